Source: an optimization exercise on an open RTL-to-GDS flow (aim: small area). Production flows keep margins and buffers that such runs may drop.
In this exercise RTL edits were held to simulation tests only and were not proved equivalent to the original.
Runs are listed by start time; runs that overlapped did not see each other's results, and the first one shown may already differ from the original design.
Not every run is shown, and edits may drop behaviour that the tests do not exercise.
The flow treats the clock pin as an ideal source, which a real chip does not have.
No activity file was given, so power comes from the tool's default toggle rates.

`constraint.sdc`:
```
create_clock -name core_clock -period 15.0 [get_ports {clk}]
set_input_delay 3.0000 -clock core_clock [delete_from_list [all_inputs] [get_ports {clk}]]
set_output_delay 3.0000 -clock core_clock [all_outputs]
set_load 0.01 [all_outputs]
```
`design.v`:
```
module nezoba_maptab (
    input  wire       cfg0,     
    input  wire       cfg1,     
    input  wire       cfg2,     
    input  wire       cfg15,    
    input  wire [3:0] btn,
    input  wire [1:0] slot,
    output reg        press,
    output reg        turbo,
    output reg        bad,
    output reg  [3:0] key
);
    always @(*) begin
        press = 1'b0;
        turbo = 1'b0;
        bad   = 1'b0;
        key   = 4'd0;
        if (cfg0 && slot == 2'd1 && btn >= 4'd4 && btn <= 4'd14) begin
            press = 1'b1;
            key   = btn - 4'd4;
        end
        if (cfg1 && btn == 4'd8 && slot == 2'd1) begin
            turbo = 1'b1;
            key   = 4'd0;
        end
        if (cfg1 && btn == 4'd9 && slot != 2'd0) begin
            press = (slot != 2'd3);
            turbo = (slot == 2'd3);
            key   = {2'b00, slot};
        end
        if (cfg2 && btn == 4'd9 && slot == 2'd2) begin
            press = 1'b1;
            key   = 4'd5;
        end
        if (cfg15 && btn == 4'd0 && slot == 2'd1)
            bad = 1'b1;
        if (cfg15 && btn == 4'd1 && slot != 2'd0) begin
            press = (slot != 2'd2);
            bad   = (slot == 2'd2);
            key   = (slot == 2'd3) ? 4'd2 : 4'd1;
        end
    end
endmodule
module nezoba_debounce #(
    parameter integer W = 8
) (
    input  wire         clk,
    input  wire         rst,
    input  wire         sample,    
    input  wire [7:0]   raw,
    input  wire         stable,    
    output wire         changed,   
    output reg  [W-1:0] acc
);
    reg [7:0] prev;
    assign changed = (raw != prev);
    always @(posedge clk) begin
        if (rst) begin
            acc  <= {W{1'b1}};
            prev <= 8'hFF;
        end else if (sample) begin
            prev <= raw;
            if (!changed && stable)
                acc <= raw[W-1:0];
        end
    end
endmodule
module nezoba_core (
    input  wire        clk,
    input  wire        rst,           
    input  wire [31:0] now,
    output reg  [1:0]  exp_op,
    input  wire [7:0]  exp_data,
    input  wire        exp_done,
    output wire [2:0]  pin_pullup,
    input  wire [2:0]  cfg_pin,
    output reg  [7:0]  evt,
    output reg         evt_valid,
    output wire        halted,
    output wire [1:0]  fault
);
    localparam [4:0] S_INIT   = 5'd0,    
                     S_BRD    = 5'd1,    
                     S_COPY   = 5'd2,    
                     S_BWAIT  = 5'd3,    
                     S_TLOAD  = 5'd4,    
                     S_BEGIN  = 5'd5,
                     S_RELALL = 5'd6,
                     S_CMP    = 5'd7,    
                     S_RDA    = 5'd8,
                     S_RDB    = 5'd9,
                     S_SYNC   = 5'd10,   
                     S_WALK0  = 5'd11,   
                     S_WALK1  = 5'd12,   
                     S_DPAD   = 5'd13,
                     S_COMMIT = 5'd14,
                     S_DIAG   = 5'd15,
                     S_HALT   = 5'd16;
    reg  [4:0]  st;
    reg  [4:0]  k;
    reg  [31:0] rta, rtb, rtt;       
    reg         ca, cb, ct;          
    reg         ga, gb, gt;          
    reg         tphase;              
    reg         pv, pr;              
    reg         cfg0, cfg1, cfg2, cfg15;
    wire k0   = (k == 5'd0);
    wire k31  = (k == 5'd31);
    wire nowk = now[k];
    reg c5000, c4999, c13299;
    always @(*) begin
        c5000  = 1'b0;
        c4999  = 1'b0;
        c13299 = 1'b0;
        case (k)
            5'd0, 5'd1:                           begin c4999 = 1'b1; c13299 = 1'b1; end
            5'd2:                                 c4999 = 1'b1;
            5'd3:                                 c5000 = 1'b1;
            5'd4, 5'd5, 5'd6, 5'd13:              c13299 = 1'b1;
            5'd7, 5'd8, 5'd9, 5'd12:              begin c5000 = 1'b1; c4999 = 1'b1; c13299 = 1'b1; end
            default: ;
        endcase
    end
    wire boot = (st == S_BWAIT);
    wire xa = nowk, ya = rta[0];
    wire xb = nowk, yb = rtb[0];
    wire xt = boot ? rta[0] : nowk, yt = rtt[0];
    wire cta = boot ? c4999 : c13299;
    wire ca_in = k0 | ca, cb_in = k0 | cb, ct_in = k0 | ct;
    wire sa = xa ^ ~ya ^ ca_in;
    wire sb = xb ^ ~yb ^ cb_in;
    wire stt = xt ^ ~yt ^ ct_in;
    wire ga_in = ~k0 & ga, gb_in = ~k0 & gb, gt_in = ~k0 & gt;
    wire ga_nx = (sa  != c5000) ? sa  : ga_in;
    wire gb_nx = (sb  != c5000) ? sb  : gb_in;
    wire gt_nx = (stt != cta)   ? stt : gt_in;
    wire       smp_a = (st == S_RDA) && exp_done;
    wire       smp_b = (st == S_RDB) && exp_done;
    wire       chg_a, chg_b;
    wire [7:0] acc_a;
    wire [6:0] acc_b;                 
    nezoba_debounce #(.W(8)) u_bank_a (
        .clk(clk), .rst(rst), .sample(smp_a), .raw(exp_data),
        .stable(ga), .changed(chg_a), .acc(acc_a)
    );
    nezoba_debounce #(.W(7)) u_bank_b (
        .clk(clk), .rst(rst), .sample(smp_b), .raw(exp_data),
        .stable(gb), .changed(chg_b), .acc(acc_b)
    );
    wire [15:0] accv = {1'b1, acc_b, acc_a};
    wire       walk  = (st == S_WALK0) || (st == S_WALK1);
    wire [3:0] wbtn  = {st == S_WALK1, k[4:2]};
    wire [1:0] wslot = k[1:0];
    wire       pressed = ~accv[wbtn];
    wire       m_press, m_turbo, m_bad;
    wire [3:0] m_key;
    nezoba_maptab u_map (
        .cfg0(cfg0), .cfg1(cfg1), .cfg2(cfg2), .cfg15(cfg15),
        .btn(wbtn), .slot(wslot),
        .press(m_press), .turbo(m_turbo), .bad(m_bad), .key(m_key)
    );
    wire emit_press = walk && pressed && (m_press || (m_turbo && tphase));
    wire hit_bad    = walk && pressed && m_bad;
    wire [15:0] p = ~accv;
    wire [2:0] npos = {2'b00, p[0]} + {2'b00, p[1]} + {2'b00, p[2]} + {2'b00, p[4]};
    wire [2:0] nneg = {2'b00, p[3]} + {2'b00, p[5]} + {2'b00, p[10]};
    reg xpos, xneg, ypos, yneg;
    always @(*) begin
        xpos = 1'b0; xneg = 1'b0; ypos = 1'b0; yneg = 1'b0;
        if (cfg0) begin
            xpos = p[3] & ~p[2];
            xneg = p[2] & ~p[3];
            ypos = p[0] & ~p[1];
            yneg = p[1] & ~p[0];
        end
        if (cfg2) begin
            xpos = npos > nneg;
            xneg = nneg > npos;
            ypos = p[6] | (p[4] & ~p[5]);
            yneg = ~p[6] & p[5] & ~p[4];
        end
    end
    reg [3:0] dcode;
    always @(*) begin
        case ({xpos, xneg, ypos, yneg})
            4'b0010: dcode = 4'd1;    
            4'b1010: dcode = 4'd2;    
            4'b1000: dcode = 4'd3;    
            4'b1001: dcode = 4'd4;    
            4'b0001: dcode = 4'd5;    
            4'b0101: dcode = 4'd6;    
            4'b0100: dcode = 4'd7;    
            4'b0110: dcode = 4'd8;    
            default: dcode = 4'd0;    
        endcase
    end
    assign pin_pullup = 3'b111;
    assign halted     = (st == S_DIAG) || (st == S_HALT);
    assign fault      = {halted, halted};
    always @(*) begin
        case (st)
            S_INIT:          exp_op = 2'd1;
            S_BRD, S_RDB:    exp_op = 2'd3;
            S_RDA:           exp_op = 2'd2;
            default:         exp_op = 2'd0;
        endcase
    end
    always @(*) begin
        evt_valid = 1'b0;
        evt       = 8'h00;
        case (st)
            S_BEGIN:  begin evt_valid = 1'b1; evt = 8'h00; end
            S_RELALL: begin evt_valid = k31;  evt = 8'h20; end
            S_WALK0, S_WALK1:
                      begin evt_valid = emit_press; evt = {4'h4, m_key}; end
            S_DPAD:   begin evt_valid = 1'b1; evt = {4'h6, dcode}; end
            S_COMMIT: begin evt_valid = 1'b1; evt = 8'h80; end
            S_DIAG:   begin evt_valid = 1'b1; evt = 8'hE3; end
            default: ;
        endcase
    end
    wire pl_a  = ((st == S_BRD) && exp_done) || (((st == S_COPY) || (st == S_BWAIT)) && k31);
    wire ld_a  = (st == S_WALK0) && ga;
    wire ld_b  = (st == S_WALK0) && gb;
    wire ld_t  = (st == S_TLOAD) || ((st == S_WALK0) && gt);
    always @(posedge clk) begin
        rta <= pl_a ? now : {(ld_a ? nowk : rta[0]), rta[31:1]};
        rtb <= {(ld_b ? nowk : rtb[0]), rtb[31:1]};
        rtt <= {((st == S_COPY) ? rta[0] : ld_t ? nowk : rtt[0]), rtt[31:1]};
        ca  <= (xa & ~ya) | (xa & ca_in) | (~ya & ca_in);
        cb  <= (xb & ~yb) | (xb & cb_in) | (~yb & cb_in);
        ct  <= (xt & ~yt) | (xt & ct_in) | (~yt & ct_in);
    end
    wire cfg_r = ~exp_data[7];
    always @(posedge clk) begin
        if (rst) begin
            st     <= S_INIT;
            k      <= 5'd0;
            tphase <= 1'b0;
            pv     <= 1'b0;
        end else begin
            k <= ((st == S_BRD) && exp_done) ? 5'd0 : k + 5'd1;
            if (st == S_CMP) begin
                ga <= ga_nx;
                gb <= gb_nx;
            end
            if (smp_a) ga <= chg_a;
            if (smp_b) gb <= chg_b;
            if (st == S_CMP || st == S_BWAIT) gt <= gt_nx;
            case (st)
                S_INIT:   if (exp_done) st <= S_BRD;
                S_BRD: begin
                    if (exp_done) begin
                        if (pv && cfg_r == pr) begin
                            cfg0  <= (cfg_pin == 3'b111) && !cfg_r;
                            cfg1  <= (cfg_pin == 3'b111) &&  cfg_r;
                            cfg2  <= (cfg_pin == 3'b011) && !cfg_r;
                            cfg15 <= (cfg_pin == 3'b000) &&  cfg_r;
                            st    <= S_TLOAD;
                        end else begin
                            pr <= cfg_r;
                            pv <= 1'b1;
                            st <= S_COPY;
                        end
                    end
                end
                S_COPY:   if (k31) st <= S_BWAIT;
                S_BWAIT:  if (k31 && gt_nx) st <= S_BRD;
                S_TLOAD:  if (k31) st <= S_BEGIN;
                S_BEGIN:  st <= S_RELALL;
                S_RELALL: if (k31) st <= S_CMP;
                S_CMP: begin
                    if (k31) begin
                        tphase <= tphase ^ gt_nx;
                        st     <= S_RDA;
                    end
                end
                S_RDA:    if (exp_done) st <= S_RDB;
                S_RDB:    if (exp_done) st <= S_SYNC;
                S_SYNC:   if (k31) st <= S_WALK0;
                S_WALK0, S_WALK1: begin
                    if (hit_bad)  st <= S_DIAG;
                    else if (k31) st <= (st == S_WALK0) ? S_WALK1 : S_DPAD;
                end
                S_DPAD:   st <= S_COMMIT;
                S_COMMIT: st <= S_RELALL;
                default:  st <= S_HALT;      
            endcase
        end
    end
endmodule
```
`config.mk`:
```
export PLATFORM = sky130hd
export DESIGN_NAME = nezoba_core
export DESIGN_NICKNAME = nezoba_core
export VERILOG_FILES = /design/flow/design.v
export SDC_FILE = /design/flow/constraint.sdc
export NUM_CORES = 4
export LEC_CHECK = 0
export CAP_MARGIN = 20
export CORE_MARGIN = 2
export CORE_UTILIZATION = 40
export PLACE_DENSITY = 0.6
export SLEW_MARGIN = 20
```
`run.sh`:
```
#!/bin/bash
# synth_recipe.tcl (not shown) runs the flow's synth.tcl, then flattens the netlist and writes it again
# the make line also repeats each setting of config.mk as NAME=value (left out here)
make -C /OpenROAD-flow-scripts/flow DESIGN_CONFIG=/design/flow/config.mk WORK_HOME=/design/flow/orfs CLKGATE_MAP_FILE= SYNTH_SCRIPT=/design/flow/synth_recipe.tcl finish
```
==> flow_metrics.tcl, run 1 <==
set metrics [dict create \
    ys_seq_area_frac 0.496 \
    criticalPathCategory "register to primary output" \
    clk_latency_ns 0.43 \
    dp_hpwl_um 9650 \
    first_pass_iters 4 \
    final-max-slew-violation-count 0 \
    static-leakage-power_nw 3.02 \
    grt_setup_unrepaired "false" \
    powerDensity_nw_per_um2 154 \
    io_pins 63 \
    cap_violations 0 \
    cts-buffers-inserted 17 \
    drt-initial-drc-count 333 \
    fillers 1442 \
    timing.fmax_ghz 0.147 \
    fin_crit_ns 6.79 \
    cts.sinks 153 \
    core_area_sq_um 15700 \
    yosys_warnings 4 \
    vias 4577 \
    portBuffers 58 \
    fin_crit_sh 0.453 \
    ir_drop_v 0.0000990 \
    grt_pass1_wl_um 22600 \
    grt_pass1_vias 4415 \
    ctsResizeCount 0 \
    drive_above_1_share 0.125 \
    viasPerCell 5.20 \
    drc 0 \
    grtUsageTotal 0.175 \
    die_w_um 130 \
    fin_tns_setup_ns 0 \
    p_total_mw 1.18 \
    holdBufCountCts 0 \
    row_count 46 \
    slew_headroom 0.400 \
    startpoint_type "register" \
    ys_types 64 \
    ys_async_sr_fraction 0 \
    synth_seq_cells 153 \
    fin_skew_ns 0.0112 \
    finalHoldViolCount 0 \
    antenna_found_initial 0 \
    clkSlewWorstSetupHoldPaths_ns 0.07 \
    wire_per_inst_um 15.8 \
    nets 719 \
    area_growth_pct 20.5 \
    overflow 0 \
    syn-cell-area_sq_um 6340 \
    cts_root_buffer "clkbuf_16" \
    worstMarginPinSlew_ns 0.893 \
    finalSetupViolations 0 \
    hold_path.class "register to register" \
    synth_edf_count 8 \
    wl_um 13900 \
    cp_max_fo 22 \
    cts_buffer_depth 2 \
    die-area_sq_um 16900 \
    gp_congestion 0.815 \
    cts_tree "done" \
    avgSynthCellArea_sq_um 10.4 \
    cp.arrival_ns 3.79 \
    syn-instance-count 607 \
    antennaDiodeCount 0 \
    die_h_um 130 \
    synthFlopType "dfxtp_1" \
    h-tree-depth 4 \
    outcome "no timing/DRC/antenna violations" \
    cp.required_ns 12.00 \
    start_util 0.403 \
    antenna_left 0 \
    end_kind "primary output" \
    grt_max_degree 48 \
    post_cts.repair.setup_buffers 0 \
]
==> area by class of cell <==
cell class                 count  area [sq um]  share of cell area
sequential                   153          3140               0.412
multi-input combinational    390          2930               0.383
timing repair buffer          61           603              0.0790
clock buffer                  19           443              0.0580
tap                          216           270              0.0354
clock inverter                13           148              0.0193
inverter                      28           105              0.0138
==> sequential cells by signal, summed over array words and instances, names as in the netlist, 5 cells and up, named ones only <==
| name | flops |
|---|---|
| u_bank_b.prev | 8 |
| rtb | 32 |
| k | 5 |
| rtt | 32 |
| u_bank_b.acc | 7 |
| u_bank_a.acc | 8 |
| rta | 32 |
| st | 5 |
| u_bank_a.prev | 8 |
==> cells in the final DEF, fill, tap and decap left out, types with 12 or more instances in the layout <==
master	instances
xnor2_1	18
nand3b_1	17
a21oi_1	22
nor2_1	28
and3_1	18
clkdlybuf4s50_1	58
inv_1	28
mux2_2	33
nand2_1	58
a211o_1	17
o21ai_0	14
ha_1	17
nand2b_1	12
dfxtp_1	145
clkbuf_16	17
nand3_1	15
==> per-stage QoR <==
step | cells | hold slack, ns | utilization | setup slack (ns) | cell area, sq um
after floorplan | 609 | 0.310 | - | 8.86 | 6350
final | 880 | 0.324 | 0.486 | 8.21 | 7640
after global routing | 880 | 0.330 | 0.486 | 7.96 | 7640
after detailed placement | 848 | 0.312 | 0.448 | 8.16 | 7050
after global placement | 848 | 0.313 | 0.448 | 8.22 | 7050
after CTS | 880 | 0.328 | 0.486 | 8.24 | 7640
==> metal layers <==
| layer | up-vias | GRT usage | wire [um] |
|---|---|---|---|
| li1 | 2245 | - | - |
| met1 | 2210 | 0.226 | 6490 |
| met2 | 107 | 0.285 | 6610 |
| met3 | 15 | 0.0500 | 578 |
| met4 | 0 | 0.0588 | 200 |
| met5 | - | 0 | 0 |
==> path summary, 6_finish.rpt <==
kind	start	to	slack, ns	cells past startpoint
min	rtb[10]	rtb[9]	0.32	0
max	st[2]	evt_valid	8.21	11
max reg2reg	k[0]	tphase	10.62	12
min reg2reg	rtb[10]	rtb[9]	0.32	0
==> worst max-delay path, cell delays in order, from the launching register on <==
cell and delay, ns:
dfxtp_1 0.77, nor2b_1 0.34, nand3_1 0.25, inv_1 0.17, ha_1 0.18, nand2_1 0.08
nor3_1 0.41, nand2b_1 0.14, a22o_1 0.22, o311ai_0 0.09, a21o_1 0.19, clkdlybuf4s50_1 0.54
==> cells in the mapped netlist, drive strengths merged (4+ instances only) <==
cell type | instances | area (sq um)
nor3 | 11 | 55.1
nand4 | 8 | 50.1
ha | 17 | 213
nand3 | 15 | 75.1
and2 | 5 | 31.3
nand2 | 58 | 218
inv | 28 | 105
clkbuf | 29 | 109
a21oi | 22 | 110
xnor2 | 18 | 158
a31oi | 4 | 25.0
mux4 | 13 | 300
nor2 | 28 | 105
edfxtp | 8 | 240
a211o | 17 | 149
nor2b | 6 | 37.5
mux2 | 34 | 383
buf | 9 | 63.8
and3 | 18 | 113
nor3b | 5 | 37.5
fa | 5 | 100
nor4 | 4 | 25.0
dfxtp | 145 | 2900
a21o | 4 | 30.0
nand3b | 17 | 128
o21ai | 14 | 70.1
nand2b | 12 | 75.1
==> power breakdown <==
group          switching, mW  internal, mW  leakage (nW)
logic                 0.0940         0.111          1.47
clock network          0.184         0.241         0.293
registers             0.0471         0.502          1.27
total                  0.325         0.854          3.02
==> cell families (layout without fill, tap and decap cells) <==
group / after synthesis / count (layout) / share of synthesized area
adder cells (fa/ha/maj): 24 / 24 / 0.0525
AND/OR/NAND/NOR: 197 / 197 / 0.162
multiplexers: 47 / 47 / 0.108
buffers and inverters: 66 / 121 / 0.0438
AO/OA/AOI/OAI: 98 / 98 / 0.109
flip-flops: 153 / 153 / 0.496
other: 2 / 4 / 0.00118
XOR/XNOR: 20 / 20 / 0.0276
==> run 2, diff against run 1 <==
==> design.v (replaced) <==
module nezoba_maptab (
    input  wire        cfg0,      
    input  wire        cfg1,      
    input  wire        cfg2,      
    input  wire        cfg15,     
    input  wire [3:0]  step,
    input  wire [14:0] p,         
    input  wire        tphase,    
    output wire        press,     
    output wire        bad        
);
    wire [15:0] q    = {5'b00000, p[14:4]};         
    wire        s0   = (step == 4'd0);
    wire        s1   = (step == 4'd1);
    wire        s2   = (step == 4'd2);
    wire        s3   = (step == 4'd3);
    wire c0_press  = cfg0 & q[step];
    wire c1_press  = cfg1 & (s0 ? p[8] & tphase :
                             (s1 | s2) ? p[9] :
                             s3 ? p[9] & tphase : 1'b0);
    wire c2_press  = cfg2 & (step == 4'd5) & p[9];
    wire c15_press = cfg15 & s1 & p[1];
    assign press = c0_press | c1_press | c2_press | c15_press;
    assign bad   = cfg15 & ((s0 & p[0]) | (s2 & p[1]));
endmodule
module nezoba_debounce #(
    parameter integer W = 8
) (
    input  wire         clk,
    input  wire         rst,
    input  wire         sample,    
    input  wire [7:0]   raw,
    input  wire         stable,    
    output wire         changed,   
    output reg  [W-1:0] acc
);
    reg [7:0] prev;
    assign changed = (raw != prev);
    wire [7:0] d = raw | {8{rst}};
    always @(posedge clk) begin
        if (rst || sample)
            prev <= d;
        if (rst || (sample && !changed && stable))
            acc <= d[W-1:0];
    end
endmodule
module nezoba_core (
    input  wire        clk,
    input  wire        rst,           
    input  wire [31:0] now,
    output reg  [1:0]  exp_op,
    input  wire [7:0]  exp_data,
    input  wire        exp_done,
    output wire [2:0]  pin_pullup,
    input  wire [2:0]  cfg_pin,
    output reg  [7:0]  evt,
    output reg         evt_valid,
    output wire        halted,
    output wire [1:0]  fault
);
    localparam [3:0] S_INIT  = 4'd0,    
                     S_BRD   = 4'd1,    
                     S_COPY  = 4'd2,    
                     S_BWAIT = 4'd3,    
                     S_TLOAD = 4'd4,    
                     S_CMPT  = 4'd5,    
                     S_CMPA  = 4'd6,    
                     S_CMPB  = 4'd7,    
                     S_RDA   = 4'd8,
                     S_RDB   = 4'd9,
                     S_SYNC  = 4'd10,   
                     S_WALK  = 4'd11,
                     S_DIAG  = 4'd12,
                     S_HALT  = 4'd13;
    reg  [3:0]  st;
    reg  [4:0]  k;
    reg  [31:0] rta, rtb, rtt;       
    reg         cy, gr;              
    reg         fa, fb, ft;          
    reg         tphase;              
    reg         cfg0, cfg1, cfg2, cfg15;
    wire k0   = (k == 5'd0);
    wire k31  = (k == 5'd31);
    wire nowk = now[k];
    reg c5000, c4999, c13299;
    always @(*) begin
        c5000  = 1'b0;
        c4999  = 1'b0;
        c13299 = 1'b0;
        case (k)
            5'd0, 5'd1:                           begin c4999 = 1'b1; c13299 = 1'b1; end
            5'd2:                                 c4999 = 1'b1;
            5'd3:                                 c5000 = 1'b1;
            5'd4, 5'd5, 5'd6, 5'd13:              c13299 = 1'b1;
            5'd7, 5'd8, 5'd9, 5'd12:              begin c5000 = 1'b1; c4999 = 1'b1; c13299 = 1'b1; end
            default: ;
        endcase
    end
    wire boot = (st == S_BWAIT);
    wire x    = boot ? rta[0] : nowk;
    wire y    = (st == S_CMPA) ? rta[0] : (st == S_CMPB) ? rtb[0] : rtt[0];
    wire cst  = boot ? c4999 : (st == S_CMPT) ? c13299 : c5000;
    wire cin  = k0 | cy;
    wire sd   = x ^ ~y ^ cin;
    wire g_nx = (sd != cst) ? sd : (~k0 & gr);
    always @(posedge clk) begin
        cy <= (x & ~y) | (x & cin) | (~y & cin);
        gr <= g_nx;
    end
    wire       smp_a = (st == S_RDA) && exp_done;
    wire       smp_b = (st == S_RDB) && exp_done;
    wire       chg_a, chg_b;
    wire [7:0] acc_a;
    wire [6:0] acc_b;                 
    nezoba_debounce #(.W(8)) u_bank_a (
        .clk(clk), .rst(rst), .sample(smp_a), .raw(exp_data),
        .stable(fa), .changed(chg_a), .acc(acc_a)
    );
    nezoba_debounce #(.W(7)) u_bank_b (
        .clk(clk), .rst(rst), .sample(smp_b), .raw(exp_data),
        .stable(fb), .changed(chg_b), .acc(acc_b)
    );
    wire [14:0] p = ~{acc_b, acc_a};     
    wire walk = (st == S_WALK);
    wire m_press, m_bad;
    nezoba_maptab u_map (
        .cfg0(cfg0), .cfg1(cfg1), .cfg2(cfg2), .cfg15(cfg15),
        .step(k[3:0]), .p(p), .tphase(tphase),
        .press(m_press), .bad(m_bad)
    );
    wire hit_bad = walk && !k[4] && m_bad;
    wire [2:0] n7 = {2'b00, p[0]} + {2'b00, p[1]} + {2'b00, p[2]} + {2'b00, p[4]}
                  + {2'b00, ~p[3]} + {2'b00, ~p[5]} + {2'b00, ~p[10]};
    reg xpos, xneg, ypos, yneg;
    always @(*) begin
        xpos = 1'b0; xneg = 1'b0; ypos = 1'b0; yneg = 1'b0;
        if (cfg0) begin
            xpos = p[3] & ~p[2];
            xneg = p[2] & ~p[3];
            ypos = p[0] & ~p[1];
            yneg = p[1] & ~p[0];
        end
        if (cfg2) begin
            xpos = n7[2];
            xneg = ~n7[2] & ~(n7[1] & n7[0]);
            ypos = p[6] | (p[4] & ~p[5]);
            yneg = ~p[6] & p[5] & ~p[4];
        end
    end
    reg [3:0] dcode;
    always @(*) begin
        case ({xpos, xneg, ypos, yneg})
            4'b0010: dcode = 4'd1;    
            4'b1010: dcode = 4'd2;    
            4'b1000: dcode = 4'd3;    
            4'b1001: dcode = 4'd4;    
            4'b0001: dcode = 4'd5;    
            4'b0101: dcode = 4'd6;    
            4'b0100: dcode = 4'd7;    
            4'b0110: dcode = 4'd8;    
            default: dcode = 4'd0;    
        endcase
    end
    assign pin_pullup = 3'b111;
    assign halted     = (st == S_DIAG) || (st == S_HALT);
    assign fault      = {halted, halted};
    always @(*) begin
        case (st)
            S_INIT:          exp_op = 2'd1;
            S_BRD, S_RDB:    exp_op = 2'd3;
            S_RDA:           exp_op = 2'd2;
            default:         exp_op = 2'd0;
        endcase
    end
    always @(*) begin
        evt_valid = 1'b0;
        evt       = 8'h00;
        case (st)
            S_TLOAD: begin evt_valid = k31; evt = 8'h00; end                
            S_CMPT:  begin evt_valid = k0;  evt = 8'h20; end                
            S_WALK: begin
                if (!k[4]) begin
                    evt_valid = m_press;  evt = {4'h4, k[3:0]};              
                end else if (k[3:1] == 3'b111) begin
                    evt_valid = 1'b1;
                    evt = k[0] ? 8'h80 : {4'h6, dcode};                     
                end
            end
            S_DIAG:  begin evt_valid = 1'b1; evt = 8'hE3; end
            default: ;
        endcase
    end
    wire pl_a = ((st == S_BRD) && exp_done) || (((st == S_COPY) || (st == S_BWAIT)) && k31);
    wire ld_a = walk && fa;
    wire ld_b = walk && fb;
    wire ld_t = (st == S_TLOAD) || (walk && ft);
    always @(posedge clk) begin
        rta <= pl_a ? now : {(ld_a ? nowk : rta[0]), rta[31:1]};
        rtb <= {(ld_b ? nowk : rtb[0]), rtb[31:1]};
        rtt <= {((st == S_COPY) ? rta[0] : ld_t ? nowk : rtt[0]), rtt[31:1]};
    end
    wire cfg_r = ~exp_data[7];
    always @(posedge clk) begin
        if (rst) begin
            st     <= S_INIT;
            k      <= 5'd0;
            tphase <= 1'b0;
            fa     <= 1'b0;
        end else begin
            k <= ((st == S_BRD) && exp_done) ? 5'd0 : k + 5'd1;
            if (smp_a) fa <= chg_a;
            if (smp_b) fb <= chg_b;
            case (st)
                S_INIT:   if (exp_done) st <= S_BRD;
                S_BRD: begin
                    if (exp_done) begin
                        if (fa && cfg_r == fb) begin
                            cfg0  <= (cfg_pin == 3'b111) && !cfg_r;
                            cfg1  <= (cfg_pin == 3'b111) &&  cfg_r;
                            cfg2  <= (cfg_pin == 3'b011) && !cfg_r;
                            cfg15 <= (cfg_pin == 3'b000) &&  cfg_r;
                            st    <= S_TLOAD;
                        end else begin
                            fa <= 1'b1;
                            fb <= cfg_r;
                            st <= S_COPY;
                        end
                    end
                end
                S_COPY:   if (k31) st <= S_BWAIT;
                S_BWAIT:  if (k31 && g_nx) st <= S_BRD;
                S_TLOAD:  if (k31) st <= S_CMPT;
                S_CMPT: begin
                    if (k31) begin
                        ft     <= g_nx;
                        tphase <= tphase ^ g_nx;
                        st     <= S_CMPA;
                    end
                end
                S_CMPA:   if (k31) begin fa <= g_nx; st <= S_CMPB; end
                S_CMPB:   if (k31) begin fb <= g_nx; st <= S_RDA; end
                S_RDA:    if (exp_done) st <= S_RDB;
                S_RDB:    if (exp_done) st <= S_SYNC;
                S_SYNC:   if (k31) st <= S_WALK;
                S_WALK: begin
                    if (hit_bad)  st <= S_DIAG;
                    else if (k31) st <= S_CMPT;
                end
                default:  st <= S_HALT;      
            endcase
        end
    end
endmodule
--- a/config.mk
+++ b/config.mk
@@ -9,4 +9,7 @@
 export CORE_MARGIN = 2
 export CORE_UTILIZATION = 40
+export CTS_BUF_LIST = sky130_fd_sc_hd__clkbuf_8
+export CTS_CLUSTER_DIAMETER = 200
+export CTS_CLUSTER_SIZE = 60
 export PLACE_DENSITY = 0.6
 export SLEW_MARGIN = 20
==> run 2 against run 1 <==
Net effect:
- still clean on timing, DRC and antenna
- cell count decreased by 15%
- clock power is 28% lower
- sequential share of layout area grew 6.3 points
- non-clock buffer count unchanged
- register-to-register slack better by 0.51 ns
- design area fell by 7.5%
- hold slack improved by 0.0082 ns
- combinational power increased by about 10%
- largest power group unchanged
==> flow_metrics.tcl, run 2 <==
set metrics [dict create \
    outcome "no timing/DRC/antenna violations" \
    ir_drop_v 0.0000870 \
    antenna_found_initial 0 \
    cts_root_buffer "clkbuf_8" \
    yosys.area.top_type "dfxtp_1" \
    grtUsageTotal 0.158 \
    row_count 44 \
    cts_buffer_depth 2 \
    antenna_left 0 \
    clk_latency_ns 0.45 \
    timing.fmax_ghz 0.142 \
    rr_worst_depth 11 \
    die-area_sq_um 15900 \
    drt-initial-drc-count 270 \
    first_pass_iters 7 \
    cts.sinks 149 \
    layout_commonest_cell "dfxtp_1" \
    cpMostUsedCell "fa_1" \
    cts-buffers-inserted 17 \
    place_ws_ns 8.42 \
    powerDensity_nw_per_um2 151 \
    fin_crit_sh 0.470 \
    overflow 0 \
    viasPerCell 5.09 \
    worstPathCellList "inv_1 > fa_1 > inv_1 > fa_1 > fa_1 > inv_1 > fa_1 > nand2b_1 > a32oi_1 > nand2_1 > mux2i_1 > o21ai_0 > clkdlybuf4s50_1" \
    sw_frac_of_total 0.305 \
    hold_path.class "register to register" \
    final-max-slew-violation-count 0 \
    die_w_um 126 \
    cts_tree "done" \
    wl_um 11800 \
    internal_power_mw 0.740 \
    cp_max_fo 4 \
    timing.hold.ws_ns 0.332 \
    cp.required_ns 12.00 \
    ys_async_sr_fraction 0 \
    gp_congestion 0.854 \
    fin_skew_ns 0.0119 \
    io_pins 63 \
    cp_slowest_cell "clkdlybuf4s50_1" \
    drive_above_1_share 0.167 \
    comb_power_share 0.212 \
    syn-cell-area_sq_um 5970 \
    ys_types 71 \
    synth_edf_count 37 \
    wire_per_inst_um 15.7 \
    post_cts.repair.setup_buffers 0 \
    grt_pass1_vias 3886 \
    nets 616 \
    static-leakage-power_nw 2.72 \
    synthFlopType "dfxtp_1" \
    worst_path_largest_cell_delay_ns 0.56 \
    syn-instance-count 502 \
    drc 0 \
    ys_seq_area_frac 0.561 \
    criticalPathCategory "register to primary output" \
    switching_power_mw 0.324 \
    dp_hpwl_um 8370 \
    area_growth_pct 18.2 \
    synth.area.top_cells "dfxtp_1, edfxtp_1, mux2_2, mux2i_1, xor2_1" \
    min_path_cells 0 \
    synth_common_cells "dfxtp_1, edfxtp_1, mux2_2, nand2_1, inv_1" \
    h-tree-depth 4 \
    finalHoldViolCount 0 \
    cap_violations 0 \
    end_kind "primary output" \
    worstMarginPinSlew_ns 1.02 \
    fillers 1265 \
    core_area_sq_um 14600 \
    fin_crit_ns 7.05 \
    grt_max_degree 34 \
    fin_tns_setup_ns 0 \
    start_util 0.409 \
    clkSlewWorstSetupHoldPaths_ns 0.09 \
    slew_headroom 0.316 \
    avgSynthCellArea_sq_um 11.9 \
    startpoint_type "register" \
    die_h_um 126 \
    ctsResizeCount 0 \
    antennaDiodeCount 0 \
    portBuffers 58 \
    grt_pass1_wl_um 19700 \
    regToRegStartpoint "k[0]" \
    vias 3825 \
    startpoint "u_bank_a.acc[0]" \
    hold_path.startpoint "rtb[4]" \
    finalSetupViolations 0 \
    setup_ws_ns 7.95 \
    holdBufCountCts 0 \
    synth_seq_cells 149 \
    synthMostInstantiatedCell "dfxtp_1" \
    grt_setup_unrepaired "false" \
    mostFrequentLayoutCells "dfxtp_1, clkdlybuf4s50_1, edfxtp_1" \
    synth_top_area_share 0.375 \
    clkPwrFrac 0.286 \
    yosys_warnings 3 \
    pwr-share-seq 0.501 \
    cp.arrival_ns 4.05 \
    top_regs "rta (32), rtb (32), rtt (32)" \
]
run 2: changes by cell type after synthesis, moves of 14 or more:
cell / change
a211o_1: -17
and3_1: -14
clkbuf_1: -20
dfxtp_1: -33
edfxtp_1: +29
mux2i_1: +21
nand2_1: -31
nand3b_1: -14
xnor2_1: -16
xor2_1: +17
run 2: critical path, delay by kind of cell (launching register included):
family,cells,cell delay [ns]
and+or+nand+nor,2,0.18
AOI/OAI and AO/OA,2,0.49
DFF,1,0.38
muxes,1,0.13
buffers and inverters,4,0.75
adders and majority gates,4,1.68
run 2: path summary, 6_finish.rpt:
check	endpoint	slack (ns)
worst max register to register	st[0]	11.13
worst min-delay path	rtb[3]	0.33
worst max-delay path	evt[0]	7.95
worst min register to register	rtb[3]	0.33
run 2: logic make-up after synthesis:
| kind of cell | Yosys count | synth area share |
|---|---|---|
| compound gates | 66 | 0.0775 |
| xor+xnor | 21 | 0.0308 |
| fa+ha+maj | 15 | 0.0377 |
| buf+inv | 55 | 0.0448 |
| flops | 149 | 0.561 |
| mux | 62 | 0.124 |
| other cells | 2 | 0.00126 |
| simple gates | 132 | 0.122 |
run 2: through the flow:
stage	utilization	total power [mW]	instances	instance area, sq um
final	0.484	1.06	752	7060
after global routing	0.484	1.13	752	7060
after CTS	0.484	1.08	752	7060
after detailed placement	0.456	0.769	720	6650
after global placement	0.456	0.762	720	6650
after floorplan	-	0.708	504	5980
run 2: final cells by class:
class                   instances  area (sq um)  share of cell area
clock buffers                  17           234              0.0331
clock inverters                15           178              0.0252
inverters                      26          97.6              0.0138
multi-input cells             300          2370               0.335
flip-flops and latches        149          3350               0.475
well taps                     184           230              0.0326
repair buffers                 61           603              0.0854
run 2: per-layer routing:
layer  global-route usage  part of all wire  wire (um)  up-vias
met2                0.243              0.45       5320       96
met4               0.0692             0.020        232        0
met1                0.210              0.48       5670     1840
li1                     -                 -          -     1874
met5                    0                 0          0        -
met3               0.0408             0.050        594       15
run 2: power by group through the flow:
stage	logic, mW	registers [mW]	clock network (mW)
final	0.226	0.534	0.305
after global routing	0.252	0.543	0.330
after CTS	0.228	0.534	0.315
after floorplan	0.189	0.519	0
after detailed placement	0.226	0.543	0
after global placement	0.222	0.541	0
==> run 3, diff against run 2 <==
==> flow/run.sh (new file) <==
#!/bin/bash
# Standard layout, with the smallest buffer on the ports and a lighter clock tree.
set -euo pipefail
export BUFFER_PORTS_ARGS="-buffer_cell sky130_fd_sc_hd__buf_1"
export CTS_ARGS="-sink_clustering_enable -repair_clock_nets -buf_list sky130_fd_sc_hd__clkbuf_8 -root_buf sky130_fd_sc_hd__clkbuf_8 -dont_use_dummy_load -sink_clustering_size 30 -sink_clustering_max_diameter 100"
bash standard.sh > standard.log 2>&1
==> standard.sh (new file) <==
#!/bin/bash
# synth_recipe.tcl (not shown) runs the flow's synth.tcl, then flattens the netlist and writes it again
# the make line also repeats each setting of config.mk as NAME=value (left out here)
make -C /OpenROAD-flow-scripts/flow DESIGN_CONFIG=/design/flow/config.mk WORK_HOME=/design/flow/orfs CLKGATE_MAP_FILE= SYNTH_SCRIPT=/design/flow/synth_recipe.tcl "${@:-finish}"
removed: run.sh
==> run 3 against run 2 <==
Net effect:
- still clean on timing, DRC and antenna
- synthesized cell count unchanged
- clock power shrank 28%
- first-iteration DRC count fell by 17%
- critical path depth did not move
- hold slack worse by 0.019 ns
- clock skew grew 0.0096 ns
- cell count shrank 2.0%
- sequential power is essentially flat
- routed wire length is 2.0% lower
- via count shrank 2.1%
- die area unchanged
- utilization decreased by 3.7 points
- highest routed layer unchanged
==> flow_metrics.tcl, run 3 <==
set metrics [dict create \
    outcome "no timing/DRC/antenna violations" \
    cts-buffers-inserted 17 \
    switching_power_mw 0.266 \
    timing.fmax_ghz 0.152 \
    ir_drop_v 0.0000654 \
    sw_frac_of_total 0.275 \
    wire_per_inst_um 15.7 \
    vias 3745 \
    powerDensity_nw_per_um2 149 \
    grt_setup_unrepaired "false" \
    setup_ws_ns 8.41 \
    synth_common_cells "dfxtp_1, edfxtp_1, mux2_2, nand2_1, inv_1" \
    post-route-util 0.447 \
    final-max-slew-violation-count 0 \
    clk_latency_ns 0.43 \
    h-tree-depth 4 \
    worstMarginPinSlew_ns 0.944 \
    p_total_mw 0.969 \
    internal_power_mw 0.703 \
    yosys.area.top_type "dfxtp_1" \
    drt-initial-drc-count 225 \
    drc 0 \
    top_regs "rta (32), rtb (32), rtt (32)" \
    fin_crit_sh 0.439 \
    syn-cell-area_sq_um 5970 \
    cts_buffer_depth 2 \
    end_kind "primary output" \
    fin_tns_setup_ns 0 \
    die-area_sq_um 15900 \
    row_count 44 \
    holdBufCountCts 0 \
    cp_max_fo 4 \
    startpoint_type "register" \
    syn-instance-count 502 \
    synthMostInstantiatedCell "dfxtp_1" \
    synth.area.top_cells "dfxtp_1, edfxtp_1, mux2_2, mux2i_1, xor2_1" \
    finalHoldViolCount 0 \
    area_growth_pct 9.20 \
    final_area_sq_um 6520 \
    placed_cell_area_sq_um 6290 \
    ys_async_sr_fraction 0 \
    fillers 1354 \
    pwr-share-seq 0.553 \
    io_pins 63 \
    overflow 0 \
    viasPerCell 5.08 \
    portBuffers 58 \
    dp_hpwl_um 8330 \
    avgSynthCellArea_sq_um 11.9 \
    criticalPathCategory "register to primary output" \
    ys_seq_area_frac 0.561 \
    comb_power_share 0.220 \
    cp.arrival_ns 3.59 \
    clkPwrFrac 0.227 \
    antenna_left 0 \
    drive_above_1_share 0.145 \
    antennaDiodeCount 0 \
    synth_seq_cells 149 \
    nets 616 \
    cts.sinks 149 \
    fin_skew_ns 0.0215 \
    ys_types 71 \
    mostFrequentLayoutCells "dfxtp_1, buf_1, edfxtp_1" \
    antenna_found_initial 0 \
    layout_commonest_cell "dfxtp_1" \
    grtUsageTotal 0.154 \
    finalSetupViolations 0 \
    cts_tree "done" \
    hold_path.class "register to register" \
    cap_violations 0 \
    start_util 0.409 \
    place_ws_ns 8.80 \
    core_area_sq_um 14600 \
    cp.required_ns 12.00 \
    cts_root_buffer "clkbuf_8" \
    die_w_um 126 \
    static-leakage-power_nw 2.48 \
    grt_pass1_wl_um 19300 \
    grt_max_degree 34 \
    fin_crit_ns 6.59 \
    wl_um 11600 \
    synth_top_area_share 0.375 \
    clkSlewWorstSetupHoldPaths_ns 0.07 \
    ctsResizeCount 0 \
    slew_headroom 0.364 \
    synth_edf_count 37 \
    synthFlopType "dfxtp_1" \
    die_h_um 126 \
    yosys_warnings 3 \
    first_pass_iters 4 \
    gp_congestion 0.858 \
    grt_pass1_vias 3854 \
    post_cts.repair.setup_buffers 0 \
]
-- run 3: cell types whose count changed in the layout (fill, tap and decap cells not counted) --
cell and delta:
buf_1 +58, clkdlybuf4s50_1 -58, clkinv_4 -1, clkinv_8 -5, clkinvlp_4 -1, inv_6 -4
inv_8 -4
-- run 3: area by class of cell --
class | count | area, sq um | share of cell area
flip-flops and latches | 149 | 3350 | 0.514
multi-input cells | 300 | 2370 | 0.363
repair buffers | 61 | 240 | 0.0368
clock buffers | 17 | 234 | 0.0359
well taps | 184 | 230 | 0.0353
inverters | 26 | 97.6 | 0.0150
-- run 3: logic make-up after synthesis --
family	count (synthesis)	synth area share
buffers and inverters	55	0.0448
AOI/OAI and AO/OA	66	0.0775
xor gates and xnor gates	21	0.0308
adders and majority gates	15	0.0377
other	2	0.00126
and+or+nand+nor	132	0.122
muxes	62	0.124
DFF	149	0.561
-- run 3: critical path, stage by stage, from the launching register on --
cell and delay [ns]:
edfxtp_1 0.37, inv_1 0.09, fa_1 0.53, inv_1 0.05, fa_1 0.50, fa_1 0.17
inv_1 0.05, fa_1 0.47, nand2b_1 0.05, a32oi_1 0.34, nand2_1 0.13, mux2i_1 0.13
o21ai_0 0.14, buf_1 0.17
-- run 3: per-layer routing --
metal  up-vias  track usage  routed length (um)
met2        85        0.228                5130
met5         -            0                   0
met1      1782        0.212                5710
li1       1856            -                   -
met3        22       0.0433                 485
met4         0       0.0646                 246
-- run 3: worst paths after layout --
| check | from | slack [ns] | depth (start not counted) | to |
|---|---|---|---|---|
| setup / recovery | u_bank_a.acc[0] | 8.41 | 13 | evt[0] |
| hold reg to reg | rtb[1] | 0.31 | 0 | rtb[0] |
| hold / removal | rtb[1] | 0.31 | 0 | rtb[0] |
| setup reg to reg | k[0] | 10.85 | 11 | st[0] |
-- run 3: power by group through the flow --
stage,combinational (mW),clock (mW),sequential [mW]
detailed placement,0.213,0,0.545
CTS,0.214,0.229,0.537
global placement,0.207,0,0.543
floorplan,0.189,0,0.519
global route,0.237,0.242,0.546
finish,0.213,0.220,0.536
-- run 3: through the flow --
step	cells	hold WS, ns
final	737	0.313
after global routing	737	0.316
after CTS	737	0.316
after detailed placement	720	0.312
after global placement	720	0.312
after floorplan	504	0.310
==> run 4, diff against run 3 <==
==> config.mk (replaced) <==
export PLATFORM = sky130hd
export DESIGN_NAME = nezoba_core
export DESIGN_NICKNAME = nezoba_core
export VERILOG_FILES = /design/flow/design.v
export SDC_FILE = /design/flow/constraint.sdc
export NUM_CORES = 4
export LEC_CHECK = 0
export ABC_AREA = 1
export CAP_MARGIN = 20
export CORE_MARGIN = 2
export CORE_UTILIZATION = 65
export PLACE_DENSITY = 0.75
export SLEW_MARGIN = 20
==> run 4 against run 3 <==
Net effect:
- design area shrank 1.4%
- clock skew rose by 0.0063 ns
- combinational power rose by 18%
- via count is 14% higher
- die area decreased by 37%
- area after synthesis increased by 0.38%
- routed wire length grew 1.5%
- register-to-register slack better by 0.42 ns
- global-route usage grew 9.7 points
- sequential power increased by 4%
- setup slack got worse by 0.25 ns
- critical path type unchanged
- critical endpoint is now evt[1]
- highest routed layer unchanged
==> flow_metrics.tcl, run 4 <==
set metrics [dict create \
    met3_wirelength_um 901 \
    antenna_found_initial 0 \
    avgSynthCellArea_sq_um 9.86 \
    fin_crit_ns 6.84 \
    grt_pass1_vias 4248 \
    ys_seq_area_frac 0.559 \
    gp_congestion 0.999 \
    startpoint "u_bank_a.acc[0]" \
    fin_crit_sh 0.456 \
    worst_path_largest_cell_delay_ns 0.53 \
    cp_max_fo 3 \
    cp_slowest_cell "fa_1" \
    antennaDiodeCount 0 \
    die_h_um 100 \
    final_area_sq_um 6430 \
    clkSlewWorstSetupHoldPaths_ns 0.09 \
    min_path_cells 0 \
    grt_max_degree 34 \
    highest_layer "met4" \
    synth_top_area_share 0.374 \
    syn-instance-count 608 \
    nets 725 \
    cp_top_family "adder cells" \
    first_pass_iters 6 \
    dp.cells 756 \
    yosys.area.top_type "dfxtp_1" \
    end_kind "primary output" \
    ys_types 46 \
    wl_met1_um 4890 \
    wire_per_inst_um 15.2 \
    hold_path.startpoint "rtt[31]" \
    cts.sinks 149 \
    die_w_um 100 \
    antenna_left 0 \
    finalNonFillerCells 773 \
    cp.arrival_ns 3.84 \
    criticalPathCategory "register to primary output" \
    slew_headroom 0.299 \
    die-area_sq_um 10000 \
    vias 4280 \
    fin_tns_setup_ns 0 \
    io_pins 63 \
    startpoint_type "register" \
    layout_commonest_cell "dfxtp_1" \
    grtUsageTotal 0.251 \
    drive_above_1_share 0.0831 \
    worstMarginPinSlew_ns 1.04 \
    synth_common_cells "dfxtp_1, nand2_1, inv_1, nor2_1, edfxtp_1" \
    worstPathCellList "inv_1 > fa_1 > inv_1 > fa_1 > fa_1 > inv_1 > fa_1 > inv_1 > nor2_1 > o21ai_0 > inv_1 > nor2_1 > a21oi_1 > o221ai_1 > buf_1" \
    p_total_mw 1.03 \
    static-leakage-power_nw 2.65 \
    clk_latency_ns 0.43 \
    crit_buf_inv 6 \
    synth_edf_count 37 \
    holdBufCountCts 0 \
    overflow 0 \
    cap_violations 0 \
    h-tree-depth 4 \
    reg2reg_to "st[2]" \
    top_regs "rta (32), rtb (32), rtt (32)" \
    start_util 0.658 \
    r2r_setup_slack_ns 11.27 \
    synth_seq_cells 149 \
    drt-initial-drc-count 342 \
    cts_buffer_depth 2 \
    core_area_sq_um 9110 \
    row_count 35 \
    wl_um 11800 \
    hold_path.class "register to register" \
    post-route-util 0.706 \
    ys_async_sr_fraction 0 \
    cp.required_ns 12.00 \
    regToRegStartpoint "k[0]" \
    post_cts.repair.setup_buffers 0 \
    cpMostUsedCell "inv_1" \
    dp_hpwl_um 8280 \
    cts_root_buffer "clkbuf_8" \
    fillers 732 \
    synthFlopType "dfxtp_1" \
    grt_pass1_wl_um 19400 \
    wl_met2_um 5660 \
    mostFrequentLayoutCells "dfxtp_1, nand2_1, inv_1, nor2_1, buf_1" \
    whs_endpoint "rtt[30]" \
    placed_cell_area_sq_um 6190 \
    finalHoldViolCount 0 \
    final-max-slew-violation-count 0 \
    synth.area.top_cells "dfxtp_1, edfxtp_1, nand2_1, mux2_1, inv_1" \
    rr_worst_depth 16 \
    synthMostInstantiatedCell "dfxtp_1" \
    cts-buffers-inserted 17 \
    finalSetupViolations 0 \
    grt_setup_unrepaired "false" \
    fin_skew_ns 0.0278 \
    viasPerCell 5.54 \
    syn-cell-area_sq_um 6000 \
    drc 0 \
    outcome "no timing/DRC/antenna violations" \
    ir_drop_v 0.0000819 \
    area_growth_pct 7.22 \
    yosys_warnings 3 \
    portBuffers 58 \
    timing.fmax_ghz 0.146 \
    powerDensity_nw_per_um2 160 \
    cts_tree "done" \
    ctsResizeCount 0 \
]
run 4: changes by cell type in the layout (fill, tap and decap cells not counted), sizes merged, moves of 5 or more:
cell    before  now
nor2b       11    0
nor3         6   12
and2         5    0
nor4         8    1
a21oi       12   20
o21ai       19   37
inv         25   63
nand2       27   97
xor2        19   11
nand3       13   41
nand2b       7    0
mux4         6    0
nor2        21   63
mux2i       21    0
run 4: worst register-to-register path, stage by stage, from the launching register on:
cell and delay (ns):
dfxtp_1 0.97, inv_2 0.48, o21ai_0 0.30, o21ai_0 0.12
a21oi_1 0.15, nand2_1 0.11, nand2_1 0.13, nand2_1 0.06
o21ai_0 0.11, fa_1 0.47, nand3b_1 0.19, nand3_2 0.11
nand3_2 0.07, nand2_2 0.14, nand3_1 0.09, nand2_1 0.09
nor2_1 0.05
run 4: cell families (layout without fill, tap and decap cells):
kind of cell	count (synthesis)	after routing	share of synthesized area
other	2	4	0.00125
adder cells (fa/ha/maj)	15	15	0.0376
AO/OA/AOI/OAI	75	75	0.0707
multiplexers	31	31	0.0582
buffers and inverters	89	141	0.0691
AND/OR/NAND/NOR	230	230	0.179
flip-flops	149	149	0.559
XOR/XNOR	17	17	0.0248
run 4: routing by layer:
| layer | vias to the layer above | global-route usage |
|---|---|---|
| met1 | 1972 | 0.316 |
| met2 | 190 | 0.413 |
| met5 | - | 0 |
| met3 | 29 | 0.0620 |
| li1 | 2089 | - |
| met4 | 0 | 0.109 |
run 4: where the power goes:
group | switching (mW) | leakage, nW | internal, mW
clock network | 0.122 | 0.122 | 0.0999
logic | 0.150 | 1.26 | 0.101
registers | 0.0430 | 1.27 | 0.511
total | 0.315 | 2.65 | 0.712
run 4: through the flow:
step                      hold slack, ns  setup slack [ns]
after global routing               0.300              7.83
after CTS                          0.298              8.13
after detailed placement           0.312              8.60
final                              0.297              8.16
after global placement             0.311              8.78
after floorplan                    0.310              8.92
run 4: cell type report:
cell class	count	area, sq um	area share
Sequential cell	149	3350	0.522
Multi-Input combinational cell	372	2240	0.348
Inverter	66	249	0.0387
Clock buffer	17	234	0.0364
Timing Repair Buffer	58	218	0.0339
Tap cell	111	139	0.0216
run 4: how the worst max path moves through the flow:
| stage | to | cells after the start |
|---|---|---|
| after detailed placement | evt[1] | 15 |
| after global placement | evt[1] | 15 |
| after CTS | evt[1] | 15 |
| after floorplan | evt[1] | 14 |
| final | evt[1] | 15 |
| after global routing | evt[1] | 15 |
==> run 5, diff against run 4 <==
==> flow/run.sh (replaced) <==
#!/bin/bash
# Standard layout, with the smallest buffer on the ports and a lighter clock
# tree: clkbuf_4 leaves without dummy loads, upsized after CTS where a leaf
# drives many flip-flops (flow/post_cts.tcl).
set -euo pipefail
export BUFFER_PORTS_ARGS="-buffer_cell sky130_fd_sc_hd__buf_1"
export CTS_ARGS="-sink_clustering_enable -repair_clock_nets -buf_list sky130_fd_sc_hd__clkbuf_4 -root_buf sky130_fd_sc_hd__clkbuf_8 -dont_use_dummy_load"
export POST_CTS_TCL="$(pwd)/flow/post_cts.tcl"
bash standard.sh > standard.log 2>&1
==> flow/post_cts.tcl (new file) <==
# After CTS: a leaf clock buffer that drives many flip-flops gets the next
# drive strength, so that every flip-flop clock pin keeps a sharp slew.
set resized 0
foreach inst [get_cells -quiet clkbuf_*] {
  if {[get_property $inst ref_name] != "sky130_fd_sc_hd__clkbuf_4"} { continue }
  set out [get_pins -of_objects $inst -filter "direction==output"]
  set fanout [expr {[llength [get_pins -of_objects [get_nets -of_objects $out]]] - 1}]
  if {$fanout > 9} {
    replace_cell $inst sky130_fd_sc_hd__clkbuf_8
    incr resized
  }
}
puts "post_cts: resized $resized leaf clock buffers"
if {$resized > 0} {
  detailed_placement
  check_placement -verbose
  estimate_parasitics -placement
}
--- a/config.mk
+++ b/config.mk
@@ -6,8 +6,10 @@
 export NUM_CORES = 4
 export LEC_CHECK = 0
-export ABC_AREA = 1
 export CAP_MARGIN = 20
 export CORE_MARGIN = 2
-export CORE_UTILIZATION = 65
-export PLACE_DENSITY = 0.75
+export CORE_UTILIZATION = 40
+export CTS_BUF_LIST = sky130_fd_sc_hd__clkbuf_8
+export CTS_CLUSTER_DIAMETER = 200
+export CTS_CLUSTER_SIZE = 60
+export PLACE_DENSITY = 0.6
 export SLEW_MARGIN = 20
==> run 5 against run 4 <==
Net effect:
- setup slack improved by 0.24 ns
- count of clock-buffer cells in the layout unchanged
- die area grew 59%
- register-to-register slack got worse by 0.43 ns
- largest cell class unchanged
- highest routed layer unchanged
==> flow_metrics.tcl, run 5 <==
set metrics [dict create \
    place_ws_ns 8.80 \
    slew_headroom 0.355 \
    synthMuxAreaShare 0.124 \
    synth.area.top_cells "dfxtp_1, edfxtp_1, mux2_2, mux2i_1, xor2_1" \
    nets 616 \
    die_h_um 126 \
    grtUsageTotal 0.154 \
    hold_path.class "register to register" \
    clkSlewWorstSetupHoldPaths_ns 0.10 \
    layout_commonest_cell "dfxtp_1" \
    switching_power_mw 0.263 \
    worstPathCellList "inv_1 > fa_1 > inv_1 > fa_1 > fa_1 > inv_1 > fa_1 > nand2b_1 > a32oi_1 > nand2_1 > mux2i_1 > o21ai_0 > buf_1" \
    antennaDiodeCount 0 \
    yosys.area_share.adder 0.0377 \
    static-leakage-power_nw 2.46 \
    gp_congestion 0.858 \
    wire_per_inst_um 15.7 \
    top_regs "rta (32), rtb (32), rtt (32)" \
    cp.required_ns 12.00 \
    ys_types 71 \
    synthXorXnorAreaFrac 0.0308 \
    portBuffers 58 \
    drc 0 \
    finalSetupViolations 0 \
    antenna_found_initial 0 \
    synth_comb_area_leader "multiplexers" \
    synth_edf_count 37 \
    yosys_warnings 3 \
    clkPwrFrac 0.201 \
    finalHoldViolCount 0 \
    criticalPathCategory "register to primary output" \
    ys_async_sr_fraction 0 \
    wl_um 11600 \
    ir_drop_v 0.0000613 \
    overflow 0 \
    drive_above_1_share 0.145 \
    grt_setup_unrepaired "false" \
    yosys.area.top_type "dfxtp_1" \
    startpoint_type "register" \
    cp.arrival_ns 3.60 \
    syn-instance-count 502 \
    fin_skew_ns 0.0266 \
    dp_hpwl_um 8330 \
    cpMostUsedCell "fa_1" \
    synthFlopType "dfxtp_1" \
    synth_common_cells "dfxtp_1, edfxtp_1, mux2_2, nand2_1, inv_1" \
    worst_path_largest_cell_delay_ns 0.53 \
    worstMarginPinSlew_ns 0.957 \
    fillers 1355 \
    timing.fmax_ghz 0.152 \
    multiInputGateArea_sq_um 2370 \
    final-max-slew-violation-count 0 \
    fin_crit_ns 6.60 \
    synth_top_area_share 0.375 \
    end_kind "primary output" \
    row_count 44 \
    outcome "no timing/DRC/antenna violations" \
    area_growth_pct 8.15 \
    fin_crit_sh 0.440 \
    grt_pass1_vias 3844 \
    grt_pass1_wl_um 19200 \
    dp.cells 720 \
    first_pass_iters 5 \
    cts.sinks 149 \
    crit_buf_inv 4 \
    io_pins 63 \
    fin_tns_setup_ns 0 \
    finalNonFillerCells 737 \
    ff_latch_area_sq_um 3350 \
    timing.hold.ws_ns 0.314 \
    synthSimpleGateAreaFrac 0.122 \
    grt_max_degree 34 \
    synth_seq_cells 149 \
    avgSynthCellArea_sq_um 11.9 \
    p_total_mw 0.937 \
    start_util 0.409 \
    cts_tree "done" \
    core_area_sq_um 14600 \
    die_w_um 126 \
    cp_slowest_cell "fa_1" \
    powerDensity_nw_per_um2 145 \
    vias 3760 \
    syn-cell-area_sq_um 5970 \
    viasPerCell 5.10 \
    synth_compound_area_frac 0.0775 \
    pwr-share-seq 0.571 \
    cp_max_fo 4 \
    internal_power_mw 0.675 \
    comb_power_share 0.228 \
    die-area_sq_um 15900 \
    cap_violations 0 \
    synthMostInstantiatedCell "dfxtp_1" \
    sw_frac_of_total 0.280 \
    ys_seq_area_frac 0.561 \
    cp_top_family "adder cells" \
    setup_ws_ns 8.40 \
    drt-initial-drc-count 235 \
    mostFrequentLayoutCells "dfxtp_1, buf_1, edfxtp_1" \
    clk_latency_ns 0.42 \
    antenna_left 0 \
]
run 5: cell count changes after synthesis, moves of 8 or more:
cell / delta
clkbuf_1: +8
inv_1: -33
mux2_1: -27
mux2_2: +31
mux2i_1: +21
nand2_1: -63
nand3_1: -24
nor2_1: -37
nor2b_1: +11
o21ai_0: -18
xor2_1: +8
run 5: layout make-up:
class                      count  share of cell area
sequential                   149               0.519
tap                          184              0.0356
multi-input combinational    300               0.366
clock buffer                  17              0.0265
timing repair buffer          61              0.0372
inverter                      26              0.0151
run 5: kinds of logic after synthesis:
family	after synthesis
other	2
adders and majority gates	15
muxes	62
AOI/OAI and AO/OA	66
buffers and inverters	55
and+or+nand+nor	132
xor gates and xnor gates	21
DFF	149
run 5: power groups by stage:
| stage | sequential (mW) | combinational (mW) | clock, mW |
|---|---|---|---|
| global route | 0.546 | 0.237 | 0.210 |
| detailed placement | 0.545 | 0.213 | 0 |
| floorplan | 0.519 | 0.189 | 0 |
| global placement | 0.543 | 0.207 | 0 |
| finish | 0.536 | 0.214 | 0.188 |
run 5: path summary, 6_finish.rpt:
path,cells past startpoint,to,slack (ns),start
max,13,evt[0],8.40,u_bank_a.acc[0]
min,0,rtb[0],0.31,rtb[1]
max reg2reg,11,st[0],10.84,k[0]
min reg2reg,0,rtb[0],0.31,rtb[1]
run 5: per-stage QoR:
step | area (sq um) | util
2_1_floorplan | 5980 | -
3_3_place_gp | 6290 | 0.431
3_5_place_dp | 6290 | 0.431
5_1_grt | 6460 | 0.443
6_report | 6460 | 0.443
run 5: layer usage:
layer | GRT usage | wire (um) | vias up
met2 | 0.229 | 5160 | 90
met3 | 0.0425 | 505 | 18
met4 | 0.0627 | 230 | 0
met1 | 0.211 | 5670 | 1798
met5 | 0 | 0 | -
li1 | - | - | 1854
run 5: worst reg2reg max path, delay by kind of cell (launching register included):
family,cells,cell delay [ns]
compound gates,3,0.63
fa+ha+maj,1,0.50
buf+inv,1,0.42
flops,1,0.75
mux,2,0.62
simple gates,4,1.15
==> run 6, diff against run 5 <==
==> flow/run.sh (replaced) <==
#!/bin/bash
# Standard layout, with the smallest buffer on the ports and a lighter clock tree.
set -euo pipefail
export BUFFER_PORTS_ARGS="-buffer_cell sky130_fd_sc_hd__buf_1"
export CTS_ARGS="-sink_clustering_enable -repair_clock_nets -buf_list sky130_fd_sc_hd__clkbuf_8 -root_buf sky130_fd_sc_hd__clkbuf_8 -dont_use_dummy_load -sink_clustering_size 30 -sink_clustering_max_diameter 100"
bash standard.sh > standard.log 2>&1
--- a/config.mk
+++ b/config.mk
@@ -9,7 +9,4 @@
 export CORE_MARGIN = 2
 export CORE_UTILIZATION = 40
-export CTS_BUF_LIST = sky130_fd_sc_hd__clkbuf_8
-export CTS_CLUSTER_DIAMETER = 200
-export CTS_CLUSTER_SIZE = 60
 export PLACE_DENSITY = 0.6
 export SLEW_MARGIN = 20
removed: flow/post_cts.tcl
==> run 6 against run 5 <==
Net effect:
- clock skew fell by 0.0051 ns
- area after synthesis did not move
- design area rose by 0.97%
- largest power group unchanged
==> flow_metrics.tcl, run 6 <==
set metrics [dict create \
    slew_headroom 0.364 \
    final_area_sq_um 6520 \
    portBuffers 58 \
    cpMostUsedCell "fa_1" \
    row_count 44 \
    cap_violations 0 \
    worst_path_largest_cell_delay_ns 0.53 \
    grt_max_degree 34 \
    criticalPathCategory "register to primary output" \
    fillers 1354 \
    layout_commonest_cell "dfxtp_1" \
    ir_drop_v 0.0000654 \
    grt_pass1_wl_um 19300 \
    avgSynthCellArea_sq_um 11.9 \
    multiInputGateArea_sq_um 2370 \
    cp.required_ns 12.00 \
    yosys_warnings 3 \
    clkSlewWorstSetupHoldPaths_ns 0.07 \
    vias 3745 \
    cts_tree "done" \
    cp.arrival_ns 3.59 \
    grtUsageTotal 0.154 \
    fin_crit_ns 6.59 \
    ys_types 71 \
    worstPathCellList "inv_1 > fa_1 > inv_1 > fa_1 > fa_1 > inv_1 > fa_1 > nand2b_1 > a32oi_1 > nand2_1 > mux2i_1 > o21ai_0 > buf_1" \
    grt_pass1_vias 3854 \
    synth_compound_area_frac 0.0775 \
    die_h_um 126 \
    setup_ws_ns 8.41 \
    synthMostInstantiatedCell "dfxtp_1" \
    final-max-slew-violation-count 0 \
    fin_skew_ns 0.0215 \
    antenna_left 0 \
    synthSimpleGateAreaFrac 0.122 \
    antennaDiodeCount 0 \
    synthMuxAreaShare 0.124 \
    ff_latch_area_sq_um 3350 \
    powerDensity_nw_per_um2 149 \
    synth_edf_count 37 \
    ys_seq_area_frac 0.561 \
    cp_slowest_cell "fa_1" \
    fin_tns_setup_ns 0 \
    fin_crit_sh 0.439 \
    drive_above_1_share 0.145 \
    timing.fmax_ghz 0.152 \
    yosys.area.top_type "dfxtp_1" \
    cts_buffer_depth 2 \
    top_regs "rta (32), rtb (32), rtt (32)" \
    core_area_sq_um 14600 \
    nets 616 \
    syn-instance-count 502 \
    grt_setup_unrepaired "false" \
    clk_latency_ns 0.43 \
    overflow 0 \
    area_growth_pct 9.20 \
    cts_root_buffer "clkbuf_8" \
    end_kind "primary output" \
    wire_per_inst_um 15.7 \
    die-area_sq_um 15900 \
    synthFlopType "dfxtp_1" \
    synth_top_area_share 0.375 \
    finalHoldViolCount 0 \
    synth_comb_area_leader "multiplexers" \
    holdBufCountCts 0 \
    synthXorXnorAreaFrac 0.0308 \
    static-leakage-power_nw 2.48 \
    cts.sinks 149 \
    cts-buffers-inserted 17 \
    placed_cell_area_sq_um 6290 \
    yosys.area_share.adder 0.0377 \
    antenna_found_initial 0 \
    cp_max_fo 4 \
    h-tree-depth 4 \
    ctsResizeCount 0 \
    post_cts.repair.setup_buffers 0 \
    cp_top_family "adder cells" \
    worstMarginPinSlew_ns 0.944 \
    io_pins 63 \
    outcome "no timing/DRC/antenna violations" \
    syn-cell-area_sq_um 5970 \
    die_w_um 126 \
    gp_congestion 0.858 \
    ys_async_sr_fraction 0 \
    hold_path.class "register to register" \
    startpoint_type "register" \
    finalSetupViolations 0 \
    synth_seq_cells 149 \
    place_ws_ns 8.80 \
    viasPerCell 5.08 \
    drc 0 \
    drt-initial-drc-count 225 \
    mostFrequentLayoutCells "dfxtp_1, buf_1, edfxtp_1" \
    crit_buf_inv 4 \
    first_pass_iters 4 \
    dp_hpwl_um 8330 \
    start_util 0.409 \
    synth_common_cells "dfxtp_1, edfxtp_1, mux2_2, nand2_1, inv_1" \
    wl_um 11600 \
    synth.area.top_cells "dfxtp_1, edfxtp_1, mux2_2, mux2i_1, xor2_1" \
]
==> run 6: cell counts after synthesis <==
No cell type changed its count.
==> run 6: kinds of logic after synthesis <==
group                      Yosys count
xor gates and xnor gates            21
adders and majority gates           15
AOI/OAI and AO/OA                   66
and+or+nand+nor                    132
DFF                                149
buffers and inverters               55
other                                2
muxes                               62
==> run 6: worst reg2reg max path, cell delays in order, from the launching register on <==
cell and delay (ns):
dfxtp_1 0.74, buf_4 0.42, mux2i_1 0.13, mux4_2 0.49
a22oi_2 0.14, nand3_2 0.15, o21a_1 0.22, fa_1 0.50
nor3_1 0.39, nor4_1 0.16, or3_1 0.45, o31ai_1 0.27
==> run 6: final timing paths <==
path	start	to	slack (ns)	cells after the start
min reg2reg	rtb[1]	rtb[0]	0.31	0
max reg2reg	k[0]	st[0]	10.85	11
min	rtb[1]	rtb[0]	0.31	0
max	u_bank_a.acc[0]	evt[0]	8.41	13
==> run 6: stage by stage <==
stage          utilization  cells  total power [mW]  hold WS, ns
2_1_floorplan            -    504             0.708        0.310
3_5_place_dp         0.431    720             0.757        0.312
5_1_grt              0.447    737              1.03        0.316
4_1_cts              0.447    737             0.980        0.316
3_3_place_gp         0.431    720             0.751        0.312
6_report             0.447    737             0.969        0.313
==> run 6: routing by layer <==
layer  vias up  GRT usage  wire length, um
met4         0     0.0646              246
met2        85      0.228             5130
li1       1856          -                -
met1      1782      0.212             5710
met3        22     0.0433              485
met5         -          0                0
==> run 6: report_power, final <==
group,total [mW],internal (mW),switching (mW)
combinational,0.213,0.110,0.104
clock,0.220,0.0997,0.120
sequential,0.536,0.493,0.0425
==> run 6: area by class of cell <==
type / count / area share
sequential: 149 / 0.514
multi-input combinational: 300 / 0.363
timing repair buffer: 61 / 0.0368
clock buffer: 17 / 0.0359
tap: 184 / 0.0353
inverter: 26 / 0.0150
==> run 7, diff against run 6 <==
==> flow/run.sh (replaced) <==
#!/bin/bash
# Standard layout, with the smallest buffer on the ports and a lighter clock
# tree: clkbuf_4 leaves without dummy loads, upsized after CTS where a leaf
# drives many flip-flops (flow/post_cts.tcl).
set -euo pipefail
export BUFFER_PORTS_ARGS="-buffer_cell sky130_fd_sc_hd__buf_1"
export CTS_ARGS="-sink_clustering_enable -repair_clock_nets -buf_list sky130_fd_sc_hd__clkbuf_16 -root_buf sky130_fd_sc_hd__clkbuf_16 -dont_use_dummy_load"
export POST_CTS_TCL="$(pwd)/flow/post_cts.tcl"
bash standard.sh > standard.log 2>&1
==> flow/post_cts.tcl (new file) <==
# After CTS: a leaf clock buffer that drives many flip-flops gets the next
# drive strength, so that every flip-flop clock pin keeps a sharp slew.
set resized 0
foreach inst [get_cells -quiet clkbuf_*] {
  if {[get_property $inst ref_name] != "sky130_fd_sc_hd__clkbuf_4"} { continue }
  set out [get_pins -of_objects $inst -filter "direction==output"]
  set fanout [expr {[llength [get_pins -of_objects [get_nets -of_objects $out]]] - 1}]
  if {$fanout > 9} {
    replace_cell $inst sky130_fd_sc_hd__clkbuf_8
    incr resized
  }
}
puts "post_cts: resized $resized leaf clock buffers"
if {$resized > 0} {
  detailed_placement
  check_placement -verbose
  estimate_parasitics -placement
}
--- a/config.mk
+++ b/config.mk
@@ -9,4 +9,7 @@
 export CORE_MARGIN = 2
 export CORE_UTILIZATION = 40
+export CTS_BUF_LIST = sky130_fd_sc_hd__clkbuf_8
+export CTS_CLUSTER_DIAMETER = 200
+export CTS_CLUSTER_SIZE = 60
 export PLACE_DENSITY = 0.6
 export SLEW_MARGIN = 20
==> run 7 against run 6 <==
Net effect:
- combinational power about the same
- routed wire length up 0.57%
- sequential power about the same
- sequential share of layout area down 1.5 points
- cell count unchanged
- register-to-register slack about the same
- clock power up 51%
==> flow_metrics.tcl, run 7 <==
set metrics [dict create \
    switching_power_mw 0.283 \
    worst_path_largest_cell_delay_ns 0.53 \
    worstPathCellList "inv_1 > fa_1 > inv_1 > fa_1 > fa_1 > inv_1 > fa_1 > nand2b_1 > a32oi_1 > nand2_1 > mux2i_1 > o21ai_0 > buf_1" \
    die_w_um 126 \
    io_pins 63 \
    fin_crit_sh 0.440 \
    row_count 44 \
    powerDensity_nw_per_um2 161 \
    gp_congestion 0.858 \
    comb_power_share 0.197 \
    syn-cell-area_sq_um 5970 \
    grt_pass1_wl_um 19400 \
    synth_edf_count 37 \
    syn-instance-count 502 \
    final_area_sq_um 6710 \
    wire_per_inst_um 15.8 \
    finalHoldViolCount 0 \
    antenna_found_initial 0 \
    fillers 1328 \
    vias 3758 \
    avgSynthCellArea_sq_um 11.9 \
    synth_top_area_share 0.375 \
    grtUsageTotal 0.157 \
    criticalPathCategory "register to primary output" \
    antenna_left 0 \
    fin_tns_setup_ns 0 \
    drc 0 \
    synthMostInstantiatedCell "dfxtp_1" \
    yosys_warnings 3 \
    cp_slowest_cell "fa_1" \
    grt_setup_unrepaired "false" \
    pwr-share-seq 0.496 \
    cp.arrival_ns 3.60 \
    grt_pass1_vias 3842 \
    final-max-slew-violation-count 0 \
    die-area_sq_um 15900 \
    clk_latency_ns 0.42 \
    timing.fmax_ghz 0.152 \
    drive_above_1_share 0.145 \
    timing.hold.ws_ns 0.313 \
    ys_async_sr_fraction 0 \
    die_h_um 126 \
    portBuffers 58 \
    area_growth_pct 12.4 \
    start_util 0.409 \
    static-leakage-power_nw 2.57 \
    fin_crit_ns 6.60 \
    cpMostUsedCell "fa_1" \
    core_area_sq_um 14600 \
    cap_violations 0 \
    ff_latch_area_sq_um 3350 \
    layout_commonest_cell "dfxtp_1" \
    cp.required_ns 12.00 \
    drt-initial-drc-count 264 \
    ys_types 71 \
    dp_hpwl_um 8330 \
    cts.sinks 149 \
    sw_frac_of_total 0.262 \
    worstMarginPinSlew_ns 0.938 \
    cp_max_fo 4 \
    top_regs "rta (32), rtb (32), rtt (32)" \
    cts_tree "done" \
    synthFlopType "dfxtp_1" \
    clkPwrFrac 0.306 \
    internal_power_mw 0.799 \
    nets 616 \
    hold_path.class "register to register" \
    grt_max_degree 34 \
    synth.area.top_cells "dfxtp_1, edfxtp_1, mux2_2, mux2i_1, xor2_1" \
    finalSetupViolations 0 \
    fin_skew_ns 0.0160 \
    ys_seq_area_frac 0.561 \
    antennaDiodeCount 0 \
    overflow 0 \
    clkSlewWorstSetupHoldPaths_ns 0.05 \
    synth_common_cells "dfxtp_1, edfxtp_1, mux2_2, nand2_1, inv_1" \
    viasPerCell 5.10 \
    ir_drop_v 0.000101 \
    post-route-util 0.460 \
    synth_seq_cells 149 \
    multiInputGateArea_sq_um 2370 \
    wl_um 11600 \
    placed_cell_area_sq_um 6290 \
    startpoint_type "register" \
    outcome "no timing/DRC/antenna violations" \
    slew_headroom 0.368 \
    end_kind "primary output" \
    mostFrequentLayoutCells "dfxtp_1, buf_1, edfxtp_1" \
    first_pass_iters 4 \
    yosys.area.top_type "dfxtp_1" \
]
## run 7: through the flow
| step | total power [mW] | setup slack [ns] | std cells |
|---|---|---|---|
| final | 1.08 | 8.40 | 737 |
| after global routing | 1.14 | 8.11 | 737 |
| after detailed placement | 0.757 | 8.80 | 720 |
| after global placement | 0.751 | 8.91 | 720 |
| after floorplan | 0.708 | 9.00 | 504 |
## run 7: area by class of cell
cell class                      instances  area share
Tap cell                              184      0.0343
Sequential cell                       149       0.499
Clock buffer                           17      0.0634
Timing Repair Buffer                   61      0.0358
Multi-Input combinational cell        300       0.353
Inverter                               26      0.0145
## run 7: routing by layer
metal	vias to the layer above	routed length (um)	track usage
li1	1857	-	-
met4	0	263	0.0705
met1	1788	5680	0.212
met3	23	565	0.0510
met5	-	0	0
met2	90	5140	0.230
## run 7: cells by family after synthesis
family / synth area share
adders and majority gates: 0.0377
xor gates and xnor gates: 0.0308
and+or+nand+nor: 0.122
buffers and inverters: 0.0448
AOI/OAI and AO/OA: 0.0775
DFF: 0.561
muxes: 0.124
other: 0.00126
## run 7: final timing paths
check / start / end / slack (ns) / cells after the start
worst max register to register: k[0] / st[0] / 10.84 / 11
worst max-delay path: u_bank_a.acc[0] / evt[0] / 8.40 / 13
worst min register to register: rtt[1] / rtt[0] / 0.31 / 0
worst min-delay path: rtt[1] / rtt[0] / 0.31 / 0
## run 7: worst max-delay path, delay by kind of cell (launching register included)
family,cells,cell delay [ns]
compound gates,2,0.48
fa+ha+maj,4,1.68
buf+inv,4,0.36
flops,1,0.38
mux,1,0.13
simple gates,2,0.18
## run 7: power by group through the flow
stage / clock [mW] / combinational (mW) / sequential, mW
2_1_floorplan: 0 / 0.189 / 0.519
3_3_place_gp: 0 / 0.207 / 0.543
3_5_place_dp: 0 / 0.213 / 0.545
5_1_grt: 0.355 / 0.237 / 0.546
6_report: 0.332 / 0.214 / 0.537
==> run 8, diff against run 7 <==
==> flow/run.sh (replaced) <==
#!/bin/bash
# Standard layout, with the smallest buffer on the ports and a lighter clock
# tree: clkbuf_4 leaves without dummy loads, upsized after CTS where a leaf
# drives many flip-flops (flow/post_cts.tcl).
set -euo pipefail
export BUFFER_PORTS_ARGS="-buffer_cell sky130_fd_sc_hd__buf_1"
export CTS_ARGS="-sink_clustering_enable -repair_clock_nets -buf_list sky130_fd_sc_hd__clkbuf_4 -root_buf sky130_fd_sc_hd__clkbuf_8 -dont_use_dummy_load -sink_clustering_size 24 -sink_clustering_max_diameter 300 -sink_clustering_levels 1"
export POST_CTS_TCL="$(pwd)/flow/post_cts.tcl"
bash standard.sh > standard.log 2>&1
==> run 8 against run 7 <==
Net effect:
- still clean
- register-to-register slack about the same
- design area shrank 3.8%
- critical path depth unchanged
- global-route usage decreased by 0.34 points
- count of clock-buffer cells in the layout did not move
- setup slack got worse by 0.0027 ns
- critical endpoint unchanged
==> flow_metrics.tcl, run 8 <==
set metrics [dict create \
    ys_async_sr_fraction 0 \
    area_growth_pct 8.15 \
    avgSynthCellArea_sq_um 11.9 \
    die-area_sq_um 15900 \
    grt_max_degree 34 \
    cts.sinks 149 \
    drive_above_1_share 0.145 \
    row_count 44 \
    grtUsageTotal 0.154 \
    synth_top_area_share 0.375 \
    antenna_left 0 \
    r2r_setup_slack_ns 10.84 \
    mostFrequentLayoutCells "dfxtp_1, buf_1, edfxtp_1" \
    clkSlewWorstSetupHoldPaths_ns 0.10 \
    end_kind "primary output" \
    first_pass_iters 5 \
    layout_commonest_cell "dfxtp_1" \
    vias 3760 \
    portBuffers 58 \
    top_regs "rta (32), rtb (32), rtt (32)" \
    gp_congestion 0.858 \
    synthMostInstantiatedCell "dfxtp_1" \
    fin_crit_sh 0.440 \
    dp_hpwl_um 8330 \
    drt-initial-drc-count 235 \
    antennaDiodeCount 0 \
    synth_common_cells "dfxtp_1, edfxtp_1, mux2_2, nand2_1, inv_1" \
    timing.fmax_ghz 0.152 \
    slew_headroom 0.355 \
    synthFlopType "dfxtp_1" \
    dp.cells 720 \
    start_util 0.409 \
    synth_edf_count 37 \
    final-max-slew-violation-count 0 \
    drc 0 \
    grt_setup_unrepaired "false" \
    ir_drop_v 0.0000613 \
    nets 616 \
    powerDensity_nw_per_um2 145 \
    syn-instance-count 502 \
    io_pins 63 \
    ys_types 71 \
    syn-cell-area_sq_um 5970 \
    fin_crit_ns 6.60 \
    cp_max_fo 4 \
    ys_seq_area_frac 0.561 \
    finalNonFillerCells 737 \
    finalSetupViolations 0 \
    outcome "no timing/DRC/antenna violations" \
    worstMarginPinSlew_ns 0.957 \
    grt_pass1_vias 3844 \
    fin_skew_ns 0.0266 \
    cp.required_ns 12.00 \
    die_w_um 126 \
    finalHoldViolCount 0 \
    fin_tns_setup_ns 0 \
    cp.arrival_ns 3.60 \
    static-leakage-power_nw 2.46 \
    synth.area.top_cells "dfxtp_1, edfxtp_1, mux2_2, mux2i_1, xor2_1" \
    wire_per_inst_um 15.7 \
    timing.hold.ws_ns 0.314 \
    startpoint_type "register" \
    grt_pass1_wl_um 19200 \
    overflow 0 \
    synth_seq_cells 149 \
    viasPerCell 5.10 \
    criticalPathCategory "register to primary output" \
    cap_violations 0 \
    core_area_sq_um 14600 \
    wl_um 11600 \
    yosys_warnings 3 \
    hold_path.class "register to register" \
    die_h_um 126 \
    yosys.area.top_type "dfxtp_1" \
    clk_latency_ns 0.42 \
    cts_tree "done" \
    antenna_found_initial 0 \
]
-- run 8: cell count changes in the layout (fill, tap and decap cells not counted) --
cell       delta
clkbuf_16    -17
clkbuf_4     +10
clkbuf_8      +7
-- run 8: critical path: stages (launching register included) --
cell and delay (ns):
edfxtp_1 0.38, inv_1 0.09, fa_1 0.53, inv_1 0.05, fa_1 0.50, fa_1 0.17
inv_1 0.05, fa_1 0.48, nand2b_1 0.05, a32oi_1 0.34, nand2_1 0.13, mux2i_1 0.13
o21ai_0 0.14, buf_1 0.17
-- run 8: where the power goes --
| group | switching, mW | internal [mW] | total [mW] | leakage [nW] |
|---|---|---|---|---|
| Clock | 0.116 | 0.0724 | 0.188 | 0.0963 |
| Sequential | 0.0427 | 0.493 | 0.536 | 1.26 |
| Combinational | 0.104 | 0.110 | 0.214 | 1.10 |
| Total | 0.263 | 0.675 | 0.937 | 2.46 |
-- run 8: final cells by class --
| cell class | count | area (sq um) |
|---|---|---|
| Inverter | 26 | 97.6 |
| Timing Repair Buffer | 61 | 240 |
| Fill cell | 1355 | 8130 |
| Multi-Input combinational cell | 300 | 2370 |
| Clock buffer | 17 | 171 |
| Tap cell | 184 | 230 |
| Sequential cell | 149 | 3350 |
-- run 8: layer usage --
metal  GRT usage  vias up  wire length, um
met1       0.211     1798             5670
met3      0.0425       18              505
met5           0        -                0
met2       0.229       90             5160
li1            -     1854                -
met4      0.0627        0              230
-- run 8: logic make-up after synthesis --
kind of cell               synth area share
xor gates and xnor gates             0.0308
other                               0.00126
and+or+nand+nor                       0.122
buffers and inverters                0.0448
muxes                                 0.124
DFF                                   0.561
adders and majority gates            0.0377
AOI/OAI and AO/OA                    0.0775
-- run 8: per-stage QoR --
| step | area [sq um] | power, mW | utilization | worst slack, ns |
|---|---|---|---|---|
| after floorplan | 5980 | 0.708 | - | 9.00 |
| after global placement | 6290 | 0.751 | 0.431 | 8.91 |
| after detailed placement | 6290 | 0.757 | 0.431 | 8.80 |
| after global routing | 6460 | 0.993 | 0.443 | 8.08 |
| final | 6460 | 0.937 | 0.443 | 8.40 |
-- run 8: final timing paths --
kind,depth (start not counted),to,from
setup / recovery,13,evt[0],u_bank_a.acc[0]
hold / removal,0,rtb[0],rtb[1]
setup reg to reg,11,st[0],k[0]
hold reg to reg,0,rtb[0],rtb[1]
==> run 9, diff against run 8 <==
==> flow/run.sh (replaced) <==
#!/bin/bash
# Standard layout, with the smallest buffer on the ports and a lighter clock
# tree: clkbuf_4 leaves without dummy loads, upsized after CTS where a leaf
# drives many flip-flops (flow/post_cts.tcl).
set -euo pipefail
export BUFFER_PORTS_ARGS="-buffer_cell sky130_fd_sc_hd__buf_1"
export CTS_ARGS="-sink_clustering_enable -repair_clock_nets -buf_list sky130_fd_sc_hd__clkbuf_4 -root_buf sky130_fd_sc_hd__clkbuf_8 -dont_use_dummy_load"
export POST_CTS_TCL="$(pwd)/flow/post_cts.tcl"
bash standard.sh > standard.log 2>&1
--- a/config.mk
+++ b/config.mk
@@ -9,7 +9,4 @@
 export CORE_MARGIN = 2
 export CORE_UTILIZATION = 40
-export CTS_BUF_LIST = sky130_fd_sc_hd__clkbuf_8
-export CTS_CLUSTER_DIAMETER = 200
-export CTS_CLUSTER_SIZE = 60
 export PLACE_DENSITY = 0.6
 export SLEW_MARGIN = 20
==> run 9 against run 8 <==
Net effect:
- global-route usage unchanged
- setup slack unchanged
- hold slack unchanged
- utilization unchanged
- power unchanged
- fmax unchanged
- flip-flop and latch count unchanged
- area after synthesis unchanged
- routed wire length unchanged
- non-clock buffer count unchanged
- count of clock-buffer cells in the layout unchanged
- synthesized cell count unchanged
- critical path type unchanged
- largest cell class unchanged
- highest routed layer unchanged
==> flow_metrics.tcl, run 9 <==
set metrics [dict create \
    die_h_um 126 \
    grt_pass1_wl_um 19200 \
    antenna_found_initial 0 \
    ys_types 71 \
    synth_top_area_share 0.375 \
    wl_um 11600 \
    cap_violations 0 \
    syn-instance-count 502 \
    wl_met1_um 5670 \
    finalHoldViolCount 0 \
    synthMostInstantiatedCell "dfxtp_1" \
    die_w_um 126 \
    final-max-slew-violation-count 0 \
    cts.sinks 149 \
    slew_headroom 0.355 \
    fin_crit_sh 0.440 \
    yosys_warnings 3 \
    hold_path.class "register to register" \
    start_util 0.409 \
    viasPerCell 5.10 \
    yosys.area.top_type "dfxtp_1" \
    clk_latency_ns 0.42 \
    drc 0 \
    avgSynthCellArea_sq_um 11.9 \
    portBuffers 58 \
    syn-cell-area_sq_um 5970 \
    area_growth_pct 8.15 \
    grt_pass1_vias 3844 \
    cp_slowest_cell "fa_1" \
    cp.required_ns 12.00 \
    antenna_left 0 \
    cpMostUsedCell "fa_1" \
    worstMarginPinSlew_ns 0.957 \
    fin_skew_ns 0.0266 \
    top_regs "rta (32), rtb (32), rtt (32)" \
    cp_max_fo 4 \
    grt_setup_unrepaired "false" \
    drive_above_1_share 0.145 \
    ys_async_sr_fraction 0 \
    fillers 1355 \
    finalSetupViolations 0 \
    timing.hold.ws_ns 0.314 \
    mostFrequentLayoutCells "dfxtp_1, buf_1, edfxtp_1" \
    static-leakage-power_nw 2.46 \
    synth_edf_count 37 \
    place_ws_ns 8.80 \
    core_area_sq_um 14600 \
    cts_tree "done" \
    grtUsageTotal 0.154 \
    startpoint_type "register" \
    grt_max_degree 34 \
    fin_tns_setup_ns 0 \
    synth.area.top_cells "dfxtp_1, edfxtp_1, mux2_2, mux2i_1, xor2_1" \
    ir_drop_v 0.0000613 \
    row_count 44 \
    synth_seq_cells 149 \
    wire_per_inst_um 15.7 \
    synth_common_cells "dfxtp_1, edfxtp_1, mux2_2, nand2_1, inv_1" \
    io_pins 63 \
    worstPathCellList "inv_1 > fa_1 > inv_1 > fa_1 > fa_1 > inv_1 > fa_1 > nand2b_1 > a32oi_1 > nand2_1 > mux2i_1 > o21ai_0 > buf_1" \
    end_kind "primary output" \
    wl_met2_um 5160 \
    clkSlewWorstSetupHoldPaths_ns 0.10 \
    setup_ws_ns 8.40 \
    nets 616 \
    outcome "no timing/DRC/antenna violations" \
    final_area_sq_um 6460 \
    powerDensity_nw_per_um2 145 \
    vias 3760 \
    drt-initial-drc-count 235 \
    layout_commonest_cell "dfxtp_1" \
    criticalPathCategory "register to primary output" \
    fin_crit_ns 6.60 \
    first_pass_iters 5 \
    die-area_sq_um 15900 \
    synthFlopType "dfxtp_1" \
    worst_path_largest_cell_delay_ns 0.53 \
    antennaDiodeCount 0 \
    met3_wirelength_um 505 \
    highest_layer "met4" \
    gp_congestion 0.858 \
    timing.fmax_ghz 0.152 \
    dp_hpwl_um 8330 \
    cp.arrival_ns 3.60 \
    overflow 0 \
    ys_seq_area_frac 0.561 \
    placed_cell_area_sq_um 6290 \
]
run 9: cell counts after synthesis:
Identical to the previous run, type by type.
run 9: worst paths after layout:
path,slack [ns],cells past startpoint,end,from
worst max-delay path,8.40,13,evt[0],u_bank_a.acc[0]
worst min-delay path,0.31,0,rtb[0],rtb[1]
worst max register to register,10.84,11,st[0],k[0]
worst min register to register,0.31,0,rtb[0],rtb[1]
run 9: power breakdown:
part           switching [mW]  total, mW  internal, mW  leakage [nW]
sequential             0.0427      0.536         0.493          1.26
combinational           0.104      0.214         0.110          1.10
clock                   0.116      0.188        0.0724        0.0963
total                   0.263      0.937         0.675          2.46
run 9: metal layers:
layer	up-vias	GRT usage
met5	-	0
met4	0	0.0627
met3	18	0.0425
met2	90	0.229
met1	1798	0.211
li1	1854	-
run 9: final cells by class:
class | count | area [sq um] | area share
Sequential cell | 149 | 3350 | 0.519
Multi-Input combinational cell | 300 | 2370 | 0.366
Timing Repair Buffer | 61 | 240 | 0.0372
Tap cell | 184 | 230 | 0.0356
Clock buffer | 17 | 171 | 0.0265
Inverter | 26 | 97.6 | 0.0151
run 9: logic make-up after synthesis:
family,synth area share
AOI/OAI and AO/OA,0.0775
xor gates and xnor gates,0.0308
adders and majority gates,0.0377
buffers and inverters,0.0448
DFF,0.561
muxes,0.124
other,0.00126
and+or+nand+nor,0.122
run 9: per-stage QoR:
stage | power, mW | util | cells
final | 0.937 | 0.443 | 737
after global routing | 0.993 | 0.443 | 737
after detailed placement | 0.757 | 0.431 | 720
after global placement | 0.751 | 0.431 | 720
after floorplan | 0.708 | - | 504
run 9: critical path, delay by kind of cell, from the launching register on:
| family | cells | cell delay (ns) |
|---|---|---|
| adder cells (fa/ha/maj) | 4 | 1.68 |
| AO/OA/AOI/OAI | 2 | 0.48 |
| flip-flops | 1 | 0.38 |
| buffers and inverters | 4 | 0.36 |
| AND/OR/NAND/NOR | 2 | 0.18 |
| multiplexers | 1 | 0.13 |
==> run 10, diff against run 9 <==
--- a/flow/run.sh
+++ b/flow/run.sh
@@ -7,3 +7,4 @@
 export CTS_ARGS="-sink_clustering_enable -repair_clock_nets -buf_list sky130_fd_sc_hd__clkbuf_4 -root_buf sky130_fd_sc_hd__clkbuf_8 -dont_use_dummy_load"
 export POST_CTS_TCL="$(pwd)/flow/post_cts.tcl"
+export RECOVER_POWER=100
 bash standard.sh > standard.log 2>&1
==> run 10 against run 9 <==
Net effect:
- the layout now fails its checks (capacitance limit, slew limit)
- via count about the same
- hold slack got worse by 0.0023 ns
- sequential share of layout area increased by 0.25 points
- non-clock buffer count unchanged
- cell count unchanged
- largest cell class unchanged
- largest power group unchanged
- highest routed layer unchanged
==> flow_metrics.tcl, run 10 <==
set metrics [dict create \
    grt_max_degree 34 \
    cts.sinks 149 \
    antenna_found_initial 0 \
    viasPerCell 5.11 \
    worstMarginPinSlew_ns 1.74 \
    startpoint_type "register" \
    criticalPathCategory "register to primary output" \
    yosys.area.top_type "dfxtp_1" \
    fin_crit_sh 0.457 \
    slew_headroom -0.160 \
    start_util 0.409 \
    overflow 0 \
    vias 3763 \
    dp_hpwl_um 8330 \
    synthFlopType "dfxtp_1" \
    gp_congestion 0.858 \
    cp_top_family "buffers and inverters" \
    placed_cell_area_sq_um 6290 \
    finalHoldViolCount 0 \
    final-max-slew-violation-count 34 \
    regToRegStartpoint "k[0]" \
    cp.depth 8 \
    mostFrequentLayoutCells "dfxtp_1, buf_1, edfxtp_1" \
    grt_pass1_wl_um 19200 \
    drive_above_1_share 0.127 \
    die_w_um 126 \
    synth_top_area_share 0.375 \
    wl_um 11600 \
    row_count 44 \
    antennaDiodeCount 0 \
    ys_async_sr_fraction 0 \
    grtUsageTotal 0.154 \
    cp.required_ns 12.00 \
    worstPathCellList "clkbuf_1 > ha_1 > and3_1 > ha_1 > nor2_1 > o21ai_0 > a22o_1 > buf_1" \
    place_ws_ns 8.80 \
    clkSlewWorstSetupHoldPaths_ns 0.10 \
    outcome "finished with violations" \
    die_h_um 126 \
    avgSynthCellArea_sq_um 11.9 \
    post-route-util 0.441 \
    fillers 1357 \
    static-leakage-power_nw 2.43 \
    yosys_warnings 3 \
    syn-instance-count 502 \
    crit_buf_inv 2 \
    synth_edf_count 37 \
    crit_end "evt_valid" \
    synth.area.top_cells "dfxtp_1, edfxtp_1, mux2_2, mux2i_1, xor2_1" \
    multiInputGateArea_sq_um 2350 \
    final_area_sq_um 6430 \
    wire_per_inst_um 15.7 \
    drc 0 \
    first_pass_iters 4 \
    drt-initial-drc-count 228 \
    grt_setup_unrepaired "false" \
    synth_seq_cells 149 \
    layout_commonest_cell "dfxtp_1" \
    clk_latency_ns 0.43 \
    area_growth_pct 7.62 \
    rr_worst_depth 11 \
    cts_tree "done" \
    ys_types 71 \
    cp_slowest_cell "clkbuf_1" \
    cap_violations 1 \
    setup_ws_ns 8.15 \
    cpMostUsedCell "ha_1" \
    r2r_setup_slack_ns 10.16 \
    timing.fmax_ghz 0.146 \
    die-area_sq_um 15900 \
    nets 616 \
    synthMostInstantiatedCell "dfxtp_1" \
    core_area_sq_um 14600 \
    end_kind "primary output" \
    cp_max_fo 23 \
    ys_seq_area_frac 0.561 \
    cp.arrival_ns 3.85 \
    so_faults "capacitance limit, slew limit" \
    portBuffers 58 \
    io_pins 63 \
    min_path_cells 0 \
    fin_crit_ns 6.85 \
    ff_latch_area_sq_um 3350 \
    fin_tns_setup_ns 0 \
    timing.hold.ws_ns 0.311 \
    grt_pass1_vias 3844 \
    worst_path_largest_cell_delay_ns 0.97 \
    fin_skew_ns 0.0286 \
    reg2reg_to "st[0]" \
    finalSetupViolations 0 \
    synth_common_cells "dfxtp_1, edfxtp_1, mux2_2, nand2_1, inv_1" \
    startpoint "k[0]" \
    powerDensity_nw_per_um2 146 \
    top_regs "rta (32), rtb (32), rtt (32)" \
    hold_path.class "register to register" \
    syn-cell-area_sq_um 5970 \
    ir_drop_v 0.0000620 \
    antenna_left 0 \
]
[run 10: worst min path at each step]
stage             from  endpoint
3_3_place_gp    rtt[5]    rtt[4]
6_report        rtb[1]    rtb[0]
3_5_place_dp   rtb[16]   rtb[15]
5_1_grt         rtb[1]    rtb[0]
2_1_floorplan   rtb[1]    rtb[0]
[run 10: layout make-up]
class / count / share of cell area
flip-flops and latches: 149 / 0.522
multi-input cells: 300 / 0.365
well taps: 184 / 0.0358
repair buffers: 61 / 0.0356
clock buffers: 17 / 0.0267
inverters: 26 / 0.0152
[run 10: metrics by stage]
| step | power [mW] | instances |
|---|---|---|
| 6_report | 0.936 | 737 |
| 2_1_floorplan | 0.708 | 504 |
| 3_3_place_gp | 0.751 | 720 |
| 3_5_place_dp | 0.757 | 720 |
| 5_1_grt | 0.990 | 737 |
[run 10: report_power, final]
| part | switching [mW] | leakage (nW) | internal, mW |
|---|---|---|---|
| logic | 0.103 | 1.07 | 0.108 |
| clock network | 0.117 | 0.0963 | 0.0724 |
| registers | 0.0426 | 1.26 | 0.493 |
[run 10: logic make-up after synthesis]
group | count (synthesis) | synth area share
compound gates | 66 | 0.0775
xor+xnor | 21 | 0.0308
fa+ha+maj | 15 | 0.0377
buf+inv | 55 | 0.0448
flops | 149 | 0.561
mux | 62 | 0.124
other cells | 2 | 0.00126
simple gates | 132 | 0.122
[run 10: per-layer routing]
metal,up-vias,track usage,part of all wire
met2,87,0.229,0.45
met1,1803,0.211,0.49
met4,0,0.0627,0.019
li1,1854,-,-
met5,-,0,0
met3,19,0.0425,0.045
==> run 11, diff against run 10 <==
--- a/flow/run.sh
+++ b/flow/run.sh
@@ -7,4 +7,3 @@
 export CTS_ARGS="-sink_clustering_enable -repair_clock_nets -buf_list sky130_fd_sc_hd__clkbuf_4 -root_buf sky130_fd_sc_hd__clkbuf_8 -dont_use_dummy_load"
 export POST_CTS_TCL="$(pwd)/flow/post_cts.tcl"
-export RECOVER_POWER=100
 bash standard.sh > standard.log 2>&1
--- a/flow/post_cts.tcl
+++ b/flow/post_cts.tcl
@@ -17,2 +17,35 @@
   estimate_parasitics -placement
 }
+
+# Area recovery: every combinational cell whose drive is larger than its
+# smallest variant goes back to the smallest one; repair_design then restores
+# drive wherever that breaks a slew or capacitance limit.
+set lib_area {}
+foreach lc [get_lib_cells sky130_fd_sc_hd__tt_025C_1v80/*] {
+  dict set lib_area [get_name $lc] [get_property $lc area]
+}
+set dont_use $::env(DONT_USE_CELLS)
+set downsized 0
+foreach inst [get_cells *] {
+  set m [get_property $inst ref_name]
+  if {![regexp {^(sky130_fd_sc_hd__[a-z0-9]+)_([0-9]+)$} $m - base drv]} { continue }
+  if {[string match "*clk*" $base] || [string match "*df*" $base] || [string match "*buf*" $base] || [string match "*conb*" $base]} { continue }
+  set best $m
+  set best_area [dict get $lib_area $m]
+  dict for {name a} $lib_area {
+    if {[regexp "^${base}_\[0-9\]+\$" $name] && $a < $best_area && [lsearch -exact $dont_use $name] < 0} {
+      set best $name
+      set best_area $a
+    }
+  }
+  if {$best != $m} {
+    replace_cell $inst $best
+    incr downsized
+  }
+}
+puts "post_cts: downsized $downsized cells"
+estimate_parasitics -placement
+repair_design -slew_margin 20 -cap_margin 20
+detailed_placement
+check_placement -verbose
+estimate_parasitics -placement
==> run 11 against run 10 <==
Net effect:
- synthesized cell count stayed put
- the flow now stops in clock tree synthesis
- area after synthesis stayed put
==> flow_metrics.tcl, run 11 <==
set metrics [dict create \
    dp_hpwl_um 8330 \
    io_pins 63 \
    die_h_um 126 \
    synth_top_area_share 0.375 \
    synth_edf_count 37 \
    synth_common_cells "dfxtp_1, edfxtp_1, mux2_2, nand2_1, inv_1" \
    yosys_warnings 3 \
    synth_seq_cells 149 \
    avgSynthCellArea_sq_um 11.9 \
    syn-cell-area_sq_um 5970 \
    ys_async_sr_fraction 0 \
    portBuffers 58 \
    start_util 0.409 \
    place_ws_ns 8.80 \
    gp_congestion 0.858 \
    row_count 44 \
    synth.area.top_cells "dfxtp_1, edfxtp_1, mux2_2, mux2i_1, xor2_1" \
    ys_types 71 \
    die_w_um 126 \
    outcome "aborted with a tool error" \
    toolErrorMsg "Error: cts.tcl, 90 key \"sky130_fd_sc_hd__tapvpwrvgnd_1\" not known in dictionary" \
    cts.sinks 149 \
    ys_seq_area_frac 0.561 \
    synthFlopType "dfxtp_1" \
    synthMostInstantiatedCell "dfxtp_1" \
    syn-instance-count 502 \
    lastStage "clock tree synthesis" \
    yosys.area.top_type "dfxtp_1" \
]
## run 11: cell counts after synthesis
Identical to the previous run, type by type.
## run 11: cells by family after synthesis
kind of cell / Yosys count / share of synthesized area
buffers and inverters: 55 / 0.0448
xor gates and xnor gates: 21 / 0.0308
AOI/OAI and AO/OA: 66 / 0.0775
other: 2 / 0.00126
DFF: 149 / 0.561
adders and majority gates: 15 / 0.0377
muxes: 62 / 0.124
and+or+nand+nor: 132 / 0.122
## run 11: stage by stage
| stage | hold slack, ns | cell area, sq um | instances | total power [mW] |
|---|---|---|---|---|
| 2_1_floorplan | 0.310 | 5980 | 504 | 0.708 |
| 3_3_place_gp | 0.312 | 6290 | 720 | 0.751 |
| 3_5_place_dp | 0.312 | 6290 | 720 | 0.757 |
## run 11: how the worst min path moves through the flow
| stage | start | endpoint | slack [ns] | cells past startpoint |
|---|---|---|---|---|
| after global placement | rtt[5] | rtt[4] | 0.31 | 0 |
| after detailed placement | rtb[16] | rtb[15] | 0.31 | 0 |
| after floorplan | rtb[1] | rtb[0] | 0.31 | 0 |
## run 11: power by group through the flow
stage	clock (mW)	sequential, mW	combinational [mW]
after floorplan	0	0.519	0.189
after global placement	0	0.543	0.207
after detailed placement	0	0.545	0.213
==> run 12, diff against run 11 <==
--- a/flow/post_cts.tcl
+++ b/flow/post_cts.tcl
@@ -31,4 +31,5 @@
   if {![regexp {^(sky130_fd_sc_hd__[a-z0-9]+)_([0-9]+)$} $m - base drv]} { continue }
   if {[string match "*clk*" $base] || [string match "*df*" $base] || [string match "*buf*" $base] || [string match "*conb*" $base]} { continue }
+  if {![dict exists $lib_area $m]} { continue }
   set best $m
   set best_area [dict get $lib_area $m]
==> run 12 against run 11 <==
Net effect:
- now clean on timing, DRC and antenna
- area after synthesis unchanged
- synthesized cell count did not move
==> flow_metrics.tcl, run 12 <==
set metrics [dict create \
    outcome "no timing/DRC/antenna violations" \
    place_ws_ns 8.80 \
    multiInputGateArea_sq_um 2320 \
    row_count 44 \
    sw_frac_of_total 0.280 \
    antennaDiodeCount 0 \
    cts.sinks 149 \
    ys_types 71 \
    post-route-util 0.440 \
    vias 3753 \
    setup_ws_ns 8.40 \
    syn-instance-count 502 \
    cp.required_ns 12.00 \
    startpoint_type "register" \
    top_regs "rta (32), rtb (32), rtt (32)" \
    synth_seq_cells 149 \
    timing.fmax_ghz 0.151 \
    hold_path.class "register to register" \
    gp_congestion 0.858 \
    ys_async_sr_fraction 0 \
    antenna_found_initial 0 \
    clkSlewWorstSetupHoldPaths_ns 0.10 \
    p_total_mw 0.934 \
    yosys.area.top_type "dfxtp_1" \
    first_pass_iters 4 \
    core_area_sq_um 14600 \
    criticalPathCategory "register to primary output" \
    wl_um 11600 \
    internal_power_mw 0.673 \
    area_growth_pct 7.42 \
    synthMostInstantiatedCell "dfxtp_1" \
    end_kind "primary output" \
    yosys_warnings 3 \
    finalHoldViolCount 0 \
    grt_max_degree 34 \
    min_path_cells 0 \
    fin_skew_ns 0.0279 \
    rr_worst_depth 11 \
    nets 616 \
    syn-cell-area_sq_um 5970 \
    comb_power_share 0.224 \
    grt_pass1_wl_um 19200 \
    clkPwrFrac 0.202 \
    reg2reg_to "st[0]" \
    viasPerCell 5.09 \
    drive_above_1_share 0.134 \
    grtUsageTotal 0.154 \
    final-max-slew-violation-count 0 \
    portBuffers 58 \
    mostFrequentLayoutCells "dfxtp_1, buf_1, edfxtp_1" \
    cap_violations 0 \
    switching_power_mw 0.261 \
    io_pins 63 \
    fin_tns_setup_ns 0 \
    worstMarginPinSlew_ns 0.959 \
    whs_endpoint "rtb[0]" \
    regToRegStartpoint "k[0]" \
    fillers 1362 \
    pwr-share-seq 0.574 \
    wire_per_inst_um 15.7 \
    die_w_um 126 \
    ir_drop_v 0.0000615 \
    r2r_setup_slack_ns 10.79 \
    powerDensity_nw_per_um2 146 \
    overflow 0 \
    die-area_sq_um 15900 \
    ys_seq_area_frac 0.561 \
    ff_latch_area_sq_um 3350 \
    synth_top_area_share 0.375 \
    antenna_left 0 \
    static-leakage-power_nw 2.43 \
    dp_hpwl_um 8330 \
    grt_pass1_vias 3835 \
    avgSynthCellArea_sq_um 11.9 \
    grt_setup_unrepaired "false" \
    synthFlopType "dfxtp_1" \
    fin_crit_ns 6.60 \
    synth_edf_count 37 \
    cp_max_fo 4 \
    die_h_um 126 \
    drc 0 \
    startpoint "u_bank_a.acc[0]" \
    slew_headroom 0.354 \
    clk_latency_ns 0.43 \
    synth.area.top_cells "dfxtp_1, edfxtp_1, mux2_2, mux2i_1, xor2_1" \
    start_util 0.409 \
    synth_common_cells "dfxtp_1, edfxtp_1, mux2_2, nand2_1, inv_1" \
    cts_tree "done" \
    fin_crit_sh 0.440 \
    layout_commonest_cell "dfxtp_1" \
    cp.arrival_ns 3.60 \
    timing.hold.ws_ns 0.312 \
    finalSetupViolations 0 \
    drt-initial-drc-count 240 \
    hold_path.startpoint "rtb[1]" \
]
## run 12: worst max path at each step
| stage | endpoint | cells after the start | slack [ns] |
|---|---|---|---|
| global route | evt[0] | 13 | 8.08 |
| floorplan | evt[0] | 12 | 9.00 |
| detailed placement | evt[0] | 13 | 8.80 |
| finish | evt[0] | 13 | 8.40 |
| global placement | evt[0] | 13 | 8.91 |
## run 12: routing by layer
metal	vias to the layer above	global-route usage	wire length, um
li1	1858	-	-
met1	1793	0.212	5700
met2	83	0.229	5100
met3	19	0.0425	535
met4	0	0.0627	243
met5	-	0	0
## run 12: worst max-delay path, stage by stage, from the launching register on
cell	delay (ns)
edfxtp_1	0.38
inv_1	0.09
fa_1	0.53
inv_1	0.05
fa_1	0.50
fa_1	0.17
inv_1	0.05
fa_1	0.48
nand2b_1	0.05
a32oi_1	0.34
nand2_1	0.13
mux2i_1	0.13
o21ai_0	0.14
buf_1	0.17
## run 12: cell families (layout without fill, tap and decap cells)
| kind of cell | after synthesis | after routing | synth area share |
|---|---|---|---|
| and+or+nand+nor | 132 | 132 | 0.122 |
| other | 2 | 4 | 0.00126 |
| xor gates and xnor gates | 21 | 21 | 0.0308 |
| DFF | 149 | 149 | 0.561 |
| buffers and inverters | 55 | 104 | 0.0448 |
| adders and majority gates | 15 | 15 | 0.0377 |
| AOI/OAI and AO/OA | 66 | 66 | 0.0775 |
| muxes | 62 | 62 | 0.124 |
## run 12: final cells by class
type                            instances  share of cell area
Inverter                               26              0.0152
Tap cell                              184              0.0359
Timing Repair Buffer                   61              0.0374
Sequential cell                       149               0.523
Multi-Input combinational cell        300               0.362
Clock buffer                           17              0.0267
## run 12: metrics by stage
| stage | area [sq um] | instances |
|---|---|---|
| global route | 6420 | 737 |
| floorplan | 5980 | 504 |
| global placement | 6290 | 720 |
| finish | 6420 | 737 |
| detailed placement | 6290 | 720 |
## run 12: power by group through the flow
stage	combinational, mW	sequential (mW)	clock, mW
2_1_floorplan	0.189	0.519	0
3_5_place_dp	0.213	0.545	0
3_3_place_gp	0.207	0.543	0
5_1_grt	0.233	0.546	0.210
6_report	0.210	0.536	0.189
==> run 13, diff against run 12 <==
--- a/flow/post_cts.tcl
+++ b/flow/post_cts.tcl
@@ -30,5 +30,5 @@
   set m [get_property $inst ref_name]
   if {![regexp {^(sky130_fd_sc_hd__[a-z0-9]+)_([0-9]+)$} $m - base drv]} { continue }
-  if {[string match "*clk*" $base] || [string match "*df*" $base] || [string match "*buf*" $base] || [string match "*conb*" $base]} { continue }
+  if {[string match "*clk*" $base] || [string match "*df*" $base] || [string match "*conb*" $base]} { continue }
   if {![dict exists $lib_area $m]} { continue }
   set best $m
==> run 13 against run 12 <==
Net effect:
- routed wire length about the same
- hold slack barely moved
- highest routed layer unchanged
- power increased by 0.24%
- die area unchanged
- clock power about the same
- sequential share of layout area decreased by 0.092 points
- critical path type unchanged
- global-route usage about the same
==> flow_metrics.tcl, run 13 <==
set metrics [dict create \
    setup_ws_ns 8.40 \
    mostFrequentLayoutCells "dfxtp_1, buf_1, edfxtp_1" \
    drt-initial-drc-count 270 \
    ir_drop_v 0.0000550 \
    drive_above_1_share 0.134 \
    end_kind "primary output" \
    startpoint_type "register" \
    fin_tns_setup_ns 0 \
    grt_max_degree 32 \
    ys_seq_area_frac 0.561 \
    synth_seq_cells 149 \
    post-route-util 0.441 \
    fin_skew_ns 0.0289 \
    criticalPathCategory "register to primary output" \
    portBuffers 58 \
    hold_path.class "register to register" \
    synthMostInstantiatedCell "dfxtp_1" \
    powerDensity_nw_per_um2 146 \
    wire_per_inst_um 15.7 \
    row_count 44 \
    antenna_left 0 \
    core_area_sq_um 14600 \
    start_util 0.409 \
    grt_pass1_wl_um 19200 \
    timing.fmax_ghz 0.152 \
    synth_top_area_share 0.375 \
    finalNonFillerCells 738 \
    gp_congestion 0.858 \
    layout_commonest_cell "dfxtp_1" \
    antenna_found_initial 0 \
    yosys.area.top_type "dfxtp_1" \
    grt_pass1_vias 3833 \
    place_ws_ns 8.80 \
    yosys_warnings 3 \
    syn-instance-count 502 \
    synth_common_cells "dfxtp_1, edfxtp_1, mux2_2, nand2_1, inv_1" \
    overflow 0 \
    grt_setup_unrepaired "false" \
    drc 0 \
    area_growth_pct 7.60 \
    synth_edf_count 37 \
    nets 617 \
    avgSynthCellArea_sq_um 11.9 \
    fin_crit_sh 0.440 \
    placed_cell_area_sq_um 6290 \
    cp.arrival_ns 3.60 \
    die_w_um 126 \
    antennaDiodeCount 0 \
    static-leakage-power_nw 2.44 \
    clkSlewWorstSetupHoldPaths_ns 0.10 \
    top_regs "rta (32), rtb (32), rtt (32)" \
    timing.hold.ws_ns 0.312 \
    cap_violations 0 \
    first_pass_iters 4 \
    p_total_mw 0.936 \
    die-area_sq_um 15900 \
    final-max-slew-violation-count 0 \
    viasPerCell 5.08 \
    dp.cells 720 \
    clk_latency_ns 0.43 \
    slew_headroom 0.354 \
    finalSetupViolations 0 \
    ys_types 71 \
    die_h_um 126 \
    grtUsageTotal 0.154 \
    r2r_setup_slack_ns 10.56 \
    synth.area.top_cells "dfxtp_1, edfxtp_1, mux2_2, mux2i_1, xor2_1" \
    cts.sinks 149 \
    fin_crit_ns 6.60 \
    wl_um 11600 \
    cp_max_fo 4 \
    outcome "no timing/DRC/antenna violations" \
    io_pins 63 \
    synthFlopType "dfxtp_1" \
    cts_tree "done" \
    final_area_sq_um 6430 \
    worstMarginPinSlew_ns 0.959 \
    syn-cell-area_sq_um 5970 \
    cp.required_ns 12.00 \
    finalHoldViolCount 0 \
    dp_hpwl_um 8330 \
    vias 3746 \
    ys_async_sr_fraction 0 \
]
[run 13: cell counts after synthesis]
Identical to the previous run, type by type.
[run 13: cell families (layout without fill, tap and decap cells)]
group | Yosys count | in the layout | share of synthesized area
flip-flops | 149 | 149 | 0.561
AND/OR/NAND/NOR | 132 | 132 | 0.122
AO/OA/AOI/OAI | 66 | 66 | 0.0775
multiplexers | 62 | 62 | 0.124
buffers and inverters | 55 | 105 | 0.0448
XOR/XNOR | 21 | 21 | 0.0308
adder cells (fa/ha/maj) | 15 | 15 | 0.0377
other | 2 | 4 | 0.00126
[run 13: final cells by class]
cell class	instances	area (sq um)
fill	1361	8160
sequential	149	3350
multi-input combinational	300	2320
timing repair buffer	62	251
tap	184	230
clock buffer	17	171
inverter	26	97.6
[run 13: final timing paths]
kind                        start  depth (start not counted)  endpoint
setup / recovery  u_bank_a.acc[0]                         13    evt[0]
hold reg to reg            rtb[1]                          0    rtb[0]
hold / removal             rtb[1]                          0    rtb[0]
setup reg to reg             k[0]                         11     st[0]
[run 13: critical path, cell delays in order, from the launching register on]
cell and delay [ns]:
edfxtp_1 0.38, inv_1 0.09, fa_1 0.53, inv_1 0.05, fa_1 0.50, fa_1 0.17, inv_1 0.05, fa_1 0.47
nand2b_1 0.05, a32oi_1 0.34, nand2_1 0.13, mux2i_1 0.13, o21ai_0 0.14, buf_1 0.17
[run 13: routing by layer]
metal / up-vias / global-route usage / wire [um]
li1: 1850 / - / -
met1: 1791 / 0.211 / 5630
met2: 86 / 0.229 / 5150
met3: 19 / 0.0425 / 575
met4: 0 / 0.0627 / 227
met5: - / 0 / 0
[run 13: report_power, final]
| group | internal [mW] | leakage [nW] | switching (mW) |
|---|---|---|---|
| logic | 0.109 | 1.08 | 0.102 |
| registers | 0.493 | 1.26 | 0.0427 |
| clock network | 0.0724 | 0.0963 | 0.116 |
==> run 14, diff against run 13 <==
--- a/flow/run.sh
+++ b/flow/run.sh
@@ -2,5 +2,6 @@
 # Standard layout, with the smallest buffer on the ports and a lighter clock
 # tree: clkbuf_4 leaves without dummy loads, upsized after CTS where a leaf
-# drives many flip-flops (flow/post_cts.tcl).
+# drives many flip-flops, and combinational cells brought back to their
+# smallest drive where limits allow (flow/post_cts.tcl).
 set -euo pipefail
 export BUFFER_PORTS_ARGS="-buffer_cell sky130_fd_sc_hd__buf_1"
--- a/flow/post_cts.tcl
+++ b/flow/post_cts.tcl
@@ -30,5 +30,5 @@
   set m [get_property $inst ref_name]
   if {![regexp {^(sky130_fd_sc_hd__[a-z0-9]+)_([0-9]+)$} $m - base drv]} { continue }
-  if {[string match "*clk*" $base] || [string match "*df*" $base] || [string match "*conb*" $base]} { continue }
+  if {[string match "*clk*" $base] || [string match "*df*" $base] || [string match "*buf*" $base] || [string match "*conb*" $base]} { continue }
   if {![dict exists $lib_area $m]} { continue }
   set best $m
==> run 14 against run 13 <==
Net effect:
- still clean
- area after synthesis did not move
- clock power is essentially flat
- global-route usage barely moved
- synthesized cell count unchanged
- cell count down 0.14%
- sequential share of layout area increased by 0.092 points
- sequential power hardly changed
- via count grew 0.19%
- critical path depth stayed put
- setup slack worse by 0.0040 ns
- critical path type unchanged
==> flow_metrics.tcl, run 14 <==
set metrics [dict create \
    nets 616 \
    final-max-slew-violation-count 0 \
    io_pins 63 \
    syn-instance-count 502 \
    ys_async_sr_fraction 0 \
    dp_hpwl_um 8330 \
    drc 0 \
    antenna_found_initial 0 \
    row_count 44 \
    clk_latency_ns 0.43 \
    clkSlewWorstSetupHoldPaths_ns 0.10 \
    first_pass_iters 4 \
    timing.hold.ws_ns 0.312 \
    top_regs "rta (32), rtb (32), rtt (32)" \
    startpoint_type "register" \
    slew_headroom 0.354 \
    powerDensity_nw_per_um2 146 \
    syn-cell-area_sq_um 5970 \
    antenna_left 0 \
    antennaDiodeCount 0 \
    cts.sinks 149 \
    grt_pass1_wl_um 19200 \
    area_growth_pct 7.42 \
    synth.area.top_cells "dfxtp_1, edfxtp_1, mux2_2, mux2i_1, xor2_1" \
    finalNonFillerCells 737 \
    timing.fmax_ghz 0.151 \
    criticalPathCategory "register to primary output" \
    ir_drop_v 0.0000615 \
    synth_common_cells "dfxtp_1, edfxtp_1, mux2_2, nand2_1, inv_1" \
    grtUsageTotal 0.154 \
    die_w_um 126 \
    finalSetupViolations 0 \
    cp_max_fo 4 \
    viasPerCell 5.09 \
    wire_per_inst_um 15.7 \
    ys_seq_area_frac 0.561 \
    fin_crit_sh 0.440 \
    die_h_um 126 \
    fin_crit_ns 6.60 \
    synthMostInstantiatedCell "dfxtp_1" \
    outcome "no timing/DRC/antenna violations" \
    finalHoldViolCount 0 \
    dp.cells 720 \
    synth_top_area_share 0.375 \
    min_path_cells 0 \
    mostFrequentLayoutCells "dfxtp_1, buf_1, edfxtp_1" \
    cts_tree "done" \
    grt_pass1_vias 3835 \
    avgSynthCellArea_sq_um 11.9 \
    grt_setup_unrepaired "false" \
    core_area_sq_um 14600 \
    fin_skew_ns 0.0279 \
    static-leakage-power_nw 2.43 \
    yosys.area.top_type "dfxtp_1" \
    fin_tns_setup_ns 0 \
    gp_congestion 0.858 \
    synth_seq_cells 149 \
    die-area_sq_um 15900 \
    cp.arrival_ns 3.60 \
    synth_edf_count 37 \
    ys_types 71 \
    hold_path.class "register to register" \
    portBuffers 58 \
    worstMarginPinSlew_ns 0.959 \
    overflow 0 \
    layout_commonest_cell "dfxtp_1" \
    rr_worst_depth 11 \
    yosys_warnings 3 \
    drt-initial-drc-count 240 \
    wl_um 11600 \
    start_util 0.409 \
    synthFlopType "dfxtp_1" \
    drive_above_1_share 0.134 \
    cap_violations 0 \
    cp.required_ns 12.00 \
    vias 3753 \
    grt_max_degree 34 \
    end_kind "primary output" \
]
## run 14: cell counts after synthesis
No cell type changed its count.
## run 14: cells by family (layout without fill, tap and decap cells)
kind of cell | count (synthesis) | after routing | synth area share
flip-flops | 149 | 149 | 0.561
AO/OA/AOI/OAI | 66 | 66 | 0.0775
adder cells (fa/ha/maj) | 15 | 15 | 0.0377
XOR/XNOR | 21 | 21 | 0.0308
AND/OR/NAND/NOR | 132 | 132 | 0.122
other | 2 | 4 | 0.00126
multiplexers | 62 | 62 | 0.124
buffers and inverters | 55 | 104 | 0.0448
## run 14: area by class of cell
class	count	area, sq um
inverter	26	97.6
timing repair buffer	61	240
clock buffer	17	171
fill	1362	8170
tap	184	230
multi-input combinational	300	2320
sequential	149	3350
## run 14: worst paths after layout
path                   startpoint      to  slack (ns)
setup / recovery  u_bank_a.acc[0]  evt[0]        8.40
hold / removal             rtb[1]  rtb[0]        0.31
setup reg to reg             k[0]   st[0]       10.79
hold reg to reg            rtb[1]  rtb[0]        0.31
## run 14: report_power, final
part / internal [mW] / switching [mW] / total, mW
combinational: 0.107 / 0.102 / 0.210
clock: 0.0724 / 0.116 / 0.189
sequential: 0.493 / 0.0427 / 0.536
total: 0.673 / 0.261 / 0.934
## run 14: per-stage QoR
step,area [sq um],util,setup slack [ns],power [mW]
final,6420,0.440,8.40,0.934
after global placement,6290,0.431,8.91,0.751
after global routing,6420,0.440,8.08,0.989
after floorplan,5980,-,9.00,0.708
after detailed placement,6290,0.431,8.80,0.757
## run 14: critical path, stage by stage (launching register included)
cell and delay [ns]:
edfxtp_1 0.38, inv_1 0.09, fa_1 0.53, inv_1 0.05
fa_1 0.50, fa_1 0.17, inv_1 0.05, fa_1 0.48
nand2b_1 0.05, a32oi_1 0.34, nand2_1 0.13, mux2i_1 0.13
o21ai_0 0.14, buf_1 0.17
## run 14: routing by layer
| metal | up-vias | share of wire | global-route usage |
|---|---|---|---|
| met3 | 19 | 0.046 | 0.0425 |
| met5 | - | 0 | 0 |
| met1 | 1793 | 0.49 | 0.212 |
| met2 | 83 | 0.44 | 0.229 |
| met4 | 0 | 0.021 | 0.0627 |
| li1 | 1858 | - | - |
==> run 15, diff against run 14 <==
--- a/config.mk
+++ b/config.mk
@@ -6,4 +6,5 @@
 export NUM_CORES = 4
 export LEC_CHECK = 0
+export ABC_AREA = 1
 export CAP_MARGIN = 20
 export CORE_MARGIN = 2
==> run 15 against run 14 <==
Net effect:
- still clean on timing, DRC and antenna
- sequential share of layout area up 0.42 points
- first-iteration DRC count up 28%
- die area up 0.36%
- via count up 11%
- hold slack better by 0.00079 ns
- critical path type unchanged
- largest cell class unchanged
- highest routed layer unchanged
==> flow_metrics.tcl, run 15 <==
set metrics [dict create \
    worstPathCellList "inv_1 > fa_1 > inv_1 > fa_1 > fa_1 > inv_1 > fa_1 > inv_1 > nor2_1 > o21ai_0 > inv_1 > nor2_1 > a21oi_1 > o221ai_1 > buf_1" \
    cts_tree "done" \
    antennaDiodeCount 0 \
    area_growth_pct 6.16 \
    cp.required_ns 12.00 \
    grtUsageTotal 0.161 \
    finalNonFillerCells 847 \
    slew_headroom 0.293 \
    dp_hpwl_um 9020 \
    fin_skew_ns 0.0312 \
    syn-cell-area_sq_um 6000 \
    nets 726 \
    finalHoldViolCount 0 \
    worstMarginPinSlew_ns 1.05 \
    end_kind "primary output" \
    fin_crit_ns 6.78 \
    overflow 0 \
    synth.area.top_cells "dfxtp_1, edfxtp_1, nand2_1, mux2_1, inv_1" \
    first_pass_iters 6 \
    static-leakage-power_nw 2.61 \
    drc 0 \
    timing.fmax_ghz 0.147 \
    portBuffers 58 \
    cts.sinks 149 \
    synth_common_cells "dfxtp_1, nand2_1, inv_1, nor2_1, edfxtp_1" \
    clkSlewWorstSetupHoldPaths_ns 0.08 \
    dp.cells 829 \
    antenna_found_initial 0 \
    final-max-slew-violation-count 0 \
    io_pins 63 \
    vias 4169 \
    yosys.area.top_type "dfxtp_1" \
    cpMostUsedCell "inv_1" \
    wire_per_inst_um 14.5 \
    die-area_sq_um 16000 \
    gp_congestion 0.884 \
    ys_async_sr_fraction 0 \
    cp_top_family "adder cells" \
    clk_latency_ns 0.42 \
    fin_crit_sh 0.452 \
    post-route-util 0.436 \
    synth_top_area_share 0.374 \
    grt_pass1_vias 4107 \
    wl_um 12300 \
    top_regs "rta (32), rtb (32), rtt (32)" \
    grt_max_degree 34 \
    start_util 0.411 \
    mostFrequentLayoutCells "dfxtp_1, nand2_1, nor2_1" \
    synthMostInstantiatedCell "dfxtp_1" \
    cp_slowest_cell "fa_1" \
    crit_buf_inv 6 \
    worst_path_largest_cell_delay_ns 0.54 \
    synth_seq_cells 149 \
    die_w_um 126 \
    avgSynthCellArea_sq_um 9.86 \
    layout_commonest_cell "dfxtp_1" \
    grt_setup_unrepaired "false" \
    ys_types 46 \
    antenna_left 0 \
    viasPerCell 4.92 \
    ys_seq_area_frac 0.559 \
    cap_violations 0 \
    row_count 44 \
    drive_above_1_share 0.0543 \
    fin_tns_setup_ns 0 \
    startpoint_type "register" \
    grt_pass1_wl_um 20200 \
    cp_max_fo 3 \
    synthFlopType "dfxtp_1" \
    outcome "no timing/DRC/antenna violations" \
    powerDensity_nw_per_um2 154 \
    core_area_sq_um 14600 \
    drt-initial-drc-count 308 \
    yosys_warnings 3 \
    ir_drop_v 0.0000581 \
    p_total_mw 0.979 \
    hold_path.class "register to register" \
    syn-instance-count 608 \
    die_h_um 126 \
    synth_edf_count 37 \
    criticalPathCategory "register to primary output" \
    finalSetupViolations 0 \
    cp.arrival_ns 3.78 \
]
run 15: cell types whose count changed in the layout (fill, tap and decap cells not counted), sizes merged, moves of 18 or more:
| cell | change |
|---|---|
| nand2 | +70 |
| nor2 | +42 |
| inv | +38 |
| nand3 | +28 |
| mux2i | -21 |
| o21ai | +18 |
run 15: cell families after synthesis:
kind of cell	synth area share
and+or+nand+nor	0.179
DFF	0.559
buffers and inverters	0.0691
AOI/OAI and AO/OA	0.0707
muxes	0.0582
xor gates and xnor gates	0.0248
adders and majority gates	0.0376
other	0.00125
run 15: power breakdown:
group          leakage, nW  switching [mW]  internal [mW]
Clock               0.0963           0.115         0.0724
Sequential            1.27          0.0419          0.511
Combinational         1.24           0.142         0.0966
Total                 2.61           0.299          0.680
run 15: worst paths after layout:
check,cells past startpoint,startpoint,slack (ns),to
max,15,u_bank_a.acc[0],8.22,evt[1]
min,0,rtb[19],0.31,rtb[18]
max reg2reg,16,k[0],11.18,st[1]
min reg2reg,0,rtb[19],0.31,rtb[18]
run 15: per-stage QoR:
step | setup slack [ns] | instance area (sq um) | hold slack [ns]
2_1_floorplan | 8.92 | 6000 | 0.310
3_3_place_gp | 8.76 | 6290 | 0.313
3_5_place_dp | 8.63 | 6290 | 0.312
5_1_grt | 7.83 | 6360 | 0.324
6_report | 8.22 | 6360 | 0.313
run 15: final cells by class:
type / count / area (sq um)
multi-input cells: 372 / 2140
inverters: 66 / 249
flip-flops and latches: 149 / 3350
clock buffers: 17 / 171
well taps: 184 / 230
repair buffers: 59 / 223
fillers: 1441 / 8220
run 15: metal layers:
| layer | GRT usage | up-vias | share of wire |
|---|---|---|---|
| met5 | 0 | - | 0 |
| met4 | 0.0452 | 0 | 0.0050 |
| met3 | 0.0493 | 6 | 0.057 |
| met2 | 0.259 | 104 | 0.46 |
| met1 | 0.210 | 1964 | 0.48 |
| li1 | - | 2095 | - |
==> run 16, diff against run 15 <==
--- a/design.v
+++ b/design.v
@@ -130,36 +130,21 @@
     );
     wire hit_bad = walk && !k[4] && m_bad;
-    wire [2:0] n7 = {2'b00, p[0]} + {2'b00, p[1]} + {2'b00, p[2]} + {2'b00, p[4]}
-                  + {2'b00, ~p[3]} + {2'b00, ~p[5]} + {2'b00, ~p[10]};
-    reg xpos, xneg, ypos, yneg;
-    always @(*) begin
-        xpos = 1'b0; xneg = 1'b0; ypos = 1'b0; yneg = 1'b0;
-        if (cfg0) begin
-            xpos = p[3] & ~p[2];
-            xneg = p[2] & ~p[3];
-            ypos = p[0] & ~p[1];
-            yneg = p[1] & ~p[0];
-        end
-        if (cfg2) begin
-            xpos = n7[2];
-            xneg = ~n7[2] & ~(n7[1] & n7[0]);
-            ypos = p[6] | (p[4] & ~p[5]);
-            yneg = ~p[6] & p[5] & ~p[4];
-        end
-    end
-    reg [3:0] dcode;
-    always @(*) begin
-        case ({xpos, xneg, ypos, yneg})
-            4'b0010: dcode = 4'd1;    
-            4'b1010: dcode = 4'd2;    
-            4'b1000: dcode = 4'd3;    
-            4'b1001: dcode = 4'd4;    
-            4'b0001: dcode = 4'd5;    
-            4'b0101: dcode = 4'd6;    
-            4'b0100: dcode = 4'd7;    
-            4'b0110: dcode = 4'd8;    
-            default: dcode = 4'd0;    
-        endcase
-    end
+    wire h0 = ~p[3], h1 = ~p[5], h2 = ~p[10];
+    wire s1 = p[0] ^ p[1] ^ p[2];
+    wire c1 = (p[0] & p[1]) | (p[0] & p[2]) | (p[1] & p[2]);
+    wire s2 = p[4] ^ h0 ^ h1;
+    wire c2 = (p[4] & h0) | (p[4] & h1) | (h0 & h1);
+    wire s3 = s1 ^ s2 ^ h2;
+    wire c3 = (s1 & s2) | (s1 & h2) | (s2 & h2);
+    wire [2:0] n7 = {(c1 & c2) | (c1 & c3) | (c2 & c3), c1 ^ c2 ^ c3, s3};
+    wire xpos = (cfg0 & p[3] & ~p[2]) | (cfg2 & n7[2]);
+    wire xneg = (cfg0 & p[2] & ~p[3]) | (cfg2 & ~n7[2] & ~(n7[1] & n7[0]));
+    wire ypos = (cfg0 & p[0] & ~p[1]) | (cfg2 & (p[6] | (p[4] & ~p[5])));
+    wire yneg = (cfg0 & p[1] & ~p[0]) | (cfg2 & ~p[6] & p[5] & ~p[4]);
+    wire [3:0] dcode;
+    assign dcode[3] = xneg & ypos;
+    assign dcode[2] = yneg | (xneg & ~ypos);
+    assign dcode[1] = (xpos & ~yneg) | (xneg & ~ypos);
+    assign dcode[0] = (~xpos & ~xneg & (ypos | yneg)) | (~ypos & ~yneg & (xpos | xneg));
     assign pin_pullup = 3'b111;
     assign halted     = (st == S_DIAG) || (st == S_HALT);
@@ -173,21 +158,14 @@
         endcase
     end
+    wire is_walk = (st == S_WALK), is_diag = (st == S_DIAG), is_cmpt = (st == S_CMPT);
+    wire tail_c  = k[4] & k[0];        
     always @(*) begin
-        evt_valid = 1'b0;
-        evt       = 8'h00;
-        case (st)
-            S_TLOAD: begin evt_valid = k31; evt = 8'h00; end                
-            S_CMPT:  begin evt_valid = k0;  evt = 8'h20; end                
-            S_WALK: begin
-                if (!k[4]) begin
-                    evt_valid = m_press;  evt = {4'h4, k[3:0]};              
-                end else if (k[3:1] == 3'b111) begin
-                    evt_valid = 1'b1;
-                    evt = k[0] ? 8'h80 : {4'h6, dcode};                     
-                end
-            end
-            S_DIAG:  begin evt_valid = 1'b1; evt = 8'hE3; end
-            default: ;
-        endcase
+        evt_valid = ((st == S_TLOAD) & k31) | (is_cmpt & k0) | is_diag
+                  | (is_walk & (k[4] ? (k[3:1] == 3'b111) : m_press));
+        evt[7]    = is_diag | (is_walk & tail_c);
+        evt[6]    = is_diag | (is_walk & ~tail_c);
+        evt[5]    = is_diag | is_cmpt | (is_walk & k[4] & ~k[0]);
+        evt[4]    = 1'b0;
+        evt[3:0]  = is_diag ? 4'd3 : ~is_walk ? 4'd0 : ~k[4] ? k[3:0] : k[0] ? 4'd0 : dcode;
     end
     wire pl_a = ((st == S_BRD) && exp_done) || (((st == S_COPY) || (st == S_BWAIT)) && k31);
==> run 16 against run 15 <==
Net effect:
- clock power up 3%
- die area down 2.8%
- critical path depth down 5
- sequential share of layout area up 0.95 points
- first-iteration DRC count down 13%
- count of clock-buffer cells in the layout unchanged
- clock skew up 0.0033 ns
- largest power group unchanged
- flip-flop and latch count unchanged
- critical endpoint is now evt[0]
==> flow_metrics.tcl, run 16 <==
set metrics [dict create \
    fin_crit_sh 0.422 \
    final_area_sq_um 6250 \
    ys_async_sr_fraction 0 \
    placed_cell_area_sq_um 6150 \
    io_pins 63 \
    static-leakage-power_nw 2.59 \
    first_pass_iters 5 \
    cpMostUsedCell "fa_1" \
    grtUsageTotal 0.165 \
    grt_max_degree 46 \
    drc 0 \
    finalSetupViolations 0 \
    powerDensity_nw_per_um2 135 \
    grt_pass1_vias 4121 \
    grt_setup_unrepaired "false" \
    drt-initial-drc-count 269 \
    worst_path_largest_cell_delay_ns 0.54 \
    synth_common_cells "nand2_1, dfxtp_1, inv_1, nor2_1" \
    wire_per_inst_um 14.2 \
    synth_edf_count 37 \
    vias 4282 \
    cp.arrival_ns 3.33 \
    final-max-slew-violation-count 0 \
    start_util 0.405 \
    die_w_um 125 \
    antennaDiodeCount 0 \
    die-area_sq_um 15500 \
    nets 748 \
    drive_above_1_share 0.0565 \
    mostFrequentLayoutCells "nand2_1, dfxtp_1, buf_1" \
    criticalPathCategory "register to primary output" \
    top_regs "rta (32), rtb (32), rtt (32)" \
    cts_tree "done" \
    finalHoldViolCount 0 \
    cp_max_fo 4 \
    cts.sinks 149 \
    yosys_warnings 3 \
    syn-instance-count 635 \
    outcome "no timing/DRC/antenna violations" \
    portBuffers 58 \
    cp.required_ns 12.00 \
    hold_path.class "register to register" \
    ir_drop_v 0.0000494 \
    fin_crit_ns 6.33 \
    synthFlopType "dfxtp_1" \
    cp_slowest_cell "fa_1" \
    overflow 0 \
    cap_violations 0 \
    viasPerCell 4.90 \
    synthMostInstantiatedCell "nand2_1" \
    antenna_left 0 \
    slew_headroom 0.433 \
    end_kind "primary output" \
    core_area_sq_um 14400 \
    antenna_found_initial 0 \
    fillers 1399 \
    clk_latency_ns 0.43 \
    synth_seq_cells 149 \
    worstMarginPinSlew_ns 0.850 \
    synth.area.top_cells "dfxtp_1, edfxtp_1, nand2_1, inv_1, o21ai_0" \
    clkSlewWorstSetupHoldPaths_ns 0.08 \
    row_count 44 \
    syn-cell-area_sq_um 5820 \
    gp_congestion 0.884 \
    worstPathCellList "fa_1 > fa_1 > fa_1 > o211ai_1 > o31ai_1 > nor2_1 > a21oi_1 > o21ai_0 > a31oi_1 > buf_1" \
    avgSynthCellArea_sq_um 9.17 \
    synth_top_area_share 0.385 \
    yosys.area.top_type "dfxtp_1" \
    layout_commonest_cell "nand2_1" \
    startpoint_type "register" \
    die_h_um 125 \
    fin_skew_ns 0.0345 \
    area_growth_pct 7.39 \
    ys_seq_area_frac 0.576 \
    grt_pass1_wl_um 20300 \
    wl_um 12400 \
    fin_tns_setup_ns 0 \
    timing.fmax_ghz 0.158 \
    dp_hpwl_um 9140 \
    ys_types 38 \
]
-- run 16: metal layers --
layer	vias to the layer above	GRT usage	part of all wire	wire length, um
met3	22	0.0490	0.043	532
met5	-	0	0	0
met4	0	0.0668	0.024	297
met2	107	0.264	0.46	5660
li1	2164	-	-	-
met1	1989	0.208	0.48	5930
-- run 16: per-stage QoR --
stage	std cells	util	worst slack [ns]	power, mW	hold WS, ns
finish	874	0.435	8.67	0.845	0.308
global route	874	0.435	8.48	0.900	0.315
detailed placement	857	0.428	9.14	0.666	0.312
global placement	857	0.428	9.17	0.659	0.313
floorplan	637	-	9.49	0.624	0.310
-- run 16: where the power goes --
part           internal (mW)  leakage (nW)  switching, mW
clock network         0.0778         0.102          0.115
registers              0.479          1.26         0.0289
logic                 0.0536          1.23         0.0912
-- run 16: worst paths after layout --
kind	startpoint	to	slack (ns)	cells after the start
setup / recovery	u_bank_a.acc[0]	evt[0]	8.67	10
hold / removal	rtt[13]	rtt[12]	0.31	0
setup reg to reg	k[0]	st[3]	11.18	17
hold reg to reg	rtt[13]	rtt[12]	0.31	0
-- run 16: cells by family (layout without fill, tap and decap cells) --
family / after synthesis / count (layout) / share of synthesized area
other cells: 2 / 4 / 0.00129
fa+ha+maj: 10 / 10 / 0.0279
mux: 1 / 1 / 0.00172
flops: 149 / 149 / 0.576
simple gates: 271 / 271 / 0.209
xor+xnor: 18 / 18 / 0.0271
compound gates: 96 / 96 / 0.0905
buf+inv: 88 / 141 / 0.0666
-- run 16: cell type report --
cell class	instances	area, sq um	area share
tap	184	230	0.0368
timing repair buffer	61	240	0.0384
sequential	149	3350	0.536
multi-input combinational	400	2010	0.321
inverter	63	236	0.0378
clock buffer	17	184	0.0294
-- run 16: critical path, delay by kind of cell (launching register included) --
kind                     cells  cell delay [ns]
AND/OR/NAND/NOR              1             0.10
buffers and inverters        1             0.23
AO/OA/AOI/OAI                5             0.66
flip-flops                   1             0.46
adder cells (fa/ha/maj)      3             1.45
==> run 17, diff against run 16 <==
--- a/design.v
+++ b/design.v
@@ -16,7 +16,5 @@
     wire        s3   = (step == 4'd3);
     wire c0_press  = cfg0 & q[step];
-    wire c1_press  = cfg1 & (s0 ? p[8] & tphase :
-                             (s1 | s2) ? p[9] :
-                             s3 ? p[9] & tphase : 1'b0);
+    wire c1_press  = cfg1 & ((s0 & p[8]) | ((s1 | s2 | s3) & p[9])) & (tphase | s1 | s2);
     wire c2_press  = cfg2 & (step == 4'd5) & p[9];
     wire c15_press = cfg15 & s1 & p[1];
==> run 17 against run 16 <==
Net effect:
- largest power group unchanged
- flip-flop and latch count stayed put
- global-route usage is 0.34 points lower
- cell count is 5.5% lower
- power is 0.84% higher
- critical endpoint unchanged
- hold slack worse by 0.0070 ns
- fmax hardly changed
- setup slack better by 0.0042 ns
- via count is 4.0% lower
- clock power hardly changed
- critical path depth stayed put
- sequential power hardly changed
==> flow_metrics.tcl, run 17 <==
set metrics [dict create \
    grt_max_degree 45 \
    antenna_left 0 \
    synth_top_area_share 0.387 \
    cp_top_family "adder cells" \
    synthFlopType "dfxtp_1" \
    clk_latency_ns 0.44 \
    drt-initial-drc-count 316 \
    fin_crit_ns 6.33 \
    portBuffers 58 \
    gp_congestion 0.880 \
    synth.area.top_cells "dfxtp_1, edfxtp_1, nand2_1, o21ai_0, inv_1" \
    placed_cell_area_sq_um 6110 \
    min_path_cells 0 \
    antennaDiodeCount 0 \
    cts.sinks 149 \
    row_count 43 \
    yosys.area.top_type "dfxtp_1" \
    cpMostUsedCell "fa_1" \
    reg2reg_to "st[3]" \
    worstPathCellList "fa_1 > fa_1 > fa_1 > o211ai_1 > o31ai_1 > nor2_1 > a21oi_1 > o21ai_0 > a31oi_1 > buf_1" \
    ys_async_sr_fraction 0 \
    final_area_sq_um 6220 \
    vias 4112 \
    hold_path.startpoint "rtt[23]" \
    dp_hpwl_um 8630 \
    final-max-slew-violation-count 0 \
    synth_common_cells "dfxtp_1, nand2_1, inv_1, nor2_1, o21ai_0" \
    syn-instance-count 591 \
    hold_path.class "register to register" \
    finalSetupViolations 0 \
    fin_crit_sh 0.422 \
    synth_edf_count 37 \
    io_pins 63 \
    syn-cell-area_sq_um 5790 \
    grt_pass1_vias 3995 \
    grtUsageTotal 0.161 \
    core_area_sq_um 14000 \
    first_pass_iters 5 \
    start_util 0.414 \
    fin_skew_ns 0.0326 \
    top_regs "rta (32), rtb (32), rtt (32)" \
    p_total_mw 0.852 \
    cap_violations 0 \
    cts_tree "done" \
    ys_types 38 \
    criticalPathCategory "register to primary output" \
    cp.required_ns 12.00 \
    powerDensity_nw_per_um2 137 \
    grt_pass1_wl_um 19700 \
    cp_max_fo 4 \
    area_growth_pct 7.48 \
    clkSlewWorstSetupHoldPaths_ns 0.09 \
    die-area_sq_um 15500 \
    r2r_setup_slack_ns 11.49 \
    layout_commonest_cell "dfxtp_1" \
    dp.cells 809 \
    end_kind "primary output" \
    wire_per_inst_um 14.5 \
    synthMostInstantiatedCell "dfxtp_1" \
    wl_um 12000 \
    finalHoldViolCount 0 \
    worstMarginPinSlew_ns 1.03 \
    regToRegStartpoint "k[1]" \
    static-leakage-power_nw 2.48 \
    die_h_um 124 \
    ys_seq_area_frac 0.579 \
    crit_buf_inv 1 \
    fillers 1337 \
    yosys_warnings 3 \
    mostFrequentLayoutCells "dfxtp_1, nand2_1, buf_1" \
    cp_slowest_cell "fa_1" \
    startpoint_type "register" \
    viasPerCell 4.98 \
    grt_setup_unrepaired "false" \
    fin_tns_setup_ns 0 \
    drc 0 \
    ir_drop_v 0.0000434 \
    antenna_found_initial 0 \
    slew_headroom 0.305 \
    rr_worst_depth 16 \
    nets 704 \
    post-route-util 0.445 \
    overflow 0 \
    drive_above_1_share 0.0697 \
    timing.fmax_ghz 0.158 \
    avgSynthCellArea_sq_um 9.80 \
    whs_endpoint "rtt[22]" \
    synth_seq_cells 149 \
    die_w_um 124 \
    finalNonFillerCells 826 \
    outcome "no timing/DRC/antenna violations" \
    worst_path_largest_cell_delay_ns 0.53 \
    cp.arrival_ns 3.33 \
]
## run 17: per-layer routing
metal	GRT usage	wire (um)	share of wire
met5	0	0	0
met4	0.0674	138	0.011
met3	0.0550	686	0.057
met2	0.240	5400	0.45
met1	0.214	5790	0.48
## run 17: cell type report
| cell class | count | area [sq um] | share of cell area |
|---|---|---|---|
| sequential | 149 | 3350 | 0.539 |
| timing repair buffer | 60 | 233 | 0.0374 |
| clock buffer | 17 | 184 | 0.0296 |
| inverter | 60 | 225 | 0.0362 |
| multi-input combinational | 360 | 2000 | 0.322 |
| tap | 180 | 225 | 0.0362 |
## run 17: cells by family after synthesis
family	after synthesis	synth area share
compound gates	95	0.0914
xor+xnor	18	0.0272
fa+ha+maj	10	0.0281
buf+inv	84	0.0646
flops	149	0.579
mux	20	0.0389
other cells	2	0.00130
simple gates	213	0.169
## run 17: worst max path at each step
stage | start | end | slack, ns | cells after the start
floorplan | u_bank_a.acc[0] | evt[0] | 9.49 | 9
global placement | u_bank_a.acc[0] | evt[0] | 9.13 | 10
detailed placement | u_bank_a.acc[0] | evt[0] | 9.10 | 10
global route | u_bank_a.acc[0] | evt[0] | 8.47 | 10
finish | u_bank_a.acc[0] | evt[0] | 8.67 | 10
## run 17: power breakdown
part	leakage, nW	internal (mW)	total [mW]	switching [mW]
combinational	1.11	0.0629	0.147	0.0842
clock	0.102	0.0778	0.196	0.118
sequential	1.27	0.482	0.510	0.0275
total	2.48	0.623	0.852	0.229
## run 17: per-stage QoR
stage / hold WS, ns / worst slack (ns)
after detailed placement: 0.312 / 9.10
after global routing: 0.292 / 8.47
after global placement: 0.311 / 9.13
after floorplan: 0.310 / 9.49
final: 0.301 / 8.67
==> run 18, diff against run 17 <==
--- a/config.mk
+++ b/config.mk
@@ -10,4 +10,6 @@
 export CORE_MARGIN = 2
 export CORE_UTILIZATION = 40
+export GPL_ROUTABILITY_DRIVEN = 0
+export GPL_TIMING_DRIVEN = 0
 export PLACE_DENSITY = 0.6
 export SLEW_MARGIN = 20
==> run 18 against run 17 <==
Net effect:
- critical path type unchanged
- critical path depth is the same
- routed wire length increased by 3.7%
- flip-flop and latch count did not move
- die area unchanged
==> flow_metrics.tcl, run 18 <==
set metrics [dict create \
    outcome "no timing/DRC/antenna violations" \
    first_pass_iters 5 \
    wire_per_inst_um 14.7 \
    finalSetupViolations 0 \
    antenna_found_initial 0 \
    wl_um 12500 \
    worst_path_largest_cell_delay_ns 0.52 \
    fin_tns_setup_ns 0 \
    die-area_sq_um 15500 \
    ys_async_sr_fraction 0 \
    yosys.area.top_type "dfxtp_1" \
    worstPathCellList "fa_1 > fa_1 > fa_1 > o211ai_1 > o31ai_1 > nor2_1 > a21oi_1 > o21ai_0 > a31oi_1 > buf_1" \
    top_regs "rta (32), rtb (32), rtt (32)" \
    fin_crit_sh 0.419 \
    hold_path.class "register to register" \
    clkSlewWorstSetupHoldPaths_ns 0.09 \
    final-max-slew-violation-count 0 \
    drt-initial-drc-count 321 \
    io_pins 63 \
    ys_seq_area_frac 0.579 \
    final_area_sq_um 6340 \
    multiInputGateArea_sq_um 2010 \
    ys_types 38 \
    fin_crit_ns 6.29 \
    start_util 0.414 \
    cts_tree "done" \
    synth_edf_count 37 \
    ff_latch_area_sq_um 3350 \
    place_ws_ns 9.10 \
    cp.arrival_ns 3.29 \
    synthFlopType "dfxtp_1" \
    startpoint_type "register" \
    cts.sinks 149 \
    cpMostUsedCell "fa_1" \
    cp_max_fo 4 \
    portBuffers 57 \
    nets 725 \
    row_count 43 \
    worstMarginPinSlew_ns 0.806 \
    cap_violations 0 \
    avgSynthCellArea_sq_um 9.80 \
    dp_hpwl_um 9270 \
    criticalPathCategory "register to primary output" \
    vias 4230 \
    grtUsageTotal 0.164 \
    antennaDiodeCount 0 \
    synth.area.top_cells "dfxtp_1, edfxtp_1, nand2_1, o21ai_0, inv_1" \
    die_w_um 124 \
    crit_buf_inv 1 \
    mostFrequentLayoutCells "dfxtp_1, nand2_1, buf_1" \
    placed_cell_area_sq_um 6240 \
    end_kind "primary output" \
    grt_pass1_vias 4146 \
    cp_top_family "adder cells" \
    syn-cell-area_sq_um 5790 \
    timing.fmax_ghz 0.159 \
    powerDensity_nw_per_um2 134 \
    grt_max_degree 17 \
    dp.cells 830 \
    fin_skew_ns 0.0334 \
    synth_common_cells "dfxtp_1, nand2_1, inv_1, nor2_1, o21ai_0" \
    cp_slowest_cell "fa_1" \
    drc 0 \
    timing.hold.ws_ns 0.314 \
    drive_above_1_share 0.0900 \
    static-leakage-power_nw 2.56 \
    die_h_um 124 \
    finalNonFillerCells 847 \
    synthMostInstantiatedCell "dfxtp_1" \
    syn-instance-count 591 \
    fillers 1371 \
    slew_headroom 0.459 \
    synth_seq_cells 149 \
    overflow 0 \
    antenna_left 0 \
    grt_setup_unrepaired "false" \
    finalHoldViolCount 0 \
    synth_top_area_share 0.387 \
    grt_pass1_wl_um 20300 \
    viasPerCell 4.99 \
    layout_commonest_cell "dfxtp_1" \
    clk_latency_ns 0.42 \
    setup_ws_ns 8.71 \
    area_growth_pct 9.60 \
    core_area_sq_um 14000 \
    ir_drop_v 0.0000425 \
    yosys_warnings 3 \
    cp.required_ns 12.00 \
]
==> run 18: final cells by class <==
| class | instances | area share |
|---|---|---|
| Inverter | 60 | 0.0355 |
| Sequential cell | 149 | 0.528 |
| Multi-Input combinational cell | 360 | 0.316 |
| Clock buffer | 17 | 0.0270 |
| Timing Repair Buffer | 57 | 0.0337 |
| Buffer | 24 | 0.0235 |
| Tap cell | 180 | 0.0355 |
==> run 18: kinds of logic (layout without fill, tap and decap cells) <==
group	after synthesis	count (layout)	synth area share
and+or+nand+nor	213	213	0.169
adders and majority gates	10	10	0.0281
DFF	149	149	0.579
other	2	4	0.00130
buffers and inverters	84	158	0.0646
AOI/OAI and AO/OA	95	95	0.0914
xor gates and xnor gates	18	18	0.0272
muxes	20	20	0.0389
==> run 18: path summary, 6_finish.rpt <==
| kind | endpoint | slack [ns] | depth (start not counted) | startpoint |
|---|---|---|---|---|
| worst max-delay path | evt[0] | 8.71 | 10 | u_bank_a.acc[0] |
| worst min-delay path | rtb[23] | 0.31 | 0 | rtb[24] |
| worst max register to register | st[0] | 11.47 | 19 | k[0] |
| worst min register to register | rtb[23] | 0.31 | 0 | rtb[24] |
==> run 18: routing by layer <==
layer	track usage	vias to the layer above	routed length, um
met1	0.218	1968	5940
met5	0	-	0
li1	-	2101	-
met3	0.0498	16	766
met4	0.0489	0	152
met2	0.260	145	5600
==> run 18: where the power goes <==
part | internal [mW] | switching, mW
sequential | 0.482 | 0.0224
combinational | 0.0674 | 0.0938
clock | 0.0724 | 0.115
total | 0.622 | 0.231
==> run 18: metrics by stage <==
stage | total power [mW] | util
6_report | 0.853 | 0.454
5_1_grt | 0.900 | 0.454
3_5_place_dp | 0.677 | 0.446
3_3_place_gp | 0.672 | 0.446
2_1_floorplan | 0.629 | -
==> run 19, diff against run 18 <==
--- a/config.mk
+++ b/config.mk
@@ -7,9 +7,7 @@
 export LEC_CHECK = 0
 export ABC_AREA = 1
-export CAP_MARGIN = 20
+export CAP_MARGIN = 0
 export CORE_MARGIN = 2
 export CORE_UTILIZATION = 40
-export GPL_ROUTABILITY_DRIVEN = 0
-export GPL_TIMING_DRIVEN = 0
 export PLACE_DENSITY = 0.6
-export SLEW_MARGIN = 20
+export SLEW_MARGIN = 0
==> run 19 against run 18 <==
Net effect:
- cell count shrank 2.5%
- utilization shrank 0.88 points
- die area is the same
- routed wire length shrank 3.6%
- global-route usage shrank 0.32 points
- clock power grew 5%
- highest routed layer unchanged
==> flow_metrics.tcl, run 19 <==
set metrics [dict create \
    clk_latency_ns 0.44 \
    grt_pass1_vias 3995 \
    drive_above_1_share 0.0697 \
    drt-initial-drc-count 316 \
    synth_edf_count 37 \
    cp_max_fo 4 \
    synthMostInstantiatedCell "dfxtp_1" \
    synthFlopType "dfxtp_1" \
    dp.cells 809 \
    static-leakage-power_nw 2.48 \
    viasPerCell 4.98 \
    portBuffers 58 \
    area_growth_pct 7.48 \
    cap_violations 0 \
    hold_path.class "register to register" \
    cp_slowest_cell "fa_1" \
    slew_headroom 0.305 \
    end_kind "primary output" \
    row_count 43 \
    ys_seq_area_frac 0.579 \
    grt_pass1_wl_um 19700 \
    wl_um 12000 \
    pwr-share-seq 0.598 \
    top_regs "rta (32), rtb (32), rtt (32)" \
    die_h_um 124 \
    grtUsageTotal 0.161 \
    syn-cell-area_sq_um 5790 \
    synth.area.top_cells "dfxtp_1, edfxtp_1, nand2_1, o21ai_0, inv_1" \
    mostFrequentLayoutCells "dfxtp_1, nand2_1, buf_1" \
    yosys_warnings 3 \
    start_util 0.414 \
    ys_types 38 \
    drc 0 \
    multiInputGateArea_sq_um 2000 \
    worst_path_largest_cell_delay_ns 0.53 \
    cpMostUsedCell "fa_1" \
    overflow 0 \
    powerDensity_nw_per_um2 137 \
    antenna_found_initial 0 \
    syn-instance-count 591 \
    timing.fmax_ghz 0.158 \
    first_pass_iters 5 \
    clkPwrFrac 0.229 \
    dp_hpwl_um 8630 \
    die_w_um 124 \
    vias 4112 \
    worstPathCellList "fa_1 > fa_1 > fa_1 > o211ai_1 > o31ai_1 > nor2_1 > a21oi_1 > o21ai_0 > a31oi_1 > buf_1" \
    comb_power_share 0.173 \
    grt_max_degree 45 \
    antenna_left 0 \
    grt_setup_unrepaired "false" \
    antennaDiodeCount 0 \
    fillers 1337 \
    criticalPathCategory "register to primary output" \
    internal_power_mw 0.623 \
    cts.sinks 149 \
    finalNonFillerCells 826 \
    outcome "no timing/DRC/antenna violations" \
    core_area_sq_um 14000 \
    nets 704 \
    io_pins 63 \
    ys_async_sr_fraction 0 \
    synth_common_cells "dfxtp_1, nand2_1, inv_1, nor2_1, o21ai_0" \
    die-area_sq_um 15500 \
    clkSlewWorstSetupHoldPaths_ns 0.09 \
    min_path_cells 0 \
    wire_per_inst_um 14.5 \
    final-max-slew-violation-count 0 \
    synth_top_area_share 0.387 \
    cp.arrival_ns 3.33 \
    layout_commonest_cell "dfxtp_1" \
    finalSetupViolations 0 \
    avgSynthCellArea_sq_um 9.80 \
    fin_tns_setup_ns 0 \
    synth_seq_cells 149 \
    rr_worst_depth 16 \
    fin_crit_sh 0.422 \
    yosys.area.top_type "dfxtp_1" \
    ff_latch_area_sq_um 3350 \
    cts_tree "done" \
    gp_congestion 0.880 \
    cp.required_ns 12.00 \
    fin_skew_ns 0.0326 \
    fin_crit_ns 6.33 \
    finalHoldViolCount 0 \
    switching_power_mw 0.229 \
    startpoint_type "register" \
    worstMarginPinSlew_ns 1.03 \
    sw_frac_of_total 0.269 \
    ir_drop_v 0.0000434 \
]
## run 19: metrics by stage
stage	power, mW	worst slack, ns	util	cell area [sq um]	hold slack (ns)
after floorplan	0.629	9.49	-	5800	0.310
after global placement	0.664	9.13	0.436	6110	0.311
after detailed placement	0.669	9.10	0.436	6110	0.312
after global routing	0.906	8.47	0.445	6220	0.292
final	0.852	8.67	0.445	6220	0.301
## run 19: per-layer routing
| metal | track usage | vias to the layer above | routed length [um] |
|---|---|---|---|
| met1 | 0.214 | 1909 | 5790 |
| li1 | - | 2056 | - |
| met5 | 0 | - | 0 |
| met4 | 0.0674 | 0 | 138 |
| met3 | 0.0550 | 15 | 686 |
| met2 | 0.240 | 132 | 5400 |
## run 19: cell families after synthesis
logic type / after synthesis / share of synthesized area
and+or+nand+nor: 213 / 0.169
DFF: 149 / 0.579
AOI/OAI and AO/OA: 95 / 0.0914
buffers and inverters: 84 / 0.0646
muxes: 20 / 0.0389
xor gates and xnor gates: 18 / 0.0272
adders and majority gates: 10 / 0.0281
other: 2 / 0.00130
## run 19: power by group through the flow
stage               clock [mW]  combinational, mW  sequential (mW)
floorplan                    0              0.124            0.505
global placement             0              0.146            0.517
detailed placement           0              0.150            0.519
global route             0.221              0.168            0.517
finish                   0.196              0.147            0.510
## run 19: final timing paths
| path | start | to | slack [ns] |
|---|---|---|---|
| worst max-delay path | u_bank_a.acc[0] | evt[0] | 8.67 |
| worst min-delay path | rtt[23] | rtt[22] | 0.30 |
| worst max register to register | k[1] | st[3] | 11.49 |
| worst min register to register | rtt[23] | rtt[22] | 0.30 |
## run 19: cell type report
type	count	area share
Timing Repair Buffer	60	0.0374
Sequential cell	149	0.539
Clock buffer	17	0.0296
Multi-Input combinational cell	360	0.322
Tap cell	180	0.0362
Inverter	60	0.0362
## run 19: critical path, delay by kind of cell, from the launching register on
family                   cells  cell delay, ns
AO/OA/AOI/OAI                5            0.71
adder cells (fa/ha/maj)      3            1.46
buffers and inverters        1            0.19
flip-flops                   1            0.45
AND/OR/NAND/NOR              1            0.10
==> run 20, diff against run 19 <==
--- a/config.mk
+++ b/config.mk
@@ -6,8 +6,7 @@
 export NUM_CORES = 4
 export LEC_CHECK = 0
-export ABC_AREA = 1
-export CAP_MARGIN = 0
+export CAP_MARGIN = 20
 export CORE_MARGIN = 2
 export CORE_UTILIZATION = 40
 export PLACE_DENSITY = 0.6
-export SLEW_MARGIN = 0
+export SLEW_MARGIN = 20
==> run 20 against run 19 <==
Net effect:
- clock power decreased by 3%
- routed wire length fell by 0.66%
- largest power group unchanged
- utilization decreased by 0.61 points
- highest routed layer unchanged
- count of clock-buffer cells in the layout unchanged
- area after synthesis up 1.2%
- non-clock buffer count rose by 1
- hold slack improved by 0.020 ns
- design area grew 1.7%
- still clean
==> flow_metrics.tcl, run 20 <==
set metrics [dict create \
    outcome "no timing/DRC/antenna violations" \
    yosys.area.top_type "dfxtp_1" \
    antennaDiodeCount 0 \
    p_total_mw 0.972 \
    grt_max_degree 34 \
    end_kind "primary output" \
    worstMarginPinSlew_ns 0.989 \
    timing.fmax_ghz 0.159 \
    final-max-slew-violation-count 0 \
    setup_ws_ns 8.71 \
    yosys_warnings 3 \
    area_growth_pct 8.01 \
    ys_types 71 \
    start_util 0.406 \
    startpoint_type "register" \
    powerDensity_nw_per_um2 154 \
    clkSlewWorstSetupHoldPaths_ns 0.09 \
    syn-instance-count 501 \
    synthMostInstantiatedCell "dfxtp_1" \
    fin_skew_ns 0.0368 \
    drt-initial-drc-count 338 \
    mostFrequentLayoutCells "dfxtp_1, buf_1, nand2_1" \
    first_pass_iters 5 \
    cp_max_fo 4 \
    cap_violations 0 \
    dp_hpwl_um 8420 \
    synth_top_area_share 0.383 \
    die-area_sq_um 15600 \
    fin_crit_sh 0.419 \
    static-leakage-power_nw 2.27 \
    die_h_um 125 \
    drive_above_1_share 0.0762 \
    slew_headroom 0.340 \
    cts_tree "done" \
    drc 0 \
    grt_util_met3 0.0479 \
    ir_drop_v 0.0000834 \
    grt_pass1_wl_um 19500 \
    syn-cell-area_sq_um 5860 \
    vias 3850 \
    layout_commonest_cell "dfxtp_1" \
    core_area_sq_um 14400 \
    met2_usage 0.239 \
    cts.sinks 149 \
    gp_congestion 0.859 \
    finalHoldViolCount 0 \
    portBuffers 58 \
    hold_path.class "register to register" \
    cp.arrival_ns 3.29 \
    synth_common_cells "dfxtp_1, nand2_1, edfxtp_1, nor2_1, mux2_1" \
    criticalPathCategory "register to primary output" \
    synth_seq_cells 149 \
    row_count 44 \
    io_pins 63 \
    finalSetupViolations 0 \
    wire_per_inst_um 16.2 \
    grt_setup_unrepaired "false" \
    post-route-util 0.439 \
    ys_seq_area_frac 0.572 \
    synth.area.top_cells "dfxtp_1, edfxtp_1, mux2_1, xnor2_1, nand2_1" \
    wl_um 11900 \
    viasPerCell 5.24 \
    fin_tns_setup_ns 0 \
    fin_crit_ns 6.29 \
    nets 609 \
    ys_async_sr_fraction 0 \
    clk_latency_ns 0.43 \
    synthFlopType "dfxtp_1" \
    place_ws_ns 8.96 \
    cp.required_ns 12.00 \
    die_w_um 125 \
    met1_usage 0.212 \
    timing.hold.ws_ns 0.321 \
    antenna_left 0 \
    overflow 0 \
    grtUsageTotal 0.157 \
    grt_pass1_vias 3851 \
    grt.busiest_layer "met2" \
    antenna_found_initial 0 \
    top_regs "rta (32), rtb (32), rtt (32)" \
    synth_edf_count 37 \
    avgSynthCellArea_sq_um 11.7 \
]
run 20: changes by cell type after synthesis, sizes merged, moves of 12 or more:
cell | before | now
a21oi | 34 | 14
inv | 60 | 23
mux2 | 20 | 32
mux2i | 0 | 12
nand2 | 88 | 39
nand3 | 37 | 9
nor2 | 52 | 33
o21ai | 44 | 17
xnor2 | 4 | 21
xor2 | 14 | 1
run 20: cells by family after synthesis:
| family | after synthesis | synth area share |
|---|---|---|
| adder cells (fa/ha/maj) | 11 | 0.0295 |
| buffers and inverters | 53 | 0.0414 |
| AND/OR/NAND/NOR | 140 | 0.120 |
| other | 2 | 0.00128 |
| flip-flops | 149 | 0.572 |
| AO/OA/AOI/OAI | 71 | 0.0831 |
| multiplexers | 53 | 0.119 |
| XOR/XNOR | 22 | 0.0329 |
run 20: worst max-delay path, cell delays in order, from the launching register on:
cell	delay, ns
edfxtp_1	0.49
fa_1	0.53
fa_1	0.42
fa_1	0.49
o211ai_1	0.09
nand2_1	0.14
nand2_1	0.07
a211o_1	0.30
a21oi_1	0.15
buf_1	0.18
run 20: final cells by class:
type | instances | area, sq um
repair buffers | 61 | 240
fillers | 1350 | 8100
well taps | 184 | 230
flip-flops and latches | 149 | 3350
clock buffers | 17 | 178
inverters | 23 | 86.3
multi-input cells | 301 | 2240
run 20: per-layer routing:
layer | vias up | share of wire
met3 | 19 | 0.062
met1 | 1847 | 0.47
met4 | 0 | 0.017
li1 | 1855 | -
met5 | - | 0
met2 | 129 | 0.45
run 20: path summary, 6_finish.rpt:
path | slack (ns) | start | depth (start not counted) | endpoint
worst max-delay path | 8.71 | u_bank_a.acc[0] | 9 | evt[2]
worst min-delay path | 0.32 | rtt[19] | 0 | rtt[18]
worst max register to register | 10.93 | k[0] | 9 | tphase
worst min register to register | 0.32 | rtt[19] | 0 | rtt[18]
run 20: where the power goes:
part	leakage, nW	total [mW]	internal [mW]	switching [mW]
Clock	0.0989	0.190	0.0751	0.115
Sequential	1.27	0.552	0.502	0.0500
Combinational	0.904	0.230	0.111	0.119
Total	2.27	0.972	0.689	0.284
run 20: per-stage QoR:
step	cells	area (sq um)
final	735	6330
after global routing	735	6330
after detailed placement	718	6190
after global placement	718	6190
after floorplan	503	5870
==> run 21, diff against run 20 <==
--- a/design.v
+++ b/design.v
@@ -81,18 +81,8 @@
     wire k31  = (k == 5'd31);
     wire nowk = now[k];
-    reg c5000, c4999, c13299;
-    always @(*) begin
-        c5000  = 1'b0;
-        c4999  = 1'b0;
-        c13299 = 1'b0;
-        case (k)
-            5'd0, 5'd1:                           begin c4999 = 1'b1; c13299 = 1'b1; end
-            5'd2:                                 c4999 = 1'b1;
-            5'd3:                                 c5000 = 1'b1;
-            5'd4, 5'd5, 5'd6, 5'd13:              c13299 = 1'b1;
-            5'd7, 5'd8, 5'd9, 5'd12:              begin c5000 = 1'b1; c4999 = 1'b1; c13299 = 1'b1; end
-            default: ;
-        endcase
-    end
+    wire k_7_8_9_12 = (k == 5'd7) | (k == 5'd8) | (k == 5'd9) | (k == 5'd12);
+    wire c5000  = (k == 5'd3) | k_7_8_9_12;
+    wire c4999  = (k <= 5'd2) | k_7_8_9_12;
+    wire c13299 = (k <= 5'd1) | ((k >= 5'd4) & (k <= 5'd9)) | (k == 5'd12) | (k == 5'd13);
     wire boot = (st == S_BWAIT);
     wire x    = boot ? rta[0] : nowk;
@@ -149,10 +139,6 @@
     assign fault      = {halted, halted};
     always @(*) begin
-        case (st)
-            S_INIT:          exp_op = 2'd1;
-            S_BRD, S_RDB:    exp_op = 2'd3;
-            S_RDA:           exp_op = 2'd2;
-            default:         exp_op = 2'd0;
-        endcase
+        exp_op[1] = (st == S_BRD) | (st == S_RDB) | (st == S_RDA);
+        exp_op[0] = (st == S_BRD) | (st == S_RDB) | (st == S_INIT);
     end
     wire is_walk = (st == S_WALK), is_diag = (st == S_DIAG), is_cmpt = (st == S_CMPT);
==> flow/run.sh (replaced) <==
#!/bin/bash
# Standard layout with these changes:
# - ABC maps the logic with an area-oriented mapper (flow/abc_area.script, used
#   through a private copy of the ORFS scripts; registers are untouched),
# - the smallest buffer on the ports,
# - a lighter clock tree: clkbuf_4 leaves without dummy loads, upsized after
#   CTS where a leaf drives many flip-flops, and combinational cells brought
#   back to their smallest drive where limits allow (flow/post_cts.tcl).
set -euo pipefail
SD="$(pwd)/orfs_scripts"
rm -rf "$SD"
cp -r "$FLOW_HOME/scripts" "$SD"
cp flow/abc_area.script "$SD/abc_area.script"
export SCRIPTS_DIR="$SD"
export BUFFER_PORTS_ARGS="-buffer_cell sky130_fd_sc_hd__buf_1"
export CTS_ARGS="-sink_clustering_enable -repair_clock_nets -buf_list sky130_fd_sc_hd__clkbuf_4 -root_buf sky130_fd_sc_hd__clkbuf_8 -dont_use_dummy_load"
export POST_CTS_TCL="$(pwd)/flow/post_cts.tcl"
bash standard.sh SCRIPTS_DIR="$SD" finish > standard.log 2>&1
==> flow/abc_area.script (new file) <==
strash
dc2
dch -f
amap
strash
dc2
dch -f
amap
topo
stime -c
buffer -c
upsize -c
dnsize -c
--- a/config.mk
+++ b/config.mk
@@ -6,4 +6,5 @@
 export NUM_CORES = 4
 export LEC_CHECK = 0
+export ABC_AREA = 1
 export CAP_MARGIN = 20
 export CORE_MARGIN = 2
==> run 21 against run 20 <==
Net effect:
- fmax is 3.7% lower
- first-iteration DRC count is 12% lower
- synthesized cell count is 4.0% higher
- power is 1.8% lower
==> flow_metrics.tcl, run 21 <==
set metrics [dict create \
    antenna_left 0 \
    ys_seq_area_frac 0.599 \
    mostFrequentLayoutCells "dfxtp_1, nor2_1, buf_1" \
    synth_top_area_share 0.397 \
    synth_seq_cells 146 \
    portBuffers 58 \
    outcome "no timing/DRC/antenna violations" \
    post-route-util 0.446 \
    powerDensity_nw_per_um2 161 \
    viasPerCell 5.41 \
    syn-instance-count 521 \
    final_area_sq_um 5950 \
    area_growth_pct 8.27 \
    cts.sinks 146 \
    antenna_found_initial 0 \
    placed_cell_area_sq_um 5840 \
    end_kind "primary output" \
    synth_common_cells "dfxtp_1, nor2_1, inv_1, nand2_1, edfxtp_1" \
    clkSlewWorstSetupHoldPaths_ns 0.08 \
    synth.area.top_cells "dfxtp_1, edfxtp_1, a22o_1, nor2_1, inv_1" \
    antennaDiodeCount 0 \
    cp_max_fo 27 \
    cpMostUsedCell "nor2_1" \
    setup_ws_ns 8.47 \
    yosys.area.top_type "dfxtp_1" \
    place_ws_ns 8.61 \
    start_util 0.412 \
    worstPathCellList "inv_2 > ha_1 > nand2_1 > o21ai_0 > nor2_1 > nor2_1 > o221a_2 > a2111oi_0 > o221ai_1 > buf_1" \
    cts_tree "done" \
    static-leakage-power_nw 2.27 \
    die-area_sq_um 14700 \
    grt_setup_unrepaired "false" \
    synthMostInstantiatedCell "dfxtp_1" \
    syn-cell-area_sq_um 5490 \
    cp_slowest_cell "dfxtp_1" \
    ys_types 56 \
    grt_pass1_vias 3909 \
    row_count 42 \
    timing.hold.ws_ns 0.315 \
    criticalPathCategory "register to primary output" \
    worstMarginPinSlew_ns 0.960 \
    wire_per_inst_um 16.1 \
    first_pass_iters 5 \
    ys_async_sr_fraction 0 \
    fin_tns_setup_ns 0 \
    hold_path.class "register to register" \
    yosys_warnings 3 \
    fin_crit_sh 0.436 \
    die_h_um 121 \
    top_regs "rta (32), rtb (32), rtt (32)" \
    gp_congestion 0.909 \
    cp.arrival_ns 3.53 \
    cap_violations 0 \
    dp_hpwl_um 8520 \
    die_w_um 121 \
    ir_drop_v 0.0000516 \
    vias 4068 \
    cp_top_family "compound AO/OA/AOI/OAI gates" \
    final-max-slew-violation-count 0 \
    grt_max_degree 34 \
    drc 0 \
    layout_commonest_cell "dfxtp_1" \
    wl_um 12100 \
    overflow 0 \
    nets 634 \
    slew_headroom 0.353 \
    fin_skew_ns 0.0434 \
    cp.required_ns 12.00 \
    core_area_sq_um 13300 \
    io_pins 63 \
    crit_buf_inv 2 \
    grtUsageTotal 0.169 \
    synthFlopType "dfxtp_1" \
    grt_pass1_wl_um 19000 \
    drt-initial-drc-count 296 \
    finalHoldViolCount 0 \
    fin_crit_ns 6.53 \
    drive_above_1_share 0.0556 \
    timing.fmax_ghz 0.153 \
    synth_edf_count 37 \
    finalSetupViolations 0 \
    startpoint_type "register" \
    worst_path_largest_cell_delay_ns 0.93 \
    clk_latency_ns 0.43 \
    avgSynthCellArea_sq_um 10.5 \
]
run 21: changes by cell type after synthesis, moves of 12 or more:
cell     delta
xnor2_1    -21
mux2_1     -31
inv_1      +26
o22ai_1    +14
nor2_1     +29
mux2i_1    -12
a22o_1     +31
run 21: logic make-up (layout without fill, tap and decap cells):
kind of cell / Yosys count / after routing / synth area share
adder cells (fa/ha/maj): 10 / 10 / 0.0296
flip-flops: 146 / 146 / 0.599
buffers and inverters: 79 / 132 / 0.0606
AND/OR/NAND/NOR: 141 / 141 / 0.113
AO/OA/AOI/OAI: 143 / 143 / 0.197
other: 2 / 4 / 0.00137
run 21: final timing paths:
kind / from / to / slack, ns / depth (start not counted)
setup reg to reg: k[0] / st[1] / 9.98 / 16
hold / removal: rtb[21] / rtb[20] / 0.31 / 0
hold reg to reg: rtb[21] / rtb[20] / 0.31 / 0
setup / recovery: k[0] / evt_valid / 8.47 / 10
run 21: layout make-up:
cell class / count / area (sq um)
multi-input combinational: 298 / 1820
inverter: 55 / 208
fill: 1310 / 7400
timing repair buffer: 60 / 233
tap: 176 / 220
sequential: 146 / 3290
clock buffer: 17 / 171
run 21: power breakdown:
group	switching [mW]	total [mW]	internal, mW
Combinational	0.128	0.227	0.0996
Sequential	0.0464	0.540	0.494
Clock	0.115	0.187	0.0723
Total	0.289	0.955	0.666
run 21: worst reg2reg max path, delay by kind of cell (launching register included):
family | cells | cell delay (ns)
buf+inv | 1 | 0.44
fa+ha+maj | 1 | 0.44
compound gates | 8 | 2.12
simple gates | 6 | 0.92
flops | 1 | 0.93
run 21: layer usage:
metal,up-vias,wire (um),GRT usage
met1,1901,5720,0.229
met3,25,947,0.0470
met2,181,5130,0.248
li1,1961,-,-
met4,0,309,0.0848
met5,-,0,0
run 21: metrics by stage:
step           total power, mW  std cells
3_5_place_dp             0.784        735
2_1_floorplan            0.725        523
6_report                 0.955        752
3_3_place_gp             0.779        735
5_1_grt                   1.02        752
==> run 22, diff against run 21 <==
--- a/config.mk
+++ b/config.mk
@@ -9,5 +9,5 @@
 export CAP_MARGIN = 20
 export CORE_MARGIN = 2
-export CORE_UTILIZATION = 40
-export PLACE_DENSITY = 0.6
+export CORE_UTILIZATION = 60
+export PLACE_DENSITY = 0.75
 export SLEW_MARGIN = 20
==> run 22 against run 21 <==
Net effect:
- combinational power about the same
- flip-flop and latch count unchanged
- non-clock buffer count did not move
- via count grew 1.5%
- setup slack got worse by 0.13 ns
- power is 0.32% higher
- sequential power hardly changed
- register-to-register slack improved by 0.09 ns
==> flow_metrics.tcl, run 22 <==
set metrics [dict create \
    outcome "no timing/DRC/antenna violations" \
    synth_seq_cells 146 \
    syn-instance-count 521 \
    synth_edf_count 37 \
    cts.sinks 146 \
    fin_crit_sh 0.444 \
    cp_max_fo 27 \
    vias 4128 \
    row_count 34 \
    criticalPathCategory "register to primary output" \
    die-area_sq_um 9940 \
    core_area_sq_um 8810 \
    ys_types 56 \
    end_kind "primary output" \
    reg2reg_to "st[1]" \
    cts_tree "done" \
    fin_tns_setup_ns 0 \
    r2r_setup_slack_ns 10.07 \
    first_pass_iters 5 \
    mostFrequentLayoutCells "dfxtp_1, nor2_1, buf_1" \
    timing.fmax_ghz 0.150 \
    gp_congestion 0.986 \
    grt_setup_unrepaired "false" \
    cap_violations 0 \
    grt_pass1_vias 4031 \
    ff_latch_area_sq_um 3290 \
    wire_per_inst_um 17.1 \
    slew_headroom 0.321 \
    hold_path.class "register to register" \
    crit_end "evt_valid" \
    finalSetupViolations 0 \
    yosys_warnings 3 \
    static-leakage-power_nw 2.27 \
    powerDensity_nw_per_um2 163 \
    clkSlewWorstSetupHoldPaths_ns 0.10 \
    ys_seq_area_frac 0.599 \
    avgSynthCellArea_sq_um 10.5 \
    final-max-slew-violation-count 0 \
    drc 0 \
    fillers 693 \
    fin_skew_ns 0.0314 \
    multiInputGateArea_sq_um 1820 \
    startpoint "k[0]" \
    layout_commonest_cell "dfxtp_1" \
    ys_async_sr_fraction 0 \
    start_util 0.624 \
    overflow 0 \
    ir_drop_v 0.0000877 \
    wl_um 11700 \
    antenna_left 0 \
    cp.required_ns 12.00 \
    worstMarginPinSlew_ns 1.01 \
    drive_above_1_share 0.0556 \
    antennaDiodeCount 0 \
    nets 634 \
    timing.hold.ws_ns 0.304 \
    grt_max_degree 34 \
    synthFlopType "dfxtp_1" \
    rr_worst_depth 16 \
    synth_top_area_share 0.397 \
    drt-initial-drc-count 217 \
    io_pins 63 \
    cp.arrival_ns 3.66 \
    startpoint_type "register" \
    portBuffers 58 \
    top_regs "rta (32), rtb (32), rtt (32)" \
    fin_crit_ns 6.66 \
    viasPerCell 6.04 \
    dp_hpwl_um 8200 \
    yosys.area.top_type "dfxtp_1" \
    syn-cell-area_sq_um 5490 \
    grt_pass1_wl_um 19500 \
    synthMostInstantiatedCell "dfxtp_1" \
    clk_latency_ns 0.42 \
    antenna_found_initial 0 \
    synth.area.top_cells "dfxtp_1, edfxtp_1, a22o_1, nor2_1, inv_1" \
    area_growth_pct 6.72 \
    die_w_um 99.7 \
    grtUsageTotal 0.250 \
    die_h_um 99.7 \
    regToRegStartpoint "k[0]" \
    synth_common_cells "dfxtp_1, nor2_1, inv_1, nand2_1, edfxtp_1" \
    finalHoldViolCount 0 \
]
run 22: cell counts in the layout (fill, tap and decap cells not counted):
Identical to the previous run, type by type.
run 22: worst min-delay path by stage:
stage,cells after the start,slack [ns],end,startpoint
detailed placement,0,0.31,rtt[9],rtt[10]
floorplan,0,0.31,rtb[0],rtb[1]
global placement,0,0.31,rtt[27],rtt[28]
global route,0,0.32,rtb[12],rtb[13]
finish,0,0.30,rtb[12],rtb[13]
run 22: area by class of cell:
type	count	area share
repair buffers	60	0.0397
inverters	55	0.0354
multi-input cells	298	0.311
well taps	108	0.0230
flip-flops and latches	146	0.562
clock buffers	17	0.0292
run 22: through the flow:
stage	cells	worst slack [ns]	area, sq um	util	total power, mW
floorplan	523	9.16	5500	-	0.725
global placement	667	8.76	5750	0.653	0.775
detailed placement	667	8.66	5750	0.653	0.783
global route	684	8.12	5860	0.666	1.02
finish	684	8.34	5860	0.666	0.958
run 22: layer usage:
| layer | GRT usage | wire length [um] | up-vias | part of all wire |
|---|---|---|---|---|
| met5 | 0 | 0 | - | 0 |
| met4 | 0.0906 | 180 | 0 | 0.015 |
| met3 | 0.0590 | 820 | 23 | 0.070 |
| met2 | 0.410 | 5620 | 190 | 0.48 |
| met1 | 0.326 | 5100 | 1957 | 0.43 |
| li1 | - | - | 1958 | - |
run 22: power breakdown:
group | internal [mW] | switching [mW] | total (mW)
logic | 0.0997 | 0.130 | 0.230
clock network | 0.0724 | 0.114 | 0.186
registers | 0.494 | 0.0479 | 0.542
total | 0.666 | 0.292 | 0.958
run 22: worst max-delay path, stage by stage (launching register included):
cell,delay [ns]
dfxtp_1,0.92
inv_2,0.41
ha_1,0.33
nand2_1,0.10
o21ai_0,0.12
nor2_1,0.11
nor2_1,0.05
o221a_2,0.26
a2111oi_0,0.56
o221ai_1,0.24
buf_1,0.17
run 22: cells by family (layout without fill, tap and decap cells):
group                      Yosys count  count (layout)  synth area share
DFF                                146             146             0.599
AOI/OAI and AO/OA                  143             143             0.197
and+or+nand+nor                    141             141             0.113
buffers and inverters               79             132            0.0606
adders and majority gates           10              10            0.0296
other                                2               4           0.00137

## separate check: timing with driven ports
The flow's constraints put no driver on any port. The routed layouts listed below were extracted and timed again, unchanged, in two steps. Step 1, drivers: a clkbuf_16 drives clk and a buf_2 each remaining input, both assumed. Step 2 adds t to the input delays and takes it off the output delays; t is the mean of the earliest and latest rising clock arrival at the registers after step 1. Input paths then give back, and output paths get back, about the clock's delay inside the block. a / b / c = ideal / step 1 / step 2; a / b = the first two.
run | t, ns | setup WS [ns] | hold slack, ns | clock arrival spread, ns | worst data-port slew with drivers (ns)
run 1 | 0.463 | 8.206 / 8.165 / 8.189 | 0.324 / 0.324 / 0.324 | 0.012 / 0.013 | 0.04
run 2 | 0.485 | 7.954 / 7.917 / 8.402 | 0.332 / 0.332 / 0.332 | 0.012 / 0.012 | 0.04
run 3 | 0.467 | 8.408 / 8.372 / 8.835 | 0.313 / 0.313 / 0.313 | 0.040 / 0.039 | 0.04
run 4 | 0.451 | 8.161 / 8.129 / 8.580 | 0.297 / 0.297 / 0.297 | 0.034 / 0.034 | 0.04
run 5 | 0.445 | 8.400 / 8.364 / 8.808 | 0.314 / 0.314 / 0.314 | 0.031 / 0.031 | 0.04
run 6 | 0.467 | 8.408 / 8.372 / 8.835 | 0.313 / 0.313 / 0.313 | 0.040 / 0.039 | 0.04
run 7 | 0.461 | 8.402 / 8.363 / 8.823 | 0.313 / 0.313 / 0.313 | 0.026 / 0.027 | 0.05
run 8 | 0.445 | 8.400 / 8.364 / 8.808 | 0.314 / 0.314 / 0.314 | 0.031 / 0.031 | 0.04
run 9 | 0.445 | 8.400 / 8.364 / 8.808 | 0.314 / 0.314 / 0.314 | 0.031 / 0.031 | 0.04
run 10 | 0.451 | 8.147 / 8.110 / 8.561 | 0.311 / 0.311 / 0.311 | 0.031 / 0.031 | 0.04
run 12 | 0.446 | 8.397 / 8.362 / 8.808 | 0.312 / 0.312 / 0.312 | 0.031 / 0.030 | 0.04
run 13 | 0.448 | 8.401 / 8.366 / 8.811 | 0.312 / 0.312 / 0.312 | 0.032 / 0.032 | 0.04
run 14 | 0.446 | 8.397 / 8.362 / 8.808 | 0.312 / 0.312 / 0.312 | 0.031 / 0.030 | 0.04
run 15 | 0.436 | 8.216 / 8.181 / 8.617 | 0.313 / 0.313 / 0.313 | 0.038 / 0.038 | 0.04
run 16 | 0.449 | 8.668 / 8.637 / 9.086 | 0.308 / 0.308 / 0.308 | 0.035 / 0.035 | 0.04
run 17 | 0.456 | 8.673 / 8.638 / 9.094 | 0.301 / 0.301 / 0.301 | 0.033 / 0.034 | 0.04
run 18 | 0.440 | 8.714 / 8.680 / 9.120 | 0.314 / 0.314 / 0.314 | 0.034 / 0.034 | 0.04
run 19 | 0.456 | 8.673 / 8.638 / 9.094 | 0.301 / 0.301 / 0.301 | 0.033 / 0.034 | 0.04
run 20 | 0.450 | 8.709 / 8.672 / 8.905 | 0.321 / 0.321 / 0.321 | 0.037 / 0.037 | 0.04
run 21 | 0.446 | 8.466 / 8.431 / 8.382 | 0.315 / 0.315 / 0.315 | 0.044 / 0.044 | 0.05
run 22 | 0.436 | 8.337 / 8.305 / 8.392 | 0.304 / 0.304 / 0.304 | 0.032 / 0.032 | 0.05
For run 21, which loses most, drivers alone change the setup slack by -0.035 ns; drivers and shift together by -0.084 ns.
